This design comes from an exercise in tuning for small area on the open sky130 flow, not from production work. Function was checked by simulation only, so behaviour that the tests miss may differ from the original. Runs are listed by start time; runs that overlapped did not see each other's results, and the first one shown may already differ from the original design. Not every run is shown, and edits may drop behaviour that the tests do not exercise. No activity file was given, so power comes from the tool's default toggle rates.

==> flow/design.v <==
module ws5_fdc (
    input  wire        clk,
    input  wire        rst,
    input  wire        in_valid,
    input  wire [7:0]  in_byte,
    output wire        in_ready,
    input  wire        bus_req,
    input  wire        bus_we,
    input  wire [8:0]  bus_addr,
    input  wire [1:0]  bus_size,
    input  wire [31:0] bus_wdata,
    output wire [31:0] bus_rdata,
    output wire        bus_err,
    output wire        irq
);
    localparam integer BUF_CAP  = 32;
    localparam integer BIN_LEN  = 9;
    localparam integer PROX_BIT = 6;
    localparam [7:0]   SEC_MASK = 8'h00;
    reg [8*BUF_CAP-1:0] buf_q;      
    reg [5:0]           idx_q;      
    reg                 pend_q;     
    reg                 fkind_q;    
    reg [5:0]           flen_q;     
    reg                 ev_ovf_q;
    reg                 ev_rsy_q;
    reg [2:0]           ie_q;
    wire       acc_ok = (bus_size == 2'd2) && (bus_addr[1:0] == 2'b00);
    wire [6:0] word   = bus_addr[8:2];
    wire       rd_en  = bus_req && !bus_we && acc_ok && !rst;
    wire       wr_en  = bus_req &&  bus_we && acc_ok && !rst;
    assign bus_err  = bus_req && (rst || !acc_ok);
    assign in_ready = !pend_q && !rst;
    assign irq      = (pend_q && ie_q[0]) || (ev_ovf_q && ie_q[1]) || (ev_rsy_q && ie_q[2]);
    wire       valid_bin = pend_q && !fkind_q;
    wire [1:0] mode      = (idx_q == 6'd0) ? 2'b00 : (buf_q[7] ? 2'b01 : 2'b10);
    wire [7:0] d0 = buf_q[ 0 +: 8];
    wire [7:0] d1 = buf_q[ 8 +: 8];
    wire [7:0] d2 = buf_q[16 +: 8];
    wire [7:0] d3 = buf_q[24 +: 8];
    wire [7:0] d4 = buf_q[32 +: 8];
    wire [7:0] d5 = buf_q[40 +: 8];
    wire [7:0] d6 = buf_q[48 +: 8];
    wire [7:0] d7 = buf_q[56 +: 8];
    wire [7:0] d8 = buf_q[64 +: 8];
    reg [2:0] cls_row;
    reg [2:0] cls_kind;
    always @* begin
        if      ((d0 & 8'hFC) == 8'hC0) begin cls_row = 3'd0; cls_kind = 3'd1; end
        else if ((d0 & 8'hFE) == 8'h80) begin cls_row = 3'd1; cls_kind = 3'd2; end
        else if ((d0 & 8'hB8) == 8'hA0) begin cls_row = 3'd2; cls_kind = 3'd3; end
        else if ((d0 & 8'hBE) == 8'hB4) begin cls_row = 3'd3; cls_kind = 3'd3; end
        else if ((d0 & 8'hBE) == 8'hA8) begin cls_row = 3'd4; cls_kind = 3'd4; end
        else if ((d0 & 8'hBE) == 8'hB0) begin cls_row = 3'd5; cls_kind = 3'd4; end
        else if ((d0 & 8'hBE) == 8'hAA) begin cls_row = 3'd6; cls_kind = 3'd5; end
        else                            begin cls_row = 3'd7; cls_kind = 3'd7; end
    end
    wire cls_prox = (cls_kind == 3'd3 || cls_kind == 3'd4 || cls_kind == 3'd5) && d0[PROX_BIT];
    wire cls_sec  = (d0 & SEC_MASK) != 8'h00;
    wire [31:0] pkt_val = valid_bin
        ? {8'h00, d0, 7'h00, cls_sec, cls_prox, d0[0], cls_row, cls_kind}
        : 32'h0000_0038;
    wire [15:0] pos_x    = {d1[6:0], d2[6:0], d3[6:5]};
    wire [15:0] pos_y    = {d3[4:0], d4[6:0], d5[6:3]};
    wire [9:0]  pressure = {d5[2:0], d6[6:0]};
    wire [31:0] tilt_x   = {{25{d7[6]}}, d7[6:0]};
    wire [31:0] tilt_y   = {{25{d8[6]}}, d8[6:0]};
    wire [6:0]  tilt_xb  = d7[6:0] ^ 7'h40;
    wire [6:0]  tilt_yb  = d8[6:0] ^ 7'h40;
    wire [31:0] thr_mag  = {22'd0, d5[2:0], d6[6:0]};
    wire [31:0] throttle = d8[3] ? (32'd0 - thr_mag) : thr_mag;
    wire [31:0] rel_wheel = d8[0] ? (d8[1] ? 32'd0 : 32'hFFFF_FFFF) : (d8[1] ? 32'd1 : 32'd0);
    wire [10:0] rot_raw  = {d6[3:0], d7[6:0]};
    wire [31:0] rot_angle = (rot_raw < 11'd900) ? (32'd0 - {21'd0, rot_raw})
                                                : (32'd1799 - {21'd0, rot_raw});
    wire [11:0] tool_id  = {d1[6:0], d2[6:2]};
    wire [31:0] serial   = {d2[1:0], d3[6:0], d4[6:0], d5[6:0], d6[6:0], d7[6:5]};
    reg [31:0] rd_val;
    always @* begin
        rd_val = 32'h0000_0000;
        case (word)
            7'd0:  rd_val = {SEC_MASK, 5'd0, 3'd6, 8'd9, 8'd32};
            7'd1:  rd_val = {8'd0, 2'd0, idx_q, 2'd0, flen_q, 3'd0, !pend_q, mode, fkind_q, pend_q};
            7'd2:  rd_val = 32'h0000_0000;
            7'd3:  rd_val = {30'd0, ev_rsy_q, ev_ovf_q};
            7'd4:  rd_val = {29'd0, ie_q};
            7'd5:  rd_val = {29'd0, ev_rsy_q && ie_q[2], ev_ovf_q && ie_q[1], pend_q && ie_q[0]};
            7'd8:  rd_val = pkt_val;
            7'd9:  rd_val = valid_bin ? {16'd0, pos_x}    : 32'd0;
            7'd10: rd_val = valid_bin ? {16'd0, pos_y}    : 32'd0;
            7'd11: rd_val = valid_bin ? {22'd0, pressure} : 32'd0;
            7'd12: rd_val = valid_bin ? tilt_x            : 32'd0;
            7'd13: rd_val = valid_bin ? tilt_y            : 32'd0;
            7'd14: rd_val = valid_bin ? {25'd0, tilt_xb}  : 32'd0;
            7'd15: rd_val = valid_bin ? {25'd0, tilt_yb}  : 32'd0;
            7'd16: rd_val = valid_bin ? throttle          : 32'd0;
            7'd17: rd_val = valid_bin ? rel_wheel         : 32'd0;
            7'd18: rd_val = valid_bin ? {21'd0, rot_raw}  : 32'd0;
            7'd19: rd_val = valid_bin ? rot_angle         : 32'd0;
            7'd20: rd_val = valid_bin ? {20'd0, tool_id}  : 32'd0;
            7'd21: rd_val = valid_bin ? serial            : 32'd0;
            7'd32: rd_val = 32'h0001_C0FC;
            7'd33: rd_val = 32'h0002_80FE;
            7'd34: rd_val = 32'h0003_A0B8;
            7'd35: rd_val = 32'h0003_B4BE;
            7'd36: rd_val = 32'h0004_A8BE;
            7'd37: rd_val = 32'h0004_B0BE;
            7'd38: rd_val = 32'h0005_AABE;
            default: begin
                if (word >= 7'd64 && word < 7'd64 + BUF_CAP)
                    rd_val = {24'd0, buf_q[8*(word - 7'd64) +: 8]};
            end
        endcase
    end
    assign bus_rdata = rd_en ? rd_val : 32'h0000_0000;
    reg [8*BUF_CAP-1:0] buf_n;
    reg [5:0]           idx_n;
    reg                 pend_n;
    reg                 fkind_n;
    reg [5:0]           flen_n;
    reg                 ev_ovf_n;
    reg                 ev_rsy_n;
    reg [2:0]           ie_n;
    integer             i;
    always @* begin
        buf_n    = buf_q;
        idx_n    = idx_q;
        pend_n   = pend_q;
        fkind_n  = fkind_q;
        flen_n   = flen_q;
        ev_ovf_n = ev_ovf_q;
        ev_rsy_n = ev_rsy_q;
        ie_n     = ie_q;
        if (wr_en) begin
            case (word)
                7'd2: begin
                    if (bus_wdata[1]) begin                  
                        buf_n    = {8*BUF_CAP{1'b0}};
                        idx_n    = 6'd0;
                        pend_n   = 1'b0;
                        fkind_n  = 1'b0;
                        flen_n   = 6'd0;
                        ev_ovf_n = 1'b0;
                        ev_rsy_n = 1'b0;
                    end else if (bus_wdata[0] && pend_q) begin   
                        buf_n    = {8*BUF_CAP{1'b0}};
                        idx_n    = 6'd0;
                        pend_n   = 1'b0;
                        fkind_n  = 1'b0;
                        flen_n   = 6'd0;
                    end
                end
                7'd3: begin
                    if (bus_wdata[0]) ev_ovf_n = 1'b0;
                    if (bus_wdata[1]) ev_rsy_n = 1'b0;
                end
                7'd4: ie_n = bus_wdata[2:0];
                default: ;
            endcase
        end
        if (in_valid && !pend_q && !rst) begin
            if (in_byte[7]) begin                            
                if (idx_n != 6'd0) ev_rsy_n = 1'b1;
                buf_n = {8*BUF_CAP{1'b0}};
                idx_n = 6'd0;
            end else if (idx_n == BUF_CAP) begin             
                ev_ovf_n = 1'b1;
                buf_n = {8*BUF_CAP{1'b0}};
                idx_n = 6'd0;
            end
            for (i = 0; i < BUF_CAP; i = i + 1)              
                if (idx_n == i) buf_n[8*i +: 8] = in_byte;
            idx_n = idx_n + 6'd1;
            if (idx_n == BIN_LEN && buf_n[7]) begin          
                pend_n  = 1'b1;
                fkind_n = 1'b0;
                flen_n  = BIN_LEN;
                idx_n   = 6'd0;
            end else if (in_byte == 8'h0D && !buf_n[7]) begin    
                for (i = 0; i < BUF_CAP; i = i + 1)
                    if (idx_n == i + 1) buf_n[8*i +: 8] = 8'h00;
                pend_n  = 1'b1;
                fkind_n = 1'b1;
                flen_n  = idx_n;
                idx_n   = 6'd0;
            end
        end
    end
    always @(posedge clk) begin
        if (rst) begin
            buf_q    <= {8*BUF_CAP{1'b0}};
            idx_q    <= 6'd0;
            pend_q   <= 1'b0;
            fkind_q  <= 1'b0;
            flen_q   <= 6'd0;
            ev_ovf_q <= 1'b0;
            ev_rsy_q <= 1'b0;
            ie_q     <= 3'b000;
        end else begin
            buf_q    <= buf_n;
            idx_q    <= idx_n;
            pend_q   <= pend_n;
            fkind_q  <= fkind_n;
            flen_q   <= flen_n;
            ev_ovf_q <= ev_ovf_n;
            ev_rsy_q <= ev_rsy_n;
            ie_q     <= ie_n;
        end
    end
endmodule
==> flow/run.sh <==
#!/bin/bash
# synth_recipe.tcl (not shown) runs the flow's synth.tcl, then flattens the netlist and writes it again
# the make line also repeats each setting of config.mk as NAME=value (left out here)
make -C /OpenROAD-flow-scripts/flow DESIGN_CONFIG=/design/flow/config.mk WORK_HOME=/design/flow/orfs CLKGATE_MAP_FILE= SYNTH_SCRIPT=/design/flow/synth_recipe.tcl finish
==> flow/config.mk <==
export PLATFORM = sky130hd
export DESIGN_NAME = ws5_fdc
export DESIGN_NICKNAME = ws5_fdc
export VERILOG_FILES = /design/flow/design.v
export SDC_FILE = /design/flow/constraint.sdc
export NUM_CORES = 4
export LEC_CHECK = 0
export CAP_MARGIN = 20
export CORE_MARGIN = 2
export CORE_UTILIZATION = 40
export PLACE_DENSITY = 0.6
export SLEW_MARGIN = 20
==> flow/constraint.sdc <==
create_clock -name core_clock -period 10.0 [get_ports {clk}]
set_input_delay 2.0000 -clock core_clock [delete_from_list [all_inputs] [get_ports {clk}]]
set_output_delay 2.0000 -clock core_clock [all_outputs]
set_load 0.01 [all_outputs]
==> results.txt, run 1 <==
* Gr usage total at 32.8%
* Post_cts resized at 0
* R2R depth at 11
* Max capacitance violation total at 0
* I/O pin cnt at 91
* DIE WIDTH at 195 um
* Final setup violation count at 0
* Switching fraction of total power at 26.1%
* Die height at 195 um
* GP Congestion at 0.997
* Leakage Power at 5.62 nW
* Worst Setup SP: bus_addr[4]
* Final TNS setup at 0 ps
* First-pass GRT wire length at 92100 um
* Nets at 1580
* Gate Count Post-Synth at 1504
* TritonRoute pass-1 iters at 7
* CTS Buffer Depth at 3
* Final WL at 62700 um
* Arr. time, crit path at 5970 ps
* CTS tree: built
* Switch Pwr at 0.000629 W
* Final Cycle Share at 79.7%
* Synth Register Bits at 275
* Vias per cell at 6.82
* Layout area overhead at 13.4%
* Placed insts at 1945
* Wire per inst at 31.3 um
* Ant diodes at 0
* R2R Path End: buf_q[171]
* Vias at 13600
* Vias in the first global route at 13300
* Pwr Total at 0.00241 W
* Status: no timing/DRC/antenna violations
* Num CTS Buffers at 30
* DRC viols at 0
* Slew HR at 24.6%
* Htree depth at 1
* Fraction of layout cells with a size suffix above 1 at 14.0%
* Largest cells by area after synthesis: dfxtp_1 38%, mux4_2 12%, a22o_1 7.7%
* Max FO, Critical Path at 36
* First DRT Iteration DRCs at 1505
* Count leader, synth: dfxtp_1
* Root Buffer: clkbuf_16
* Sequential cell area fraction in the yosys report at 37.9%
* Skew final at 19.3 ps
* Largest area contributor in the netlist: dfxtp_1
* Non-Filler Instances at 2001
* Flop2flop setup slack at 6060 ps
* Top cells by count, synth: 275 x dfxtp_1, 127 x a22o_1, 127 x nand2_1
* HP Class: reg -> reg
* Antenna Violating Nets Remaining at 0
* RSZ-0062 raised after global routing: false
* Worst-path clk slew at 60 ps
* Critical Path End Type: output port
* GRT overflow at 0
* Rows at 69
* Fin crit period at 7970 ps
* Reg2reg start: pend_q
* Post-synth cell types at 83
* Initial cell density of the core at 40.7%
* Async set-reset flop share out of synthesis at 0%
* Core ar. at 35700 um^2
* Fin. max-slew vios at 0
* Final hold vios at 0
* Critical Path Max Stage Delay at 710 ps
* Clk pwr share at 45.3%
* Clock network latency to the later pin of the worst-skew pair at 580 ps
* EDFF count, synth at 0
* Worst Min Path Start: buf_q[119]
* Crit start category: input pin
* Hold depth at 2
* Hold endpoint: buf_q[119]
* Logic pwr share at 8.7%
* Fmax at 125 MHz
* WS Path Type: in -> out
* Clk sink count at 275
* Primary FF master, synth: dfxtp_1
* Worst-Margin Slew at 1120 ps
* Crit path max-delay cell type: nand4_1
* # port buffers at 61
* PwrDens at 146 nW/um^2
* Mapped Nets at 1568
* Post-CTS Setup Repair Bufs at 0
* Die Area at 37800 um^2
* Crit path required time at 8000 ps
* Cell Chain, Critical Path: clkdlybuf4s50_1, buf_4, nor2_1, nand4_1, inv_1, a31oi_1, and3_1, buf_4, a31oi_1, clkdlybuf4s50_1
* Mapped Area at 14500 um^2
* Internal power at 0.00178 W
* Hold buffer count at cts at 0
* Post-synth top area share at 37.9%
* VDD IR-drop max at 0.000127 V
* Antenna violations before repair at 1
* Post-DP HPWL at 45300 um
* Yosys warnings at 1
* Sequential share of power at 46.0%
* Largest net degree at the start of global routing at 86
* Avg Cell Area, Syn at 9.66 um^2
[worst max-delay path: cells and delay by family]
kind | cells | cell delay [ps]
AOI/OAI and AO/OA | 2 | 450
buffers and inverters | 5 | 1830
and+or+nand+nor | 3 | 1680
[layout by cell type (no fill, tap or decap), types with 26 or more instances in the layout]
master,instances
a21oi_1,70
a22o_1,127
a22oi_1,68
buf_4,34
clkbuf_16,31
clkdlybuf4s50_1,57
dfxtp_1,275
mux4_2,80
nand2_1,126
nand2b_1,26
nand3_1,35
nor2_1,102
nor3_1,30
o21ai_0,72
o2bb2ai_1,35
[sequential cells by signal (all words and copies together) (netlist names)]
name and flops:
ev_rsy_q 1, fkind_q 1, buf_q 256, ie_q 3, pend_q 1, ev_ovf_q 1
flen_q 6, idx_q 6
[cells by family (layout without fill, tap and decap cells)]
logic type	after synthesis	count (layout)	synth area share (%)
compound gates	523	523	27.3
xor+xnor	18	18	1.09
fa+ha+maj	8	8	0.689
buf+inv	139	175	3.85
flops	275	275	37.9
mux	91	91	13.2
simple gates	450	450	16.0
[per-stage QoR]
stage          hold WS [ps]  setup slack (ps)  instance area (um^2)  util (%)
3_3_place_gp            428              2120                 15500      43.5
4_1_cts                 442              2190                 16500      46.2
5_1_grt                 462              1970                 16500      46.2
3_5_place_dp            430              2200                 15500      43.5
2_1_floorplan           409              3980                 14500         -
6_report                442              2030                 16500      46.2
[worst max-delay path by stage]
stage,end,slack (ps)
after detailed placement,bus_rdata[15],2200
after CTS,bus_rdata[15],2190
final,bus_rdata[15],2030
after global placement,bus_rdata[15],2120
after global routing,bus_rdata[12],1970
after floorplan,bus_rdata[0],3980
[routing by layer]
layer  vias to the layer above  wire, um  global-route usage, %
met2                       741     29100                   53.7
met3                       216      4800                   5.90
li1                       5904         -                      -
met5                         -        12                      0
met1                      6786     24700                   40.7
met4                         2      4070                   18.9
[power groups by stage]
stage | sequential (W) | combinational [W] | clock, W
4_1_cts | 0.00111 | 0.000205 | 0.00110
6_report | 0.00111 | 0.000210 | 0.00109
3_3_place_gp | 0.00113 | 0.000204 | 0
3_5_place_dp | 0.00113 | 0.000204 | 0
5_1_grt | 0.00111 | 0.000220 | 0.00115
2_1_floorplan | 0.00113 | 0.000127 | 0
[cell type report]
class	instances	area [um^2]
well taps	461	577
flip-flops and latches	275	5510
repair buffers	94	856
fillers	3443	19200
multi-input cells	1090	8480
clock buffers	46	872
clock inverters	10	90.1
inverters	25	93.8
==> run 2: changes to the inputs <==
==> flow/design.v (replaced) <==
module ws5_fdc (
    input  wire        clk,
    input  wire        rst,
    input  wire        in_valid,
    input  wire [7:0]  in_byte,
    output wire        in_ready,
    input  wire        bus_req,
    input  wire        bus_we,
    input  wire [8:0]  bus_addr,
    input  wire [1:0]  bus_size,
    input  wire [31:0] bus_wdata,
    output wire [31:0] bus_rdata,
    output wire        bus_err,
    output wire        irq
);
    reg [7*32-1:0] sh_q;        
    reg            hdr7_q;      
    reg [5:0]      cnt_q;       
    reg            pend_q;
    reg            ev_ovf_q;
    reg            ev_rsy_q;
    reg [2:0]      ie_q;
    wire       acc_ok = (bus_size == 2'd2) && (bus_addr[1:0] == 2'b00);
    wire [6:0] word   = bus_addr[8:2];
    wire       rd_en  = bus_req && !bus_we && acc_ok && !rst;
    wire       wr_en  = bus_req &&  bus_we && acc_ok && !rst;
    assign bus_err  = bus_req && (rst || !acc_ok);
    assign in_ready = !pend_q && !rst;
    assign irq      = (pend_q && ie_q[0]) || (ev_ovf_q && ie_q[1]) || (ev_rsy_q && ie_q[2]);
    wire       valid_bin = pend_q && hdr7_q;
    wire       fkind     = pend_q && !hdr7_q;
    wire [5:0] idx       = pend_q ? 6'd0 : cnt_q;
    wire [5:0] flen      = pend_q ? cnt_q : 6'd0;
    wire [1:0] mode      = (idx == 6'd0) ? 2'b00 : (hdr7_q ? 2'b01 : 2'b10);
    wire [6:0] d0 = sh_q[7*8 +: 7];
    wire [6:0] d1 = sh_q[7*7 +: 7];
    wire [6:0] d2 = sh_q[7*6 +: 7];
    wire [6:0] d3 = sh_q[7*5 +: 7];
    wire [6:0] d4 = sh_q[7*4 +: 7];
    wire [6:0] d5 = sh_q[7*3 +: 7];
    wire [6:0] d6 = sh_q[7*2 +: 7];
    wire [6:0] d7 = sh_q[7*1 +: 7];
    wire [6:0] d8 = sh_q[7*0 +: 7];
    reg [2:0] cls_row;
    reg [2:0] cls_kind;
    always @* begin
        if      (d0[6:2] == 5'b10000)  begin cls_row = 3'd0; cls_kind = 3'd1; end
        else if (d0[6:1] == 6'b000000) begin cls_row = 3'd1; cls_kind = 3'd2; end
        else if (d0[5:3] == 3'b100)    begin cls_row = 3'd2; cls_kind = 3'd3; end
        else if (d0[5:1] == 5'b11010)  begin cls_row = 3'd3; cls_kind = 3'd3; end
        else if (d0[5:1] == 5'b10100)  begin cls_row = 3'd4; cls_kind = 3'd4; end
        else if (d0[5:1] == 5'b11000)  begin cls_row = 3'd5; cls_kind = 3'd4; end
        else if (d0[5:1] == 5'b10101)  begin cls_row = 3'd6; cls_kind = 3'd5; end
        else                           begin cls_row = 3'd7; cls_kind = 3'd7; end
    end
    wire cls_prox = (cls_row >= 3'd2) && (cls_row <= 3'd6) && d0[6];
    wire [31:0] pkt_val = valid_bin
        ? {8'h00, 1'b1, d0, 8'h00, cls_prox, d0[0], cls_row, cls_kind}
        : 32'h0000_0038;
    wire [15:0] pos_x    = {d1[6:0], d2[6:0], d3[6:5]};
    wire [15:0] pos_y    = {d3[4:0], d4[6:0], d5[6:3]};
    wire [9:0]  pressure = {d5[2:0], d6[6:0]};
    wire [31:0] tilt_x   = {{25{d7[6]}}, d7[6:0]};
    wire [31:0] tilt_y   = {{25{d8[6]}}, d8[6:0]};
    wire [6:0]  tilt_xb  = d7[6:0] ^ 7'h40;
    wire [6:0]  tilt_yb  = d8[6:0] ^ 7'h40;
    wire [10:0] thr_neg  = 11'd0 - {1'b0, pressure};
    wire [31:0] throttle = d8[3] ? {{21{thr_neg[10]}}, thr_neg} : {22'd0, pressure};
    wire [31:0] rel_wheel = d8[0] ? (d8[1] ? 32'd0 : 32'hFFFF_FFFF) : (d8[1] ? 32'd1 : 32'd0);
    wire [10:0] rot_raw  = {d6[3:0], d7[6:0]};
    wire        rot_lo   = rot_raw < 11'd900;
    wire [11:0] rot_a12  = (rot_lo ? 12'd0 : 12'd1799) - {1'b0, rot_raw};
    wire [31:0] rot_angle = {{20{rot_a12[11]}}, rot_a12};
    wire [11:0] tool_id  = {d1[6:0], d2[6:2]};
    wire [31:0] serial   = {d2[1:0], d3[6:0], d4[6:0], d5[6:0], d6[6:0], d7[6:5]};
    wire [4:0] fk     = word[4:0];
    wire [4:0] fpos   = cnt_q[4:0] + ~fk;
    wire       fvis   = {1'b0, fk} < cnt_q;
    reg  [31:0] fsel;
    reg  [6:0]  fbyte;
    integer     p;
    always @* begin
        for (p = 0; p < 32; p = p + 1)
            fsel[p] = fvis && (fpos == p);
        fbyte = 7'd0;
        for (p = 0; p < 32; p = p + 1)
            fbyte = fbyte | ({7{fsel[p]}} & sh_q[7*p +: 7]);
    end
    wire [7:0] frame_val = {fvis && hdr7_q && (fk == 5'd0), fbyte};
    reg [31:0] rd_val;
    always @* begin
        rd_val = 32'h0000_0000;
        case (word)
            7'd0:  rd_val = 32'h0006_0920;
            7'd1:  rd_val = {8'd0, 2'd0, idx, 2'd0, flen, 3'd0, !pend_q, mode, fkind, pend_q};
            7'd3:  rd_val = {30'd0, ev_rsy_q, ev_ovf_q};
            7'd4:  rd_val = {29'd0, ie_q};
            7'd5:  rd_val = {29'd0, ev_rsy_q && ie_q[2], ev_ovf_q && ie_q[1], pend_q && ie_q[0]};
            7'd8:  rd_val = pkt_val;
            7'd9:  rd_val = valid_bin ? {16'd0, pos_x}    : 32'd0;
            7'd10: rd_val = valid_bin ? {16'd0, pos_y}    : 32'd0;
            7'd11: rd_val = valid_bin ? {22'd0, pressure} : 32'd0;
            7'd12: rd_val = valid_bin ? tilt_x            : 32'd0;
            7'd13: rd_val = valid_bin ? tilt_y            : 32'd0;
            7'd14: rd_val = valid_bin ? {25'd0, tilt_xb}  : 32'd0;
            7'd15: rd_val = valid_bin ? {25'd0, tilt_yb}  : 32'd0;
            7'd16: rd_val = valid_bin ? throttle          : 32'd0;
            7'd17: rd_val = valid_bin ? rel_wheel         : 32'd0;
            7'd18: rd_val = valid_bin ? {21'd0, rot_raw}  : 32'd0;
            7'd19: rd_val = valid_bin ? rot_angle         : 32'd0;
            7'd20: rd_val = valid_bin ? {20'd0, tool_id}  : 32'd0;
            7'd21: rd_val = valid_bin ? serial            : 32'd0;
            7'd32: rd_val = 32'h0001_C0FC;
            7'd33: rd_val = 32'h0002_80FE;
            7'd34: rd_val = 32'h0003_A0B8;
            7'd35: rd_val = 32'h0003_B4BE;
            7'd36: rd_val = 32'h0004_A8BE;
            7'd37: rd_val = 32'h0004_B0BE;
            7'd38: rd_val = 32'h0005_AABE;
            default: begin
                if (word[6:5] == 2'b10)
                    rd_val = {24'd0, frame_val};
            end
        endcase
    end
    assign bus_rdata = rd_en ? rd_val : 32'h0000_0000;
    wire wr_ctrl = wr_en && (word == 7'd2);
    wire srst    = wr_ctrl && bus_wdata[1];
    wire ack     = wr_ctrl && !bus_wdata[1] && bus_wdata[0] && pend_q;
    wire wr_ev   = wr_en && (word == 7'd3);
    wire wr_ie   = wr_en && (word == 7'd4);
    wire       push   = in_valid && !pend_q && !rst;
    wire [5:0] idx_w  = srst ? 6'd0 : cnt_q;
    wire       restart = in_byte[7] || (idx_w == 6'd32);     
    wire       at0    = restart || (idx_w == 6'd0);
    wire [5:0] cnt_p  = (restart ? 6'd0 : idx_w) + 6'd1;
    wire       hdr7_p = at0 ? in_byte[7] : hdr7_q;
    wire       bin_done = (cnt_p == 6'd9) && hdr7_p;
    wire       asc_done = (in_byte == 8'h0D) && !hdr7_p;
    wire [6:0] sh_in  = asc_done ? 7'h00 : in_byte[6:0];
    always @(posedge clk) begin
        if (push)
            sh_q <= {sh_q[7*31-1:0], sh_in};
    end
    always @(posedge clk) begin
        if (push)
            hdr7_q <= hdr7_p;
    end
    always @(posedge clk) begin
        if (rst) begin
            cnt_q    <= 6'd0;
            pend_q   <= 1'b0;
            ev_ovf_q <= 1'b0;
            ev_rsy_q <= 1'b0;
            ie_q     <= 3'b000;
        end else begin
            if (push)
                cnt_q <= cnt_p;
            else if (srst || ack)
                cnt_q <= 6'd0;
            if (push)
                pend_q <= bin_done || asc_done;
            else if (srst || ack)
                pend_q <= 1'b0;
            if (push && !in_byte[7] && idx_w == 6'd32)
                ev_ovf_q <= 1'b1;
            else if (srst || (wr_ev && bus_wdata[0]))
                ev_ovf_q <= 1'b0;
            if (push && in_byte[7] && idx_w != 6'd0)
                ev_rsy_q <= 1'b1;
            else if (srst || (wr_ev && bus_wdata[1]))
                ev_rsy_q <= 1'b0;
            if (wr_ie)
                ie_q <= bus_wdata[2:0];
        end
    end
endmodule
==> run 2 against run 1 <==
  * Wire length shrank 29%
  * Sequential share of layout area grew 15 points
  * Global-route usage shrank 6.1 points
  * Maximum frequency shrank 8.1%
  * Critical path depth grew 6
  * Non-clock buffer count grew 2
  * Sequential cell count shrank 38
  * Sequential power grew 5%
==> results.txt, run 2 <==
* Status: no timing/DRC/antenna violations
* Fraction of layout cells with a size suffix above 1 at 9.77%
* CTS Buffer Depth at 3
* Die Area at 32700 um^2
* Crit path required time at 8000 ps
* RSZ-0062 raised after global routing: false
* Logic pwr share at 11.0%
* Worst-path clk slew at 60 ps
* WS Path Type: in -> out
* Avg Cell Area, Syn at 11.2 um^2
* Num CTS Buffers at 28
* Vias per cell at 6.57
* Sequential cell area fraction in the yosys report at 56.0%
* Arr. time, crit path at 6680 ps
* Fin. max-slew vios at 0
* Mapped Area at 12500 um^2
* Max capacitance violation total at 0
* Clock network latency to the later pin of the worst-skew pair at 570 ps
* Primary FF master, synth: edfxtp_1
* Htree depth at 1
* Clk sink count at 237
* Top flop regs: sh_q x224, cnt_q x6, ie_q x3
* Commonest cells after routing, fill and taps aside: 225 x edfxtp_1, 121 x nand2_1, 81 x nor2_1
* Max FO, Critical Path at 19
* Final TNS setup at 0 ps
* Antenna violations before repair at 0
* Clk pwr share at 39.8%
* Filler Cell Count at 2838
* Largest register FFs at 224
* Crit path max-delay cell type: xnor2_2
* Top cells by count, synth: 225 x edfxtp_1, 121 x nand2_1, 82 x nor2_1
* Post-route setup slack at 1320 ps
* Simple logic cell fraction of the synthesized area at 14.3%
* Placement Cell Area at 13500 um^2
* First-pass GRT wire length at 65900 um
* GP Congestion at 0.945
* Post_cts resized at 0
* Register with the most flip-flops: sh_q
* Cell Chain, Critical Path: clkdlybuf4s50_1, buf_4, inv_2, ha_1, inv_1, fa_2, xnor2_2, nor2_1, a22oi_1, nor4_1, a211oi_1, or4b_1, a2111oi_2, buf_4, o22ai_1, clkdlybuf4s50_1
* Placement Setup Slack at 1380 ps
* Vias at 10400
* Mux cell area share after synthesis at 4.13%
* Yosys warnings at 1
* Pwr Total at 0.00238 W
* VDD IR-drop max at 0.000121 V
* Layout area overhead at 15.5%
* Async set-reset flop share out of synthesis at 0%
* Fmax at 115 MHz
* Nets at 1244
* Compound-Gate Fraction of Synth Area at 17.6%
* Vias in the first global route at 9963
* Wire per inst at 28.3 um
* GRT overflow at 0
* Internal power at 0.00174 W
* DIE WIDTH at 181 um
* PwrDens at 165 nW/um^2
* Count leader, synth: edfxtp_1
* Die height at 181 um
* Leakage Power at 4.67 nW
* Post-DP HPWL at 31100 um
* Largest family of logic cells by synthesized area: compound AO/OA/AOI/OAI gates
* EDFF count, synth at 225
* Synth Register Bits at 237
* Largest cells by area after synthesis: edfxtp_1 54%, nand2_1 3.6%, a21oi_1 3.0%
* Gate Count Post-Synth at 1116
* CTS tree: built
* Largest area contributor in the netlist: edfxtp_1
* Post-synth top area share at 54.1%
* Hold buffer count at cts at 0
* Final WL at 44800 um
* Worst-Margin Slew at 1150 ps
* Switching fraction of total power at 26.8%
* Final setup violation count at 0
* Fin crit period at 8680 ps
* Final Cycle Share at 86.8%
* # port buffers at 61
* Crit start category: input pin
* Initial cell density of the core at 40.7%
* Final hold vios at 0
* Post-synth cell types at 90
* TritonRoute pass-1 iters at 8
* Critical Path Max Stage Delay at 660 ps
* Xor/xnor share of the synthesized area at 1.72%
* Gr usage total at 26.6%
* Post-CTS Setup Repair Bufs at 0
* First DRT Iteration DRCs at 1396
* Mapped Nets at 1194
* Sequential share of power at 49.2%
* Slew HR at 22.8%
* I/O pin cnt at 91
* Largest net degree at the start of global routing at 160
* HP Class: reg -> reg
* Post-route cell area at 14400 um^2
* Critical Path End Type: output port
* Most common cell after layout, fill and taps aside: edfxtp_1
* DRC viols at 0
* Rows at 64
* Antenna Violating Nets Remaining at 0
* Core ar. at 30700 um^2
* Adder-cell share of the synthesized area at 2.32%
* Root Buffer: clkbuf_16
* Skew final at 14.0 ps
* Switch Pwr at 0.000637 W
[run 2: cell types whose count changed after synthesis, moves of 33 or more]
cell	delta
o2bb2ai_1	-33
dfxtp_1	-263
mux4_2	-76
o21ai_0	-41
a22o_1	-124
a22oi_1	-36
edfxtp_1	+225
[run 2: path summary, 6_finish.rpt]
check                            startpoint           end  slack, ps  cells after the start
worst max-delay path            bus_addr[2]  bus_rdata[4]       1320                     16
worst min-delay path              sh_q[158]     sh_q[165]        450                      0
worst max register to register       pend_q     sh_q[127]       7040                      5
worst min register to register    sh_q[158]     sh_q[165]        450                      0
[run 2: worst max-delay path, delay by kind of cell]
family                     cells  cell delay (ps)
AOI/OAI and AO/OA              4             1070
xor gates and xnor gates       1              660
adders and majority gates      2              580
buffers and inverters          6             1490
and+or+nand+nor                3              880
[run 2: cell type report]
class	instances	area (um^2)	share of cell area, %
Timing Repair Buffer	96	906	6.28
Inverter	30	120	0.833
Clock inverter	16	119	0.824
Tap cell	396	495	3.44
Multi-Input combinational cell	773	5060	35.1
Sequential cell	237	7000	48.5
Antenna cell	1	2.50	0.0174
Clock buffer	35	727	5.04
[run 2: power by group through the flow]
stage               registers [W]  logic [W]  clock network [W]
finish                    0.00117   0.000261           0.000947
global route              0.00117   0.000278           0.000997
CTS                       0.00117   0.000255           0.000960
detailed placement        0.00119   0.000255                  0
global placement          0.00119   0.000254                  0
floorplan                 0.00117   0.000167                  0
[run 2: cell families (layout without fill, tap and decap cells)]
logic type,Yosys count,count (layout)
flops,237,237
fa+ha+maj,22,22
buf+inv,106,177
other cells,0,1
mux,45,45
xor+xnor,22,22
compound gates,314,314
simple gates,370,370
[run 2: metrics by stage]
step | hold WS, ps | util (%) | instances
after CTS | 441 | 46.9 | 1582
after detailed placement | 428 | 44.2 | 1531
after floorplan | 417 | - | 1116
after global placement | 425 | 44.2 | 1531
after global routing | 446 | 47.0 | 1583
final | 446 | 47.0 | 1584
[run 2: routing by layer]
metal  up-vias  part of all wire [%]  wire [um]  global-route usage, %
met2       680                    45      20200                   41.5
met4         0                   4.6       2070                   11.2
met1      5152                    41      18400                   36.7
met5         -                     0          0                      0
met3       125                   9.2       4140                   4.70
li1       4456                     -          -                      -
==> run 3: changes to the inputs <==
==> flow/design.v (replaced) <==
module ws5_fdc (
    input  wire        clk,
    input  wire        rst,
    input  wire        in_valid,
    input  wire [7:0]  in_byte,
    output wire        in_ready,
    input  wire        bus_req,
    input  wire        bus_we,
    input  wire [8:0]  bus_addr,
    input  wire [1:0]  bus_size,
    input  wire [31:0] bus_wdata,
    output wire [31:0] bus_rdata,
    output wire        bus_err,
    output wire        irq
);
    reg [7*32-1:0] sh_q;        
    reg            hdr7_q;      
    reg [5:0]      cnt_q;       
    reg            pend_q;
    reg            ev_ovf_q;
    reg            ev_rsy_q;
    reg [2:0]      ie_q;
    wire       acc_ok = (bus_size == 2'd2) && (bus_addr[1:0] == 2'b00);
    wire [6:0] word   = bus_addr[8:2];
    wire       rd_en  = bus_req && !bus_we && acc_ok && !rst;
    wire       wr_en  = bus_req &&  bus_we && acc_ok && !rst;
    assign bus_err  = bus_req && (rst || !acc_ok);
    assign in_ready = !pend_q && !rst;
    assign irq      = (pend_q && ie_q[0]) || (ev_ovf_q && ie_q[1]) || (ev_rsy_q && ie_q[2]);
    wire [6:0] d0 = sh_q[7*8 +: 7];
    wire [6:0] d1 = sh_q[7*7 +: 7];
    wire [6:0] d2 = sh_q[7*6 +: 7];
    wire [6:0] d3 = sh_q[7*5 +: 7];
    wire [6:0] d4 = sh_q[7*4 +: 7];
    wire [6:0] d5 = sh_q[7*3 +: 7];
    wire [6:0] d6 = sh_q[7*2 +: 7];
    wire [6:0] d7 = sh_q[7*1 +: 7];
    wire [6:0] d8 = sh_q[7*0 +: 7];
    wire [2:0]  cls_row, cls_kind;
    wire        cls_prox;
    ws5_fdc_cls u_cls (.h(d0), .row(cls_row), .kind(cls_kind), .prox(cls_prox));
    wire [9:0]  thr_low;
    wire        thr_sign;
    ws5_fdc_thr u_thr (.m({d5[2:0], d6[6:0]}), .neg(d8[3]), .q(thr_low), .sign(thr_sign));
    wire [11:0] rot_a12;
    ws5_fdc_rot u_rot (.raw({d6[3:0], d7[6:0]}), .q(rot_a12));
    wire s0, s1p, s1n, s1f, s3, s4, s5, s8, f8, f9, f10, f11, f12, f13, f14, f15, f16,
         f17, f18, f19, f20, f21, c32, c33, c34, c35, c36, c37, c38, fen;
    ws5_fdc_dec u_dec (
        .rd_en(rd_en), .word(word), .pend(pend_q), .hdr7(hdr7_q),
        .s0(s0), .s1p(s1p), .s1n(s1n), .s1f(s1f), .s3(s3), .s4(s4), .s5(s5), .s8(s8),
        .f8(f8), .f9(f9), .f10(f10), .f11(f11), .f12(f12), .f13(f13), .f14(f14), .f15(f15),
        .f16(f16), .f17(f17), .f18(f18), .f19(f19), .f20(f20), .f21(f21),
        .c32(c32), .c33(c33), .c34(c34), .c35(c35), .c36(c36), .c37(c37), .c38(c38),
        .fen(fen));
    wire [7:0] frame_val;
    ws5_fdc_frd u_frd (.en(fen), .k(word[4:0]), .cnt(cnt_q), .hdr7(hdr7_q),
                       .sh(sh_q), .q(frame_val));
    wire cnt_nz = cnt_q != 6'd0;
    ws5_fdc_rdmux u_rd (
        .s0(s0), .s1p(s1p), .s1n(s1n), .s1f(s1f), .s3(s3), .s4(s4), .s5(s5), .s8(s8),
        .f8(f8), .f9(f9), .f10(f10), .f11(f11), .f12(f12), .f13(f13), .f14(f14), .f15(f15),
        .f16(f16), .f17(f17), .f18(f18), .f19(f19), .f20(f20), .f21(f21),
        .c32(c32), .c33(c33), .c34(c34), .c35(c35), .c36(c36), .c37(c37), .c38(c38),
        .d0(d0), .d1(d1), .d2(d2), .d3(d3), .d4(d4), .d5(d5), .d6(d6), .d7(d7), .d8(d8),
        .nd76(!d7[6]), .nd86(!d8[6]), .cnt(cnt_q),
        .mode0(cnt_nz && hdr7_q), .mode1(cnt_nz && !hdr7_q),
        .ev_ovf(ev_ovf_q), .ev_rsy(ev_rsy_q), .ie(ie_q),
        .irq0(pend_q && ie_q[0]), .irq1(ev_ovf_q && ie_q[1]), .irq2(ev_rsy_q && ie_q[2]),
        .kind(cls_kind), .row(cls_row), .prox(cls_prox),
        .thr(thr_low), .ts(thr_sign), .rot(rot_a12[10:0]), .rs(rot_a12[11]),
        .wh0(d8[0] ^ d8[1]), .wn(d8[0] & !d8[1]), .fr(frame_val),
        .q(bus_rdata));
    wire wr_ctrl = wr_en && (word == 7'd2);
    wire srst    = wr_ctrl && bus_wdata[1];
    wire ack     = wr_ctrl && !bus_wdata[1] && bus_wdata[0] && pend_q;
    wire wr_ev   = wr_en && (word == 7'd3);
    wire wr_ie   = wr_en && (word == 7'd4);
    wire       push    = in_valid && !pend_q && !rst;
    wire [5:0] idx_w   = srst ? 6'd0 : cnt_q;
    wire       restart = in_byte[7] || (idx_w == 6'd32);     
    wire       at0     = restart || (idx_w == 6'd0);
    wire [5:0] cnt_p   = (restart ? 6'd0 : idx_w) + 6'd1;
    wire       hdr7_p  = at0 ? in_byte[7] : hdr7_q;
    wire       bin_done = (cnt_p == 6'd9) && hdr7_p;
    wire       asc_done = (in_byte == 8'h0D) && !hdr7_p;
    wire [6:0] sh_in   = asc_done ? 7'h00 : in_byte[6:0];
    always @(posedge clk) begin
        if (push)
            sh_q <= {sh_q[7*31-1:0], sh_in};
    end
    always @(posedge clk) begin
        if (push)
            hdr7_q <= hdr7_p;
    end
    always @(posedge clk) begin
        if (rst) begin
            cnt_q    <= 6'd0;
            pend_q   <= 1'b0;
            ev_ovf_q <= 1'b0;
            ev_rsy_q <= 1'b0;
            ie_q     <= 3'b000;
        end else begin
            if (push)
                cnt_q <= cnt_p;
            else if (srst || ack)
                cnt_q <= 6'd0;
            if (push)
                pend_q <= bin_done || asc_done;
            else if (srst || ack)
                pend_q <= 1'b0;
            if (push && !in_byte[7] && idx_w == 6'd32)
                ev_ovf_q <= 1'b1;
            else if (srst || (wr_ev && bus_wdata[0]))
                ev_ovf_q <= 1'b0;
            if (push && in_byte[7] && idx_w != 6'd0)
                ev_rsy_q <= 1'b1;
            else if (srst || (wr_ev && bus_wdata[1]))
                ev_rsy_q <= 1'b0;
            if (wr_ie)
                ie_q <= bus_wdata[2:0];
        end
    end
endmodule
module ws5_fdc_frd (
    input  wire         en,
    input  wire [4:0]   k,
    input  wire [5:0]   cnt,
    input  wire         hdr7,
    input  wire [223:0] sh,
    output wire [7:0]   q
);
    wire [6:0] pos = {1'b0, cnt} + {1'b0, 1'b1, ~k};
    wire       vis = en && pos[6];
    wire [31:0] sel;
    genvar p, b;
    generate
        for (p = 0; p < 32; p = p + 1) begin : g_sel
            assign sel[p] = vis && (pos[4:0] == p);
        end
        for (b = 0; b < 7; b = b + 1) begin : g_bit
            wire [31:0] col;
            for (p = 0; p < 32; p = p + 1) begin : g_col
                assign col[p] = sh[7*p + b];
            end
            ws5_fdc_ao32 u_ao (.s(sel), .d(col), .y(q[b]));
        end
    endgenerate
    assign q[7] = vis && hdr7 && (k == 5'd0);
endmodule
module ws5_fdc_ao32 (
    input  wire [31:0] s,
    input  wire [31:0] d,
    output wire        y
);
    wire [10:0] n;
    genvar i;
    generate for (i = 0; i < 10; i = i + 1) begin : g_n
        ws5_fdc_aoi222 u_n (.a(s[3*i]), .b(d[3*i]), .c(s[3*i+1]), .d(d[3*i+1]),
                            .e(s[3*i+2]), .f(d[3*i+2]), .y(n[i]));
    end endgenerate
    ws5_fdc_aoi22 u_n10 (.a(s[30]), .b(d[30]), .c(s[31]), .d(d[31]), .y(n[10]));
    assign y = ~(&n);
endmodule
module ws5_fdc_aoi222 (input wire a, b, c, d, e, f, output wire y);
    assign y = ~(a & b | c & d | e & f);
endmodule
module ws5_fdc_aoi22 (input wire a, b, c, d, output wire y);
    assign y = ~(a & b | c & d);
endmodule
module ws5_fdc_dec (
    input  wire       rd_en,
    input  wire [6:0] word,
    input  wire       pend,
    input  wire       hdr7,
    output wire s0, s1p, s1n, s1f, s3, s4, s5, s8,
    output wire f8, f9, f10, f11, f12, f13, f14, f15, f16, f17, f18, f19, f20, f21,
    output wire c32, c33, c34, c35, c36, c37, c38,
    output wire fen
);
    wire vb = pend & hdr7;
    wire lo = rd_en & (word[6:5] == 2'b00);
    wire hi = rd_en & (word[6:5] == 2'b01);
    assign fen = rd_en & (word[6:5] == 2'b10);
    assign s0  = lo & (word[4:0] == 5'd0);
    assign s1p = lo & (word[4:0] == 5'd1) & pend;
    assign s1n = lo & (word[4:0] == 5'd1) & !pend;
    assign s1f = lo & (word[4:0] == 5'd1) & pend & !hdr7;
    assign s3  = lo & (word[4:0] == 5'd3);
    assign s4  = lo & (word[4:0] == 5'd4);
    assign s5  = lo & (word[4:0] == 5'd5);
    assign s8  = lo & (word[4:0] == 5'd8) & !vb;
    assign f8  = lo & (word[4:0] == 5'd8) & vb;
    assign f9  = lo & (word[4:0] == 5'd9) & vb;
    assign f10 = lo & (word[4:0] == 5'd10) & vb;
    assign f11 = lo & (word[4:0] == 5'd11) & vb;
    assign f12 = lo & (word[4:0] == 5'd12) & vb;
    assign f13 = lo & (word[4:0] == 5'd13) & vb;
    assign f14 = lo & (word[4:0] == 5'd14) & vb;
    assign f15 = lo & (word[4:0] == 5'd15) & vb;
    assign f16 = lo & (word[4:0] == 5'd16) & vb;
    assign f17 = lo & (word[4:0] == 5'd17) & vb;
    assign f18 = lo & (word[4:0] == 5'd18) & vb;
    assign f19 = lo & (word[4:0] == 5'd19) & vb;
    assign f20 = lo & (word[4:0] == 5'd20) & vb;
    assign f21 = lo & (word[4:0] == 5'd21) & vb;
    assign c32 = hi & (word[4:0] == 5'd0);
    assign c33 = hi & (word[4:0] == 5'd1);
    assign c34 = hi & (word[4:0] == 5'd2);
    assign c35 = hi & (word[4:0] == 5'd3);
    assign c36 = hi & (word[4:0] == 5'd4);
    assign c37 = hi & (word[4:0] == 5'd5);
    assign c38 = hi & (word[4:0] == 5'd6);
endmodule
module ws5_fdc_cls (
    input  wire [6:0] h,
    output reg  [2:0] row,
    output reg  [2:0] kind,
    output wire       prox
);
    always @* begin
        if      (h[6:2] == 5'b10000)  begin row = 3'd0; kind = 3'd1; end
        else if (h[6:1] == 6'b000000) begin row = 3'd1; kind = 3'd2; end
        else if (h[5:3] == 3'b100)    begin row = 3'd2; kind = 3'd3; end
        else if (h[5:1] == 5'b11010)  begin row = 3'd3; kind = 3'd3; end
        else if (h[5:1] == 5'b10100)  begin row = 3'd4; kind = 3'd4; end
        else if (h[5:1] == 5'b11000)  begin row = 3'd5; kind = 3'd4; end
        else if (h[5:1] == 5'b10101)  begin row = 3'd6; kind = 3'd5; end
        else                          begin row = 3'd7; kind = 3'd7; end
    end
    assign prox = (row >= 3'd2) && (row <= 3'd6) && h[6];
endmodule
module ws5_fdc_thr (
    input  wire [9:0] m,
    input  wire       neg,
    output wire [9:0] q,
    output wire       sign
);
    wire [9:0] any;
    assign any[0] = 1'b0;
    genvar i;
    generate for (i = 1; i < 10; i = i + 1) begin : g_any
        assign any[i] = any[i-1] | m[i-1];
    end endgenerate
    assign q    = m ^ ({10{neg}} & any);
    assign sign = neg & (any[9] | m[9]);
endmodule
module ws5_fdc_rot (
    input  wire [10:0] raw,
    output wire [11:0] q
);
    wire lo = !raw[10] & (!raw[9] | !raw[8] | !raw[7] |
                          !(raw[6] | raw[5] | raw[4] | raw[3] | raw[2]));
    assign q = {1'b1, ~raw} + (lo ? 12'd1 : 12'd1800);
endmodule
module ws5_fdc_rdmux (
    input  wire s0,
    input  wire s1p,
    input  wire s1n,
    input  wire s1f,
    input  wire s3,
    input  wire s4,
    input  wire s5,
    input  wire s8,
    input  wire f8,
    input  wire f9,
    input  wire f10,
    input  wire f11,
    input  wire f12,
    input  wire f13,
    input  wire f14,
    input  wire f15,
    input  wire f16,
    input  wire f17,
    input  wire f18,
    input  wire f19,
    input  wire f20,
    input  wire f21,
    input  wire c32,
    input  wire c33,
    input  wire c34,
    input  wire c35,
    input  wire c36,
    input  wire c37,
    input  wire c38,
    input  wire [6:0]  d0, d1, d2, d3, d4, d5, d6, d7, d8,
    input  wire        nd76, nd86,
    input  wire [5:0]  cnt,
    input  wire        mode0, mode1,
    input  wire        ev_ovf, ev_rsy,
    input  wire [2:0]  ie,
    input  wire        irq0, irq1, irq2,
    input  wire [2:0]  kind, row,
    input  wire        prox,
    input  wire [9:0]  thr,
    input  wire        ts,
    input  wire [10:0] rot,
    input  wire        rs,
    input  wire        wh0, wn,
    input  wire [7:0]  fr,
    output wire [31:0] q
);
    wire sel_s1p = s1p;
    wire sel_f20 = f20;
    wire t1 = sel_f20 & d2[2];
    wire sel_f9 = f9;
    wire t2 = sel_f9 & d3[5];
    wire sel_f10 = f10;
    wire t3 = sel_f10 & d5[3];
    wire sel_f11 = f11;
    wire t4 = sel_f11 & d6[0];
    wire sel_f12_f14_f18 = f12 | f14 | f18;
    wire t5 = sel_f12_f14_f18 & d7[0];
    wire sel_f21 = f21;
    wire t6 = sel_f21 & d7[5];
    wire sel_f13_f15 = f13 | f15;
    wire t7 = sel_f13_f15 & d8[0];
    wire sel_s3 = s3;
    wire t8 = sel_s3 & ev_ovf;
    wire sel_s4 = s4;
    wire t9 = sel_s4 & ie[0];
    wire sel_s5 = s5;
    wire t10 = sel_s5 & irq0;
    wire sel_f8 = f8;
    wire t11 = sel_f8 & kind[0];
    wire sel_f19 = f19;
    wire t12 = sel_f19 & rot[0];
    wire sel_f16 = f16;
    wire t13 = sel_f16 & thr[0];
    wire sel_f17 = f17;
    wire t14 = sel_f17 & wh0;
    wire sel_s1f_c33_c35_c36_c37_c38 = s1f | c33 | c35 | c36 | c37 | c38;
    wire t16 = sel_f20 & d2[3];
    wire t17 = sel_f9 & d3[6];
    wire t18 = sel_f10 & d5[4];
    wire t19 = sel_f11 & d6[1];
    wire t20 = sel_f12_f14_f18 & d7[1];
    wire t21 = sel_f21 & d7[6];
    wire t22 = sel_f13_f15 & d8[1];
    wire t23 = sel_s3 & ev_rsy;
    wire t24 = sel_s4 & ie[1];
    wire t25 = sel_s5 & irq1;
    wire t26 = sel_f8 & kind[1];
    wire t27 = sel_f19 & rot[1];
    wire t28 = sel_f16 & thr[1];
    wire t29 = sel_f17 & wn;
    wire sg0 = t29;
    wire sel_c32_c33_c35_c36_c37_c38 = c32 | c33 | c35 | c36 | c37 | c38;
    wire t31 = sel_f9 & d2[0];
    wire t32 = sel_f20 & d2[4];
    wire t33 = sel_f10 & d5[5];
    wire t34 = sel_f21 & d6[0];
    wire t35 = sel_f11 & d6[2];
    wire t36 = sel_f12_f14_f18 & d7[2];
    wire t37 = sel_f13_f15 & d8[2];
    wire t38 = sel_s4 & ie[2];
    wire t39 = sel_s5 & irq2;
    wire t40 = sel_f8 & kind[2];
    wire sel_s1n = s1n;
    wire t41 = sel_s1n & mode0;
    wire t42 = sel_f19 & rot[2];
    wire t43 = sel_f16 & thr[2];
    wire sel_s8_c32_c33_c34_c35_c36_c37_c38 = s8 | c32 | c33 | c34 | c35 | c36 | c37 | c38;
    wire t45 = sel_f9 & d2[1];
    wire t46 = sel_f20 & d2[5];
    wire t47 = sel_f10 & d5[6];
    wire t48 = sel_f21 & d6[1];
    wire t49 = sel_f11 & d6[3];
    wire t50 = sel_f12_f14_f18 & d7[3];
    wire t51 = sel_f13_f15 & d8[3];
    wire t52 = sel_s1n & mode1;
    wire t53 = sel_f19 & rot[3];
    wire t54 = sel_f8 & row[0];
    wire t55 = sel_f16 & thr[3];
    wire sel_s1n_s8_c32_c33_c34_c35_c36_c37_c38 = s1n | s8 | c32 | c33 | c34 | c35 | c36 | c37 | c38;
    wire t57 = sel_f9 & d2[2];
    wire t58 = sel_f20 & d2[6];
    wire t59 = sel_f10 & d4[0];
    wire t60 = sel_f21 & d6[2];
    wire t61 = sel_f11 & d6[4];
    wire t62 = sel_f12_f14_f18 & d7[4];
    wire t63 = sel_f13_f15 & d8[4];
    wire t64 = sel_f19 & rot[4];
    wire t65 = sel_f8 & row[1];
    wire t66 = sel_f16 & thr[4];
    wire sel_s0_s8_c32_c33_c34_c35_c36_c37_c38 = s0 | s8 | c32 | c33 | c34 | c35 | c36 | c37 | c38;
    wire t68 = sel_f20 & d1[0];
    wire t69 = sel_f9 & d2[3];
    wire t70 = sel_f10 & d4[1];
    wire t71 = sel_f21 & d6[3];
    wire t72 = sel_f11 & d6[5];
    wire t73 = sel_f12_f14_f18 & d7[5];
    wire t74 = sel_f13_f15 & d8[5];
    wire t75 = sel_f19 & rot[5];
    wire t76 = sel_f8 & row[2];
    wire t77 = sel_f16 & thr[5];
    wire sel_c32_c33 = c32 | c33;
    wire t79 = sel_f8 & d0[0];
    wire t80 = sel_f20 & d1[1];
    wire t81 = sel_f9 & d2[4];
    wire t82 = sel_f10 & d4[2];
    wire t83 = sel_f21 & d6[4];
    wire t84 = sel_f11 & d6[6];
    wire sel_f12_f18 = f12 | f18;
    wire t85 = sel_f12_f18 & d7[6];
    wire sel_f13 = f13;
    wire t86 = sel_f13 & d8[6];
    wire sel_f14 = f14;
    wire t87 = sel_f14 & nd76;
    wire sel_f15 = f15;
    wire t88 = sel_f15 & nd86;
    wire t89 = sel_f19 & rot[6];
    wire t90 = sel_f16 & thr[6];
    wire sel_c32_c33_c34_c35_c36_c37_c38 = c32 | c33 | c34 | c35 | c36 | c37 | c38;
    wire t92 = sel_f20 & d1[2];
    wire t93 = sel_f9 & d2[5];
    wire t94 = sel_f10 & d4[3];
    wire t95 = sel_f11 & d5[0];
    wire sel_f18 = f18;
    wire t96 = sel_f18 & d6[0];
    wire t97 = sel_f21 & d6[5];
    wire t98 = sel_f8 & prox;
    wire t99 = sel_f19 & rot[7];
    wire t100 = sel_f16 & thr[7];
    wire sel_f12 = f12;
    wire t101 = sel_f12 & d7[6];
    wire sg1 = t101 | t86 | t29;
    wire sel_s0 = s0;
    wire t103 = sel_s1p & cnt[0];
    wire t104 = sel_f20 & d1[3];
    wire t105 = sel_f9 & d2[6];
    wire t106 = sel_f10 & d4[4];
    wire t107 = sel_f11 & d5[1];
    wire t108 = sel_f18 & d6[1];
    wire t109 = sel_f21 & d6[6];
    wire t110 = sel_f19 & rot[8];
    wire t111 = sel_f16 & thr[8];
    wire sel_c38 = c38;
    wire t113 = sel_s1p & cnt[1];
    wire t114 = sel_f9 & d1[0];
    wire t115 = sel_f20 & d1[4];
    wire t116 = sel_f10 & d4[5];
    wire t117 = sel_f21 & d5[0];
    wire t118 = sel_f11 & d5[2];
    wire t119 = sel_f18 & d6[2];
    wire t120 = sel_f19 & rot[9];
    wire t121 = sel_f16 & thr[9];
    wire sel_c35 = c35;
    wire t123 = sel_s1p & cnt[2];
    wire t124 = sel_f9 & d1[1];
    wire t125 = sel_f20 & d1[5];
    wire t126 = sel_f10 & d4[6];
    wire t127 = sel_f21 & d5[1];
    wire t128 = sel_f18 & d6[3];
    wire t129 = sel_f19 & rot[10];
    wire t130 = sel_f16 & ts;
    wire sg2 = t101 | t86 | t130 | t29;
    wire sel_s0_c36_c38 = s0 | c36 | c38;
    wire t132 = sel_s1p & cnt[3];
    wire t133 = sel_f9 & d1[2];
    wire t134 = sel_f20 & d1[6];
    wire t135 = sel_f10 & d3[0];
    wire t136 = sel_f21 & d5[2];
    wire t137 = sel_f19 & rs;
    wire sg3 = t101 | t86 | t137 | t130 | t29;
    wire sel_c35_c37 = c35 | c37;
    wire t139 = sel_s1p & cnt[4];
    wire t140 = sel_f9 & d1[3];
    wire t141 = sel_f10 & d3[1];
    wire t142 = sel_f21 & d5[3];
    wire sel_c34_c35_c36_c37_c38 = c34 | c35 | c36 | c37 | c38;
    wire t144 = sel_s1p & cnt[5];
    wire t145 = sel_f9 & d1[4];
    wire t146 = sel_f10 & d3[2];
    wire t147 = sel_f21 & d5[4];
    wire sel_c32 = c32;
    wire t149 = sel_f9 & d1[5];
    wire t150 = sel_f10 & d3[3];
    wire t151 = sel_f21 & d5[5];
    wire t152 = sel_f9 & d1[6];
    wire t153 = sel_f10 & d3[4];
    wire t154 = sel_f21 & d5[6];
    wire sel_c32_c34_c35_c38 = c32 | c34 | c35 | c38;
    wire t156 = sel_s1n & cnt[0];
    wire t157 = sel_f21 & d4[0];
    wire sel_s0_c33_c34_c35 = s0 | c33 | c34 | c35;
    wire t159 = sel_s1n & cnt[1];
    wire t160 = sel_f8 & d0[1];
    wire t161 = sel_f21 & d4[1];
    wire sel_s0_c36_c37_c38 = s0 | c36 | c37 | c38;
    wire t163 = sel_s1n & cnt[2];
    wire t164 = sel_f8 & d0[2];
    wire t165 = sel_f21 & d4[2];
    wire t166 = sel_s1n & cnt[3];
    wire t167 = sel_f8 & d0[3];
    wire t168 = sel_f21 & d4[3];
    wire t169 = sel_s1n & cnt[4];
    wire t170 = sel_f8 & d0[4];
    wire t171 = sel_f21 & d4[4];
    wire t172 = sel_s1n & cnt[5];
    wire t173 = sel_f8 & d0[5];
    wire t174 = sel_f21 & d4[5];
    wire t175 = sel_f8 & d0[6];
    wire t176 = sel_f21 & d4[6];
    wire t178 = sel_f21 & d3[0];
    wire t179 = sel_f21 & d3[1];
    wire t180 = sel_f21 & d3[2];
    wire t181 = sel_f21 & d3[3];
    wire t182 = sel_f21 & d3[4];
    wire t183 = sel_f21 & d3[5];
    wire t184 = sel_f21 & d3[6];
    wire t185 = sel_f21 & d2[0];
    wire t186 = sel_f21 & d2[1];
    assign q[0] = sel_s1p | t1 | t2 | t3 | t4 | t5 | t6 | t7 | t8 | t9 | t10 | t11 | t12 | t13 | t14 | fr[0];
    assign q[1] = sel_s1f_c33_c35_c36_c37_c38 | t16 | t17 | t18 | t19 | t20 | t21 | t22 | t23 | t24 | t25 | t26 | t27 | t28 | sg0 | fr[1];
    assign q[2] = sel_c32_c33_c35_c36_c37_c38 | t31 | t32 | t33 | t34 | t35 | t36 | t37 | t38 | t39 | t40 | t41 | t42 | t43 | sg0 | fr[2];
    assign q[3] = sel_s8_c32_c33_c34_c35_c36_c37_c38 | t45 | t46 | t47 | t48 | t49 | t50 | t51 | t52 | t53 | t54 | t55 | sg0 | fr[3];
    assign q[4] = sel_s1n_s8_c32_c33_c34_c35_c36_c37_c38 | t57 | t58 | t59 | t60 | t61 | t62 | t63 | t64 | t65 | t66 | sg0 | fr[4];
    assign q[5] = sel_s0_s8_c32_c33_c34_c35_c36_c37_c38 | t68 | t69 | t70 | t71 | t72 | t73 | t74 | t75 | t76 | t77 | sg0 | fr[5];
    assign q[6] = sel_c32_c33 | t79 | t80 | t81 | t82 | t83 | t84 | t85 | t86 | t87 | t88 | t89 | t90 | sg0 | fr[6];
    assign q[7] = sel_c32_c33_c34_c35_c36_c37_c38 | t92 | t93 | t94 | t95 | t96 | t97 | t98 | t99 | t100 | sg1 | fr[7];
    assign q[8] = sel_s0 | t103 | t104 | t105 | t106 | t107 | t108 | t109 | t110 | t111 | sg1;
    assign q[9] = sel_c38 | t113 | t114 | t115 | t116 | t117 | t118 | t119 | t120 | t121 | sg1;
    assign q[10] = sel_c35 | t123 | t124 | t125 | t126 | t127 | t128 | t129 | sg2;
    assign q[11] = sel_s0_c36_c38 | t132 | t133 | t134 | t135 | t136 | sg3;
    assign q[12] = sel_c35_c37 | t139 | t140 | t141 | t142 | sg3;
    assign q[13] = sel_c34_c35_c36_c37_c38 | t144 | t145 | t146 | t147 | sg3;
    assign q[14] = sel_c32 | t149 | t150 | t151 | sg3;
    assign q[15] = sel_c32_c33_c34_c35_c36_c37_c38 | t152 | t153 | t154 | sg3;
    assign q[16] = sel_c32_c34_c35_c38 | t156 | t79 | t157 | sg3;
    assign q[17] = sel_s0_c33_c34_c35 | t159 | t160 | t161 | sg3;
    assign q[18] = sel_s0_c36_c37_c38 | t163 | t164 | t165 | sg3;
    assign q[19] = t166 | t167 | t168 | sg3;
    assign q[20] = t169 | t170 | t171 | sg3;
    assign q[21] = t172 | t173 | t174 | sg3;
    assign q[22] = t175 | t176 | sg3;
    assign q[23] = sel_f8 | t178 | sg3;
    assign q[24] = t179 | sg3;
    assign q[25] = t180 | sg3;
    assign q[26] = t181 | sg3;
    assign q[27] = t182 | sg3;
    assign q[28] = t183 | sg3;
    assign q[29] = t184 | sg3;
    assign q[30] = t185 | sg3;
    assign q[31] = t186 | sg3;
endmodule
--- a/flow/config.mk
+++ b/flow/config.mk
@@ -8,5 +8,8 @@
 export CAP_MARGIN = 20
 export CORE_MARGIN = 2
 export CORE_UTILIZATION = 40
+export CTS_BUF_LIST = sky130_fd_sc_hd__clkbuf_4 sky130_fd_sc_hd__clkbuf_8
 export PLACE_DENSITY = 0.6
 export SLEW_MARGIN = 20
+export SYNTH_HIERARCHICAL = 1
+export SYNTH_MINIMUM_KEEP_SIZE = 0
==> run 3 against run 2 <==
  * Utilization is 0.57 points higher
  * Clock skew is 26 ps higher
  * Combinational power is 63% lower
  * Final area is 7.8% lower
  * Global-route usage is 3.6 points lower
  * Sequential cell count stayed put
  * Synthesized cell count is 23% lower
  * First-iteration DRC count is 37% higher
  * Clock power is about 10% lower
  * Critical path type unchanged
  * Critical endpoint unchanged
  * Largest cell class unchanged
  * Largest power group unchanged
==> results.txt, run 3 <==
* Leakage Power at 4.41 nW
* Pwr Total at 0.00212 W
* Htree depth at 2
* Ant diodes at 0
* Count leader, synth: edfxtp_1
* Fmax at 105 MHz
* Post-DP HPWL at 24600 um
* Max capacitance violation total at 0
* Die height at 173 um
* Clock network latency to the later pin of the worst-skew pair at 570 ps
* GRT overflow at 0
* Final setup violation count at 0
* Fin crit period at 9500 ps
* Mapped Nets at 929
* Met1 Usage GRT at 31.6%
* Rows at 61
* Multi-input logic area at 4160 um^2
* Crit path required time at 8000 ps
* Nets at 1012
* Gate Count Post-Synth at 859
* Antenna Violating Nets Remaining at 0
* Post_cts resized at 0
* Cell Chain, Critical Path: clkdlybuf4s50_1, inv_1, ha_1, inv_1, fa_1, nand2b_1, a21oi_4, xnor2_2, nor4_1, a222oi_1, nand4_1, or3_1, a211oi_1, nand4_1, or3_1, clkdlybuf4s50_1
* Met2 usage at 35.4%
* Largest net degree at the start of global routing at 149
* Hold buffer count at cts at 0
* Placement Setup Slack at 831 ps
* Final TNS setup at 0 ps
* Most common cell after layout, fill and taps aside: edfxtp_1
* Largest area contributor in the netlist: edfxtp_1
* Gr usage total at 23.0%
* Post-synth cell types at 83
* DIE WIDTH at 173 um
* Initial cell density of the core at 40.8%
* Arr. time, crit path at 7500 ps
* Critical Path End Type: output port
* Avg Cell Area, Syn at 13.3 um^2
* Fin. max-slew vios at 0
* Crit path max-delay cell type: clkdlybuf4s50_1
* Status: no timing/DRC/antenna violations
* Met3 usage at 4.90%
* CTS Buffer Depth at 3
* Filler Cell Count at 2537
* Yosys warnings at 8
* Largest register FFs at 224
* Slew HR at 25.9%
* Antenna violations before repair at 0
* First-pass GRT wire length at 52800 um
* Worst-path clk slew at 70 ps
* Mapped Area at 11400 um^2
* VDD IR-drop max at 0.000103 V
* HP Class: reg -> reg
* Vias at 8728
* Final Cycle Share at 95.0%
* Core ar. at 27900 um^2
* Async set-reset flop share out of synthesis at 0%
* EDFF count, synth at 225
* Top cells by count, synth: 225 x edfxtp_1, 80 x a222oi_1, 65 x nand2_1
* Final hold vios at 0
* WS Path Type: in -> out
* Placed insts at 1279
* Max FO, Critical Path at 16
* Fraction of layout cells with a size suffix above 1 at 13.7%
* RSZ-0062 raised after global routing: false
* Register with the most flip-flops: sh_q
* GRT Max-Usage Layer: met2
* Top flop regs: sh_q x224, cnt_q x6, ie_q x3
* Die Area at 29900 um^2
* Final WL at 35000 um
* TritonRoute pass-1 iters at 10
* Vias in the first global route at 8434
* Worst-Margin Slew at 1100 ps
* Post-route setup slack at 502 ps
* Root Buffer: clkbuf_8
* Synth Register Bits at 237
* Largest cells by area after synthesis: edfxtp_1 59%, a222oi_1 7.0%, a22oi_1 2.4%
* Layout area overhead at 16.7%
* Critical Path Max Stage Delay at 760 ps
* GP Congestion at 0.967
* DRC viols at 0
* Crit start category: input pin
* Clk sink count at 237
* Num CTS Buffers at 39
* Commonest cells after routing, fill and taps aside: 225 x edfxtp_1, 80 x a222oi_1, 65 x nand2_1
* Vias per cell at 6.48
* CTS tree: built
* Non-Filler Instances at 1347
* Primary FF master, synth: edfxtp_1
* Wire per inst at 26.0 um
* I/O pin cnt at 91
* # port buffers at 61
* Sequential cell area fraction in the yosys report at 61.4%
* Skew final at 40.1 ps
* Register area at 7000 um^2
* Post-CTS Setup Repair Bufs at 0
* First DRT Iteration DRCs at 1911
* PwrDens at 159 nW/um^2
* Post-synth top area share at 59.3%
* Min Hold Slack at 441 ps
-- run 3: cell count changes after synthesis, sizes merged, moves of 15 or more --
cell / delta
nand3: -15
a31oi: -15
mux2i: -26
o22ai: -20
nand4: +21
o21ai: -24
a222oi: +64
nor4: +29
clkbuf: -30
a21oi: -58
nor2: -62
nand2: -56
-- run 3: stage by stage --
stage                     util [%]  cell area (um^2)
after detailed placement      44.7             12500
after global routing          47.6             13300
after global placement        44.7             12500
after floorplan                  -             11400
after CTS                     47.4             13200
final                         47.6             13300
-- run 3: area by class of cell --
type | instances | area share, %
clock inverter | 22 | 1.26
sequential | 237 | 52.6
timing repair buffer | 85 | 5.95
clock buffer | 46 | 4.43
tap | 378 | 3.56
multi-input combinational | 550 | 31.3
inverter | 29 | 0.875
-- run 3: power by group --
part	switching (W)	internal, W
registers	0.0000397	0.00113
logic	0.0000648	0.0000328
clock network	0.000403	0.000446
-- run 3: kinds of logic (layout without fill, tap and decap cells) --
family / count (synthesis) / in the layout / share of synthesized area, %
adder cells (fa/ha/maj): 14 / 14 / 1.60
AND/OR/NAND/NOR: 289 / 289 / 14.5
multiplexers: 4 / 4 / 0.362
flip-flops: 237 / 237 / 61.4
XOR/XNOR: 27 / 27 / 2.21
AO/OA/AOI/OAI: 216 / 216 / 16.9
buffers and inverters: 72 / 182 / 3.05
-- run 3: final timing paths --
path	start	end	slack, ps	depth (start not counted)
min	sh_q[92]	sh_q[99]	440	0
min reg2reg	sh_q[92]	sh_q[99]	440	0
max reg2reg	pend_q	sh_q[52]	6870	4
max	bus_addr[2]	bus_rdata[4]	500	16
-- run 3: worst max-delay path, delay by kind of cell --
| family | cells | cell delay [ps] |
|---|---|---|
| adders and majority gates | 2 | 480 |
| AOI/OAI and AO/OA | 3 | 1190 |
| buffers and inverters | 4 | 1470 |
| xor gates and xnor gates | 1 | 750 |
| and+or+nand+nor | 6 | 1600 |
-- run 3: metal layers --
| layer | share of wire [%] | vias to the layer above |
|---|---|---|
| li1 | - | 3796 |
| met1 | 40 | 4215 |
| met2 | 45 | 609 |
| met3 | 11 | 108 |
| met4 | 4.2 | 0 |
| met5 | 0 | - |
-- run 3: Yosys stat by module (local to each module, per instance) --
module          area, um^2  flops+latches
ws5_fdc_ao32          23.8              0
ws5_fdc               7700            237
ws5_fdc_aoi22         12.5              0
ws5_fdc_aoi222        10.0              0
ws5_fdc_rot            297              0
ws5_fdc_cls            186              0
ws5_fdc_rdmux         1110              0
ws5_fdc_thr            188              0
ws5_fdc_dec            404              0
ws5_fdc_frd            564              0
==> run 4: changes to the inputs <==
--- a/flow/design.v
+++ b/flow/design.v
@@ -132,11 +132,19 @@
 );
     wire [6:0] pos = {1'b0, cnt} + {1'b0, 1'b1, ~k};
     wire       vis = en && pos[6];
+    wire [3:0]  pl_n;
+    wire [7:0]  ph_n;
     wire [31:0] sel;
     genvar p, b;
     generate
+        for (p = 0; p < 4; p = p + 1) begin : g_pl
+            assign pl_n[p] = !(pos[1:0] == p);
+        end
+        for (p = 0; p < 8; p = p + 1) begin : g_ph
+            assign ph_n[p] = !(vis && (pos[4:2] == p));
+        end
         for (p = 0; p < 32; p = p + 1) begin : g_sel
-            assign sel[p] = vis && (pos[4:0] == p);
+            ws5_fdc_nor2 u_sel (.a(pl_n[p % 4]), .b(ph_n[p / 4]), .y(sel[p]));
         end
         for (b = 0; b < 7; b = b + 1) begin : g_bit
             wire [31:0] col;
@@ -165,6 +173,12 @@
 module ws5_fdc_aoi222 (input wire a, b, c, d, e, f, output wire y);
     assign y = ~(a & b | c & d | e & f);
 endmodule
+module ws5_fdc_nor3 (input wire a, b, c, output wire y);
+    assign y = ~(a | b | c);
+endmodule
+module ws5_fdc_nor2 (input wire a, b, output wire y);
+    assign y = ~(a | b);
+endmodule
 module ws5_fdc_aoi22 (input wire a, b, c, d, output wire y);
     assign y = ~(a & b | c & d);
 endmodule
@@ -178,39 +192,55 @@
     output wire c32, c33, c34, c35, c36, c37, c38,
     output wire fen
 );
-    wire vb = pend & hdr7;
-    wire lo = rd_en & (word[6:5] == 2'b00);
-    wire hi = rd_en & (word[6:5] == 2'b01);
+    wire lo   = rd_en & (word[6:5] == 2'b00);
+    wire gA_n = !lo;
+    wire gP_n = !(lo & pend);
+    wire gN_n = !(lo & !pend);
+    wire gF_n = !(lo & pend & !hdr7);
+    wire gV_n = !(lo & pend & hdr7);
+    wire gW_n = !(lo & !(pend & hdr7));
+    wire gH_n = !(rd_en & (word[6:5] == 2'b01));
     assign fen = rd_en & (word[6:5] == 2'b10);
-    assign s0  = lo & (word[4:0] == 5'd0);
-    assign s1p = lo & (word[4:0] == 5'd1) & pend;
-    assign s1n = lo & (word[4:0] == 5'd1) & !pend;
-    assign s1f = lo & (word[4:0] == 5'd1) & pend & !hdr7;
-    assign s3  = lo & (word[4:0] == 5'd3);
-    assign s4  = lo & (word[4:0] == 5'd4);
-    assign s5  = lo & (word[4:0] == 5'd5);
-    assign s8  = lo & (word[4:0] == 5'd8) & !vb;
-    assign f8  = lo & (word[4:0] == 5'd8) & vb;
-    assign f9  = lo & (word[4:0] == 5'd9) & vb;
-    assign f10 = lo & (word[4:0] == 5'd10) & vb;
-    assign f11 = lo & (word[4:0] == 5'd11) & vb;
-    assign f12 = lo & (word[4:0] == 5'd12) & vb;
-    assign f13 = lo & (word[4:0] == 5'd13) & vb;
-    assign f14 = lo & (word[4:0] == 5'd14) & vb;
-    assign f15 = lo & (word[4:0] == 5'd15) & vb;
-    assign f16 = lo & (word[4:0] == 5'd16) & vb;
-    assign f17 = lo & (word[4:0] == 5'd17) & vb;
-    assign f18 = lo & (word[4:0] == 5'd18) & vb;
-    assign f19 = lo & (word[4:0] == 5'd19) & vb;
-    assign f20 = lo & (word[4:0] == 5'd20) & vb;
-    assign f21 = lo & (word[4:0] == 5'd21) & vb;
-    assign c32 = hi & (word[4:0] == 5'd0);
-    assign c33 = hi & (word[4:0] == 5'd1);
-    assign c34 = hi & (word[4:0] == 5'd2);
-    assign c35 = hi & (word[4:0] == 5'd3);
-    assign c36 = hi & (word[4:0] == 5'd4);
-    assign c37 = hi & (word[4:0] == 5'd5);
-    assign c38 = hi & (word[4:0] == 5'd6);
+    wire [3:0] a_n;
+    wire [7:0] b_n;
+    genvar i;
+    generate
+        for (i = 0; i < 4; i = i + 1) begin : g_a
+            assign a_n[i] = !(word[1:0] == i);
+        end
+        for (i = 0; i < 8; i = i + 1) begin : g_b
+            assign b_n[i] = !(word[4:2] == i);
+        end
+    endgenerate
+    ws5_fdc_nor3 u_s0 (.a(gA_n), .b(a_n[0]), .c(b_n[0]), .y(s0));
+    ws5_fdc_nor3 u_s1p (.a(gP_n), .b(a_n[1]), .c(b_n[0]), .y(s1p));
+    ws5_fdc_nor3 u_s1n (.a(gN_n), .b(a_n[1]), .c(b_n[0]), .y(s1n));
+    ws5_fdc_nor3 u_s1f (.a(gF_n), .b(a_n[1]), .c(b_n[0]), .y(s1f));
+    ws5_fdc_nor3 u_s3 (.a(gA_n), .b(a_n[3]), .c(b_n[0]), .y(s3));
+    ws5_fdc_nor3 u_s4 (.a(gA_n), .b(a_n[0]), .c(b_n[1]), .y(s4));
+    ws5_fdc_nor3 u_s5 (.a(gA_n), .b(a_n[1]), .c(b_n[1]), .y(s5));
+    ws5_fdc_nor3 u_s8 (.a(gW_n), .b(a_n[0]), .c(b_n[2]), .y(s8));
+    ws5_fdc_nor3 u_f8 (.a(gV_n), .b(a_n[0]), .c(b_n[2]), .y(f8));
+    ws5_fdc_nor3 u_f9 (.a(gV_n), .b(a_n[1]), .c(b_n[2]), .y(f9));
+    ws5_fdc_nor3 u_f10 (.a(gV_n), .b(a_n[2]), .c(b_n[2]), .y(f10));
+    ws5_fdc_nor3 u_f11 (.a(gV_n), .b(a_n[3]), .c(b_n[2]), .y(f11));
+    ws5_fdc_nor3 u_f12 (.a(gV_n), .b(a_n[0]), .c(b_n[3]), .y(f12));
+    ws5_fdc_nor3 u_f13 (.a(gV_n), .b(a_n[1]), .c(b_n[3]), .y(f13));
+    ws5_fdc_nor3 u_f14 (.a(gV_n), .b(a_n[2]), .c(b_n[3]), .y(f14));
+    ws5_fdc_nor3 u_f15 (.a(gV_n), .b(a_n[3]), .c(b_n[3]), .y(f15));
+    ws5_fdc_nor3 u_f16 (.a(gV_n), .b(a_n[0]), .c(b_n[4]), .y(f16));
+    ws5_fdc_nor3 u_f17 (.a(gV_n), .b(a_n[1]), .c(b_n[4]), .y(f17));
+    ws5_fdc_nor3 u_f18 (.a(gV_n), .b(a_n[2]), .c(b_n[4]), .y(f18));
+    ws5_fdc_nor3 u_f19 (.a(gV_n), .b(a_n[3]), .c(b_n[4]), .y(f19));
+    ws5_fdc_nor3 u_f20 (.a(gV_n), .b(a_n[0]), .c(b_n[5]), .y(f20));
+    ws5_fdc_nor3 u_f21 (.a(gV_n), .b(a_n[1]), .c(b_n[5]), .y(f21));
+    ws5_fdc_nor3 u_c32 (.a(gH_n), .b(a_n[0]), .c(b_n[0]), .y(c32));
+    ws5_fdc_nor3 u_c33 (.a(gH_n), .b(a_n[1]), .c(b_n[0]), .y(c33));
+    ws5_fdc_nor3 u_c34 (.a(gH_n), .b(a_n[2]), .c(b_n[0]), .y(c34));
+    ws5_fdc_nor3 u_c35 (.a(gH_n), .b(a_n[3]), .c(b_n[0]), .y(c35));
+    ws5_fdc_nor3 u_c36 (.a(gH_n), .b(a_n[0]), .c(b_n[1]), .y(c36));
+    ws5_fdc_nor3 u_c37 (.a(gH_n), .b(a_n[1]), .c(b_n[1]), .y(c37));
+    ws5_fdc_nor3 u_c38 (.a(gH_n), .b(a_n[2]), .c(b_n[1]), .y(c38));
 endmodule
 module ws5_fdc_cls (
     input  wire [6:0] h,
==> flow/flow/run.sh (new file) <==
#!/bin/bash
# The standard layout (standard.sh), with these changes:
#  - after the standard synthesis, every combinational cell gets the smallest
#    drive strength of its family (flow/downsize.py); placement's repair_design
#    then resizes or buffers where a net needs more drive;
#  - ports are buffered with sky130_fd_sc_hd__buf_1 (every port still gets its
#    own buffer);
#  - the clock tree is built from clkbuf_8 cells in clusters of up to 16 sinks,
#    without dummy loads.
# Each step's output goes to its own log here; ORFS keeps each tool's log under
# orfs/logs/.
set -euo pipefail
R=orfs/results/sky130hd/ws5_fdc/base
LIB="$FLOW_HOME/platforms/sky130hd/lib/sky130_fd_sc_hd__tt_025C_1v80.lib"
bash standard.sh synth > make_synth.log 2>&1
python3 flow/downsize.py "$LIB" "$R/1_2_yosys.v" > downsize.log 2>&1
rm -f "$R/1_synth.odb" "$R/1_synth.sdc"
bash standard.sh \
  "BUFFER_PORTS_ARGS=-buffer_cell sky130_fd_sc_hd__buf_1" \
  "CTS_ARGS=-sink_clustering_enable -repair_clock_nets -dont_use_dummy_load -buf_list sky130_fd_sc_hd__clkbuf_8 -sink_clustering_size 16 -sink_clustering_max_diameter 80" \
  finish > make_finish.log 2>&1
==> flow/flow/downsize.py (new file) <==
#!/usr/bin/env python3
"""Give every combinational cell of a mapped netlist the smallest drive strength of its
family (same function name, same pins), e.g. nor3_2 -> nor3_1. Registers and tie cells are
left alone. Later repair (repair_design) resizes or buffers where a net needs more drive.
usage: downsize.py LIB NETLIST  (rewrites NETLIST in place, prints a summary)"""
import re
import sys
from collections import Counter

lib_path, net_path = sys.argv[1], sys.argv[2]
lib = open(lib_path).read()

cells = {}
for m in re.finditer(r'\n\s*cell\s*\(\s*"?(\w+)"?\s*\)\s*\{', lib):
    name = m.group(1)
    start = m.end()
    nxt = re.search(r'\n\s*cell\s*\(', lib[start:])
    body = lib[start:start + nxt.start()] if nxt else lib[start:]
    area = float(re.search(r'\barea\s*:\s*([\d.]+)', body).group(1))
    pins = tuple(sorted(re.findall(r'\bpin\s*\(\s*"?(\w+)"?\s*\)', body)))
    seq = bool(re.search(r'\b(ff|latch|statetable)\s*\(', body))
    dont = bool(re.search(r'dont_use\s*:\s*true', body))
    cells[name] = (area, pins, seq, dont)

def family(name):
    return re.sub(r'_\d+$', '', name)

best = {}
for name, (area, pins, seq, dont) in cells.items():
    if seq or dont or 'lpflow' in name or 'probe' in name:
        continue
    key = (family(name), pins)
    if key not in best or area < cells[best[key]][0]:
        best[key] = name

net = open(net_path).read()
changes = Counter()
saved = 0.0
out = []
for line in net.split('\n'):
    m = re.match(r'^(\s*)(sky130_fd_sc_hd__\w+)(\s+.*)$', line)
    if m:
        name = m.group(2)
        if name in cells:
            area, pins, seq, dont = cells[name]
            if not seq and not family(name).endswith('conb'):
                new = best.get((family(name), pins), name)
                if new != name:
                    changes[(name, new)] += 1
                    saved += area - cells[new][0]
                    line = m.group(1) + new + m.group(3)
    out.append(line)
open(net_path, 'w').write('\n'.join(out))
for (a, b), n in sorted(changes.items()):
    print("%4d  %s -> %s" % (n, a, b))
print("cells changed: %d, area saved: %.1f um2" % (sum(changes.values()), saved))
==> flow/standard.sh (new file) <==
#!/bin/bash
# synth_recipe.tcl (not shown) runs the flow's synth.tcl, then flattens the netlist and writes it again
# the make line also repeats each setting of config.mk as NAME=value (left out here)
make -C /OpenROAD-flow-scripts/flow DESIGN_CONFIG=/design/flow/config.mk WORK_HOME=/design/flow/orfs CLKGATE_MAP_FILE= SYNTH_SCRIPT=/design/flow/synth_recipe.tcl "${@:-finish}"
--- a/flow/config.mk
+++ b/flow/config.mk
@@ -8,7 +8,6 @@
 export CAP_MARGIN = 20
 export CORE_MARGIN = 2
 export CORE_UTILIZATION = 40
-export CTS_BUF_LIST = sky130_fd_sc_hd__clkbuf_4 sky130_fd_sc_hd__clkbuf_8
 export PLACE_DENSITY = 0.6
 export SLEW_MARGIN = 20
 export SYNTH_HIERARCHICAL = 1
removed: flow/run.sh
==> run 4 against run 3 <==
  * Clock-buffer cell count shrank 26
  * First-iteration DRC count decreased by 19%
  * Sequential power is essentially flat
  * Critical endpoint unchanged
  * Critical path depth fell by 2
  * Largest power group unchanged
  * Final area decreased by 11%
==> results.txt, run 4 <==
* Vias in the first global route at 7840
* GRT Max-Usage Layer: met2
* CTS tree: built
* Internal power at 0.00133 W
* Slew HR at 23.2%
* TritonRoute pass-1 iters at 8
* Post-route setup slack at 1420 ps
* Root Buffer: clkbuf_8
* DRC viols at 0
* Final setup violation count at 0
* HP Class: reg -> reg
* Clock network latency to the later pin of the worst-skew pair at 550 ps
* Arr. time, crit path at 6580 ps
* Switching fraction of total power at 23.1%
* Core ar. at 27000 um^2
* Largest net degree at the start of global routing at 165
* Mapped Area at 11000 um^2
* Leakage Power at 3.90 nW
* Layout area overhead at 8.35%
* Commonest cells after routing, fill and taps aside: 225 x edfxtp_1, 80 x a222oi_1, 61 x buf_1
* Met3 usage at 3.89%
* Critical Path End Type: output port
* PwrDens at 145 nW/um^2
* Placement Setup Slack at 1760 ps
* Fraction of layout cells with a size suffix above 1 at 3.85%
* Non-Filler Instances at 1249
* Gate Count Post-Synth at 850
* Worst-Margin Slew at 1150 ps
* WS Path Type: in -> out
* Mapped Nets at 920
* Top flop regs: sh_q x224, cnt_q x6, ie_q x3
* Final hold vios at 0
* I/O pin cnt at 91
* Most common cell after layout, fill and taps aside: edfxtp_1
* Die Area at 28800 um^2
* Worst-path clk slew at 100 ps
* Crit start category: input pin
* Final TNS setup at 0 ps
* Antenna violations before repair at 1
* Num CTS Buffers at 20
* Yosys warnings at 8
* GP Congestion at 0.970
* GRT overflow at 0
* Nets at 980
* Hold buffer count at cts at 0
* Vias per cell at 6.61
* VDD IR-drop max at 0.0000851 V
* Avg Cell Area, Syn at 12.9 um^2
* Met1 Usage GRT at 32.7%
* Rows at 60
* Antenna Violating Nets Remaining at 0
* Gr usage total at 23.6%
* Switch Pwr at 0.000399 W
* Vias at 8261
* Fmax at 117 MHz
* Ant diodes at 0
* Die height at 170 um
* Wire per inst at 27.4 um
* Logic pwr share at 4.6%
* Skew final at 57.7 ps
* Post-DP HPWL at 24600 um
* Met2 usage at 38.6%
* Clk sink count at 237
* R2R depth at 4
* First-pass GRT wire length at 50700 um
* RSZ-0062 raised after global routing: false
* Hold depth at 0
* Status: no timing/DRC/antenna violations
* Final Cycle Share at 85.8%
* Post_cts resized at 0
* Crit path required time at 8000 ps
* Register with the most flip-flops: sh_q
* Sequential share of power at 67.4%
* First DRT Iteration DRCs at 1545
* Htree depth at 1
* Max FO, Critical Path at 9
* Clk pwr share at 28.0%
* Post-CTS Setup Repair Bufs at 0
* CTS Buffer Depth at 3
* Filler Cell Count at 2499
* Largest register FFs at 224
* DIE WIDTH at 170 um
* Placement Cell Area at 11600 um^2
* Fin. max-slew vios at 0
* Post-route cell area at 11900 um^2
* # port buffers at 61
* Placed insts at 1228
* Final WL at 34200 um
* Initial cell density of the core at 40.8%
* Fin crit period at 8580 ps
* Max capacitance violation total at 0
run 4: routing by layer:
| metal | vias up | share of wire, % |
|---|---|---|
| met2 | 454 | 47 |
| met3 | 84 | 8.9 |
| met5 | - | 0 |
| met4 | 0 | 3.1 |
| li1 | 3645 | - |
| met1 | 4078 | 41 |
run 4: path summary, 6_finish.rpt:
path | start | endpoint | slack [ps]
min reg2reg | sh_q[110] | sh_q[117] | 420
min | sh_q[110] | sh_q[117] | 420
max | bus_addr[2] | bus_rdata[4] | 1420
max reg2reg | pend_q | sh_q[216] | 7200
run 4: power groups by stage:
| stage | sequential [W] | clock [W] | combinational, W |
|---|---|---|---|
| floorplan | 0.00117 | 0 | 0.0000518 |
| global placement | 0.00118 | 0 | 0.0000772 |
| detailed placement | 0.00118 | 0 | 0.0000787 |
| CTS | 0.00116 | 0.000499 | 0.0000787 |
| global route | 0.00117 | 0.000531 | 0.0000867 |
| finish | 0.00116 | 0.000484 | 0.0000795 |
run 4: cell type report:
class / instances / area (um^2) / area share (%)
sequential: 237 / 7000 / 58.8
multi-input combinational: 553 / 3780 / 31.8
tap: 341 / 427 / 3.59
timing repair buffer: 72 / 309 / 2.60
clock buffer: 20 / 275 / 2.31
inverter: 26 / 110 / 0.925
run 4: critical path: stages:
cell and delay (ps):
buf_1 210, inv_1 120, ha_1 170, inv_1 50, fa_1 520, or2_0 630, nor2_1 370, a222oi_1 800
nand4_1 180, or3_1 450, a211oi_1 450, nand4_1 130, or3_1 340, buf_1 150
run 4: stage by stage:
| step | hold WS, ps | util [%] | total power [W] |
|---|---|---|---|
| floorplan | 425 | - | 0.00123 |
| global placement | 428 | 43.1 | 0.00126 |
| detailed placement | 433 | 43.1 | 0.00126 |
| CTS | 419 | 44.1 | 0.00174 |
| global route | 442 | 44.2 | 0.00178 |
| finish | 424 | 44.2 | 0.00173 |
==> run 5: changes to the inputs <==
==> flow/design.v (replaced) <==
module ws5_fdc (
    input  wire        clk,
    input  wire        rst,
    input  wire        in_valid,
    input  wire [7:0]  in_byte,
    output wire        in_ready,
    input  wire        bus_req,
    input  wire        bus_we,
    input  wire [8:0]  bus_addr,
    input  wire [1:0]  bus_size,
    input  wire [31:0] bus_wdata,
    output wire [31:0] bus_rdata,
    output wire        bus_err,
    output wire        irq
);
    reg [7*32-1:0] sh_q;        
    reg            hdr7_q;      
    reg [5:0]      cnt_q;       
    reg            pend_q;
    reg            ev_ovf_q;
    reg            ev_rsy_q;
    reg [2:0]      ie_q;
    wire       acc_ok = (bus_size == 2'd2) && (bus_addr[1:0] == 2'b00);
    wire [6:0] word   = bus_addr[8:2];
    wire       rd_en  = bus_req && !bus_we && acc_ok && !rst;
    wire       wr_en  = bus_req &&  bus_we && acc_ok && !rst;
    assign bus_err  = bus_req && (rst || !acc_ok);
    assign in_ready = !pend_q && !rst;
    assign irq      = (pend_q && ie_q[0]) || (ev_ovf_q && ie_q[1]) || (ev_rsy_q && ie_q[2]);
    wire [6:0] d0 = sh_q[7*8 +: 7];
    wire [6:0] d1 = sh_q[7*7 +: 7];
    wire [6:0] d2 = sh_q[7*6 +: 7];
    wire [6:0] d3 = sh_q[7*5 +: 7];
    wire [6:0] d4 = sh_q[7*4 +: 7];
    wire [6:0] d5 = sh_q[7*3 +: 7];
    wire [6:0] d6 = sh_q[7*2 +: 7];
    wire [6:0] d7 = sh_q[7*1 +: 7];
    wire [6:0] d8 = sh_q[7*0 +: 7];
    wire [2:0]  cls_row, cls_kind;
    wire        cls_prox;
    ws5_fdc_cls u_cls (.h(d0), .row(cls_row), .kind(cls_kind), .prox(cls_prox));
    wire [9:0]  thr_low;
    wire        thr_sign;
    ws5_fdc_thr u_thr (.m({d5[2:0], d6[6:0]}), .neg(d8[3]), .q(thr_low), .sign(thr_sign));
    wire [11:0] rot_a12;
    ws5_fdc_rot u_rot (.raw({d6[3:0], d7[6:0]}), .q(rot_a12));
    wire s0, s1p, s1n, s1f, s3, s4, s5, s8, f8, f9, f10, f11, f12, f13, f14, f15, f16,
         f17, f18, f19, f20, f21, hi, fen;
    ws5_fdc_dec u_dec (
        .rd_en(rd_en), .word(word), .pend(pend_q), .hdr7(hdr7_q),
        .s0(s0), .s1p(s1p), .s1n(s1n), .s1f(s1f), .s3(s3), .s4(s4), .s5(s5), .s8(s8),
        .f8(f8), .f9(f9), .f10(f10), .f11(f11), .f12(f12), .f13(f13), .f14(f14), .f15(f15),
        .f16(f16), .f17(f17), .f18(f18), .f19(f19), .f20(f20), .f21(f21),
        .hi(hi), .fen(fen));
    wire [7:6] frame_hi;
    wire [65:0] frame_low;
    ws5_fdc_frd u_frd (.en(fen), .k(word[4:0]), .cnt(cnt_q), .hdr7(hdr7_q),
                       .x0n(!(f13 | f15)), .x1n(!(f12 | f14 | f18)), .x2n(!f11),
                       .sh(sh_q), .ql(frame_low), .q(frame_hi));
    wire [7:6] frame_val = {frame_hi[7], frame_hi[6] ^ (f14 | f15)};
    wire cnt_nz = cnt_q != 6'd0;
    ws5_fdc_rdmux u_rd (
        .s0(s0), .s1p(s1p), .s1n(s1n), .s1f(s1f), .s3(s3), .s4(s4), .s5(s5), .s8(s8),
        .f8(f8), .f9(f9), .f10(f10), .f11(f11), .f12(f12), .f13(f13), .f14(f14), .f15(f15),
        .f16(f16), .f17(f17), .f18(f18), .f19(f19), .f20(f20), .f21(f21),
        .hi(hi), .w(word[2:0]),
        .d0(d0), .d1(d1), .d2(d2), .d3(d3), .d4(d4), .d5(d5), .d6(d6), .d7(d7), .d8(d8),
        .nd76(!d7[6]), .nd86(!d8[6]), .cnt(cnt_q),
        .mode0(cnt_nz && hdr7_q), .mode1(cnt_nz && !hdr7_q),
        .ev_ovf(ev_ovf_q), .ev_rsy(ev_rsy_q), .ie(ie_q),
        .irq0(pend_q && ie_q[0]), .irq1(ev_ovf_q && ie_q[1]), .irq2(ev_rsy_q && ie_q[2]),
        .kind(cls_kind), .row(cls_row), .prox(cls_prox),
        .thr(thr_low), .ts(thr_sign), .rot(rot_a12[10:0]), .rs(rot_a12[11]),
        .wh0(d8[0] ^ d8[1]), .wn(d8[0] & !d8[1]), .fr(frame_val), .frl(frame_low),
        .q(bus_rdata));
    wire       push, hdr7_p, pend_d, ev_ovf_d, ev_rsy_d;
    wire [5:0] cnt_d;
    wire [2:0] ie_d;
    wire [6:0] sh_in;
    ws5_fdc_ctl u_ctl (
        .rst(rst), .in_valid(in_valid), .in_byte(in_byte), .wr_en(wr_en), .word(word),
        .wdata(bus_wdata[2:0]), .cnt(cnt_q), .pend(pend_q), .hdr7(hdr7_q),
        .ev_ovf(ev_ovf_q), .ev_rsy(ev_rsy_q), .ie(ie_q),
        .push(push), .hdr7_p(hdr7_p), .sh_in(sh_in), .cnt_d(cnt_d), .pend_d(pend_d),
        .ev_ovf_d(ev_ovf_d), .ev_rsy_d(ev_rsy_d), .ie_d(ie_d));
    always @(posedge clk) begin
        if (push)
            sh_q <= {sh_q[7*31-1:0], sh_in};
    end
    always @(posedge clk) begin
        if (push)
            hdr7_q <= hdr7_p;
    end
    always @(posedge clk) begin
        cnt_q    <= cnt_d;
        pend_q   <= pend_d;
        ev_ovf_q <= ev_ovf_d;
        ev_rsy_q <= ev_rsy_d;
        ie_q     <= ie_d;
    end
endmodule
module ws5_fdc_frd (
    input  wire         en,
    input  wire [4:0]   k,
    input  wire [5:0]   cnt,
    input  wire         hdr7,
    input  wire         x0n, x1n, x2n,       
    input  wire [223:0] sh,
    output wire [65:0]  ql,      
    output wire [7:6]   q
);
    wire [4:0] pos;
    wire [5:1] c;
    assign pos[0] = ~(cnt[0] ^ k[0]);
    assign c[1]   = cnt[0] & ~k[0];
    genvar f;
    generate for (f = 1; f < 5; f = f + 1) begin : g_fa
        ws5_fdc_fa u_fa (.a(cnt[f]), .b(~k[f]), .ci(c[f]), .s(pos[f]), .co(c[f+1]));
    end endgenerate
    wire       vis = en && (cnt[5] | c[5]);
    wire [3:0]  pl_n;
    wire [7:0]  ph_n;
    wire [31:0] sel;
    genvar p, b;
    generate
        for (p = 0; p < 4; p = p + 1) begin : g_pl
            assign pl_n[p] = !(pos[1:0] == p);
        end
        for (p = 0; p < 8; p = p + 1) begin : g_ph
            assign ph_n[p] = !(vis && (pos[4:2] == p));
        end
        for (p = 0; p < 3; p = p + 1) begin : g_selx
            ws5_fdc_oai21 u_sel (.a(pl_n[p % 4]), .b(ph_n[p / 4]), .c(p == 0 ? x0n : p == 1 ? x1n : x2n),
                                 .y(sel[p]));
        end
        for (p = 3; p < 32; p = p + 1) begin : g_sel
            ws5_fdc_nor2 u_sel (.a(pl_n[p % 4]), .b(ph_n[p / 4]), .y(sel[p]));
        end
        for (b = 0; b < 7; b = b + 1) begin : g_bit
            wire [31:0] col;
            wire [10:0] n;
            for (p = 0; p < 32; p = p + 1) begin : g_col
                assign col[p] = sh[7*p + b];
            end
            ws5_fdc_aoi32 u_ao (.s(sel), .d(col), .n(n));
            if (b < 6) begin : g_low
                assign ql[11*b +: 11] = n;
            end else begin : g_b6
                assign q[6] = ~(&n);
            end
        end
    endgenerate
    assign q[7] = vis && hdr7 && (k == 5'd0);
endmodule
module ws5_fdc_aoi32 (
    input  wire [31:0] s,
    input  wire [31:0] d,
    output wire [10:0] n
);
    genvar i;
    generate for (i = 0; i < 10; i = i + 1) begin : g_n
        ws5_fdc_aoi222 u_n (.a(s[3*i]), .b(d[3*i]), .c(s[3*i+1]), .d(d[3*i+1]),
                            .e(s[3*i+2]), .f(d[3*i+2]), .y(n[i]));
    end endgenerate
    ws5_fdc_aoi22 u_n10 (.a(s[30]), .b(d[30]), .c(s[31]), .d(d[31]), .y(n[10]));
endmodule
module ws5_fdc_aoi222 (input wire a, b, c, d, e, f, output wire y);
    assign y = ~(a & b | c & d | e & f);
endmodule
module ws5_fdc_nor3 (input wire a, b, c, output wire y);
    assign y = ~(a | b | c);
endmodule
module ws5_fdc_fa (input wire a, b, ci, output wire s, co);
    assign s  = a ^ b ^ ci;
    assign co = (a & b) | (ci & (a ^ b));
endmodule
module ws5_fdc_oai21 (input wire a, b, c, output wire y);
    assign y = ~((a | b) & c);
endmodule
module ws5_fdc_nand2 (input wire a, b, output wire y);
    assign y = ~(a & b);
endmodule
module ws5_fdc_nor2 (input wire a, b, output wire y);
    assign y = ~(a | b);
endmodule
module ws5_fdc_aoi22 (input wire a, b, c, d, output wire y);
    assign y = ~(a & b | c & d);
endmodule
module ws5_fdc_dec (
    input  wire       rd_en,
    input  wire [6:0] word,
    input  wire       pend,
    input  wire       hdr7,
    output wire s0, s1p, s1n, s1f, s3, s4, s5, s8,
    output wire f8, f9, f10, f11, f12, f13, f14, f15, f16, f17, f18, f19, f20, f21,
    output wire hi,
    output wire fen
);
    wire lo   = rd_en & (word[6:5] == 2'b00);
    wire gA_n = !lo;
    wire gP_n = !(lo & pend);
    wire gN_n = !(lo & !pend);
    wire gF_n = !(lo & pend & !hdr7);
    wire gV_n = !(lo & pend & hdr7);
    wire gW_n = !(lo & !(pend & hdr7));
    assign hi  = rd_en & (word[6:3] == 4'b0100);
    assign fen = rd_en & (word[6:5] == 2'b10);
    wire [3:0] a_n;
    wire [7:0] b_n;
    genvar i;
    generate
        for (i = 0; i < 4; i = i + 1) begin : g_a
            assign a_n[i] = !(word[1:0] == i);
        end
        for (i = 0; i < 8; i = i + 1) begin : g_b
            assign b_n[i] = !(word[4:2] == i);
        end
    endgenerate
    ws5_fdc_nor3 u_s0 (.a(gA_n), .b(a_n[0]), .c(b_n[0]), .y(s0));
    ws5_fdc_nor3 u_s1p (.a(gP_n), .b(a_n[1]), .c(b_n[0]), .y(s1p));
    ws5_fdc_nor3 u_s1n (.a(gN_n), .b(a_n[1]), .c(b_n[0]), .y(s1n));
    ws5_fdc_nor3 u_s1f (.a(gF_n), .b(a_n[1]), .c(b_n[0]), .y(s1f));
    ws5_fdc_nor3 u_s3 (.a(gA_n), .b(a_n[3]), .c(b_n[0]), .y(s3));
    ws5_fdc_nor3 u_s4 (.a(gA_n), .b(a_n[0]), .c(b_n[1]), .y(s4));
    ws5_fdc_nor3 u_s5 (.a(gA_n), .b(a_n[1]), .c(b_n[1]), .y(s5));
    ws5_fdc_nor3 u_s8 (.a(gW_n), .b(a_n[0]), .c(b_n[2]), .y(s8));
    ws5_fdc_nor3 u_f8 (.a(gV_n), .b(a_n[0]), .c(b_n[2]), .y(f8));
    ws5_fdc_nor3 u_f9 (.a(gV_n), .b(a_n[1]), .c(b_n[2]), .y(f9));
    ws5_fdc_nor3 u_f10 (.a(gV_n), .b(a_n[2]), .c(b_n[2]), .y(f10));
    ws5_fdc_nor3 u_f11 (.a(gV_n), .b(a_n[3]), .c(b_n[2]), .y(f11));
    ws5_fdc_nor3 u_f12 (.a(gV_n), .b(a_n[0]), .c(b_n[3]), .y(f12));
    ws5_fdc_nor3 u_f13 (.a(gV_n), .b(a_n[1]), .c(b_n[3]), .y(f13));
    ws5_fdc_nor3 u_f14 (.a(gV_n), .b(a_n[2]), .c(b_n[3]), .y(f14));
    ws5_fdc_nor3 u_f15 (.a(gV_n), .b(a_n[3]), .c(b_n[3]), .y(f15));
    ws5_fdc_nor3 u_f16 (.a(gV_n), .b(a_n[0]), .c(b_n[4]), .y(f16));
    ws5_fdc_nor3 u_f17 (.a(gV_n), .b(a_n[1]), .c(b_n[4]), .y(f17));
    ws5_fdc_nor3 u_f18 (.a(gV_n), .b(a_n[2]), .c(b_n[4]), .y(f18));
    ws5_fdc_nor3 u_f19 (.a(gV_n), .b(a_n[3]), .c(b_n[4]), .y(f19));
    ws5_fdc_nor3 u_f20 (.a(gV_n), .b(a_n[0]), .c(b_n[5]), .y(f20));
    ws5_fdc_nor3 u_f21 (.a(gV_n), .b(a_n[1]), .c(b_n[5]), .y(f21));
endmodule
module ws5_fdc_cls (
    input  wire [6:0] h,
    output reg  [2:0] row,
    output reg  [2:0] kind,
    output wire       prox
);
    always @* begin
        if      (h[6:2] == 5'b10000)  begin row = 3'd0; kind = 3'd1; end
        else if (h[6:1] == 6'b000000) begin row = 3'd1; kind = 3'd2; end
        else if (h[5:3] == 3'b100)    begin row = 3'd2; kind = 3'd3; end
        else if (h[5:1] == 5'b11010)  begin row = 3'd3; kind = 3'd3; end
        else if (h[5:1] == 5'b10100)  begin row = 3'd4; kind = 3'd4; end
        else if (h[5:1] == 5'b11000)  begin row = 3'd5; kind = 3'd4; end
        else if (h[5:1] == 5'b10101)  begin row = 3'd6; kind = 3'd5; end
        else                          begin row = 3'd7; kind = 3'd7; end
    end
    assign prox = (row >= 3'd2) && (row <= 3'd6) && h[6];
endmodule
module ws5_fdc_thr (
    input  wire [9:0] m,
    input  wire       neg,
    output wire [9:0] q,
    output wire       sign
);
    wire [9:0] any;
    assign any[0] = 1'b0;
    genvar i;
    generate for (i = 1; i < 10; i = i + 1) begin : g_any
        assign any[i] = any[i-1] | m[i-1];
    end endgenerate
    assign q    = m ^ ({10{neg}} & any);
    assign sign = neg & (any[9] | m[9]);
endmodule
module ws5_fdc_rot (
    input  wire [10:0] raw,
    output wire [11:0] q
);
    wire lo = !raw[10] & (!raw[9] | !raw[8] | !raw[7] |
                          !(raw[6] | raw[5] | raw[4] | raw[3] | raw[2]));
    wire [10:0] y = ~raw;
    wire [11:0] c;
    assign c[0] = lo;
    assign c[1] = y[0] & c[0];
    assign c[2] = y[1] & c[1];
    assign c[3] = y[2] & c[2];
    wire   t3   = !lo | c[3];                        
    assign c[4] = y[3] & t3;
    assign c[5] = y[4] & c[4];
    assign c[6] = y[5] & c[5];
    assign c[7] = y[6] & c[6];
    assign c[8] = y[7] & c[7];
    assign c[9]  = (y[8] & !lo) | (c[8] & (y[8] | !lo));
    assign c[10] = (y[9] & !lo) | (c[9] & (y[9] | !lo));
    assign c[11] = (y[10] & !lo) | (c[10] & (y[10] | !lo));
    assign q[2:0]  = y[2:0] ^ c[2:0];
    assign q[3]    = y[3] ^ t3;
    assign q[7:4]  = y[7:4] ^ c[7:4];
    assign q[10:8] = y[10:8] ^ {3{!lo}} ^ c[10:8];
    assign q[11]   = !c[11];
endmodule
module ws5_fdc_ctl (
    input  wire       rst,
    input  wire       in_valid,
    input  wire [7:0] in_byte,
    input  wire       wr_en,
    input  wire [6:0] word,
    input  wire [2:0] wdata,
    input  wire [5:0] cnt,
    input  wire       pend,
    input  wire       hdr7,
    input  wire       ev_ovf,
    input  wire       ev_rsy,
    input  wire [2:0] ie,
    output wire       push,
    output wire       hdr7_p,
    output wire [6:0] sh_in,
    output wire [5:0] cnt_d,
    output wire       pend_d,
    output wire       ev_ovf_d,
    output wire       ev_rsy_d,
    output wire [2:0] ie_d
);
    wire wr_ctrl = wr_en && (word == 7'd2);
    wire srst    = wr_ctrl && wdata[1];
    wire ack     = wr_ctrl && !wdata[1] && wdata[0] && pend;
    wire wr_ev   = wr_en && (word == 7'd3);
    wire wr_ie   = wr_en && (word == 7'd4);
    assign push    = in_valid && !pend && !rst;
    wire   cnt_z   = (cnt == 6'd0);
    wire   restart = srst || in_byte[7] || cnt[5];           
    wire   at0     = restart || cnt_z;
    wire [5:0] cnt_inc = cnt + 6'd1;
    assign hdr7_p  = at0 ? in_byte[7] : hdr7;
    wire   bin_done = !restart && hdr7 && (cnt[4:0] == 5'd8);
    wire   asc_done = (in_byte == 8'h0D) && (at0 || !hdr7);
    assign sh_in   = asc_done ? 7'h00 : in_byte[6:0];
    wire   clr     = srst || ack;
    assign cnt_d    = rst ? 6'd0 : push ? (restart ? 6'd1 : cnt_inc) : clr ? 6'd0 : cnt;
    assign pend_d   = rst ? 1'b0 : push ? (bin_done || asc_done) : clr ? 1'b0 : pend;
    assign ev_ovf_d = !rst && ((push && !in_byte[7] && !srst && cnt[5]) ||
                               (ev_ovf && !srst && !(wr_ev && wdata[0])));
    assign ev_rsy_d = !rst && ((push && in_byte[7] && !srst && !cnt_z) ||
                               (ev_rsy && !srst && !(wr_ev && wdata[1])));
    assign ie_d     = rst ? 3'b000 : wr_ie ? wdata : ie;
endmodule
module ws5_fdc_rdmux (
    input  wire s0,
    input  wire s1p,
    input  wire s1n,
    input  wire s1f,
    input  wire s3,
    input  wire s4,
    input  wire s5,
    input  wire s8,
    input  wire f8,
    input  wire f9,
    input  wire f10,
    input  wire f11,
    input  wire f12,
    input  wire f13,
    input  wire f14,
    input  wire f15,
    input  wire f16,
    input  wire f17,
    input  wire f18,
    input  wire f19,
    input  wire f20,
    input  wire f21,
    input  wire [6:0]  d0, d1, d2, d3, d4, d5, d6, d7, d8,
    input  wire        nd76, nd86,
    input  wire [5:0]  cnt,
    input  wire        mode0, mode1,
    input  wire        ev_ovf, ev_rsy,
    input  wire [2:0]  ie,
    input  wire        irq0, irq1, irq2,
    input  wire [2:0]  kind, row,
    input  wire        prox,
    input  wire [9:0]  thr,
    input  wire        ts,
    input  wire [10:0] rot,
    input  wire        rs,
    input  wire        wh0, wn,
    input  wire [7:6]  fr,
    input  wire [65:0] frl,
    input  wire        hi,
    input  wire [2:0]  w,
    output wire [31:0] q
);
    wire sel_s1p = s1p;
    wire sel_f20 = f20;
    wire sel_f9 = f9;
    wire sel_f10 = f10;
    wire sel_f21 = f21;
    wire sel_s3 = s3;
    wire sel_s4 = s4;
    wire sel_s5 = s5;
    wire sel_f8 = f8;
    wire sel_f19 = f19;
    wire sel_f16 = f16;
    wire sel_f17 = f17;
    wire n0;
    ws5_fdc_aoi222 u_n0 (.a(sel_f20), .b(d2[2]), .c(sel_f9), .d(d3[5]), .e(sel_f10), .f(d5[3]), .y(n0));
    wire n1;
    ws5_fdc_aoi222 u_n1 (.a(sel_f21), .b(d7[5]), .c(sel_s3), .d(ev_ovf), .e(sel_s4), .f(ie[0]), .y(n1));
    wire n2;
    ws5_fdc_aoi222 u_n2 (.a(sel_s5), .b(irq0), .c(sel_f8), .d(kind[0]), .e(sel_f19), .f(rot[0]), .y(n2));
    wire n3;
    ws5_fdc_aoi22 u_n3 (.a(sel_f16), .b(thr[0]), .c(sel_f17), .d(wh0), .y(n3));
    wire sel_s1f = s1f;
    wire sg0;
    wire n4;
    ws5_fdc_nand2 u_n4 (.a(sel_f17), .b(wn), .y(n4));
    assign sg0 = ~(n4);
    wire cr1 = hi & ((w == 3'd1) | (w == 3'd3) | (w == 3'd4) | (w == 3'd5) | (w == 3'd6));
    wire n5;
    ws5_fdc_aoi222 u_n5 (.a(sel_f20), .b(d2[3]), .c(sel_f9), .d(d3[6]), .e(sel_f10), .f(d5[4]), .y(n5));
    wire n6;
    ws5_fdc_aoi222 u_n6 (.a(sel_f21), .b(d7[6]), .c(sel_s3), .d(ev_rsy), .e(sel_s4), .f(ie[1]), .y(n6));
    wire n7;
    ws5_fdc_aoi222 u_n7 (.a(sel_s5), .b(irq1), .c(sel_f8), .d(kind[1]), .e(sel_f19), .f(rot[1]), .y(n7));
    wire n8;
    ws5_fdc_nand2 u_n8 (.a(sel_f16), .b(thr[1]), .y(n8));
    wire sel_s1n = s1n;
    wire cr2 = hi & ((w == 3'd0) | (w == 3'd1) | (w == 3'd3) | (w == 3'd4) | (w == 3'd5) | (w == 3'd6));
    wire n9;
    ws5_fdc_aoi222 u_n9 (.a(sel_f9), .b(d2[0]), .c(sel_f20), .d(d2[4]), .e(sel_f10), .f(d5[5]), .y(n9));
    wire n10;
    ws5_fdc_aoi222 u_n10 (.a(sel_f21), .b(d6[0]), .c(sel_s4), .d(ie[2]), .e(sel_s5), .f(irq2), .y(n10));
    wire n11;
    ws5_fdc_aoi222 u_n11 (.a(sel_f8), .b(kind[2]), .c(sel_s1n), .d(mode0), .e(sel_f19), .f(rot[2]), .y(n11));
    wire n12;
    ws5_fdc_nand2 u_n12 (.a(sel_f16), .b(thr[2]), .y(n12));
    wire sel_s8 = s8;
    wire cr3 = hi & ((w == 3'd0) | (w == 3'd1) | (w == 3'd2) | (w == 3'd3) | (w == 3'd4) | (w == 3'd5) | (w == 3'd6));
    wire n13;
    ws5_fdc_aoi222 u_n13 (.a(sel_f9), .b(d2[1]), .c(sel_f20), .d(d2[5]), .e(sel_f10), .f(d5[6]), .y(n13));
    wire n14;
    ws5_fdc_aoi222 u_n14 (.a(sel_f21), .b(d6[1]), .c(sel_s1n), .d(mode1), .e(sel_f19), .f(rot[3]), .y(n14));
    wire n15;
    ws5_fdc_aoi22 u_n15 (.a(sel_f8), .b(row[0]), .c(sel_f16), .d(thr[3]), .y(n15));
    wire sel_s1n_s8 = s1n | s8;
    wire cr4 = hi & ((w == 3'd0) | (w == 3'd1) | (w == 3'd2) | (w == 3'd3) | (w == 3'd4) | (w == 3'd5) | (w == 3'd6));
    wire n16;
    ws5_fdc_aoi222 u_n16 (.a(sel_f9), .b(d2[2]), .c(sel_f20), .d(d2[6]), .e(sel_f10), .f(d4[0]), .y(n16));
    wire n17;
    ws5_fdc_aoi222 u_n17 (.a(sel_f21), .b(d6[2]), .c(sel_f19), .d(rot[4]), .e(sel_f8), .f(row[1]), .y(n17));
    wire n18;
    ws5_fdc_nand2 u_n18 (.a(sel_f16), .b(thr[4]), .y(n18));
    wire sel_s0_s8 = s0 | s8;
    wire cr5 = hi & ((w == 3'd0) | (w == 3'd1) | (w == 3'd2) | (w == 3'd3) | (w == 3'd4) | (w == 3'd5) | (w == 3'd6));
    wire n19;
    ws5_fdc_aoi222 u_n19 (.a(sel_f20), .b(d1[0]), .c(sel_f9), .d(d2[3]), .e(sel_f10), .f(d4[1]), .y(n19));
    wire n20;
    ws5_fdc_aoi222 u_n20 (.a(sel_f21), .b(d6[3]), .c(sel_f19), .d(rot[5]), .e(sel_f8), .f(row[2]), .y(n20));
    wire n21;
    ws5_fdc_nand2 u_n21 (.a(sel_f16), .b(thr[5]), .y(n21));
    wire cr6 = hi & ((w == 3'd0) | (w == 3'd1));
    wire n22;
    ws5_fdc_aoi222 u_n22 (.a(sel_f8), .b(d0[0]), .c(sel_f20), .d(d1[1]), .e(sel_f9), .f(d2[4]), .y(n22));
    wire n23;
    ws5_fdc_aoi222 u_n23 (.a(sel_f10), .b(d4[2]), .c(sel_f21), .d(d6[4]), .e(sel_f19), .f(rot[6]), .y(n23));
    wire n24;
    ws5_fdc_nand2 u_n24 (.a(sel_f16), .b(thr[6]), .y(n24));
    wire sel_f11 = f11;
    wire sel_f18 = f18;
    wire sg1;
    wire sel_f12 = f12;
    wire sel_f13 = f13;
    wire n25;
    ws5_fdc_aoi222 u_n25 (.a(sel_f12), .b(d7[6]), .c(sel_f13), .d(d8[6]), .e(sel_f17), .f(wn), .y(n25));
    assign sg1 = ~(n25);
    wire cr7 = hi & ((w == 3'd0) | (w == 3'd1) | (w == 3'd2) | (w == 3'd3) | (w == 3'd4) | (w == 3'd5) | (w == 3'd6));
    wire n26;
    ws5_fdc_aoi222 u_n26 (.a(sel_f20), .b(d1[2]), .c(sel_f9), .d(d2[5]), .e(sel_f10), .f(d4[3]), .y(n26));
    wire n27;
    ws5_fdc_aoi222 u_n27 (.a(sel_f11), .b(d5[0]), .c(sel_f18), .d(d6[0]), .e(sel_f21), .f(d6[5]), .y(n27));
    wire n28;
    ws5_fdc_aoi222 u_n28 (.a(sel_f8), .b(prox), .c(sel_f19), .d(rot[7]), .e(sel_f16), .f(thr[7]), .y(n28));
    wire sel_s0 = s0;
    wire n29;
    ws5_fdc_aoi222 u_n29 (.a(sel_s1p), .b(cnt[0]), .c(sel_f20), .d(d1[3]), .e(sel_f9), .f(d2[6]), .y(n29));
    wire n30;
    ws5_fdc_aoi222 u_n30 (.a(sel_f10), .b(d4[4]), .c(sel_f11), .d(d5[1]), .e(sel_f18), .f(d6[1]), .y(n30));
    wire n31;
    ws5_fdc_aoi222 u_n31 (.a(sel_f21), .b(d6[6]), .c(sel_f19), .d(rot[8]), .e(sel_f16), .f(thr[8]), .y(n31));
    wire cr9 = hi & ((w == 3'd6));
    wire n32;
    ws5_fdc_aoi222 u_n32 (.a(sel_s1p), .b(cnt[1]), .c(sel_f9), .d(d1[0]), .e(sel_f20), .f(d1[4]), .y(n32));
    wire n33;
    ws5_fdc_aoi222 u_n33 (.a(sel_f10), .b(d4[5]), .c(sel_f21), .d(d5[0]), .e(sel_f11), .f(d5[2]), .y(n33));
    wire n34;
    ws5_fdc_aoi222 u_n34 (.a(sel_f18), .b(d6[2]), .c(sel_f19), .d(rot[9]), .e(sel_f16), .f(thr[9]), .y(n34));
    wire sg2;
    wire n35;
    ws5_fdc_aoi222 u_n35 (.a(sel_f12), .b(d7[6]), .c(sel_f13), .d(d8[6]), .e(sel_f16), .f(ts), .y(n35));
    wire n36;
    ws5_fdc_nand2 u_n36 (.a(sel_f17), .b(wn), .y(n36));
    assign sg2 = ~(n35 & n36);
    wire cr10 = hi & ((w == 3'd3));
    wire n37;
    ws5_fdc_aoi222 u_n37 (.a(sel_s1p), .b(cnt[2]), .c(sel_f9), .d(d1[1]), .e(sel_f20), .f(d1[5]), .y(n37));
    wire n38;
    ws5_fdc_aoi222 u_n38 (.a(sel_f10), .b(d4[6]), .c(sel_f21), .d(d5[1]), .e(sel_f18), .f(d6[3]), .y(n38));
    wire n39;
    ws5_fdc_nand2 u_n39 (.a(sel_f19), .b(rot[10]), .y(n39));
    wire sg3;
    wire n40;
    ws5_fdc_aoi222 u_n40 (.a(sel_f12), .b(d7[6]), .c(sel_f13), .d(d8[6]), .e(sel_f19), .f(rs), .y(n40));
    wire n41;
    ws5_fdc_aoi22 u_n41 (.a(sel_f16), .b(ts), .c(sel_f17), .d(wn), .y(n41));
    assign sg3 = ~(n40 & n41);
    wire cr11 = hi & ((w == 3'd4) | (w == 3'd6));
    wire n42;
    ws5_fdc_aoi222 u_n42 (.a(sel_s1p), .b(cnt[3]), .c(sel_f9), .d(d1[2]), .e(sel_f20), .f(d1[6]), .y(n42));
    wire n43;
    ws5_fdc_aoi22 u_n43 (.a(sel_f10), .b(d3[0]), .c(sel_f21), .d(d5[2]), .y(n43));
    wire cr12 = hi & ((w == 3'd3) | (w == 3'd5));
    wire n44;
    ws5_fdc_aoi222 u_n44 (.a(sel_s1p), .b(cnt[4]), .c(sel_f9), .d(d1[3]), .e(sel_f10), .f(d3[1]), .y(n44));
    wire n45;
    ws5_fdc_nand2 u_n45 (.a(sel_f21), .b(d5[3]), .y(n45));
    wire cr13 = hi & ((w == 3'd2) | (w == 3'd3) | (w == 3'd4) | (w == 3'd5) | (w == 3'd6));
    wire n46;
    ws5_fdc_aoi222 u_n46 (.a(sel_s1p), .b(cnt[5]), .c(sel_f9), .d(d1[4]), .e(sel_f10), .f(d3[2]), .y(n46));
    wire n47;
    ws5_fdc_nand2 u_n47 (.a(sel_f21), .b(d5[4]), .y(n47));
    wire cr14 = hi & ((w == 3'd0));
    wire n48;
    ws5_fdc_aoi222 u_n48 (.a(sel_f9), .b(d1[5]), .c(sel_f10), .d(d3[3]), .e(sel_f21), .f(d5[5]), .y(n48));
    wire cr15 = hi & ((w == 3'd0) | (w == 3'd1) | (w == 3'd2) | (w == 3'd3) | (w == 3'd4) | (w == 3'd5) | (w == 3'd6));
    wire n49;
    ws5_fdc_aoi222 u_n49 (.a(sel_f9), .b(d1[6]), .c(sel_f10), .d(d3[4]), .e(sel_f21), .f(d5[6]), .y(n49));
    wire cr16 = hi & ((w == 3'd0) | (w == 3'd2) | (w == 3'd3) | (w == 3'd6));
    wire n50;
    ws5_fdc_aoi222 u_n50 (.a(sel_s1n), .b(cnt[0]), .c(sel_f8), .d(d0[0]), .e(sel_f21), .f(d4[0]), .y(n50));
    wire cr17 = hi & ((w == 3'd1) | (w == 3'd2) | (w == 3'd3));
    wire n51;
    ws5_fdc_aoi222 u_n51 (.a(sel_s1n), .b(cnt[1]), .c(sel_f8), .d(d0[1]), .e(sel_f21), .f(d4[1]), .y(n51));
    wire cr18 = hi & ((w == 3'd4) | (w == 3'd5) | (w == 3'd6));
    wire n52;
    ws5_fdc_aoi222 u_n52 (.a(sel_s1n), .b(cnt[2]), .c(sel_f8), .d(d0[2]), .e(sel_f21), .f(d4[2]), .y(n52));
    wire n53;
    ws5_fdc_aoi222 u_n53 (.a(sel_s1n), .b(cnt[3]), .c(sel_f8), .d(d0[3]), .e(sel_f21), .f(d4[3]), .y(n53));
    wire n54;
    ws5_fdc_aoi222 u_n54 (.a(sel_s1n), .b(cnt[4]), .c(sel_f8), .d(d0[4]), .e(sel_f21), .f(d4[4]), .y(n54));
    wire n55;
    ws5_fdc_aoi222 u_n55 (.a(sel_s1n), .b(cnt[5]), .c(sel_f8), .d(d0[5]), .e(sel_f21), .f(d4[5]), .y(n55));
    wire n56;
    ws5_fdc_aoi22 u_n56 (.a(sel_f8), .b(d0[6]), .c(sel_f21), .d(d4[6]), .y(n56));
    wire n57;
    ws5_fdc_nand2 u_n57 (.a(sel_f21), .b(d3[0]), .y(n57));
    wire n58;
    ws5_fdc_nand2 u_n58 (.a(sel_f21), .b(d3[1]), .y(n58));
    wire n59;
    ws5_fdc_nand2 u_n59 (.a(sel_f21), .b(d3[2]), .y(n59));
    wire n60;
    ws5_fdc_nand2 u_n60 (.a(sel_f21), .b(d3[3]), .y(n60));
    wire n61;
    ws5_fdc_nand2 u_n61 (.a(sel_f21), .b(d3[4]), .y(n61));
    wire n62;
    ws5_fdc_nand2 u_n62 (.a(sel_f21), .b(d3[5]), .y(n62));
    wire n63;
    ws5_fdc_nand2 u_n63 (.a(sel_f21), .b(d3[6]), .y(n63));
    wire n64;
    ws5_fdc_nand2 u_n64 (.a(sel_f21), .b(d2[0]), .y(n64));
    wire n65;
    ws5_fdc_nand2 u_n65 (.a(sel_f21), .b(d2[1]), .y(n65));
    assign q[0] = ~(n0 & n1 & n2 & n3 & frl[0] & frl[1] & frl[2] & frl[3] & frl[4] & frl[5] & frl[6] & frl[7] & frl[8] & frl[9] & frl[10]) | sel_s1p;
    assign q[1] = ~(n5 & n6 & n7 & n8 & frl[11] & frl[12] & frl[13] & frl[14] & frl[15] & frl[16] & frl[17] & frl[18] & frl[19] & frl[20] & frl[21]) | sel_s1f | sg0 | cr1;
    assign q[2] = ~(n9 & n10 & n11 & n12 & frl[22] & frl[23] & frl[24] & frl[25] & frl[26] & frl[27] & frl[28] & frl[29] & frl[30] & frl[31] & frl[32]) | sg0 | cr2;
    assign q[3] = ~(n13 & n14 & n15 & frl[33] & frl[34] & frl[35] & frl[36] & frl[37] & frl[38] & frl[39] & frl[40] & frl[41] & frl[42] & frl[43]) | sel_s8 | sg0 | cr3;
    assign q[4] = ~(n16 & n17 & n18 & frl[44] & frl[45] & frl[46] & frl[47] & frl[48] & frl[49] & frl[50] & frl[51] & frl[52] & frl[53] & frl[54]) | sel_s1n_s8 | sg0 | cr4;
    assign q[5] = ~(n19 & n20 & n21 & frl[55] & frl[56] & frl[57] & frl[58] & frl[59] & frl[60] & frl[61] & frl[62] & frl[63] & frl[64] & frl[65]) | sel_s0_s8 | sg0 | cr5;
    assign q[6] = ~(n22 & n23 & n24) | sg0 | cr6 | fr[6];
    assign q[7] = ~(n26 & n27 & n28) | sg1 | cr7 | fr[7];
    assign q[8] = ~(n29 & n30 & n31) | sel_s0 | sg1;
    assign q[9] = ~(n32 & n33 & n34) | sg1 | cr9;
    assign q[10] = ~(n37 & n38 & n39) | sg2 | cr10;
    assign q[11] = ~(n42 & n43) | sel_s0 | sg3 | cr11;
    assign q[12] = ~(n44 & n45) | sg3 | cr12;
    assign q[13] = ~(n46 & n47) | sg3 | cr13;
    assign q[14] = ~(n48) | sg3 | cr14;
    assign q[15] = ~(n49) | sg3 | cr15;
    assign q[16] = ~(n50) | sg3 | cr16;
    assign q[17] = ~(n51) | sel_s0 | sg3 | cr17;
    assign q[18] = ~(n52) | sel_s0 | sg3 | cr18;
    assign q[19] = ~(n53) | sg3;
    assign q[20] = ~(n54) | sg3;
    assign q[21] = ~(n55) | sg3;
    assign q[22] = ~(n56) | sg3;
    assign q[23] = ~(n57) | sel_f8 | sg3;
    assign q[24] = ~(n58) | sg3;
    assign q[25] = ~(n59) | sg3;
    assign q[26] = ~(n60) | sg3;
    assign q[27] = ~(n61) | sg3;
    assign q[28] = ~(n62) | sg3;
    assign q[29] = ~(n63) | sg3;
    assign q[30] = ~(n64) | sg3;
    assign q[31] = ~(n65) | sg3;
endmodule
==> run 5 against run 4 <==
  * Clock power down 6.4%
  * Non-clock buffer count up 9
  * Register-to-register slack worse by 80 ps
  * Sequential power about the same
  * Critical path depth up 5
  * Utilization up 0.56 points
  * Final area down 2.1%
  * Sequential share of layout area up 1.3 points
  * Die area down 3.1%
  * Hold slack worse by 3.2 ps
  * Cell count down 5.2%
==> results.txt, run 5 <==
* Die Area at 27900 um^2
* Slew HR at 28.8%
* Clk sink count at 237
* I/O pin cnt at 91
* R2R Path End: sh_q[99]
* Rows at 59
* Htree depth at 1
* Flop2flop setup slack at 7120 ps
* Fmax at 116 MHz
* Core ar. at 26100 um^2
* Final hold vios at 0
* Commonest cells after routing, fill and taps aside: 225 x edfxtp_1, 113 x a222oi_1, 62 x nand2_1
* Fraction of layout cells with a size suffix above 1 at 4.95%
* Cell mode on critical path: fa_1
* Antenna Violating Nets Remaining at 0
* CTS tree: built
* Critical Path End Type: output port
* Post-DP HPWL at 22000 um
* Largest net degree at the start of global routing at 84
* Num CTS Buffers at 18
* Yosys warnings at 8
* Fin. max-slew vios at 0
* Hold depth at 0
* Vias at 7886
* Skew final at 40.7 ps
* CTS Buffer Depth at 3
* Crit path required time at 8000 ps
* Leakage Power at 3.85 nW
* Number of buffers and inverters on the critical path at 5
* Cell Chain, Critical Path: buf_1, buf_4, inv_1, ha_1, fa_1, fa_1, fa_1, fa_1, o21a_1, nand3b_1, o21ai_0, buf_4, a222oi_1, nand4_1, or3_1, xnor2_1, nor2_1, o21ai_0, buf_1
* Register with the most flip-flops: sh_q
* DRC viols at 0
* Worst-Margin Slew at 1070 ps
* CP delay by family, top: adder cells
* Most common cell after layout, fill and taps aside: edfxtp_1
* Post-CTS Setup Repair Bufs at 0
* Sequential share of power at 68.5%
* Gr usage total at 21.5%
* Mapped Area at 10600 um^2
* Post_cts resized at 0
* GP Congestion at 0.962
* Final Cycle Share at 86.1%
* Max capacitance violation total at 0
* Vias in the first global route at 7274
* Antenna violations before repair at 0
* Nets at 925
* CP Depth at 19
* Reg2reg start: pend_q
* GRT overflow at 0
* # port buffers at 61
* Hold buffer count at cts at 0
* Max FO, Critical Path at 19
* Status: no timing/DRC/antenna violations
* Multi-input logic area at 3510 um^2
* VDD IR-drop max at 0.000104 V
* Clk pwr share at 26.8%
* PwrDens at 145 nW/um^2
* Final Util at 44.7%
* Wire per inst at 26.0 um
* Ant diodes at 0
* TritonRoute pass-1 iters at 10
* RSZ-0062 raised after global routing: false
* Largest register FFs at 224
* Fin crit period at 8610 ps
* HP Class: reg -> reg
* Final setup violation count at 0
* Hold endpoint: sh_q[120]
* First DRT Iteration DRCs at 1893
* Mapped Nets at 840
* Arr. time, crit path at 6610 ps
* Final TNS setup at 0 ps
* Logic pwr share at 4.7%
* Top flop regs: sh_q x224, cnt_q x6, ie_q x3
* Filler Cell Count at 2370
* First-pass GRT wire length at 46400 um
* Switch Pwr at 0.000379 W
* Internal power at 0.00131 W
* R2R depth at 3
* Switching fraction of total power at 22.4%
* Die height at 167 um
* Worst-path clk slew at 100 ps
* Worst Setup SP: bus_addr[2]
* Register area at 7000 um^2
* Crit start category: input pin
* Root Buffer: clkbuf_8
* Initial cell density of the core at 40.8%
* Clock network latency to the later pin of the worst-skew pair at 530 ps
* Avg Cell Area, Syn at 13.9 um^2
* Critical Path Max Stage Delay at 480 ps
* Crit path max-delay cell type: a222oi_1
* WS Path Type: in -> out
* Gate Count Post-Synth at 766
* Worst Min Path Start: sh_q[113]
* DIE WIDTH at 167 um
* Final WL at 30800 um
* Layout area overhead at 9.51%
* Vias per cell at 6.66
run 5: area by class of cell:
| cell class | count | area share (%) |
|---|---|---|
| repair buffers | 81 | 3.25 |
| flip-flops and latches | 237 | 60.1 |
| multi-input cells | 486 | 30.1 |
| inverters | 27 | 0.870 |
| well taps | 335 | 3.60 |
| clock buffers | 18 | 2.13 |
run 5: power by group through the flow:
stage               combinational, W  sequential [W]  clock (W)
floorplan                  0.0000519         0.00117          0
global placement           0.0000778         0.00118          0
detailed placement         0.0000788         0.00118          0
CTS                        0.0000791         0.00116   0.000469
global route               0.0000870         0.00116   0.000500
finish                     0.0000799         0.00116   0.000453
run 5: routing by layer:
metal / up-vias / wire length (um) / GRT usage (%)
met5: - / 0 / 0
met4: 0 / 947 / 5.58
met3: 62 / 3460 / 3.68
met2: 477 / 13300 / 31.7
met1: 3928 / 13100 / 32.9
li1: 3419 / - / -
run 5: stage by stage:
stage,power [W],instance area (um^2),cells,worst slack (ps),hold WS (ps)
after CTS,0.00170,11600,1183,1450,415
after detailed placement,0.00126,11400,1165,1450,432
after global placement,0.00126,11400,1165,1450,427
after floorplan,0.00122,10700,766,1140,425
after global routing,0.00175,11700,1184,1190,425
final,0.00169,11700,1184,1390,421
run 5: worst max-delay path by stage:
stage | end | slack (ps)
after floorplan | ev_rsy_q | 1140
final | bus_rdata[6] | 1390
after detailed placement | bus_rdata[6] | 1450
after global routing | bus_rdata[6] | 1190
after global placement | bus_rdata[6] | 1450
after CTS | bus_rdata[6] | 1450
==> run 6: changes to the inputs <==
--- a/flow/flow/run.sh
+++ b/flow/flow/run.sh
@@ -5,7 +5,7 @@
 #    then resizes or buffers where a net needs more drive;
 #  - ports are buffered with sky130_fd_sc_hd__buf_1 (every port still gets its
 #    own buffer);
-#  - the clock tree is built from clkbuf_8 cells in clusters of up to 16 sinks,
+#  - the clock tree is built from clkbuf_4 cells in clusters of up to 10 sinks,
 #    without dummy loads.
 # Each step's output goes to its own log here; ORFS keeps each tool's log under
 # orfs/logs/.
@@ -17,5 +17,5 @@
 rm -f "$R/1_synth.odb" "$R/1_synth.sdc"
 bash standard.sh \
   "BUFFER_PORTS_ARGS=-buffer_cell sky130_fd_sc_hd__buf_1" \
-  "CTS_ARGS=-sink_clustering_enable -repair_clock_nets -dont_use_dummy_load -buf_list sky130_fd_sc_hd__clkbuf_8 -sink_clustering_size 16 -sink_clustering_max_diameter 80" \
+  "CTS_ARGS=-sink_clustering_enable -repair_clock_nets -dont_use_dummy_load -buf_list sky130_fd_sc_hd__clkbuf_4 -sink_clustering_size 10 -sink_clustering_max_diameter 60" \
   finish > make_finish.log 2>&1
--- a/flow/config.mk
+++ b/flow/config.mk
@@ -7,8 +7,8 @@
 export LEC_CHECK = 0
 export CAP_MARGIN = 20
 export CORE_MARGIN = 2
-export CORE_UTILIZATION = 40
-export PLACE_DENSITY = 0.6
+export CORE_UTILIZATION = 60
+export PLACE_DENSITY = 0.75
 export SLEW_MARGIN = 20
 export SYNTH_HIERARCHICAL = 1
 export SYNTH_MINIMUM_KEEP_SIZE = 0
==> run 6 against run 5 <==
  * Power shrank 1.9%
  * Critical endpoint unchanged
  * Still clean on timing, DRC and antenna
  * Global-route usage grew 12 points
  * Register-to-register slack gained 450 ps
  * Clock skew grew 20 ps
  * Wire length shrank 0.27%
==> results.txt, run 6 <==
* Core ar. at 17300 um^2
* Root Buffer: clkbuf_4
* Wire per inst at 28.4 um
* TritonRoute pass-1 iters at 14
* Top flop regs: sh_q x224, cnt_q x6, ie_q x3
* DRC viols at 0
* Clk pwr share at 25.3%
* # port buffers at 61
* First DRT Iteration DRCs at 1603
* Commonest cells after routing, fill and taps aside: 225 x edfxtp_1, 113 x a222oi_1, 62 x nand2_1
* Antenna violations before repair at 1
* Final Cycle Share at 87.1%
* WS Path Type: in -> out
* Slew HR at 27.7%
* Die Area at 18800 um^2
* Largest register FFs at 224
* Crit path max-delay cell type: a222oi_1
* Antenna Violating Nets Remaining at 0
* Crit path required time at 8000 ps
* Post-DP HPWL at 21900 um
* DIE WIDTH at 137 um
* Hold buffer count at cts at 0
* Critical Path Max Stage Delay at 670 ps
* Final setup violation count at 0
* Final hold vios at 0
* Largest net degree at the start of global routing at 179
* Logic pwr share at 4.8%
* Sequential share of power at 69.9%
* Hold depth at 0
* Mapped Nets at 840
* VDD IR-drop max at 0.000108 V
* R2R Path End: sh_q[46]
* Final TNS setup at 0 ps
* Switch Pwr at 0.000381 W
* Status: no timing/DRC/antenna violations
* Fin crit period at 8710 ps
* Most common cell after layout, fill and taps aside: edfxtp_1
* R2R depth at 3
* Fraction of layout cells with a size suffix above 1 at 5.50%
* Yosys warnings at 8
* Cell Chain, Critical Path: buf_1, inv_1, ha_1, fa_1, fa_1, fa_1, fa_1, o21a_1, nand3b_1, o21ai_0, a222oi_1, nand4_1, or3_1, xnor2_1, nor2_1, o21ai_0, buf_1
* RSZ-0062 raised after global routing: false
* Worst-Margin Slew at 1080 ps
* CTS tree: built
* Met3 usage at 5.07%
* Rows at 48
* Skew final at 61.0 ps
* Die height at 137 um
* Max FO, Critical Path at 7
* Post_cts resized at 0
* GRT overflow at 0
* Met2 usage at 52.8%
* Vias per cell at 7.53
* Critical Path End Type: output port
* First-pass GRT wire length at 46700 um
* Crit start category: input pin
* Hold endpoint: sh_q[125]
* Num CTS Buffers at 28
* Reg2reg start: pend_q
* HP Class: reg -> reg
* Avg Cell Area, Syn at 13.9 um^2
* Flop2flop setup slack at 7570 ps
* Nets at 930
* Fin. max-slew vios at 0
* Worst-path clk slew at 110 ps
* Fmax at 115 MHz
* Vias at 8129
* Cell mode on critical path: fa_1
* I/O pin cnt at 91
* Worst Min Path Start: sh_q[118]
* Gr usage total at 33.3%
* GP Congestion at 1.04
* Max capacitance violation total at 0
* Post-CTS Setup Repair Bufs at 0
* Met1 Usage GRT at 46.5%
* Gate Count Post-Synth at 766
* Min Hold Slack at 422 ps
* Layout area overhead at 7.66%
* Vias in the first global route at 7736
* CTS Buffer Depth at 3
* Arr. time, crit path at 6710 ps
* Htree depth at 1
* Leakage Power at 3.83 nW
* Switching fraction of total power at 23.0%
* GRT Max-Usage Layer: met2
* Mapped Area at 10600 um^2
* Register with the most flip-flops: sh_q
* Clk sink count at 237
* Clock network latency to the later pin of the worst-skew pair at 680 ps
* PwrDens at 145 nW/um^2
* Internal power at 0.00128 W
* Initial cell density of the core at 61.5%
* Final WL at 30700 um
==> run 6: worst max-delay path, delay by kind of cell <==
kind / cells / cell delay, ps
xor gates and xnor gates: 1 / 200
adders and majority gates: 5 / 1820
buffers and inverters: 3 / 430
AOI/OAI and AO/OA: 4 / 1330
and+or+nand+nor: 4 / 920
==> run 6: worst max path at each step <==
stage                start            to  slack [ps]
2_1_floorplan          rst      ev_rsy_q        1140
3_3_place_gp   bus_addr[2]  bus_rdata[6]        1520
3_5_place_dp   bus_addr[2]  bus_rdata[6]        1460
4_1_cts        bus_addr[2]  bus_rdata[6]        1440
5_1_grt        bus_addr[2]  bus_rdata[6]        1160
6_report       bus_addr[2]  bus_rdata[6]        1290
==> run 6: layer usage <==
metal,vias to the layer above,part of all wire (%)
met5,-,0
met4,0,4.7
met3,98,12
met2,685,46
met1,3896,37
li1,3450,-
==> run 6: metrics by stage <==
| stage | worst slack, ps | instance area (um^2) | power, W | utilization [%] | std cells |
|---|---|---|---|---|---|
| global placement | 1520 | 11200 | 0.00125 | 65.0 | 1051 |
| floorplan | 1140 | 10700 | 0.00122 | - | 766 |
| global route | 1160 | 11500 | 0.00171 | 66.2 | 1080 |
| detailed placement | 1460 | 11200 | 0.00126 | 65.0 | 1051 |
| CTS | 1440 | 11400 | 0.00166 | 66.2 | 1079 |
| finish | 1290 | 11500 | 0.00166 | 66.2 | 1080 |
==> run 6: power groups by stage <==
stage | clock network, W | logic [W] | registers (W)
global placement | 0 | 0.0000754 | 0.00118
detailed placement | 0 | 0.0000774 | 0.00118
floorplan | 0 | 0.0000519 | 0.00117
global route | 0.000464 | 0.0000861 | 0.00116
finish | 0.000420 | 0.0000799 | 0.00116
CTS | 0.000427 | 0.0000775 | 0.00116
==> run 6: final cells by class <==
| cell class | instances | area, um^2 |
|---|---|---|
| inverters | 27 | 101 |
| repair buffers | 76 | 354 |
| multi-input cells | 486 | 3510 |
| well taps | 225 | 282 |
| clock buffers | 28 | 210 |
| fillers | 1254 | 5840 |
| flip-flops and latches | 237 | 7000 |
| diodes | 1 | 2.50 |
==> run 7: changes to the inputs <==
--- a/flow/config.mk
+++ b/flow/config.mk
@@ -5,10 +5,11 @@
 export SDC_FILE = /design/flow/constraint.sdc
 export NUM_CORES = 4
 export LEC_CHECK = 0
-export CAP_MARGIN = 20
+export CAP_MARGIN = 5
 export CORE_MARGIN = 2
 export CORE_UTILIZATION = 60
+export GPL_TIMING_DRIVEN = 0
 export PLACE_DENSITY = 0.75
-export SLEW_MARGIN = 20
+export SLEW_MARGIN = 5
 export SYNTH_HIERARCHICAL = 1
 export SYNTH_MINIMUM_KEEP_SIZE = 0
==> run 7 against run 6 <==
  * Critical path depth unchanged
  * Maximum frequency decreased by 7.1%
  * Die area unchanged
  * Power increased by 0.42%
  * Cell count increased by 1.8%
  * Sequential power about the same
  * Wire length increased by 3.0%
  * Hold slack improved by 38 ps
  * Register-to-register slack got worse by 460 ps
  * Sequential cell count unchanged
==> results.txt, run 7 <==
* Status: no timing/DRC/antenna violations
* Worst-path clk slew at 110 ps
* Fraction of layout cells with a size suffix above 1 at 6.30%
* Largest net degree at the start of global routing at 23
* GRT overflow at 0
* Largest register FFs at 224
* R2R depth at 8
* Vias at 8268
* Num CTS Buffers at 28
* Fin. max-slew vios at 0
* Htree depth at 1
* Rows at 48
* Slew HR at 16.1%
* Post_cts resized at 0
* Layout area overhead at 9.74%
* Register with the most flip-flops: sh_q
* First DRT Iteration DRCs at 1773
* Core ar. at 17300 um^2
* Commonest cells after routing, fill and taps aside: 225 x edfxtp_1, 113 x a222oi_1, 72 x buf_1
* Worst Min Path Start: sh_q[145]
* Worst-Margin Slew at 1250 ps
* Avg Cell Area, Syn at 13.9 um^2
* Hold buffer count at cts at 0
* RSZ-0062 raised after global routing: false
* Fmax at 107 MHz
* HP Class: reg -> reg
* Clock network latency to the later pin of the worst-skew pair at 670 ps
* Die Area at 18800 um^2
* Min Hold Slack at 460 ps
* Antenna Violating Nets Remaining at 0
* Initial cell density of the core at 61.5%
* Non-Filler Instances at 1099
* WS Path Type: in -> out
* Max capacitance violation total at 0
* Worst Setup EP: bus_rdata[6]
* GP Congestion at 0.961
* Crit start category: input pin
* Post-DP HPWL at 22900 um
* Reg2reg start: pend_q
* Yosys warnings at 8
* Top flop regs: sh_q x224, cnt_q x6, ie_q x3
* Pwr Total at 0.00167 W
* PwrDens at 143 nW/um^2
* VDD IR-drop max at 0.000119 V
* Placed insts at 1070
* First-pass GRT wire length at 47600 um
* Final Cycle Share at 93.8%
* Final hold vios at 0
* R2R Path End: sh_q[86]
* DIE WIDTH at 137 um
* Final Util at 67.5%
* DRC viols at 0
* Leakage Power at 3.90 nW
* Most common cell after layout, fill and taps aside: edfxtp_1
* Clk sink count at 237
* Final setup violation count at 0
* Gate Count Post-Synth at 766
* GRT Max-Usage Layer: met2
* Max FO, Critical Path at 11
* Worst Setup SP: bus_addr[2]
* Skew final at 55.5 ps
* I/O pin cnt at 91
* Critical Path End Type: output port
* Fin crit period at 9380 ps
* # port buffers at 61
* Nets at 949
* Post-CTS Setup Repair Bufs at 0
* Met3 usage at 7.15%
* Die height at 137 um
* Antenna violations before repair at 1
* Crit path required time at 8000 ps
* Met1 Usage GRT at 46.5%
* Met2 usage at 52.2%
* Mapped Area at 10600 um^2
* Vias in the first global route at 7890
* Mapped Nets at 840
* CTS tree: built
* TritonRoute pass-1 iters at 10
* CTS Buffer Depth at 3
* Root Buffer: clkbuf_4
* Wire per inst at 28.8 um
* Arr. time, crit path at 7380 ps
* Vias per cell at 7.52
* Gr usage total at 34.1%
* Final WL at 31600 um
* Flop2flop setup slack at 7110 ps
* Hold depth at 0
* Filler Cell Count at 1241
-- run 7: critical path, cell delays in order --
cell and delay, ps:
buf_1 390, inv_1 120, ha_1 240, fa_1 390, fa_1 400, fa_1 390
fa_1 410, o21a_1 260, nand3b_1 200, o21ai_0 390, a222oi_1 800, nand4_1 280
or3_1 450, xnor2_1 270, nor2_1 130, o21ai_0 90, buf_1 180
-- run 7: how the worst min path moves through the flow --
stage | slack (ps) | to
floorplan | 430 | sh_q[112]
global placement | 430 | sh_q[118]
detailed placement | 430 | sh_q[105]
CTS | 440 | sh_q[111]
global route | 460 | sh_q[143]
finish | 460 | sh_q[152]
-- run 7: layout make-up --
cell class	instances	area, um^2	share of cell area, %
Sequential cell	237	7000	59.9
Clock buffer	28	210	1.80
Buffer	16	60.1	0.514
Inverter	27	101	0.868
Tap cell	225	282	2.41
Antenna cell	1	2.50	0.0214
Multi-Input combinational cell	486	3530	30.3
Timing Repair Buffer	79	490	4.20
-- run 7: routing by layer --
metal  vias to the layer above  part of all wire (%)
met5                         -                     0
met1                      3961                    37
met2                       698                    46
li1                       3489                     -
met3                       120                    12
met4                         0                   5.1
-- run 7: power by group --
group	switching [W]	leakage, nW	internal [W]
sequential	0.0000332	2.21	0.00112
combinational	0.0000575	1.56	0.0000307
clock	0.000292	0.129	0.000128
-- run 7: through the flow --
stage          worst slack (ps)  setup TNS, ps  area (um^2)
6_report                    619              0        11700
2_1_floorplan              1140              0        10700
5_1_grt                     575              0        11700
4_1_cts                     896              0        11700
3_3_place_gp               -679         -44210        11200
3_5_place_dp                927              0        11500
==> run 8: changes to the inputs <==
--- a/flow/config.mk
+++ b/flow/config.mk
@@ -8,7 +8,6 @@
 export CAP_MARGIN = 5
 export CORE_MARGIN = 2
 export CORE_UTILIZATION = 60
-export GPL_TIMING_DRIVEN = 0
 export PLACE_DENSITY = 0.75
 export SLEW_MARGIN = 5
 export SYNTH_HIERARCHICAL = 1
==> run 8 against run 7 <==
  * Maximum frequency is 7.4% higher
  * Critical endpoint unchanged
  * Clock power is essentially flat
  * Combinational power down 9.5%
  * First-iteration DRC count decreased by 3.7%
  * Critical path depth stayed put
  * Via count shrank 0.88%
  * Global-route usage fell by 0.82 points
  * Cell count is 1.7% lower
  * Sequential power barely moved
  * Clock-buffer cell count did not move
  * Non-clock buffer count decreased by 19
  * Utilization shrank 1.3 points
==> results.txt, run 8 <==
* Nets at 930
* PwrDens at 145 nW/um^2
* Clock network latency to the later pin of the worst-skew pair at 680 ps
* Skew final at 69.1 ps
* Pwr Total at 0.00166 W
* First DRT Iteration DRCs at 1708
* Worst-path clk slew at 110 ps
* Flop2flop setup slack at 7580 ps
* WS Path Type: in -> out
* Clk pwr share at 25.3%
* Post-DP HPWL at 21900 um
* Final WL at 30700 um
* Yosys warnings at 8
* Largest net degree at the start of global routing at 179
* Num CTS Buffers at 28
* CP delay by family, top: adder cells
* Number of buffers and inverters on the critical path at 3
* Worst-Margin Slew at 1300 ps
* Worst Setup SP: bus_addr[2]
* Max FO, Critical Path at 7
* Crit path max-delay cell type: a222oi_1
* Gate Count Post-Synth at 766
* Max capacitance violation total at 0
* First-pass GRT wire length at 46700 um
* Reg2reg start: cnt_q[0]
* Die height at 137 um
* # port buffers at 61
* Gr usage total at 33.3%
* R2R depth at 6
* DRC viols at 0
* Hold buffer count at cts at 0
* Final setup violation count at 0
* Die Area at 18800 um^2
* Clk sink count at 237
* Post-CTS Setup Repair Bufs at 0
* Antenna Violating Nets Remaining at 0
* Top flop regs: sh_q x224, cnt_q x6, ie_q x3
* Fin crit period at 8730 ps
* Final TNS setup at 0 ps
* Internal power at 0.00128 W
* Final hold vios at 0
* Worst Setup EP: bus_rdata[6]
* Mapped Area at 10600 um^2
* Antenna violations before repair at 1
* Cell Chain, Critical Path: buf_1, inv_1, ha_1, fa_1, fa_1, fa_1, fa_1, o21a_1, nand3b_1, o21ai_0, a222oi_1, nand4_1, or3_1, xnor2_1, nor2_1, o21ai_0, buf_1
* Mapped Nets at 840
* Initial cell density of the core at 61.5%
* DIE WIDTH at 137 um
* RSZ-0062 raised after global routing: false
* Slew HR at 12.6%
* Rows at 48
* Arr. time, crit path at 6730 ps
* Commonest cells after routing, fill and taps aside: 225 x edfxtp_1, 113 x a222oi_1, 62 x nand2_1
* TritonRoute pass-1 iters at 14
* Cell mode on critical path: fa_1
* Fin. max-slew vios at 0
* Crit start category: input pin
* VDD IR-drop max at 0.000108 V
* Status: no timing/DRC/antenna violations
* I/O pin cnt at 91
* Final Cycle Share at 87.3%
* Sequential share of power at 69.9%
* Htree depth at 1
* Met1 Usage GRT at 46.5%
* Largest register FFs at 224
* Switching fraction of total power at 22.9%
* Post-route cell area at 11400 um^2
* Wire per inst at 28.4 um
* Switch Pwr at 0.000380 W
* Critical Path End Type: output port
* Register with the most flip-flops: sh_q
* Critical Path Max Stage Delay at 670 ps
* Post_cts resized at 0
* GRT Max-Usage Layer: met2
* Leakage Power at 3.83 nW
* GP Congestion at 1.04
* HP Class: reg -> reg
* CP Depth at 17
* Avg Cell Area, Syn at 13.9 um^2
* Core ar. at 17300 um^2
* CTS tree: built
* Vias per cell at 7.59
* Logic pwr share at 4.8%
* GRT overflow at 0
* Most common cell after layout, fill and taps aside: edfxtp_1
* Placement Cell Area at 11200 um^2
* R2R Path End: sh_q[3]
* Met3 usage at 5.07%
* Vias at 8195
* Fraction of layout cells with a size suffix above 1 at 5.39%
* Root Buffer: clkbuf_4
* Met2 usage at 52.8%
* Layout area overhead at 7.61%
* Fmax at 115 MHz
* Vias in the first global route at 7736
* Crit path required time at 8000 ps
* CTS Buffer Depth at 3
==> run 8: layout make-up <==
class | instances | area, um^2
antenna | 1 | 2.50
clock buffer | 28 | 210
fill | 1257 | 5850
inverter | 27 | 101
multi-input combinational | 486 | 3500
sequential | 237 | 7000
tap | 225 | 282
timing repair buffer | 76 | 354
==> run 8: worst min path at each step <==
stage,end,slack [ps],cells after the start,start
4_1_cts,sh_q[125],390,0,sh_q[118]
2_1_floorplan,sh_q[112],430,0,sh_q[105]
3_5_place_dp,sh_q[164],430,0,sh_q[157]
3_3_place_gp,sh_q[133],430,0,sh_q[126]
6_report,sh_q[125],420,0,sh_q[118]
5_1_grt,sh_q[111],440,0,sh_q[104]
==> run 8: per-layer routing <==
layer	wire (um)	part of all wire, %
met2	14200	46
met4	1560	5.1
met3	3610	12
met1	11400	37
met5	0	0
==> run 8: power groups by stage <==
stage	combinational, W	clock, W	sequential (W)
after floorplan	0.0000519	0	0.00117
after detailed placement	0.0000774	0	0.00118
after global routing	0.0000861	0.000464	0.00116
after CTS	0.0000775	0.000427	0.00116
after global placement	0.0000754	0	0.00118
final	0.0000798	0.000419	0.00116
==> run 8: stage by stage <==
step | std cells | util (%) | setup WS, ps | hold slack, ps
floorplan | 766 | - | 1140 | 425
global placement | 1051 | 65.0 | 1520 | 431
detailed placement | 1051 | 65.0 | 1460 | 432
CTS | 1079 | 66.2 | 1440 | 391
global route | 1080 | 66.2 | 1150 | 441
finish | 1080 | 66.2 | 1270 | 417
==> run 9: changes to the inputs <==
--- a/flow/design.v
+++ b/flow/design.v
@@ -55,7 +55,7 @@
     wire [7:6] frame_hi;
     wire [65:0] frame_low;
     ws5_fdc_frd u_frd (.en(fen), .k(word[4:0]), .cnt(cnt_q), .hdr7(hdr7_q),
-                       .x0n(!(f13 | f15)), .x1n(!(f12 | f14 | f18)), .x2n(!f11),
+                       .m0(pend_q && !hdr7_q), .x0n(!(f13 | f15)), .x1n(!(f12 | f14 | f18)), .x2n(!f11),
                        .sh(sh_q), .ql(frame_low), .q(frame_hi));
     wire [7:6] frame_val = {frame_hi[7], frame_hi[6] ^ (f14 | f15)};
     wire cnt_nz = cnt_q != 6'd0;
@@ -104,6 +104,7 @@
     input  wire [4:0]   k,
     input  wire [5:0]   cnt,
     input  wire         hdr7,
+    input  wire         m0,                  
     input  wire         x0n, x1n, x2n,       
     input  wire [223:0] sh,
     output wire [65:0]  ql,      
@@ -129,8 +130,9 @@
         for (p = 0; p < 8; p = p + 1) begin : g_ph
             assign ph_n[p] = !(vis && (pos[4:2] == p));
         end
-        for (p = 0; p < 3; p = p + 1) begin : g_selx
-            ws5_fdc_oai21 u_sel (.a(pl_n[p % 4]), .b(ph_n[p / 4]), .c(p == 0 ? x0n : p == 1 ? x1n : x2n),
+        ws5_fdc_oai31 u_sel0 (.a(pl_n[0]), .b(ph_n[0]), .c(m0), .d(x0n), .y(sel[0]));
+        for (p = 1; p < 3; p = p + 1) begin : g_selx
+            ws5_fdc_oai21 u_sel (.a(pl_n[p % 4]), .b(ph_n[p / 4]), .c(p == 1 ? x1n : x2n),
                                  .y(sel[p]));
         end
         for (p = 3; p < 32; p = p + 1) begin : g_sel
@@ -174,6 +176,9 @@
     assign s  = a ^ b ^ ci;
     assign co = (a & b) | (ci & (a ^ b));
 endmodule
+module ws5_fdc_oai31 (input wire a, b, c, d, output wire y);
+    assign y = ~((a | b | c) & d);
+endmodule
 module ws5_fdc_oai21 (input wire a, b, c, output wire y);
     assign y = ~((a | b) & c);
 endmodule
@@ -334,7 +339,7 @@
     assign hdr7_p  = at0 ? in_byte[7] : hdr7;
     wire   bin_done = !restart && hdr7 && (cnt[4:0] == 5'd8);
     wire   asc_done = (in_byte == 8'h0D) && (at0 || !hdr7);
-    assign sh_in   = asc_done ? 7'h00 : in_byte[6:0];
+    assign sh_in   = in_byte[6:0];
     wire   clr     = srst || ack;
     assign cnt_d    = rst ? 6'd0 : push ? (restart ? 6'd1 : cnt_inc) : clr ? 6'd0 : cnt;
     assign pend_d   = rst ? 1'b0 : push ? (bin_done || asc_done) : clr ? 1'b0 : pend;
--- a/flow/flow/run.sh
+++ b/flow/flow/run.sh
@@ -5,7 +5,7 @@
 #    then resizes or buffers where a net needs more drive;
 #  - ports are buffered with sky130_fd_sc_hd__buf_1 (every port still gets its
 #    own buffer);
-#  - the clock tree is built from clkbuf_4 cells in clusters of up to 10 sinks,
+#  - the clock tree is built from clkbuf_8 cells in clusters of up to 16 sinks,
 #    without dummy loads.
 # Each step's output goes to its own log here; ORFS keeps each tool's log under
 # orfs/logs/.
@@ -17,5 +17,5 @@
 rm -f "$R/1_synth.odb" "$R/1_synth.sdc"
 bash standard.sh \
   "BUFFER_PORTS_ARGS=-buffer_cell sky130_fd_sc_hd__buf_1" \
-  "CTS_ARGS=-sink_clustering_enable -repair_clock_nets -dont_use_dummy_load -buf_list sky130_fd_sc_hd__clkbuf_4 -sink_clustering_size 10 -sink_clustering_max_diameter 60" \
+  "CTS_ARGS=-sink_clustering_enable -repair_clock_nets -dont_use_dummy_load -buf_list sky130_fd_sc_hd__clkbuf_8 -sink_clustering_size 16 -sink_clustering_max_diameter 80" \
   finish > make_finish.log 2>&1
--- a/flow/config.mk
+++ b/flow/config.mk
@@ -5,10 +5,10 @@
 export SDC_FILE = /design/flow/constraint.sdc
 export NUM_CORES = 4
 export LEC_CHECK = 0
-export CAP_MARGIN = 5
+export CAP_MARGIN = 20
 export CORE_MARGIN = 2
 export CORE_UTILIZATION = 60
 export PLACE_DENSITY = 0.75
-export SLEW_MARGIN = 5
+export SLEW_MARGIN = 20
 export SYNTH_HIERARCHICAL = 1
 export SYNTH_MINIMUM_KEEP_SIZE = 0
==> run 9 against run 8 <==
  * Critical path type unchanged
  * Power grew 3.5%
  * Sequential power is essentially flat
  * First-iteration DRC count shrank 0.18%
  * Non-clock buffer count is the same
  * Global-route usage shrank 0.30 points
  * Maximum frequency shrank 2.4%
  * Hold slack gained 31 ps
  * Combinational power grew 13%
  * Final area grew 0.12%
  * Highest routed layer unchanged
  * Largest power group unchanged
  * Sequential share of layout area shrank 0.073 points
  * Worst setup slack lost 210 ps
  * Clock power grew about 10%
==> results.txt, run 9 <==
* Status: no timing/DRC/antenna violations
* Wire per inst at 29.4 um
* HP Class: reg -> reg
* Crit start category: input pin
* Final hold vios at 0
* Mapped Area at 10600 um^2
* Final Util at 66.3%
* TritonRoute pass-1 iters at 8
* Gate Count Post-Synth at 766
* Die height at 137 um
* Rows at 48
* Vias in the first global route at 7380
* Post-route cell area at 11500 um^2
* Die Area at 18700 um^2
* Htree depth at 1
* Largest register FFs at 224
* I/O pin cnt at 91
* Worst-path clk slew at 100 ps
* Gr usage total at 33.0%
* Final setup violation count at 0
* First-pass GRT wire length at 45400 um
* CTS Buffer Depth at 3
* Ant diodes at 0
* WS Path Type: in -> out
* Top flop regs: sh_q x224, cnt_q x6, ie_q x3
* DRC viols at 0
* CTS tree: built
* PwrDens at 150 nW/um^2
* Crit path required time at 8000 ps
* Post-DP HPWL at 22500 um
* Post-CTS Setup Repair Bufs at 0
* Clk sink count at 237
* Root Buffer: clkbuf_8
* Placement Cell Area at 11200 um^2
* Register with the most flip-flops: sh_q
* Mapped Nets at 840
* VDD IR-drop max at 0.000165 V
* Skew final at 32.8 ps
* Fin. max-slew vios at 0
* Final Cycle Share at 89.5%
* GP Congestion at 0.984
* RSZ-0062 raised after global routing: false
* Nets at 918
* Avg Cell Area, Syn at 13.8 um^2
* Fmax at 112 MHz
* Arr. time, crit path at 6950 ps
* Most common cell after layout, fill and taps aside: edfxtp_1
* Final TNS setup at 0 ps
* Antenna violations before repair at 0
* Num CTS Buffers at 19
* Layout area overhead at 8.11%
* Yosys warnings at 8
* Reg2reg start: pend_q
* Hold buffer count at cts at 0
* First DRT Iteration DRCs at 1705
* Initial cell density of the core at 61.3%
* Post_cts resized at 0
* Commonest cells after routing, fill and taps aside: 225 x edfxtp_1, 113 x a222oi_1, 63 x nand2_1
* Filler Cell Count at 1249
* Final WL at 31300 um
* Vias per cell at 7.60
* Placement Setup Slack at 1200 ps
* Clock network latency to the later pin of the worst-skew pair at 540 ps
* Worst Setup SP: rst
* Critical Path End Type: output port
* Worst-Margin Slew at 1130 ps
* DIE WIDTH at 137 um
* Fin crit period at 8950 ps
* Slew HR at 23.6%
* Antenna Violating Nets Remaining at 0
* Max FO, Critical Path at 14
* Worst Min Path Start: sh_q[147]
* Max capacitance violation total at 0
* Post-route setup slack at 1050 ps
* Pwr Total at 0.00172 W
* # port buffers at 61
* Fraction of layout cells with a size suffix above 1 at 4.63%
* Largest net degree at the start of global routing at 183
* Vias at 8107
* GRT overflow at 0
* Core ar. at 17300 um^2
* Leakage Power at 3.76 nW
-- run 9: path summary, 6_finish.rpt --
check                               endpoint  slack [ps]  cells after the start
worst min register to register     sh_q[154]         450                      0
worst max register to register      sh_q[53]        7430                      3
worst min-delay path               sh_q[154]         450                      0
worst max-delay path            bus_rdata[6]        1050                     14
-- run 9: critical path, cell delays in order --
cell and delay (ps):
buf_1 240, or4b_1 590, nor4b_1 950, nand4_1 750, nor3_1 820, nor3_1 90, o21ai_1 430, a222oi_1 260
nand4_1 160, or3_1 180, xnor2_1 130, nor2_1 70, o21ai_0 90, buf_1 190
-- run 9: layout make-up --
class	instances	area, um^2	share of cell area (%)
clock buffers	19	262	2.28
multi-input cells	483	3470	30.2
well taps	225	282	2.46
inverters	27	101	0.884
flip-flops and latches	237	7000	61.0
repair buffers	76	354	3.09
-- run 9: per-layer routing --
layer / GRT usage, % / vias to the layer above / wire length [um] / part of all wire, %
li1: - / 3412 / - / -
met1: 48.0 / 3993 / 11900 / 38
met2: 49.5 / 621 / 14200 / 45
met3: 6.56 / 81 / 3930 / 13
met4: 12.7 / 0 / 1270 / 4.1
met5: 0 / - / 0 / 0
-- run 9: power breakdown --
part           total [W]  internal (W)  switching (W)
logic          0.0000900     0.0000270      0.0000630
clock network   0.000462      0.000171       0.000291
registers        0.00116       0.00113      0.0000367
-- run 9: stage by stage --
step                hold slack [ps]  instances
floorplan                       425        766
global placement                429       1048
detailed placement              433       1048
CTS                             442       1067
global route                    461       1067
finish                          448       1067
==> run 10: changes to the inputs <==
--- a/flow/flow/run.sh
+++ b/flow/flow/run.sh
@@ -5,7 +5,7 @@
 #    then resizes or buffers where a net needs more drive;
 #  - ports are buffered with sky130_fd_sc_hd__buf_1 (every port still gets its
 #    own buffer);
-#  - the clock tree is built from clkbuf_8 cells in clusters of up to 16 sinks,
+#  - the clock tree is built from clkbuf_4 cells in clusters of up to 8 sinks,
 #    without dummy loads.
 # Each step's output goes to its own log here; ORFS keeps each tool's log under
 # orfs/logs/.
@@ -17,5 +17,5 @@
 rm -f "$R/1_synth.odb" "$R/1_synth.sdc"
 bash standard.sh \
   "BUFFER_PORTS_ARGS=-buffer_cell sky130_fd_sc_hd__buf_1" \
-  "CTS_ARGS=-sink_clustering_enable -repair_clock_nets -dont_use_dummy_load -buf_list sky130_fd_sc_hd__clkbuf_8 -sink_clustering_size 16 -sink_clustering_max_diameter 80" \
+  "CTS_ARGS=-sink_clustering_enable -repair_clock_nets -dont_use_dummy_load -buf_list sky130_fd_sc_hd__clkbuf_4 -sink_clustering_size 8 -sink_clustering_max_diameter 50" \
   finish > make_finish.log 2>&1
==> run 10 against run 9 <==
  * Utilization up 0.11 points
  * Synthesized area unchanged
  * Cell count up 1.8%
  * Sequential share of layout area down 0.10 points
  * Synthesized cell count unchanged
  * Non-clock buffer count unchanged
  * Via count up 1.2%
  * Clock power up 4%
==> results.txt, run 10 <==
* Gr usage total at 33.5%
* Mapped Nets at 840
* Hold buffer count at cts at 0
* Leakage Power at 3.79 nW
* DIE WIDTH at 137 um
* # port buffers at 61
* Fmax at 112 MHz
* Max capacitance violation total at 0
* Arr. time, crit path at 6930 ps
* Root Buffer: clkbuf_4
* Final setup violation count at 0
* Clk sink count at 237
* Skew final at 74.8 ps
* Rows at 48
* Final TNS setup at 0 ps
* Htree depth at 2
* Crit start category: input pin
* GP Congestion at 0.984
* VDD IR-drop max at 0.000105 V
* Vias at 8205
* Wire per inst at 29.0 um
* WS Path Type: in -> out
* Largest register FFs at 224
* PwrDens at 151 nW/um^2
* Status: no timing/DRC/antenna violations
* HP Class: reg -> reg
* Core ar. at 17300 um^2
* Critical Path End Type: output port
* Vias per cell at 7.56
* RSZ-0062 raised after global routing: false
* Post-route cell area at 11500 um^2
* Final WL at 31500 um
* Max FO, Critical Path at 14
* Post-DP HPWL at 22500 um
* Fin. max-slew vios at 0
* First-pass GRT wire length at 45800 um
* CTS Buffer Depth at 3
* Register with the most flip-flops: sh_q
* CTS tree: built
* Min Hold Slack at 414 ps
* Final Cycle Share at 89.3%
* Num CTS Buffers at 37
* Fraction of layout cells with a size suffix above 1 at 6.63%
* Post_cts resized at 0
* TritonRoute pass-1 iters at 9
* Worst-path clk slew at 80 ps
* Mapped Area at 10600 um^2
* Antenna Violating Nets Remaining at 0
* Most common cell after layout, fill and taps aside: edfxtp_1
* Largest net degree at the start of global routing at 183
* Crit path required time at 8000 ps
* Gate Count Post-Synth at 766
* Avg Cell Area, Syn at 13.8 um^2
* Slew HR at 22.7%
* Worst-Margin Slew at 1140 ps
* I/O pin cnt at 91
* Nets at 936
* Final hold vios at 0
* Top flop regs: sh_q x224, cnt_q x6, ie_q x3
* Fin crit period at 8930 ps
* First DRT Iteration DRCs at 1707
* Post-CTS Setup Repair Bufs at 0
* Placement Cell Area at 11200 um^2
* Antenna violations before repair at 1
* Die Area at 18700 um^2
* GRT overflow at 0
* DRC viols at 0
* Clock network latency to the later pin of the worst-skew pair at 650 ps
* Commonest cells after routing, fill and taps aside: 225 x edfxtp_1, 113 x a222oi_1, 63 x nand2_1
* Die height at 137 um
* Layout area overhead at 8.28%
* Yosys warnings at 8
* Vias in the first global route at 7488
* Initial cell density of the core at 61.3%
-- run 10: metrics by stage --
step / power [W] / util [%] / setup WS [ps] / cells
2_1_floorplan: 0.00123 / - / 1010 / 766
3_3_place_gp: 0.00126 / 64.7 / 1370 / 1048
3_5_place_dp: 0.00127 / 64.7 / 1200 / 1048
4_1_cts: 0.00174 / 66.3 / 1220 / 1085
5_1_grt: 0.00179 / 66.4 / 915 / 1086
6_report: 0.00173 / 66.4 / 1070 / 1086
-- run 10: layer usage --
layer / share of wire (%) / track usage, %
met3: 13 / 7.67
met2: 45 / 49.8
met4: 4.1 / 13.9
met5: 0 / 0
met1: 38 / 48.1
-- run 10: cell type report --
cell class / count / area [um^2]
clock buffers: 37 / 278
multi-input cells: 483 / 3470
repair buffers: 76 / 354
fillers: 1274 / 5820
inverters: 27 / 101
well taps: 225 / 282
flip-flops and latches: 237 / 7000
diodes: 1 / 2.50
-- run 10: critical path, cell delays in order --
cell,delay (ps)
buf_1,240
or4b_1,590
nor4b_1,960
nand4_1,730
nor3_1,790
nor3_1,90
o21ai_1,440
a222oi_1,270
nand4_1,170
or3_1,170
xnor2_1,130
nor2_1,70
o21ai_0,90
buf_1,190
-- run 10: where the power goes --
part,internal (W),switching [W]
Combinational,0.0000269,0.0000627
Clock,0.000170,0.000309
Sequential,0.00113,0.0000370
-- run 10: worst paths after layout --
| path | endpoint | slack, ps | cells past startpoint | from |
|---|---|---|---|---|
| min reg2reg | sh_q[80] | 410 | 0 | sh_q[73] |
| min | sh_q[80] | 410 | 0 | sh_q[73] |
| max reg2reg | sh_q[73] | 7440 | 3 | pend_q |
| max | bus_rdata[6] | 1070 | 14 | rst |

separate check: timing with driven ports:
How much do the figures lean on ideal ports? The routed layouts below were timed once more, with nothing changed but the port constraints.
Step 1, drivers: a clkbuf_16 drives clk and a buf_2 each remaining input, both assumed.
Step 2 adds t to the input delays and takes it off the output delays; t is the mean of the earliest and latest rising clock arrival at the registers after step 1. Input paths then give back, and output paths get back, about the clock's delay inside the block.
Slacks: ideal / step 1 / step 2; pairs: ideal / step 1.
run	t, ns	setup WS [ns]	worst data-port slew with drivers (ns)
run 1	0.622	2.029 / 2.005 / 2.005	0.04
run 2	0.618	1.322 / 1.301 / 1.301	0.05
run 3	0.601	0.502 / 0.476 / 0.476	0.04
run 4	0.566	1.422 / 1.401 / 1.401	0.05
run 5	0.554	1.391 / 1.369 / 1.369	0.05
run 6	0.690	1.289 / 1.261 / 1.261	0.04
run 7	0.686	0.619 / 0.595 / 0.595	0.04
run 8	0.691	1.269 / 1.242 / 1.242	0.04
run 9	0.561	1.055 / 1.030 / 1.030	0.04
run 10	0.646	1.074 / 1.050 / 1.050	0.04
After both steps setup and hold are still met in every run listed. The setup slack of run 6, which loses most, moves by -0.028 ns with the drivers and by -0.028 ns with both steps.
